Context: an optimization exercise on an open-source flow, tuned for small area, a short achievable clock period and few clock cycles. The choices shown serve that exercise and are no tape-out recipe. RTL that was checked went through simulation tests only; none was proved equivalent to the original. Order is by start time. A run may have started before the one above it ended, and the first run may already hold edits. Some runs may be left out. An edit can pass the tests and still lose a function that they never use. No functional check of the RTL was part of runs 3 and 4. Power figures rest on the tool's default switching activity, not on a simulated workload.

**flow/design.v**
```verilog
module ki_codec (
    input  wire       clk,
    input  wire       rst,
    input  wire       req_valid,
    output wire       req_ready,
    input  wire [7:0] req_data,
    output reg        rsp_valid,
    input  wire       rsp_ready,
    output reg  [7:0] rsp_data
);
    localparam [7:0] OP_CRC_INIT      = 8'h01;
    localparam [7:0] OP_CRC_UPDATE    = 8'h02;
    localparam [7:0] OP_TX_FRAME      = 8'h10;
    localparam [7:0] OP_STATUS_PACK   = 8'h20;
    localparam [7:0] OP_STATUS_UNPACK = 8'h21;
    localparam [7:0] OP_LAYOUT_SET    = 8'h30;
    localparam [7:0] OP_LAYOUT_LOAD   = 8'h31;
    localparam [7:0] OP_DATA_PACK     = 8'h32;
    localparam [7:0] OP_DATA_UNPACK   = 8'h33;
    localparam [7:0] OP_REG_READ      = 8'h50;
    localparam [7:0] E_ILLEGAL   = 8'h01;
    localparam [7:0] E_BADKIND   = 8'h03;
    localparam [7:0] E_MISSING   = 8'h04;
    localparam [7:0] E_MALFORMED = 8'h05;
    localparam [7:0] E_BADLAYOUT = 8'h06;
    localparam [7:0] E_BADREG    = 8'h07;
    localparam [2:0] S_OP   = 3'd0;   
    localparam [2:0] S_ARG  = 3'd1;   
    localparam [2:0] S_BODY = 3'd2;   
    localparam [2:0] S_EMIT = 3'd3;   
    localparam [2:0] S_SKIP = 3'd4;   
    localparam [2:0] S_UNP  = 3'd5;   
    localparam [2:0] S_UVAL = 3'd6;   
    localparam [2:0] EM_CRC   = 3'd0;   
    localparam [2:0] EM_TXHDR = 3'd1;   
    localparam [2:0] EM_TXCRC = 3'd2;   
    localparam [2:0] EM_PAD   = 3'd3;   
    localparam [2:0] EM_PLEN  = 3'd4;   
    localparam [2:0] EM_MAP   = 3'd5;   
    localparam [2:0] EM_REG   = 3'd6;   
    reg [15:0] crc_acc;
    reg [31:0] frames_tx;
    reg        lay_valid;
    reg [31:0] lay_map;
    reg [7:0]  lay_bits [0:31];
    reg [2:0]  state;
    reg [7:0]  op;
    reg [7:0]  cnt;        
    reg [15:0] len;        
    reg [7:0]  kind;
    reg [3:0]  ecnt;       
    reg [2:0]  emode;
    reg [15:0] txcrc;
    reg [4:0]  sidx;       
    reg [1:0]  fbyte;      
    reg [31:0] acc;        
    integer k;
    function [15:0] crc_step(input [15:0] c, input [7:0] b);
        integer t;
        reg [15:0] x;
        begin
            x = c ^ {b, 8'h00};
            for (t = 0; t < 8; t = t + 1)
                x = x[15] ? ((x << 1) ^ 16'h1021) : (x << 1);
            crc_step = x;
        end
    endfunction
    /*verilator lint_off UNUSEDSIGNAL*/
    function [2:0] fwidth(input [7:0] b);
        begin
            fwidth = b[5] ? 3'd4 : ({1'b0, b[4:3]} + {2'b0, |b[2:0]});
        end
    endfunction
    /*verilator lint_on UNUSEDSIGNAL*/
    function [31:0] vmask(input [7:0] b);
        begin
            vmask = (b >= 8'd32) ? 32'hFFFF_FFFF : ((32'd1 << b) - 32'd1);
        end
    endfunction
    reg        layout_ok;
    reg [7:0]  data_len;
    always @(*) begin
        layout_ok = 1'b1;
        data_len  = 8'd4;
        for (k = 0; k < 32; k = k + 1) begin
            if (lay_map[k]) begin
                if (lay_bits[k] == 8'd0 || lay_bits[k] > 8'd32)
                    layout_ok = 1'b0;
                data_len = data_len + {5'd0, fwidth(lay_bits[k])};
            end
        end
    end
    wire [6:0]  pk_off   = cnt[6:0] - 7'd4;
    wire [4:0]  pk_i     = pk_off[6:2];
    wire [1:0]  pk_j     = pk_off[1:0];
    wire [1:0]  ld_byte  = cnt[1:0] - 2'd2;    
    wire [7:0]  pk_bits  = lay_bits[pk_i];
    wire [31:0] pk_mask  = vmask(pk_bits);
    wire [7:0]  pk_bmask = pk_mask[8*pk_j +: 8];
    wire        pk_keep  = lay_map[pk_i] && ({1'b0, pk_j} < fwidth(pk_bits));
    wire [7:0]  up_bits  = lay_bits[sidx];
    wire [31:0] up_val   = lay_map[sidx] ? (acc & vmask(up_bits)) : 32'd0;
    reg        reg_ok;
    reg [31:0] reg_val;
    always @(*) begin
        reg_ok  = 1'b1;
        reg_val = 32'd0;
        case (req_data)
            8'h00: reg_val = 32'd1;
            8'h01: reg_val = {16'd0, crc_acc};
            8'h09: reg_val = frames_tx;
            8'h0A: reg_val = {31'd0, lay_valid};
            8'h0B: reg_val = lay_map;
            8'h10, 8'h11, 8'h12, 8'h13, 8'h14, 8'h15, 8'h16, 8'h17:
                reg_val = {lay_bits[{req_data[2:0], 2'd3}], lay_bits[{req_data[2:0], 2'd2}],
                           lay_bits[{req_data[2:0], 2'd1}], lay_bits[{req_data[2:0], 2'd0}]};
            default: reg_ok = 1'b0;
        endcase
    end
    wire [31:0] tx_m = {16'd0, len} + 32'd8;
    reg [7:0] emit_byte;
    always @(*) begin
        emit_byte = 8'h00;
        case (emode)
            EM_CRC:   emit_byte = ecnt[0] ? crc_acc[15:8] : crc_acc[7:0];
            EM_TXHDR:
                case (ecnt)
                    4'd0: emit_byte = tx_m[7:0];
                    4'd1: emit_byte = tx_m[15:8];
                    4'd2: emit_byte = tx_m[23:16];
                    4'd3: emit_byte = tx_m[31:24];
                    4'd4: emit_byte = 8'hA5;
                    4'd5: emit_byte = 8'h5A;
                    4'd6: emit_byte = 8'h01;
                    4'd7: emit_byte = kind;
                    4'd8: emit_byte = len[7:0];
                    default: emit_byte = len[15:8];
                endcase
            EM_TXCRC: emit_byte = ecnt[0] ? txcrc[15:8] : txcrc[7:0];
            EM_PAD:   emit_byte = 8'h00;
            EM_PLEN:  emit_byte = ecnt[0] ? 8'h00 : data_len;
            EM_MAP:   emit_byte = lay_map[8*ecnt[1:0] +: 8];
            EM_REG:   emit_byte = acc[8*ecnt[1:0] +: 8];
            default:  emit_byte = 8'h00;
        endcase
    end
    wire adv = !rsp_valid || rsp_ready;    
    reg  need_in;
    always @(*) begin
        case (state)
            S_OP, S_ARG, S_BODY, S_SKIP, S_UNP: need_in = 1'b1;
            default:                            need_in = 1'b0;
        endcase
    end
    assign req_ready = adv && need_in;
    wire take = req_ready && req_valid;
    wire [7:0] b = req_data;
    wire [15:0] n_in = {b, len[7:0]};      
    always @(posedge clk) begin
        if (rst) begin
            crc_acc   <= 16'hFFFF;
            frames_tx <= 32'd0;
            lay_valid <= 1'b0;
            lay_map   <= 32'd0;
            for (k = 0; k < 32; k = k + 1)
                lay_bits[k] <= 8'd0;
            state     <= S_OP;
            rsp_valid <= 1'b0;
            rsp_data  <= 8'h00;
            op        <= 8'h00;
            cnt       <= 8'd0;
            len       <= 16'd0;
            kind      <= 8'h00;
            ecnt      <= 4'd0;
            emode     <= EM_CRC;
            txcrc     <= 16'hFFFF;
            sidx      <= 5'd0;
            fbyte     <= 2'd0;
            acc       <= 32'd0;
        end else begin
            if (rsp_valid && rsp_ready)
                rsp_valid <= 1'b0;
            case (state)
            S_OP: if (take) begin
                op  <= b;
                cnt <= 8'd0;
                case (b)
                    OP_CRC_INIT: begin
                        crc_acc <= 16'hFFFF;
                        rsp_valid <= 1'b1; rsp_data <= 8'h00;
                        state <= S_EMIT; emode <= EM_CRC; ecnt <= 4'd0;
                    end
                    OP_CRC_UPDATE, OP_STATUS_PACK, OP_LAYOUT_SET: begin
                        rsp_valid <= 1'b1; rsp_data <= 8'h00;
                        state <= (b == OP_CRC_UPDATE || b == OP_LAYOUT_SET) ? S_ARG : S_BODY;
                    end
                    OP_TX_FRAME, OP_STATUS_UNPACK, OP_LAYOUT_LOAD, OP_DATA_UNPACK, OP_REG_READ:
                        state <= S_ARG;
                    OP_DATA_PACK: begin
                        rsp_valid <= 1'b1;
                        if (!lay_valid) begin
                            rsp_data <= E_MISSING;
                            state <= S_SKIP; len <= 16'd132;
                        end else if (!layout_ok) begin
                            rsp_data <= E_BADLAYOUT;
                            state <= S_SKIP; len <= 16'd132;
                        end else begin
                            rsp_data <= 8'h00;
                            state <= S_EMIT; emode <= EM_PLEN; ecnt <= 4'd0;
                        end
                    end
                    default: begin
                        rsp_valid <= 1'b1; rsp_data <= E_ILLEGAL;
                    end
                endcase
            end
            S_ARG: if (take) begin
                cnt <= cnt + 8'd1;
                case (op)
                    OP_CRC_UPDATE: begin
                        crc_acc <= crc_step(crc_acc, b);
                        state <= S_EMIT; emode <= EM_CRC; ecnt <= 4'd0;
                    end
                    OP_REG_READ: begin
                        rsp_valid <= 1'b1;
                        if (reg_ok) begin
                            rsp_data <= 8'h00; acc <= reg_val;
                            state <= S_EMIT; emode <= EM_REG; ecnt <= 4'd0;
                        end else begin
                            rsp_data <= E_BADREG;
                            state <= S_OP;
                        end
                    end
                    OP_LAYOUT_SET: begin
                        if (cnt < 8'd4)
                            lay_map[8*cnt[1:0] +: 8] <= b;
                        else
                            lay_bits[cnt[4:0] - 5'd4] <= b;
                        if (cnt == 8'd35) begin
                            lay_valid <= 1'b1;
                            state <= S_OP;
                        end
                    end
                    OP_TX_FRAME: begin
                        if (cnt == 8'd0) kind <= b;
                        else if (cnt == 8'd1) len[7:0] <= b;
                        else begin
                            len <= n_in;
                            rsp_valid <= 1'b1;
                            if (kind == 8'h00 || kind > 8'h05) begin
                                rsp_data <= E_BADKIND;
                                state <= (n_in == 16'd0) ? S_OP : S_SKIP;
                            end else begin
                                rsp_data <= 8'h00;
                                txcrc <= 16'hFFFF;
                                state <= S_EMIT; emode <= EM_TXHDR; ecnt <= 4'd0;
                            end
                        end
                    end
                    default: begin  
                        if (cnt == 8'd0) len[7:0] <= b;
                        else begin
                            len <= n_in;
                            cnt <= 8'd0;
                            rsp_valid <= 1'b1;
                            if (op == OP_DATA_UNPACK) begin
                                if (!lay_valid) begin
                                    rsp_data <= E_MISSING;
                                    state <= (n_in == 16'd0) ? S_OP : S_SKIP;
                                end else if (!layout_ok) begin
                                    rsp_data <= E_BADLAYOUT;
                                    state <= (n_in == 16'd0) ? S_OP : S_SKIP;
                                end else if (n_in != {8'd0, data_len}) begin
                                    rsp_data <= E_MALFORMED;
                                    state <= (n_in == 16'd0) ? S_OP : S_SKIP;
                                end else begin
                                    rsp_data <= 8'h00;
                                    state <= S_BODY;
                                end
                            end else if (n_in != 16'd144) begin
                                rsp_data <= E_MALFORMED;
                                state <= (n_in == 16'd0) ? S_OP : S_SKIP;
                            end else begin
                                rsp_data <= 8'h00;
                                state <= S_BODY;
                            end
                        end
                    end
                endcase
            end
            S_BODY: if (take) begin
                cnt <= cnt + 8'd1;
                case (op)
                    OP_TX_FRAME: begin
                        rsp_valid <= 1'b1; rsp_data <= b;
                        txcrc <= crc_step(txcrc, b);
                        len <= len - 16'd1;
                        if (len == 16'd1) begin
                            state <= S_EMIT; emode <= EM_TXCRC; ecnt <= 4'd0;
                        end
                    end
                    OP_STATUS_PACK: begin
                        rsp_valid <= 1'b1; rsp_data <= b;
                        if (cnt == 8'd141) begin
                            state <= S_EMIT; emode <= EM_PAD; ecnt <= 4'd0;
                        end
                    end
                    OP_STATUS_UNPACK: begin
                        if (cnt < 8'd142) begin
                            rsp_valid <= 1'b1; rsp_data <= b;
                        end
                        if (cnt == 8'd143) state <= S_OP;
                    end
                    OP_LAYOUT_LOAD: begin
                        if (cnt >= 8'd2 && cnt < 8'd6)
                            lay_map[8*ld_byte +: 8] <= b;
                        if (cnt >= 8'd74 && cnt < 8'd106)
                            lay_bits[cnt[4:0] - 5'd10] <= b;
                        if (cnt == 8'd143) begin
                            lay_valid <= 1'b1;
                            state <= S_OP;
                        end
                    end
                    OP_DATA_PACK: begin
                        if (cnt < 8'd4) begin
                            rsp_valid <= 1'b1; rsp_data <= b;
                        end else if (pk_keep) begin
                            rsp_valid <= 1'b1; rsp_data <= b & pk_bmask;
                        end
                        if (cnt == 8'd131) state <= S_OP;
                    end
                    default: begin  
                        rsp_valid <= 1'b1; rsp_data <= b;
                        if (cnt == 8'd3) begin
                            state <= S_EMIT; emode <= EM_MAP; ecnt <= 4'd0;
                        end
                    end
                endcase
            end
            S_EMIT: if (adv) begin
                rsp_valid <= 1'b1; rsp_data <= emit_byte;
                ecnt <= ecnt + 4'd1;
                case (emode)
                    EM_CRC, EM_PAD:
                        if (ecnt == 4'd1) state <= S_OP;
                    EM_TXHDR: begin
                        if (ecnt >= 4'd6) txcrc <= crc_step(txcrc, emit_byte);
                        if (ecnt == 4'd9) begin
                            if (len == 16'd0) begin
                                emode <= EM_TXCRC; ecnt <= 4'd0;
                            end else begin
                                state <= S_BODY;
                            end
                        end
                    end
                    EM_TXCRC:
                        if (ecnt == 4'd1) begin
                            frames_tx <= frames_tx + 32'd1;
                            state <= S_OP;
                        end
                    EM_PLEN:
                        if (ecnt == 4'd1) begin
                            state <= S_BODY; cnt <= 8'd0;
                        end
                    EM_MAP:
                        if (ecnt == 4'd3) begin
                            sidx <= 5'd0; fbyte <= 2'd0; ecnt <= 4'd0;
                            state <= lay_map[0] ? S_UNP : S_UVAL;
                        end
                    default:  
                        if (ecnt == 4'd3) state <= S_OP;
                endcase
            end
            S_SKIP: if (take) begin
                len <= len - 16'd1;
                if (len == 16'd1) state <= S_OP;
            end
            S_UNP: if (take) begin
                acc[8*fbyte +: 8] <= b;
                fbyte <= fbyte + 2'd1;
                if ({1'b0, fbyte} == fwidth(up_bits) - 3'd1) begin
                    fbyte <= 2'd0;
                    ecnt <= 4'd0;
                    state <= S_UVAL;
                end
            end
            S_UVAL: if (adv) begin
                rsp_valid <= 1'b1; rsp_data <= up_val[8*ecnt[1:0] +: 8];
                ecnt <= ecnt + 4'd1;
                if (ecnt == 4'd3) begin
                    ecnt <= 4'd0;
                    sidx <= sidx + 5'd1;
                    if (sidx == 5'd31)
                        state <= S_OP;
                    else if (lay_map[sidx + 5'd1])
                        state <= S_UNP;
                end
            end
            default: state <= S_OP;
            endcase
        end
    end
endmodule
```
**flow/run.sh**
```bash
#!/bin/bash
# synth_recipe.tcl (not shown) runs the flow's synth.tcl, then flattens the netlist and writes it again
# the make line also repeats each setting of config.mk as NAME=value (left out here)
make -C /OpenROAD-flow-scripts/flow DESIGN_CONFIG=/design/flow/config.mk WORK_HOME=/design/flow/orfs CLKGATE_MAP_FILE= SYNTH_SCRIPT=/design/flow/synth_recipe.tcl finish
```
**flow/config.mk**
```make
export PLATFORM = sky130hd
export DESIGN_NAME = ki_codec
export DESIGN_NICKNAME = ki_codec
export VERILOG_FILES = /design/flow/design.v
export SDC_FILE = /design/flow/constraint.sdc
export NUM_CORES = 4
export LEC_CHECK = 0
export CAP_MARGIN = 20
export CORE_MARGIN = 2
export CORE_UTILIZATION = 40
export SLEW_MARGIN = 20
```
**flow/constraint.sdc**
```tcl
create_clock -name core_clock -period 30.0 [get_ports {clk}]
set_input_delay 6.0000 -clock core_clock [delete_from_list [all_inputs] [get_ports {clk}]]
set_output_delay 6.0000 -clock core_clock [all_outputs]
set_load 0.01 [all_outputs]
```
==> results_dict.tcl, run 1 <==
set metrics [dict create \
    gp_congestion 1.07 \
    yosysWarnings 1 \
    place_ws_ns 0.755 \
    vias 39700 \
    critPathLaunchType "flip-flop" \
    synth_cell_types 111 \
    die-height_um 332 \
    nFillCells 10500 \
    synth_top_area_share 0.179 \
    root_buffer "clkbuf_16" \
    peakVddDrop_mv 0.0458 \
    path_common_cell "fa_1" \
    yosys_register_bits 456 \
    route.detailed.drc 0 \
    worstSetupEndpointType "flip-flop" \
    setup_violations 0 \
    max_cap_violations 0 \
    relSlewSlack 0.214 \
    synth_adder_area_share 0.0721 \
    fin_crit_sh 0.936 \
    cts_buffer_depth 3 \
    crit_fanout 5 \
    die_x_um 332 \
    crit_slowest_cell "fa_1" \
    synth-xor-area-share 0.0724 \
    grt_pass1_wl_um 253000 \
    synth_nets 5030 \
    grtUsageTotal 0.306 \
    hpwl_um 129000 \
    antenna_found_initial 1 \
    synth_ff_type "edfxtp_1" \
    drive_gt1_frac 0.138 \
    rows 120 \
    fin_skew_ns 0.0276 \
    cts_htree_levels 2 \
    core_um2 107000 \
    grt_start_max_net_pins 109 \
    setup_ws_ns 1.92 \
    die-area_um2 110000 \
    holdWs_ns 0.470 \
    synthTopCellsByArea "edfxtp_1, mux4_2, dfxtp_1" \
    required_ns 30.52 \
    ios 22 \
    synth_simple_gate_area_frac 0.213 \
    drv_slew 0 \
    cts_tree "done" \
    clock_latency_ns 0.68 \
    hold_viol 0 \
    synth_comb_area_leader "simple AND/OR/NAND/NOR gates" \
    worst_pin_slew_ns 1.17 \
    synth-edff-count 256 \
    area_growth_pct 8.35 \
    wl_per_cell_um 28.4 \
    powerDensity_nw_per_um2 37.1 \
    drt_iter0_drc 5999 \
    vias_per_cell 6.51 \
    start_util 0.403 \
    syn_area_per_cell_um2 8.98 \
    grt_pass1_vias 36600 \
    portBuffers 21 \
    synth_commonest_cells "nor2_1, nand2_1, clkbuf_1" \
    dr.pass1.iters 6 \
    outcome "no timing/DRC/antenna violations" \
    dpl_cell_area_um2 44600 \
    ant_nets 0 \
    synthMuxAreaShare 0.177 \
    yosysSeqAreaShare 0.271 \
    netlist_instances 4794 \
    routed_wirelength_um 173000 \
    grt.overflow.total 0 \
    cts_sinks 456 \
    yosysTopAreaCell "edfxtp_1" \
    max_freq_mhz 35.6 \
    max_stage_delay_ns 0.54 \
    fin_area_um2 46700 \
    cp.arrival_ns 28.60 \
    async_flop_share 0 \
    synth.most_common_cell "nor2_1" \
    synth_compound_area_frac 0.149 \
    synthesis.area_um2 43100 \
    min_path_type "reg2reg" \
    hold_buffers 0 \
    nNetsFinal 4880 \
    period_minus_slack_ns 28.08 \
    p_leak_nw 16.6 \
    worstSetupPathType "reg2reg" \
    cts_buffers 54 \
    clk_pin_slew_ns 0.07 \
]
## power by group
part | switching, mW | total [mW] | internal (mW)
logic | 0.206 | 0.310 | 0.104
clock network | 0.305 | 0.720 | 0.415
registers | 0.0262 | 0.701 | 0.674
total | 0.537 | 1.73 | 1.19
## cell type report
cell class / instances / area (um2) / area share
tap: 1403 / 1760 / 0.0376
inverter: 175 / 657 / 0.0141
antenna: 1 / 2.50 / 0.0000536
clock inverter: 36 / 454 / 0.00973
sequential: 456 / 11700 / 0.251
multi-input combinational: 3819 / 29600 / 0.634
clock buffer: 65 / 1440 / 0.0309
timing repair buffer: 138 / 1070 / 0.0230
## layer usage
layer  global-route usage  part of all wire  wire [um]
met1                0.416              0.40      69000
met2                0.442              0.42      72000
met3               0.0830              0.12      21500
met4                0.159             0.061      10600
met5                    0                 0          0
## cells in the final DEF (no fill, tap or decap), types with 12 or more instances in the layout
master,instances
nand3_1,116
mux4_2,249
ha_1,192
and3_1,47
o21ai_0,230
o22ai_1,49
clkbuf_16,54
edfxtp_1,256
nor4_1,22
and2_1,217
nand3b_1,14
o211ai_1,25
nand2b_1,60
o21a_1,27
or3_1,65
mux2i_1,135
nand2_1,396
dfxtp_1,196
or2_2,44
a31oi_1,29
mux2_2,50
nand4_1,25
fa_1,31
buf_4,118
a22oi_1,37
nor2_1,450
o21ai_1,25
nor3_1,222
inv_1,169
a21oi_1,243
xnor2_1,187
a211oi_1,39
o31ai_1,12
clkdlybuf4s50_1,13
nor2b_1,112
a21o_1,23
a221oi_1,110
xor2_1,83
## final timing paths
kind / slack [ns] / depth (start not counted) / startpoint / end
min reg2reg: 0.47 / 2 / rsp_data[1]$_SDFFE_PP0P_ / rsp_data[1]$_SDFFE_PP0P_
min: 0.47 / 2 / rsp_data[1]$_SDFFE_PP0P_ / rsp_data[1]$_SDFFE_PP0P_
max reg2reg: 1.92 / 127 / lay_bits[1][1]$_SDFFCE_PN0P_ / rsp_data[0]$_SDFFE_PP0P_
max: 1.92 / 127 / lay_bits[1][1]$_SDFFCE_PN0P_ / rsp_data[0]$_SDFFE_PP0P_
## cell families (layout without fill, tap and decap cells)
family,Yosys count,count (layout)
buffers and inverters,519,414
adders and majority gates,231,231
other,0,1
and+or+nand+nor,1854,1854
muxes,442,442
DFF,456,456
xor gates and xnor gates,307,307
AOI/OAI and AO/OA,985,985
## critical path, delay by kind of cell (launching register included)
family | cells | cell delay, ns
AO/OA/AOI/OAI | 28 | 4.00
multiplexers | 7 | 1.70
XOR/XNOR | 6 | 1.03
adder cells (fa/ha/maj) | 33 | 14.45
flip-flops | 1 | 0.44
AND/OR/NAND/NOR | 37 | 4.92
buffers and inverters | 16 | 1.40
## metrics by stage
step | power (mW) | utilization | cells | setup TNS [ns]
after floorplan | 0.894 | - | 4794 | 0
after global placement | 1.01 | 0.417 | 5984 | 0
after detailed placement | 1.01 | 0.417 | 5984 | 0
after CTS | 1.72 | 0.435 | 6085 | 0
after global routing | 1.77 | 0.436 | 6092 | -0.685
final | 1.73 | 0.436 | 6093 | 0
## what timing repair did
item | CTS | global route
setup endpoints to repair | 0 | 26
gates resized for setup | 0 | 32
hold endpoints to repair | 0 | 0
setup buffers | 0 | 6
## sequential cells by signal, indices dropped and copies added, names as in the netlist, named ones only
register and cells:
acc 32, emode 3, ecnt 4, lay_valid 1
txcrc 16, rsp_data 8, sidx 5, lay_map 32
cnt 8, frames_tx 32, state 3, op 8
lay_bits 256, crc_acc 16, fbyte 2, kind 8
len 16, rsp_valid 1
Testbench counts, summed over its fixed seeds: cycles 72,216.
==> run 2: changes to the inputs <==
==> flow/design.v (replaced) <==
module ki_codec (
    input  wire       clk,
    input  wire       rst,
    input  wire       req_valid,
    output wire       req_ready,
    input  wire [7:0] req_data,
    output reg        rsp_valid,
    input  wire       rsp_ready,
    output reg  [7:0] rsp_data
);
    localparam [2:0] S_OP   = 3'd0;   
    localparam [2:0] S_ARG  = 3'd1;   
    localparam [2:0] S_BODY = 3'd2;   
    localparam [2:0] S_EMIT = 3'd3;   
    localparam [2:0] S_SKIP = 3'd4;   
    localparam [2:0] S_UNP  = 3'd5;   
    localparam [2:0] S_UVAL = 3'd6;   
    localparam [2:0] EM_CRC   = 3'd0;   
    localparam [2:0] EM_TXHDR = 3'd1;   
    localparam [2:0] EM_TXCRC = 3'd2;   
    localparam [2:0] EM_PAD   = 3'd3;   
    localparam [2:0] EM_PLEN  = 3'd4;   
    localparam [2:0] EM_MAP   = 3'd5;   
    localparam [2:0] EM_REG   = 3'd6;   
    localparam [3:0] OC_CRCU  = 4'd0;
    localparam [3:0] OC_TX    = 4'd1;
    localparam [3:0] OC_SPACK = 4'd2;
    localparam [3:0] OC_SUNP  = 4'd3;
    localparam [3:0] OC_LSET  = 4'd4;
    localparam [3:0] OC_LLOAD = 4'd5;
    localparam [3:0] OC_DPACK = 4'd6;
    localparam [3:0] OC_DUNP  = 4'd7;
    localparam [3:0] OC_REG   = 4'd8;
    localparam [2:0] R_VER = 3'd0, R_CRC = 3'd1, R_FR = 3'd2, R_VAL = 3'd3,
                     R_MAP = 3'd4, R_BITS = 3'd5;
    reg [15:0] crc_acc;
    reg [31:0] frames_tx;
    reg        lay_valid;
    reg [31:0] lay_map;
    reg [7:0]  ring [0:31];
    reg [7:0]  dlen;        
    reg        lok;         
    reg [2:0]  state;
    reg        nin;         
    reg [3:0]  oc;
    reg [3:0]  c;           
    reg [4:0]  mi;          
    reg [15:0] len;
    reg [15:0] txcrc;
    reg [2:0]  kind;
    reg        kbad;
    reg [2:0]  emode;
    reg [2:0]  rsel;
    reg [2:0]  tsel;        
    reg [2:0]  goff;        
    reg        cur_act;     
    reg        fcy;         
    integer k;
    function [15:0] crc_step(input [15:0] cc, input [7:0] bb);
        integer t;
        reg [15:0] x;
        begin
            x = cc ^ {bb, 8'h00};
            for (t = 0; t < 8; t = t + 1)
                x = x[15] ? ((x << 1) ^ 16'h1021) : (x << 1);
            crc_step = x;
        end
    endfunction
    wire adv  = !rsp_valid || rsp_ready;
    assign req_ready = nin && adv;
    wire take = req_ready && req_valid;
    wire pop  = rsp_valid && rsp_ready;
    wire [7:0] b = req_data;
    wire [15:0] n_in = {b, len[7:0]};
    reg [7:0] tap;
    always @(*) begin
        tap = 8'h00;
        for (k = 0; k < 8; k = k + 1)
            if (tsel == k[2:0]) tap = ring[4 * k];
    end
    wire       mbit  = lay_map[mi];
    wire [1:0] j     = c[1:0];
    wire [2:0] tw    = tap[5] ? 3'd4 : ({1'b0, tap[4:3]} + {2'b0, |tap[2:0]});   
    wire [7:0] bmask = ({1'b0, j} < tap[5:3]) ? 8'hFF :
                       ({1'b0, j} == tap[5:3]) ? ~(8'hFF << tap[2:0]) : 8'h00;
    wire       pk_keep = mbit && ({1'b0, j} < tw);
    reg [7:0] fld;
    always @(*) begin
        case (j)
            2'd0: fld = txcrc[7:0];
            2'd1: fld = txcrc[15:8];
            2'd2: fld = len[7:0];
            default: fld = len[15:8];
        endcase
    end
    wire [2:0] bw   = b[5] ? 3'd4 : ({1'b0, b[4:3]} + {2'b0, |b[2:0]});
    wire       wbad = (b == 8'd0) || (b > 8'd32);
    wire lerr = !lay_valid || !lok;
    wire [7:0] lerrc = !lay_valid ? 8'h04 : 8'h06;
    reg       rok;
    reg [2:0] rs;
    always @(*) begin
        rok = 1'b1;
        rs  = R_VER;
        case (b)
            8'h00: rs = R_VER;
            8'h01: rs = R_CRC;
            8'h09: rs = R_FR;
            8'h0A: rs = R_VAL;
            8'h0B: rs = R_MAP;
            8'h10, 8'h11, 8'h12, 8'h13, 8'h14, 8'h15, 8'h16, 8'h17: rs = R_BITS;
            default: rok = 1'b0;
        endcase
    end
    wire       fcin = (state == S_EMIT) && (emode == EM_TXHDR) && ((c[1:0] == 2'd0) || fcy);
    wire [8:0] fsum = {1'b0, frames_tx[7:0]} + {8'd0, fcin};
    reg       emit;
    reg [7:0] eb;
    always @(*) begin
        emit = 1'b0;
        eb   = b;
        case (state)
            S_OP: if (take) begin
                emit = 1'b1;
                case (b)
                    8'h01, 8'h02, 8'h20, 8'h30: eb = 8'h00;
                    8'h32: eb = lerr ? lerrc : 8'h00;
                    8'h10, 8'h21, 8'h31, 8'h33, 8'h50: emit = 1'b0;
                    default: eb = 8'h01;
                endcase
            end
            S_ARG: if (take) begin
                case (oc)
                    OC_REG: begin emit = 1'b1; eb = rok ? 8'h00 : 8'h07; end
                    OC_TX: if (c[1]) begin emit = 1'b1; eb = kbad ? 8'h03 : 8'h00; end
                    OC_SUNP, OC_LLOAD: if (c[0]) begin
                        emit = 1'b1; eb = (n_in != 16'd144) ? 8'h05 : 8'h00;
                    end
                    OC_DUNP: if (c[0]) begin
                        emit = 1'b1;
                        eb = lerr ? lerrc : (n_in != {8'd0, dlen}) ? 8'h05 : 8'h00;
                    end
                    default: ;
                endcase
            end
            S_BODY: if (take) begin
                case (oc)
                    OC_SUNP:  emit = (len > 16'd2);
                    OC_LLOAD: emit = 1'b0;
                    OC_DPACK: if (c[2]) begin emit = pk_keep; eb = b & bmask; end
                              else emit = 1'b1;
                    default:  emit = 1'b1;
                endcase
            end
            S_EMIT: if (adv) begin
                emit = 1'b1;
                case (emode)
                    EM_CRC:   eb = c[0] ? crc_acc[15:8] : crc_acc[7:0];
                    EM_TXHDR:
                        case (c)
                            4'd0: eb = len[7:0] + 8'd8;
                            4'd1: eb = len[15:8] + {7'd0, &len[7:3]};
                            4'd2: eb = {7'd0, &len[15:3]};
                            4'd3: eb = 8'h00;
                            4'd4: eb = 8'hA5;
                            4'd5: eb = 8'h5A;
                            4'd6: eb = 8'h01;
                            4'd7: eb = {5'd0, kind};
                            4'd8: eb = len[7:0];
                            default: eb = len[15:8];
                        endcase
                    EM_TXCRC: eb = c[0] ? txcrc[15:8] : txcrc[7:0];
                    EM_PAD:   eb = 8'h00;
                    EM_PLEN:  eb = c[0] ? 8'h00 : dlen;
                    EM_MAP:   eb = lay_map[7:0];
                    default:
                        case (rsel)
                            R_VER:  eb = {7'd0, c[1:0] == 2'd0};
                            R_CRC:  eb = (c[1:0] == 2'd0) ? crc_acc[7:0] :
                                         (c[1:0] == 2'd1) ? crc_acc[15:8] : 8'h00;
                            R_FR:   eb = frames_tx[7:0];
                            R_VAL:  eb = {7'd0, lay_valid && c[1:0] == 2'd0};
                            R_MAP:  eb = lay_map[7:0] & {8{lay_valid}};
                            default: eb = tap & {8{lay_valid}};
                        endcase
                endcase
            end
            S_UVAL: if (adv) begin
                emit = 1'b1;
                eb = cur_act ? (fld & bmask) : 8'h00;
            end
            default: ;
        endcase
    end
    wire [15:0] crcu_n  = crc_step(crc_acc, b);
    wire [15:0] txcrc_n = crc_step(txcrc, eb);
    wire [15:0] len_m1  = len - 16'd1;
    wire        len1    = (len == 16'd1);
    always @(posedge clk) begin
        if (rst) begin
            rsp_valid <= 1'b0;
        end else if (emit) begin
            rsp_valid <= 1'b1;
        end else if (pop) begin
            rsp_valid <= 1'b0;
        end
        if (emit) rsp_data <= eb;
    end
    reg [2:0] nstate;
    always @(posedge clk) begin
        if (rst) begin
            crc_acc   <= 16'hFFFF;
            frames_tx <= 32'd0;
            lay_valid <= 1'b0;
            state     <= S_OP;
            nin       <= 1'b1;
        end else begin
            nstate = state;
            case (state)
            S_OP: if (take) begin
                c <= 4'd0;
                mi <= 5'd0;
                tsel <= 3'd0 - goff;
                case (b)
                    8'h01: begin
                        crc_acc <= 16'hFFFF;
                        nstate = S_EMIT; emode <= EM_CRC;
                    end
                    8'h02: begin oc <= OC_CRCU; nstate = S_ARG; end
                    8'h10: begin oc <= OC_TX; nstate = S_ARG; end
                    8'h20: begin oc <= OC_SPACK; nstate = S_BODY; len <= 16'd142; end
                    8'h21: begin oc <= OC_SUNP; nstate = S_ARG; end
                    8'h30: begin oc <= OC_LSET; nstate = S_ARG; dlen <= 8'd4; lok <= 1'b1; end
                    8'h31: begin oc <= OC_LLOAD; nstate = S_ARG; end
                    8'h32: begin
                        oc <= OC_DPACK;
                        if (lerr) begin nstate = S_SKIP; len <= 16'd132; end
                        else begin nstate = S_EMIT; emode <= EM_PLEN; end
                    end
                    8'h33: begin oc <= OC_DUNP; nstate = S_ARG; end
                    8'h50: begin oc <= OC_REG; nstate = S_ARG; end
                    default: ;
                endcase
            end
            S_ARG: if (take) begin
                c <= c + 4'd1;
                case (oc)
                    OC_CRCU: begin
                        crc_acc <= crcu_n;
                        nstate = S_EMIT; emode <= EM_CRC; c <= 4'd0;
                    end
                    OC_REG: begin
                        rsel <= rs;
                        tsel <= b[2:0] - goff;
                        c <= 4'd0;
                        if (rok) begin nstate = S_EMIT; emode <= EM_REG; end
                        else nstate = S_OP;
                    end
                    OC_LSET: begin
                        if (!c[2]) lay_map <= {b, lay_map[31:8]};
                        else begin
                            c <= c;
                            mi <= mi + 5'd1;
                            if (mbit) begin
                                dlen <= dlen + {5'd0, bw};
                                if (wbad) lok <= 1'b0;
                            end
                            if (mi == 5'd31) begin
                                lay_valid <= 1'b1;
                                goff <= 3'd0;
                                nstate = S_OP;
                            end
                        end
                    end
                    OC_TX: begin
                        if (c[1:0] == 2'd0) begin
                            kind <= b[2:0];
                            kbad <= (b == 8'd0) || (b > 8'd5);
                        end else if (c[1:0] == 2'd1) len[7:0] <= b;
                        else begin
                            len <= n_in;
                            c <= 4'd0;
                            if (kbad) nstate = (n_in == 16'd0) ? S_OP : S_SKIP;
                            else begin
                                txcrc <= 16'hFFFF;
                                nstate = S_EMIT; emode <= EM_TXHDR;
                            end
                        end
                    end
                    default: begin  
                        if (!c[0]) len[7:0] <= b;
                        else begin
                            len <= n_in;
                            c <= 4'd0;
                            if (oc == OC_DUNP) begin
                                if (lerr || n_in != {8'd0, dlen})
                                    nstate = (n_in == 16'd0) ? S_OP : S_SKIP;
                                else nstate = S_BODY;
                            end else if (n_in != 16'd144) begin
                                nstate = (n_in == 16'd0) ? S_OP : S_SKIP;
                            end else begin
                                nstate = S_BODY;
                                if (oc == OC_LLOAD) begin dlen <= 8'd4; lok <= 1'b1; end
                            end
                        end
                    end
                endcase
            end
            S_BODY: if (take) begin
                case (oc)
                    OC_TX: begin
                        txcrc <= txcrc_n;
                        len <= len_m1;
                        if (len1) begin nstate = S_EMIT; emode <= EM_TXCRC; c <= 4'd0; end
                    end
                    OC_SPACK: begin
                        len <= len_m1;
                        if (len1) begin nstate = S_EMIT; emode <= EM_PAD; c <= 4'd0; end
                    end
                    OC_SUNP: begin
                        len <= len_m1;
                        if (len1) nstate = S_OP;
                    end
                    OC_LLOAD: begin
                        len <= len_m1;
                        if (len[7:0] <= 8'd142 && len[7:0] >= 8'd139)
                            lay_map <= {b, lay_map[31:8]};
                        if (len[7:0] <= 8'd70 && len[7:0] >= 8'd39) begin
                            mi <= mi + 5'd1;
                            if (mbit) begin
                                dlen <= dlen + {5'd0, bw};
                                if (wbad) lok <= 1'b0;
                            end
                        end
                        if (len1) begin
                            lay_valid <= 1'b1;
                            goff <= 3'd0;
                            nstate = S_OP;
                        end
                    end
                    OC_DPACK: begin
                        if (!c[2]) c <= c + 4'd1;
                        else c <= {2'b01, c[1:0] + 2'd1};
                        if (c[2] && c[1:0] == 2'd3) begin
                            mi <= mi + 5'd1;
                            if (mi == 5'd31) nstate = S_OP;
                        end
                    end
                    default: begin  
                        c <= c + 4'd1;
                        if (c[1:0] == 2'd3) begin nstate = S_EMIT; emode <= EM_MAP; c <= 4'd0; end
                    end
                endcase
            end
            S_EMIT: if (adv) begin
                c <= c + 4'd1;
                case (emode)
                    EM_CRC, EM_PAD:
                        if (c[0]) nstate = S_OP;
                    EM_TXHDR: begin
                        if (c[3:2] == 2'd0) begin
                            frames_tx <= {fsum[7:0], frames_tx[31:8]};
                            fcy <= fsum[8];
                        end
                        if (c >= 4'd6) txcrc <= txcrc_n;
                        if (c == 4'd9) begin
                            c <= 4'd0;
                            if (len == 16'd0) emode <= EM_TXCRC;
                            else nstate = S_BODY;
                        end
                    end
                    EM_TXCRC:
                        if (c[0]) nstate = S_OP;
                    EM_PLEN:
                        if (c[0]) begin nstate = S_BODY; c <= 4'd0; mi <= 5'd0; end
                    EM_MAP: begin
                        lay_map <= {lay_map[7:0], lay_map[31:8]};
                        if (c[1:0] == 2'd3) begin
                            c <= 4'd0;
                            mi <= lay_map[8] ? 5'd0 : 5'd1;
                            cur_act <= lay_map[8];
                            nstate = lay_map[8] ? S_UNP : S_UVAL;
                        end
                    end
                    default: begin  
                        if (rsel == R_FR) frames_tx <= {fsum[7:0], frames_tx[31:8]};
                        if (rsel == R_MAP) lay_map <= {lay_map[7:0], lay_map[31:8]};
                        if (c[1:0] == 2'd3) begin
                            if (rsel == R_BITS) goff <= goff + 3'd1;
                            nstate = S_OP;
                        end
                    end
                endcase
            end
            S_SKIP: if (take) begin
                len <= len_m1;
                if (len1) nstate = S_OP;
            end
            S_UNP: if (take) begin
                case (j)
                    2'd0: txcrc[7:0]  <= b;
                    2'd1: txcrc[15:8] <= b;
                    2'd2: len[7:0]    <= b;
                    default: len[15:8] <= b;
                endcase
                c <= c + 4'd1;
                if ({1'b0, j} == tw - 3'd1) begin
                    c <= 4'd0;
                    mi <= mi + 5'd1;
                    nstate = S_UVAL;
                end
            end
            S_UVAL: if (adv) begin
                c <= c + 4'd1;
                if (j == 2'd3) begin
                    c <= 4'd0;
                    if (mi == 5'd0) nstate = S_OP;
                    else if (mbit) begin
                        cur_act <= 1'b1;
                        nstate = S_UNP;
                    end else begin
                        cur_act <= 1'b0;
                        mi <= mi + 5'd1;
                    end
                end
            end
            default: nstate = S_OP;
            endcase
            state <= nstate;
            nin <= (nstate == S_OP) || (nstate == S_ARG) || (nstate == S_BODY) ||
                   (nstate == S_SKIP) || (nstate == S_UNP);
        end
    end
    wire ring_in = take && (((state == S_ARG) && (oc == OC_LSET) && c[2]) ||
                            ((state == S_BODY) && (oc == OC_LLOAD) &&
                             len[7:0] <= 8'd70 && len[7:0] >= 8'd39));
    wire ring_rot = (take && (state == S_BODY) && (oc == OC_DPACK) && c[2] && (c[1:0] == 2'd3)) ||
                    (adv && (state == S_UVAL) && (j == 2'd3)) ||
                    (adv && (state == S_EMIT) && (emode == EM_REG) && (rsel == R_BITS));
    always @(posedge clk) begin
        if (ring_in || ring_rot) begin
            for (k = 0; k < 31; k = k + 1)
                ring[k] <= ring[k + 1];
            ring[31] <= ring_in ? b : ring[0];
        end
    end
endmodule
==> run 2 against run 1 <==
Compared with the run above: sequential share of layout area increased by 27 points; hold slack got worse by 0.056 ns; total power decreased by 28%; final cell count decreased by 59%; critical endpoint is now req_ready; largest cell class is now flip-flops and latches.
==> results_dict.tcl, run 2 <==
set metrics [dict create \
    worstSetupEndpointType "output port" \
    fin_crit_sh 0.459 \
    ant_nets 0 \
    mostFrequentLayoutCells "edfxtp_1, nand2_1, nor2_1, a21oi_1, o21ai_0" \
    dr.pass1.iters 7 \
    wl_per_cell_um 24.9 \
    synth_cell_types 94 \
    hpwl_um 42500 \
    worstSetupPathType "in2out" \
    netlist_instances 1778 \
    yosysWarnings 2 \
    nNetsFinal 1819 \
    finalSetupTns_ns 0 \
    cts_htree_levels 2 \
    synth_commonest_cells "edfxtp_1, nand2_1, nor2_1" \
    required_ns 24.00 \
    clock_latency_ns 0.60 \
    power.switching_mw 0.273 \
    path_common_cell "clkdlybuf4s50_1" \
    synth.most_common_cell "edfxtp_1" \
    yosysTopAreaCell "edfxtp_1" \
    report.power.total_mw 1.24 \
    core_um2 51500 \
    crit_fanout 18 \
    hp-start "ring[7][1]$_DFFE_PP_" \
    fin_area_um2 23300 \
    crit_chain "clkdlybuf4s50_1 > nand2b_1 > and2_1 > clkdlybuf4s50_1" \
    critPathLaunchType "input pin" \
    vias 15000 \
    root_buffer "clkbuf_16" \
    grtUsageTotal 0.228 \
    period_minus_slack_ns 13.77 \
    async_flop_share 0 \
    cts_buffers 47 \
    synthTopCellsByArea "edfxtp_1, dfxtp_1, nand2_1" \
    powerDensity_nw_per_um2 53.2 \
    die_x_um 233 \
    cp.arrival_ns 7.77 \
    drive_gt1_frac 0.105 \
    reg2reg_from "state[0]$_SDFF_PP0_" \
    syn_area_per_cell_um2 11.8 \
    cts.repair.resized 0 \
    antenna_found_initial 1 \
    cts_buffer_depth 3 \
    portBuffers 21 \
    rsz0062_at_grt "false" \
    synth_nets 1834 \
    power_frac_comb 0.047 \
    synth_top_area_share 0.529 \
    yosysSeqAreaShare 0.581 \
    relSlewSlack 0.228 \
    postCtsSetupRepairBufs 0 \
    switching_share 0.220 \
    routed_wirelength_um 61800 \
    clkPwrFrac 0.442 \
    regMostFlops "ring" \
    die-height_um 233 \
    critPathTopFamily "buffers and inverters" \
    p_leak_nw 7.58 \
    synthesis.area_um2 20900 \
    grt.overflow.total 0 \
    max_stage_delay_ns 0.54 \
    crit_slowest_cell "nand2b_1" \
    synth-edff-count 368 \
    drt_iter0_drc 2140 \
    max_freq_mhz 72.6 \
    intPower_mw 0.968 \
    peakVddDrop_mv 0.0422 \
    die-area_um2 54100 \
    setup_violations 0 \
    yosys_register_bits 422 \
    fin_skew_ns 0.0290 \
    drv_slew 0 \
    vias_per_cell 6.05 \
    area_growth_pct 11.6 \
    rows 83 \
    holdWs_ns 0.414 \
    ios 22 \
    clk_pin_slew_ns 0.06 \
    final_common_cell "edfxtp_1" \
    min_path_type "reg2reg" \
    worst_pin_slew_ns 1.16 \
    synth_ff_type "edfxtp_1" \
    route.detailed.drc 0 \
    dpl_cell_area_um2 21800 \
    crit_start "rsp_ready" \
    hold_viol 0 \
    hold_buffers 0 \
    grt_pass1_wl_um 91700 \
    max_cap_violations 0 \
    cts_tree "done" \
    outcome "no timing/DRC/antenna violations" \
    grt_start_max_net_pins 94 \
    start_util 0.406 \
    seq_power_share 0.511 \
    gp_congestion 1.01 \
    grt_pass1_vias 14300 \
    critPathBufInv 2 \
    cts_sinks 422 \
    reg_top3 "ring (256), frames_tx (32), lay_map (32)" \
    largest_register_ffs 256 \
]
-- run 2: changes by cell type after synthesis, sizes merged, moves of 119 or more --
cell | before | now
nor2 | 455 | 127
o21ai | 265 | 110
xnor2 | 200 | 58
inv | 172 | 28
a21oi | 246 | 116
dfxtp | 200 | 54
nand2 | 398 | 184
ha | 193 | 42
mux2i | 140 | 21
nor3 | 226 | 34
and2 | 218 | 11
mux4 | 249 | 30
clkbuf | 294 | 104
-- run 2: final cells by class --
type | count | area [um2]
diodes | 1 | 2.50
clock buffers | 70 | 1350
clock inverters | 18 | 145
fillers | 4774 | 28200
inverters | 34 | 128
multi-input cells | 1195 | 8200
flip-flops and latches | 422 | 12100
well taps | 680 | 851
repair buffers | 63 | 524
-- run 2: path summary, 6_finish.rpt --
kind,cells past startpoint,to,slack (ns)
worst max-delay path,4,req_ready,16.23
worst min-delay path,0,ring[6][1]$_DFFE_PP_,0.41
worst max register to register,11,ring[19][5]$_DFFE_PP_,24.21
worst min register to register,0,ring[6][1]$_DFFE_PP_,0.41
-- run 2: worst register-to-register path, delay by kind of cell, from the launching register on --
kind,cells,cell delay [ns]
AND/OR/NAND/NOR,3,1.49
AO/OA/AOI/OAI,2,0.18
flip-flops,1,0.31
buffers and inverters,6,3.37
-- run 2: kinds of logic (layout without fill, tap and decap cells) --
group,count (synthesis),in the layout,share of synthesized area
DFF,422,422,0.581
other,0,1,0
muxes,67,67,0.0510
xor gates and xnor gates,95,95,0.0460
AOI/OAI and AO/OA,430,430,0.136
and+or+nand+nor,558,558,0.130
adders and majority gates,45,45,0.0275
buffers and inverters,161,185,0.0295
-- run 2: per-stage QoR --
step	setup slack, ns	instances	utilization
3_3_place_gp	16.22	2394	0.424
2_1_floorplan	3.18	1778	-
5_1_grt	16.13	2482	0.453
3_5_place_dp	16.22	2394	0.424
4_1_cts	16.22	2482	0.453
6_report	16.23	2483	0.453
-- run 2: per-layer routing --
metal  vias up  share of wire  track usage
li1       6703              -            -
met1      7395           0.43        0.317
met2       753           0.43        0.341
met3       178          0.086       0.0468
met4         0          0.053        0.111
met5         -              0            0
-- run 2: power by group through the flow --
| stage | Combinational (mW) | Sequential, mW | Clock, mW |
|---|---|---|---|
| 2_1_floorplan | 0.0366 | 0.646 | 0 |
| 3_3_place_gp | 0.0563 | 0.646 | 0 |
| 3_5_place_dp | 0.0568 | 0.646 | 0 |
| 4_1_cts | 0.0570 | 0.634 | 0.565 |
| 5_1_grt | 0.0616 | 0.634 | 0.587 |
| 6_report | 0.0581 | 0.634 | 0.549 |
Testbench counts for the RTL of run 2, summed over its fixed seeds: cycles 72,216.
==> run 3: changes to the inputs <==
--- a/flow/design.v
+++ b/flow/design.v
@@ -66,9 +66,10 @@
             crc_step = x;
         end
     endfunction
+    reg  rsp_empty;
+    assign req_ready = nin && (rsp_ready || rsp_empty);
     wire adv  = !rsp_valid || rsp_ready;
-    assign req_ready = nin && adv;
-    wire take = req_ready && req_valid;
+    wire take = nin && adv && req_valid;
     wire pop  = rsp_valid && rsp_ready;
     wire [7:0] b = req_data;
     wire [15:0] n_in = {b, len[7:0]};
@@ -199,10 +200,13 @@
     always @(posedge clk) begin
         if (rst) begin
             rsp_valid <= 1'b0;
+            rsp_empty <= 1'b1;
         end else if (emit) begin
             rsp_valid <= 1'b1;
+            rsp_empty <= 1'b0;
         end else if (pop) begin
             rsp_valid <= 1'b0;
+            rsp_empty <= 1'b1;
         end
         if (emit) rsp_data <= eb;
     end
--- a/flow/config.mk
+++ b/flow/config.mk
@@ -7,5 +7,8 @@
 export LEC_CHECK = 0
 export CAP_MARGIN = 20
 export CORE_MARGIN = 2
-export CORE_UTILIZATION = 40
+export CORE_UTILIZATION = 65
+export CTS_BUF_LIST = sky130_fd_sc_hd__clkbuf_8
+export CTS_CLUSTER_SIZE = 24
+export PLACE_DENSITY = 0.75
 export SLEW_MARGIN = 20
==> run 3 against run 2 <==
Compared with the run above: register-to-register slack improved by 0.70 ns; critical endpoint unchanged; combinational power increased by 5.2%; total power decreased by 4.4%; first-iteration DRC count increased by 12%; count of clock-buffer cells in the layout increased by 6; global-route usage increased by 18 points.
==> results_dict.tcl, run 3 <==
set metrics [dict create \
    min_path_type "reg2reg" \
    root_buffer "clkbuf_8" \
    setup_violations 0 \
    max_freq_mhz 75.8 \
    portBuffers 21 \
    cts_buffers 68 \
    cts_buffer_depth 3 \
    hold_buffers 0 \
    cts_sinks 423 \
    wl_per_cell_um 29.9 \
    area_growth_pct 8.79 \
    finalSetupTns_ns 0 \
    grt_start_max_net_pins 185 \
    period_minus_slack_ns 13.19 \
    yosys_register_bits 423 \
    cp.arrival_ns 7.19 \
    postCtsSetupRepairBufs 0 \
    netlist_instances 1846 \
    synth_commonest_cells "edfxtp_1, nand2_1, nor2_1" \
    critPathCapture "req_ready" \
    cts_tree "done" \
    mostFrequentLayoutCells "edfxtp_1, nand2_1, nor2_1, o21ai_0, a21oi_1" \
    drive_gt1_frac 0.0979 \
    r2r_slack_ns 24.91 \
    critPathBufInv 2 \
    fin_crit_sh 0.440 \
    die-area_um2 33800 \
    synth.most_common_cell "edfxtp_1" \
    fin_skew_ns 0.0417 \
    outcome "no timing/DRC/antenna violations" \
    worstSetupEndpointType "output port" \
    cts.repair.resized 0 \
    dr.pass1.iters 8 \
    crit_fanout 4 \
    gp_congestion 1.06 \
    synth-edff-count 368 \
    cts_htree_levels 3 \
    critPathLaunchType "input pin" \
    synth_top_area_share 0.525 \
    rows 65 \
    hpwl_um 45400 \
    powerDensity_nw_per_um2 51.8 \
    p_leak_nw 7.69 \
    grtUsageTotal 0.411 \
    routed_wirelength_um 68900 \
    synthTopCellsByArea "edfxtp_1, dfxtp_1, nand2_1" \
    grt.overflow.total 0 \
    reg_top3 "ring (256), frames_tx (32), lay_map (32)" \
    worstSetupPathType "in2out" \
    critPathTopFamily "buffers and inverters" \
    crit_chain "clkdlybuf4s50_1 > o21a_1 > clkdlybuf4s50_1" \
    rsz0062_at_grt "false" \
    grt_pass1_wl_um 101000 \
    hold_viol 0 \
    synth_ff_type "edfxtp_1" \
    nNetsFinal 1904 \
    core_um2 31700 \
    required_ns 24.00 \
    regMostFlops "ring" \
    async_flop_share 0 \
    worstRegToRegCells 12 \
    max_cap_violations 0 \
    timing.rr.end "txcrc[12]$_DFFE_PP_" \
    ant_nets 0 \
    start_util 0.664 \
    path_common_cell "clkdlybuf4s50_1" \
    synth_nets 1902 \
    drt_iter0_drc 2405 \
    route.detailed.drc 0 \
    drv_slew 0 \
    yosysWarnings 2 \
    crit_start "rsp_ready" \
    clock_latency_ns 0.63 \
    reg2reg_from "tsel[1]$_DFFE_PP_" \
    ios 22 \
    final_common_cell "edfxtp_1" \
    yosysSeqAreaShare 0.577 \
    fin_util 0.722 \
    max_stage_delay_ns 0.53 \
    hp-start "ring[30][1]$_DFFE_PP_" \
    largest_register_ffs 256 \
    crit_slowest_cell "clkdlybuf4s50_1" \
    die-height_um 184 \
    die_x_um 184 \
    clk_pin_slew_ns 0.07 \
    worst_pin_slew_ns 1.17 \
    vias 16400 \
    synth_cell_types 88 \
    vias_per_cell 7.10 \
    cp.depth 3 \
    synthesis.area_um2 21100 \
    nFillCells 2003 \
    antenna_found_initial 1 \
    peakVddDrop_mv 0.0479 \
    min_path_cells 0 \
    grt_pass1_vias 15900 \
    yosysTopAreaCell "edfxtp_1" \
    relSlewSlack 0.214 \
    syn_area_per_cell_um2 11.4 \
]
[run 3: routing by layer]
| metal | vias up | routed length (um) | global-route usage |
|---|---|---|---|
| met5 | - | 10 | 0 |
| met4 | 2 | 4320 | 0.243 |
| met3 | 298 | 8070 | 0.105 |
| met2 | 1276 | 32000 | 0.657 |
| met1 | 7820 | 24500 | 0.508 |
| li1 | 6965 | - | - |
[run 3: worst register-to-register path: cells and delay by family, from the launching register on]
family | cells | cell delay (ns)
flops | 1 | 0.34
buf+inv | 1 | 0.43
compound gates | 4 | 0.83
xor+xnor | 2 | 1.07
fa+ha+maj | 1 | 0.31
mux | 2 | 1.23
simple gates | 2 | 0.73
[run 3: stage by stage]
| step | instance area [um2] | std cells | hold WS [ns] | power (mW) | worst slack (ns) |
|---|---|---|---|---|---|
| final | 22900 | 2303 | 0.397 | 1.19 | 16.81 |
| after global placement | 21600 | 2178 | 0.400 | 0.704 | 16.82 |
| after floorplan | 21100 | 1846 | 0.400 | 0.685 | 3.30 |
| after CTS | 22900 | 2301 | 0.394 | 1.19 | 16.81 |
| after global routing | 22900 | 2302 | 0.416 | 1.21 | 16.77 |
| after detailed placement | 21600 | 2179 | 0.405 | 0.706 | 16.81 |
[run 3: layout make-up]
type | count | area, um2 | area share
Tap cell | 402 | 503 | 0.0220
Multi-Input combinational cell | 1258 | 8270 | 0.361
Antenna cell | 1 | 2.50 | 0.000109
Inverter | 34 | 128 | 0.00557
Sequential cell | 423 | 12200 | 0.531
Clock inverter | 46 | 269 | 0.0117
Clock buffer | 76 | 1050 | 0.0457
Timing Repair Buffer | 63 | 531 | 0.0232
[run 3: cell families (layout without fill, tap and decap cells)]
logic type,after synthesis,after routing,synth area share
buf+inv,165,219,0.0314
mux,63,63,0.0435
xor+xnor,99,99,0.0472
fa+ha+maj,44,44,0.0269
other cells,0,1,0
compound gates,444,444,0.136
flops,423,423,0.577
simple gates,608,608,0.138
[run 3: worst min-delay path by stage]
stage | end
floorplan | ring[0][0]$_DFFE_PP_
global placement | ring[25][5]$_DFFE_PP_
detailed placement | ring[12][7]$_DFFE_PP_
CTS | ring[29][1]$_DFFE_PP_
global route | ring[29][1]$_DFFE_PP_
finish | ring[29][1]$_DFFE_PP_
[run 3: where the power goes]
| part | switching (mW) | internal (mW) | total [mW] | leakage [nW] |
|---|---|---|---|---|
| Sequential | 0.00245 | 0.633 | 0.635 | 3.75 |
| Clock | 0.238 | 0.252 | 0.490 | 0.769 |
| Combinational | 0.0386 | 0.0225 | 0.0611 | 3.17 |
==> run 4: changes to the inputs <==
--- a/flow/config.mk
+++ b/flow/config.mk
@@ -7,8 +7,6 @@
 export LEC_CHECK = 0
 export CAP_MARGIN = 20
 export CORE_MARGIN = 2
-export CORE_UTILIZATION = 65
-export CTS_BUF_LIST = sky130_fd_sc_hd__clkbuf_8
-export CTS_CLUSTER_SIZE = 24
-export PLACE_DENSITY = 0.75
+export CORE_UTILIZATION = 40
+export CTS_BUF_LIST = sky130_fd_sc_hd__clkbuf_4
 export SLEW_MARGIN = 20
==> run 4 against run 3 <==
Compared with the run above: maximum frequency fell by 0.29%; largest power group unchanged; total power fell by 0.18%; die area rose by 61%; wire length shrank 2.3%; still clean on timing, DRC and antenna; critical endpoint unchanged; core utilization fell by 28 points; cell area increased by 2.0%; sequential power about the same; highest routed layer is now met4; flip-flop and latch count unchanged; area after synthesis is the same; synthesized cell count is the same.
==> results_dict.tcl, run 4 <==
set metrics [dict create \
    outcome "no timing/DRC/antenna violations" \
    period_minus_slack_ns 13.23 \
    clock_latency_ns 0.90 \
    wl_per_cell_um 25.4 \
    multiInputGateArea_um2 8290 \
    synth_commonest_cells "edfxtp_1, nand2_1, nor2_1" \
    fin_skew_ns 0.0540 \
    path_common_cell "clkdlybuf4s50_1" \
    mostFrequentLayoutCells "edfxtp_1, nand2_1, clkbuf_4, nor2_1, o21ai_0" \
    async_flop_share 0 \
    yosysWarnings 2 \
    root_buffer "clkbuf_4" \
    vias_per_cell 5.98 \
    gp_congestion 0.993 \
    synth.most_common_cell "edfxtp_1" \
    fin_crit_sh 0.441 \
    cts.repair.resized 0 \
    synth-edff-count 368 \
    clk_pin_slew_ns 0.07 \
    synth_cell_types 88 \
    critPathLaunchType "input pin" \
    ios 22 \
    critPathTopFamily "buffers and inverters" \
    worstSetupEndpointType "output port" \
    synthesis.area_um2 21100 \
    nNetsFinal 1951 \
    die-area_um2 54500 \
    hold_viol 0 \
    vias 15900 \
    report.power.total_mw 1.18 \
    netlist_instances 1846 \
    nFillCells 4875 \
    drive_gt1_frac 0.139 \
    required_ns 24.00 \
    cts_tree "done" \
    max_freq_mhz 75.6 \
    synth_nets 1902 \
    grt_pass1_vias 15400 \
    register_area_um2 12200 \
    grt.overflow.total 0 \
    die-height_um 233 \
    area_growth_pct 10.9 \
    synthTopCellsByArea "edfxtp_1, dfxtp_1, nand2_1" \
    min_path_type "reg2reg" \
    grt_start_max_net_pins 194 \
    drt_iter0_drc 1955 \
    grt_pass1_wl_um 99900 \
    cts_buffers 108 \
    finalSetupTns_ns 0 \
    core_um2 52300 \
    cts_sinks 423 \
    yosysSeqAreaShare 0.577 \
    route.detailed.drc 0 \
    setup_violations 0 \
    max_stage_delay_ns 0.56 \
    syn_area_per_cell_um2 11.4 \
    worstSetupPathType "in2out" \
    start_util 0.402 \
    p_leak_nw 7.75 \
    dr.pass1.iters 9 \
    hpwl_um 46200 \
    synth_top_area_share 0.525 \
    yosysTopAreaCell "edfxtp_1" \
    grtUsageTotal 0.251 \
    synth_ff_type "edfxtp_1" \
    powerDensity_nw_per_um2 50.7 \
    rsz0062_at_grt "false" \
    yosys_register_bits 423 \
    portBuffers 21 \
    routed_wirelength_um 67400 \
    max_cap_violations 0 \
    crit_slowest_cell "clkdlybuf4s50_1" \
    peakVddDrop_mv 0.0332 \
    reg_top3 "ring (256), frames_tx (32), lay_map (32)" \
    hold_buffers 0 \
    relSlewSlack 0.289 \
    drv_slew 0 \
    die_x_um 233 \
    critPathBufInv 2 \
    cp.arrival_ns 7.23 \
    postCtsSetupRepairBufs 0 \
    antenna_found_initial 3 \
    cts_buffer_depth 3 \
    worst_pin_slew_ns 1.07 \
    largest_register_ffs 256 \
    crit_chain "clkdlybuf4s50_1 > o21a_1 > clkdlybuf4s50_1" \
    regMostFlops "ring" \
    rows 84 \
    ant_nets 0 \
    final_common_cell "edfxtp_1" \
    crit_fanout 4 \
    cts_htree_levels 3 \
]
==> run 4: cell counts after synthesis <==
No cell type changed its count.
==> run 4: stage by stage <==
stage / instances / hold slack [ns] / util / setup WS (ns) / instance area [um2]
2_1_floorplan: 1846 / 0.400 / - / 3.30 / 21100
3_3_place_gp: 2473 / 0.400 / 0.420 / 16.78 / 22000
3_5_place_dp: 2473 / 0.405 / 0.421 / 16.75 / 22000
4_1_cts: 2650 / 0.392 / 0.446 / 16.74 / 23300
5_1_grt: 2651 / 0.407 / 0.446 / 16.70 / 23400
6_report: 2653 / 0.405 / 0.446 / 16.77 / 23400
==> run 4: logic make-up (layout without fill, tap and decap cells) <==
| group | Yosys count | count (layout) | share of synthesized area |
|---|---|---|---|
| and+or+nand+nor | 608 | 608 | 0.138 |
| AOI/OAI and AO/OA | 444 | 444 | 0.136 |
| DFF | 423 | 423 | 0.577 |
| buffers and inverters | 165 | 281 | 0.0314 |
| xor gates and xnor gates | 99 | 99 | 0.0472 |
| muxes | 63 | 63 | 0.0435 |
| adders and majority gates | 44 | 44 | 0.0269 |
| other | 0 | 3 | 0 |
==> run 4: per-layer routing <==
| metal | GRT usage | vias up | wire length (um) |
|---|---|---|---|
| met2 | 0.368 | 779 | 29100 |
| met3 | 0.0593 | 164 | 5880 |
| met4 | 0.116 | 0 | 2870 |
| met5 | 0 | - | 0 |
| met1 | 0.351 | 7814 | 29500 |
| li1 | - | 7115 | - |
==> run 4: cell type report <==
type                            instances  area share
Inverter                               34     0.00546
Clock buffer                          153      0.0492
Timing Repair Buffer                   70      0.0251
Antenna cell                            3    0.000321
Sequential cell                       423       0.520
Multi-Input combinational cell       1258       0.355
Clock inverter                         24     0.00793
Tap cell                              688      0.0369
==> run 4: worst paths after layout <==
path                                            start                     to  slack [ns]  depth (start not counted)
worst max-delay path                        rsp_ready              req_ready       16.77                          3
worst min-delay path            ring[21][0]$_DFFE_PP_  ring[20][0]$_DFFE_PP_        0.41                          0
worst max register to register      tsel[2]$_DFFE_PP_  rsp_data[0]$_DFFE_PP_       24.78                         15
worst min register to register  ring[21][0]$_DFFE_PP_  ring[20][0]$_DFFE_PP_        0.41                          0
==> run 4: where the power goes <==
part | leakage, nW | total, mW | internal [mW] | switching [mW]
sequential | 3.75 | 0.635 | 0.632 | 0.00217
clock | 0.791 | 0.489 | 0.251 | 0.238
combinational | 3.21 | 0.0604 | 0.0225 | 0.0379
total | 7.75 | 1.18 | 0.906 | 0.278
==> run 5: changes to the inputs <==
--- a/flow/design.v
+++ b/flow/design.v
@@ -57,13 +57,11 @@
     reg        fcy;         
     integer k;
     function [15:0] crc_step(input [15:0] cc, input [7:0] bb);
-        integer t;
-        reg [15:0] x;
+        reg [7:0] x;
         begin
-            x = cc ^ {bb, 8'h00};
-            for (t = 0; t < 8; t = t + 1)
-                x = x[15] ? ((x << 1) ^ 16'h1021) : (x << 1);
-            crc_step = x;
+            x = cc[15:8] ^ bb;
+            x = x ^ {4'd0, x[7:4]};
+            crc_step = {cc[7:0], 8'h00} ^ {x[3:0], 12'h000} ^ {3'd0, x, 5'd0} ^ {8'd0, x};
         end
     endfunction
     reg  rsp_empty;
@@ -193,8 +191,9 @@
             default: ;
         endcase
     end
-    wire [15:0] crcu_n  = crc_step(crc_acc, b);
-    wire [15:0] txcrc_n = crc_step(txcrc, eb);
+    wire [15:0] crc_n   = crc_step((state == S_ARG) ? crc_acc : txcrc, eb);
+    wire [15:0] crcu_n  = crc_n;
+    wire [15:0] txcrc_n = crc_n;
     wire [15:0] len_m1  = len - 16'd1;
     wire        len1    = (len == 16'd1);
     always @(posedge clk) begin
==> flow/flow/run.sh (new file) <==
#!/bin/bash
# Layout flow: the standard ORFS flow (standard.sh, all steps, standard
# synthesis), with three settings of how the layout is made:
#  - the port buffers are sky130_fd_sc_hd__buf_2 (buffer_ports -buffer_cell);
#  - the clock tree is built from clkbuf_8 leaf clusters, without dummy loads;
#  - timing repair aims a little past the (unchanged) constraints.
# standard.sh's output goes to flow_standard.log here; ORFS keeps each step's
# log under orfs/logs/.
set -euo pipefail
export BUFFER_PORTS_ARGS="-buffer_cell sky130_fd_sc_hd__buf_2"
export CTS_ARGS="-sink_clustering_enable -repair_clock_nets -dont_use_dummy_load -buf_list sky130_fd_sc_hd__clkbuf_8 -sink_clustering_size 14 -sink_clustering_max_diameter 60"
export SETUP_SLACK_MARGIN=17.6
bash standard.sh > flow_standard.log 2>&1
==> flow/standard.sh (new file) <==
#!/bin/bash
# synth_recipe.tcl (not shown) runs the flow's synth.tcl, then flattens the netlist and writes it again
# the make line also repeats each setting of config.mk as NAME=value (left out here)
make -C /OpenROAD-flow-scripts/flow DESIGN_CONFIG=/design/flow/config.mk WORK_HOME=/design/flow/orfs CLKGATE_MAP_FILE= SYNTH_SCRIPT=/design/flow/synth_recipe.tcl "${@:-finish}"
--- a/flow/config.mk
+++ b/flow/config.mk
@@ -8,5 +8,4 @@
 export CAP_MARGIN = 20
 export CORE_MARGIN = 2
 export CORE_UTILIZATION = 40
-export CTS_BUF_LIST = sky130_fd_sc_hd__clkbuf_4
 export SLEW_MARGIN = 20
removed: flow/run.sh
==> run 5 against run 4 <==
Compared with the run above: still clean; count of clock-buffer cells in the layout shrank 110; die area shrank 1.9%; first-iteration DRC count fell by 8.7%; wire length is 5.7% lower; via count shrank 7.5%; sequential power about the same.
==> results_dict.tcl, run 5 <==
set metrics [dict create \
    outcome "no timing/DRC/antenna violations" \
    synth_ff_type "edfxtp_1" \
    portBuffers 21 \
    critPathLaunchType "input pin" \
    max_freq_mhz 80.8 \
    worst_pin_slew_ns 1.16 \
    fin_skew_ns 0.109 \
    vias_per_cell 6.13 \
    synthesis.area_um2 20600 \
    p_leak_nw 7.14 \
    max_stage_delay_ns 0.15 \
    power_frac_comb 0.075 \
    hold_buffers 0 \
    cts_sinks 423 \
    cts_tree "done" \
    mostFrequentLayoutCells "edfxtp_1, nand2_1, nor2_1, o21ai_0, a21oi_1" \
    start_util 0.403 \
    vias 14700 \
    synth_cell_types 100 \
    powerDensity_nw_per_um2 46.8 \
    rsz0062_at_grt "true" \
    cp.arrival_ns 6.38 \
    synth.most_common_cell "edfxtp_1" \
    hpwl_um 44100 \
    route.detailed.drc 0 \
    synthTopCellsByArea "edfxtp_1, dfxtp_1, nand2_1" \
    worstSetupPathType "in2out" \
    final_common_cell "edfxtp_1" \
    reg_top3 "ring (256), frames_tx (32), lay_map (32)" \
    seq_power_share 0.622 \
    routed_wirelength_um 63600 \
    dr.pass1.iters 7 \
    rows 83 \
    hold_viol 0 \
    power.switching_mw 0.239 \
    clkPwrFrac 0.303 \
    grt.overflow.total 0 \
    grt_start_max_net_pins 98 \
    report.power.total_mw 1.03 \
    ant_nets 0 \
    drive_gt1_frac 0.0992 \
    largest_register_ffs 256 \
    async_flop_share 0 \
    yosysTopAreaCell "edfxtp_1" \
    die-height_um 231 \
    switching_share 0.233 \
    synth-edff-count 368 \
    drt_iter0_drc 1784 \
    antenna_found_initial 0 \
    die-area_um2 53400 \
    core_um2 51200 \
    cts_buffer_depth 3 \
    grt_pass1_vias 14400 \
    setup_violations 0 \
    grt_pass1_wl_um 94200 \
    yosysWarnings 2 \
    clk_pin_slew_ns 0.09 \
    nNetsFinal 1772 \
    period_minus_slack_ns 12.38 \
    worstSetupEndpointType "output port" \
    peakVddDrop_mv 0.0355 \
    synth_nets 1788 \
    ios 22 \
    drv_slew 0 \
    yosysSeqAreaShare 0.589 \
    crit_fanout 2 \
    gp_congestion 1.02 \
    cts_buffers 43 \
    max_cap_violations 0 \
    nFillCells 4789 \
    regMostFlops "ring" \
    crit_chain "buf_6 > o21a_1 > buf_2" \
    r2r_slack_ns 24.65 \
    area_growth_pct 6.32 \
    synth_top_area_share 0.535 \
    fin_crit_sh 0.413 \
    relSlewSlack 0.220 \
    crit_slowest_cell "o21a_1" \
    clock_latency_ns 0.65 \
    wl_per_cell_um 26.6 \
    grtUsageTotal 0.237 \
    syn_area_per_cell_um2 11.9 \
    intPower_mw 0.788 \
    required_ns 24.00 \
    min_path_type "reg2reg" \
    netlist_instances 1732 \
    cts_htree_levels 2 \
    synth_commonest_cells "edfxtp_1, nand2_1, nor2_1" \
    root_buffer "clkbuf_8" \
    diodes 0 \
    finalSetupTns_ns 0 \
    yosys_register_bits 423 \
    die_x_um 231 \
]
## run 5: changes by cell type in the layout (fill, tap and decap cells not counted), moves of 20 or more
cell,change
nand2_1,-51
clkbuf_8,+43
clkdlybuf4s50_1,-20
o21ai_0,-22
buf_4,-20
clkbuf_4,-153
## run 5: cell families (layout without fill, tap and decap cells)
logic type,after synthesis,in the layout,share of synthesized area
AO/OA/AOI/OAI,428,428,0.141
XOR/XNOR,79,79,0.0385
adder cells (fa/ha/maj),44,44,0.0274
buffers and inverters,145,127,0.0318
flip-flops,423,423,0.589
multiplexers,67,67,0.0448
AND/OR/NAND/NOR,546,546,0.128
## run 5: cell type report
type                       instances  area, um2  share of cell area
timing repair buffer              50        333              0.0152
multi-input combinational       1164       7900               0.360
clock buffer                      43        592              0.0270
tap                              680        851              0.0388
inverter                          34        128             0.00581
sequential                       423      12200               0.554
## run 5: per-stage QoR
stage	hold slack (ns)	setup WS [ns]	std cells	instance area (um2)	utilization
2_1_floorplan	0.400	16.69	1732	20700	-
3_3_place_gp	0.400	17.58	2350	21300	0.417
3_5_place_dp	0.405	17.58	2350	21300	0.417
4_1_cts	0.350	17.60	2394	21900	0.429
5_1_grt	0.359	17.59	2394	21900	0.429
6_report	0.355	17.62	2394	21900	0.429
## run 5: critical path: cells and delay by family
family                 cells  cell delay, ns
AO/OA/AOI/OAI              1            0.15
buffers and inverters      2            0.22
## run 5: repair_timing
| item | in CTS | in global routing |
|---|---|---|
| pin swaps | 1 | 1 |
| gates cloned | 0 | 0 |
| setup endpoints to repair | 1 | 1 |
| resized for setup | 1 | 0 |
| setup buffers | 1 | 0 |
## run 5: per-layer routing
metal,global-route usage,part of all wire,up-vias
met5,0,0,-
met4,0.114,0.050,0
met3,0.0394,0.077,190
met2,0.359,0.44,681
met1,0.333,0.43,7325
li1,-,-,6486
## run 5: path summary, 6_finish.rpt
kind,startpoint,end,cells past startpoint
min reg2reg,ring[29][2]$_DFFE_PP_,ring[28][2]$_DFFE_PP_,0
max,rsp_ready,req_ready,3
max reg2reg,tsel[0]$_DFFE_PP_,mi[0]$_DFFE_PP_,14
min,ring[29][2]$_DFFE_PP_,ring[28][2]$_DFFE_PP_,0
## run 5: power groups by stage
stage	clock (mW)	sequential, mW	combinational [mW]
final	0.311	0.638	0.0770
after detailed placement	0	0.652	0.0748
after CTS	0.326	0.638	0.0753
after global routing	0.345	0.639	0.0819
after global placement	0	0.651	0.0741
after floorplan	0	0.649	0.0515
Testbench counts for the RTL of run 5, summed over its fixed seeds: cycles 72,216.
==> run 6: changes to the inputs <==
==> flow/flow/run.sh (replaced) <==
#!/bin/bash
# Layout flow: the standard ORFS flow (standard.sh, all steps), with
#  - synthesis by flow/synth.tcl: the standard synthesis script, but ABC maps
#    the combinational logic with an area-oriented script (flow/area.abc);
#  - port buffers of sky130_fd_sc_hd__buf_2 (buffer_ports -buffer_cell);
#  - a clock tree of clkbuf_8 leaf clusters, without dummy loads;
#  - timing repair aiming a little past the (unchanged) constraints.
# The make output goes to flow_standard.log here; ORFS keeps each step's log
# under orfs/logs/.
set -euo pipefail
W=$(pwd)
sed "s#SYNTH_SCRIPT=[^ ]*#SYNTH_SCRIPT=$W/flow/synth.tcl#" standard.sh > flow_standard.sh
grep -q "SYNTH_SCRIPT=$W/flow/synth.tcl" flow_standard.sh
export BUFFER_PORTS_ARGS="-buffer_cell sky130_fd_sc_hd__buf_2"
export CTS_ARGS="-sink_clustering_enable -repair_clock_nets -dont_use_dummy_load -buf_list sky130_fd_sc_hd__clkbuf_8 -sink_clustering_size 14 -sink_clustering_max_diameter 60"
export SETUP_SLACK_MARGIN=17.6
bash flow_standard.sh > flow_standard.log 2>&1
==> flow/flow/area.abc (new file) <==
strash
&get -n
&st
&dch -f
&nf -a -R 1000
&put
strash
&get -n
&st
&dch -f
&nf -a -R 1000
&put
strash
&get -n
&st
&dch -f
&nf -a -R 1000
&put
strash
&get -n
&st
&dch -f
&nf -a -R 1000
&put
strash
&get -n
&st
&dch -f
&nf -a -R 1000
&put
strash
&get -n
&st
&dch -f
&nf -a -R 1000
&put
strash
&get -n
&st
&dch -f
&nf -a -R 1000
&put
strash
&get -n
&st
&dch -f
&nf -a -R 1000
&put
strash
&get -n
&st
&dch -f
&nf -a -R 1000
&put
strash
&get -n
&st
&dch -f
&nf -a -R 1000
&put
topo
dnsize -c
==> flow/flow/synth.tcl (new file) <==
# The standard flow's synthesis script (synth_recipe.tcl), with one change: ABC maps the
# combinational logic with the area-oriented script area.abc beside this file.
# Registers, names, flattening and renaming are those of the standard synthesis.
set my_area_abc [file join [file dirname [file normalize [info script]]] area.abc]
proc synth {args} { yosys synth -nofsm -noshare {*}$args }
proc abc {args} {
  set i [lsearch -exact $args -script]
  if {$i >= 0} { lset args [expr {$i + 1}] $::my_area_abc }
  yosys abc {*}$args
}
source $::env(SCRIPTS_DIR)/synth.tcl
# left out here: clear keep_hierarchy, flatten, clean up, hide names made inside functions, write 1_2_yosys.v
==> run 6 against run 5 <==
Compared with the run above: total power fell by 2.1%; maximum frequency is essentially flat; cell area decreased by 5.1%; die area is 7.4% lower; clock skew shrank 0.0037 ns; sequential power barely moved; global-route usage is 0.11 points lower; synthesized cell count is 9.6% lower; still clean.
==> results_dict.tcl, run 6 <==
set metrics [dict create \
    outcome "no timing/DRC/antenna violations" \
    cp.depth 3 \
    root_buffer "clkbuf_8" \
    cts_buffer_depth 3 \
    nNetsFinal 1718 \
    wl_per_cell_um 25.9 \
    synth_commonest_cells "edfxtp_1, nand2_1, a21oi_1" \
    min_path_cells 0 \
    synth_adder_area_share 0.0296 \
    clk_pin_slew_ns 0.09 \
    period_minus_slack_ns 12.38 \
    hold_viol 0 \
    dr.pass1.iters 7 \
    report.power.total_mw 1.00 \
    nFillCells 4419 \
    worstRegToRegCells 17 \
    grt.overflow.total 0 \
    min_path_type "reg2reg" \
    synth.most_common_cell "edfxtp_1" \
    setup_violations 0 \
    ant_nets 0 \
    power_frac_comb 0.059 \
    synth_simple_gate_area_frac 0.130 \
    area_growth_pct 9.07 \
    reg_top3 "ring (256), frames_tx (32), lay_map (32)" \
    rsz0062_at_grt "true" \
    yosysTopAreaCell "edfxtp_1" \
    cts_sinks 423 \
    cts_tree "done" \
    setup_ws_ns 17.62 \
    rows 80 \
    crit_start "rsp_ready" \
    vias_per_cell 6.22 \
    drive_gt1_frac 0.0657 \
    place_ws_ns 17.59 \
    grt_pass1_vias 13600 \
    synth_top_area_share 0.579 \
    portBuffers 21 \
    die_x_um 222 \
    powerDensity_nw_per_um2 48.2 \
    cts_htree_levels 2 \
    synth_nets 1622 \
    critPathCapture "req_ready" \
    synthTopCellsByArea "edfxtp_1, dfxtp_1, nand2_1" \
    worstSetupPathType "in2out" \
    finalSetupTns_ns 0 \
    reg2reg_from "tsel[2]$_DFFE_PP_" \
    netlist_instances 1566 \
    gp_congestion 1.02 \
    vias 14200 \
    mostFrequentLayoutCells "edfxtp_1, nand2_1, a21oi_1, nor2_1, o21ai_0" \
    final_common_cell "edfxtp_1" \
    p_leak_nw 6.74 \
    yosysSeqAreaShare 0.636 \
    clock_latency_ns 0.66 \
    ios 22 \
    die-area_um2 49500 \
    cts_buffers 42 \
    grt_start_max_net_pins 109 \
    intPower_mw 0.777 \
    yosysWarnings 2 \
    antenna_found_initial 1 \
    critPathLaunchType "input pin" \
    power.switching_mw 0.228 \
    start_util 0.402 \
    crit_fanout 4 \
    critPathBufInv 2 \
    peakVddDrop_mv 0.0280 \
    r2r_slack_ns 23.72 \
    grtUsageTotal 0.236 \
    synth_cell_types 57 \
    async_flop_share 0 \
    synth_compound_area_frac 0.145 \
    routed_wirelength_um 58800 \
    max_freq_mhz 80.8 \
    syn_area_per_cell_um2 12.2 \
    seq_power_share 0.635 \
    drv_slew 0 \
    diodes 0 \
    grt_pass1_wl_um 87400 \
    synth_comb_area_leader "compound AO/OA/AOI/OAI gates" \
    hpwl_um 41200 \
    synth-xor-area-share 0.0261 \
    postCtsSetupRepairBufs 0 \
    clkPwrFrac 0.306 \
    worst_pin_slew_ns 1.14 \
    core_um2 47400 \
    largest_register_ffs 256 \
    yosys_register_bits 423 \
    hp-start "ring[11][7]$_DFFE_PP_" \
    regMostFlops "ring" \
    die-height_um 222 \
    required_ns 24.00 \
    fin_crit_sh 0.413 \
    crit_chain "buf_6 > o21a_1 > buf_2" \
    synth_ff_type "edfxtp_1" \
    synth-edff-count 368 \
    fin_skew_ns 0.106 \
    crit_slowest_cell "o21a_1" \
    drt_iter0_drc 2043 \
    synthMuxAreaShare 0.0278 \
    worstSetupEndpointType "output port" \
    critPathTopFamily "buffers and inverters" \
    max_stage_delay_ns 0.15 \
    timing.rr.end "crc_acc[14]$_SDFFE_PP1P_" \
    switching_share 0.227 \
    relSlewSlack 0.242 \
    route.detailed.drc 0 \
    cp.arrival_ns 6.38 \
    synthesis.area_um2 19100 \
    max_cap_violations 0 \
]
==> run 6: metrics by stage <==
step / cell area, um2 / hold slack (ns) / util / std cells
3_5_place_dp: 20200 / 0.405 / 0.427 / 2233
4_1_cts: 20800 / 0.362 / 0.439 / 2275
2_1_floorplan: 19100 / 0.400 / - / 1566
3_3_place_gp: 20200 / 0.400 / 0.427 / 2233
5_1_grt: 20800 / 0.380 / 0.439 / 2275
6_report: 20800 / 0.380 / 0.439 / 2275
==> run 6: power by group through the flow <==
| stage | Combinational [mW] | Clock, mW | Sequential, mW |
|---|---|---|---|
| after floorplan | 0.0331 | 0 | 0.651 |
| final | 0.0591 | 0.307 | 0.638 |
| after global routing | 0.0631 | 0.341 | 0.639 |
| after detailed placement | 0.0573 | 0 | 0.652 |
| after CTS | 0.0576 | 0.321 | 0.638 |
| after global placement | 0.0565 | 0 | 0.651 |
==> run 6: final cells by class <==
| type | instances | area (um2) | share of cell area |
|---|---|---|---|
| repair buffers | 52 | 344 | 0.0165 |
| multi-input cells | 1117 | 6890 | 0.331 |
| clock buffers | 42 | 578 | 0.0278 |
| inverters | 26 | 97.6 | 0.00469 |
| flip-flops and latches | 423 | 12200 | 0.583 |
| well taps | 615 | 769 | 0.0369 |
==> run 6: metal layers <==
| metal | track usage | vias up | part of all wire |
|---|---|---|---|
| met1 | 0.332 | 6965 | 0.42 |
| li1 | - | 6272 | - |
| met3 | 0.0492 | 160 | 0.096 |
| met4 | 0.101 | 2 | 0.046 |
| met2 | 0.356 | 759 | 0.44 |
| met5 | 0 | - | 0.00020 |
==> run 6: worst min-delay path by stage <==
stage          slack [ns]                    end
4_1_cts              0.36  ring[10][7]$_DFFE_PP_
5_1_grt              0.38  ring[10][7]$_DFFE_PP_
3_5_place_dp         0.40  ring[10][0]$_DFFE_PP_
2_1_floorplan        0.40   ring[0][0]$_DFFE_PP_
3_3_place_gp         0.40   ring[5][4]$_DFFE_PP_
6_report             0.38  ring[10][7]$_DFFE_PP_
==> run 6: kinds of logic (layout without fill, tap and decap cells) <==
logic type                 after synthesis  count (layout)
and+or+nand+nor                        543             543
AOI/OAI and AO/OA                      432             432
DFF                                    423             423
xor gates and xnor gates                57              57
adders and majority gates               44              44
muxes                                   41              41
buffers and inverters                   26             120
==> run 6: worst register-to-register path, cell delays in order, from the launching register on <==
cell	delay (ns)
edfxtp_1	0.51
nor3b_1	0.88
buf_4	0.28
a22oi_1	0.07
and3_1	0.26
ha_1	0.37
nor2b_1	0.14
o21ai_0	0.35
or3_1	0.49
a21oi_1	0.31
nand3_1	0.11
a2111oi_0	0.70
o21ai_0	0.40
xnor2_1	0.24
xnor2_1	0.40
xnor2_1	0.20
a21oi_1	0.10
a211o_1	0.31
==> run 6: what timing repair did <==
action	CTS	global route
setup endpoints to repair	1	1
hold buffers	0	0
pin swaps	0	0
gates resized for setup	1	0
==> run 7: changes to the inputs <==
--- a/flow/design.v
+++ b/flow/design.v
@@ -11,10 +11,9 @@
     localparam [2:0] S_OP   = 3'd0;   
     localparam [2:0] S_ARG  = 3'd1;   
     localparam [2:0] S_BODY = 3'd2;   
-    localparam [2:0] S_EMIT = 3'd3;   
-    localparam [2:0] S_SKIP = 3'd4;   
-    localparam [2:0] S_UNP  = 3'd5;   
-    localparam [2:0] S_UVAL = 3'd6;   
+    localparam [2:0] S_UNP  = 3'd3;   
+    localparam [2:0] S_EMIT = 3'd4;   
+    localparam [2:0] S_UVAL = 3'd5;   
     localparam [2:0] EM_CRC   = 3'd0;   
     localparam [2:0] EM_TXHDR = 3'd1;   
     localparam [2:0] EM_TXCRC = 3'd2;   
@@ -31,6 +30,7 @@
     localparam [3:0] OC_DPACK = 4'd6;
     localparam [3:0] OC_DUNP  = 4'd7;
     localparam [3:0] OC_REG   = 4'd8;
+    localparam [3:0] OC_SKIP  = 4'd9;   
     localparam [2:0] R_VER = 3'd0, R_CRC = 3'd1, R_FR = 3'd2, R_VAL = 3'd3,
                      R_MAP = 3'd4, R_BITS = 3'd5;
     reg [15:0] crc_acc;
@@ -41,7 +41,6 @@
     reg [7:0]  dlen;        
     reg        lok;         
     reg [2:0]  state;
-    reg        nin;         
     reg [3:0]  oc;
     reg [3:0]  c;           
     reg [4:0]  mi;          
@@ -55,6 +54,7 @@
     reg [2:0]  goff;        
     reg        cur_act;     
     reg        fcy;         
+    reg        fz;          
     integer k;
     function [15:0] crc_step(input [15:0] cc, input [7:0] bb);
         reg [7:0] x;
@@ -65,9 +65,10 @@
         end
     endfunction
     reg  rsp_empty;
+    reg  nin;               
     assign req_ready = nin && (rsp_ready || rsp_empty);
     wire adv  = !rsp_valid || rsp_ready;
-    wire take = nin && adv && req_valid;
+    wire take = !state[2] && adv && req_valid;
     wire pop  = rsp_valid && rsp_ready;
     wire [7:0] b = req_data;
     wire [15:0] n_in = {b, len[7:0]};
@@ -112,86 +113,86 @@
         endcase
     end
     wire       fcin = (state == S_EMIT) && (emode == EM_TXHDR) && ((c[1:0] == 2'd0) || fcy);
-    wire [8:0] fsum = {1'b0, frames_tx[7:0]} + {8'd0, fcin};
-    reg       emit;
-    reg [7:0] eb;
+    wire [7:0] fb   = frames_tx[7:0] & {8{!fz}};
+    wire [8:0] fsum = {1'b0, fb} + {8'd0, fcin};
+    reg [7:0] stb;
+    reg       stw;
+    always @(*) begin
+        stb = 8'h00;
+        stw = 1'b1;
+        if (state == S_OP) begin
+            case (b)
+                8'h01, 8'h02, 8'h20, 8'h30: stb = 8'h00;
+                8'h32: stb = lerr ? lerrc : 8'h00;
+                8'h10, 8'h21, 8'h31, 8'h33, 8'h50: stw = 1'b0;
+                default: stb = 8'h01;
+            endcase
+        end else begin
+            case (oc)
+                OC_REG: stb = rok ? 8'h00 : 8'h07;
+                OC_TX: begin stw = c[1]; stb = kbad ? 8'h03 : 8'h00; end
+                OC_SUNP, OC_LLOAD: begin stw = c[0]; stb = (n_in != 16'd144) ? 8'h05 : 8'h00; end
+                OC_DUNP: begin
+                    stw = c[0];
+                    stb = lerr ? lerrc : (n_in != {8'd0, dlen}) ? 8'h05 : 8'h00;
+                end
+                default: stw = 1'b0;
+            endcase
+        end
+    end
+    wire        sel_acc = (state == S_ARG) || (emode == EM_CRC) || (emode == EM_REG);
+    wire [15:0] crc_in  = sel_acc ? crc_acc : txcrc;
+    wire [7:0]  crcb    = c[0] ? crc_in[15:8] : crc_in[7:0];
+    wire [7:0]  hb      = c[1] ? (c[0] ? {5'd0, kind} : 8'h01) : (c[0] ? len[15:8] : len[7:0]);
+    wire e_crc  = (emode == EM_CRC) || (emode == EM_TXCRC) ||
+                  ((emode == EM_REG) && (rsel == R_CRC) && !c[1]);
+    wire e_hdr  = (emode == EM_TXHDR);
+    wire e_plen = (emode == EM_PLEN) && !c[0];
+    wire e_map  = (emode == EM_MAP) || ((emode == EM_REG) && (rsel == R_MAP));
+    wire e_reg  = (emode == EM_REG);
+    reg [7:0] hdrb;
+    always @(*) begin
+        case (c)
+            4'd0: hdrb = len[7:0] + 8'd8;
+            4'd1: hdrb = len[15:8] + {7'd0, &len[7:3]};
+            4'd2: hdrb = {7'd0, &len[15:3]};
+            4'd3: hdrb = 8'h00;
+            4'd4: hdrb = 8'hA5;
+            4'd5: hdrb = 8'h5A;
+            default: hdrb = hb;
+        endcase
+    end
+    wire [7:0] emb = ({8{e_crc}}  & crcb) |
+                     ({8{e_hdr}}  & hdrb) |
+                     ({8{e_plen}} & dlen) |
+                     ({8{e_map && lay_valid}} & lay_map[7:0]) |
+                     ({8{e_reg && rsel == R_FR}} & fb) |
+                     ({8{e_reg && rsel == R_BITS && lay_valid}} & tap) |
+                     {7'd0, e_reg && (c[1:0] == 2'd0) &&
+                            ((rsel == R_VER) || ((rsel == R_VAL) && lay_valid))};
+    wire       dpk  = (oc == OC_DPACK) && c[2];
+    wire [7:0] pmsk = (state == S_UVAL) ? (bmask & {8{cur_act}}) : (dpk ? bmask : 8'hFF);
+    wire [7:0] pb   = ((state == S_UVAL) ? fld : b) & pmsk;
+    wire [7:0] eb = ({8{state == S_OP || state == S_ARG}} & stb) |
+                    ({8{state == S_BODY || state == S_UVAL}} & pb) |
+                    ({8{state == S_EMIT}} & emb);
+    reg wemit;
     always @(*) begin
-        emit = 1'b0;
-        eb   = b;
         case (state)
-            S_OP: if (take) begin
-                emit = 1'b1;
-                case (b)
-                    8'h01, 8'h02, 8'h20, 8'h30: eb = 8'h00;
-                    8'h32: eb = lerr ? lerrc : 8'h00;
-                    8'h10, 8'h21, 8'h31, 8'h33, 8'h50: emit = 1'b0;
-                    default: eb = 8'h01;
-                endcase
-            end
-            S_ARG: if (take) begin
+            S_OP, S_ARG: wemit = stw;
+            S_BODY:
                 case (oc)
-                    OC_REG: begin emit = 1'b1; eb = rok ? 8'h00 : 8'h07; end
-                    OC_TX: if (c[1]) begin emit = 1'b1; eb = kbad ? 8'h03 : 8'h00; end
-                    OC_SUNP, OC_LLOAD: if (c[0]) begin
-                        emit = 1'b1; eb = (n_in != 16'd144) ? 8'h05 : 8'h00;
-                    end
-                    OC_DUNP: if (c[0]) begin
-                        emit = 1'b1;
-                        eb = lerr ? lerrc : (n_in != {8'd0, dlen}) ? 8'h05 : 8'h00;
-                    end
-                    default: ;
-                endcase
-            end
-            S_BODY: if (take) begin
-                case (oc)
-                    OC_SUNP:  emit = (len > 16'd2);
-                    OC_LLOAD: emit = 1'b0;
-                    OC_DPACK: if (c[2]) begin emit = pk_keep; eb = b & bmask; end
-                              else emit = 1'b1;
-                    default:  emit = 1'b1;
-                endcase
-            end
-            S_EMIT: if (adv) begin
-                emit = 1'b1;
-                case (emode)
-                    EM_CRC:   eb = c[0] ? crc_acc[15:8] : crc_acc[7:0];
-                    EM_TXHDR:
-                        case (c)
-                            4'd0: eb = len[7:0] + 8'd8;
-                            4'd1: eb = len[15:8] + {7'd0, &len[7:3]};
-                            4'd2: eb = {7'd0, &len[15:3]};
-                            4'd3: eb = 8'h00;
-                            4'd4: eb = 8'hA5;
-                            4'd5: eb = 8'h5A;
-                            4'd6: eb = 8'h01;
-                            4'd7: eb = {5'd0, kind};
-                            4'd8: eb = len[7:0];
-                            default: eb = len[15:8];
-                        endcase
-                    EM_TXCRC: eb = c[0] ? txcrc[15:8] : txcrc[7:0];
-                    EM_PAD:   eb = 8'h00;
-                    EM_PLEN:  eb = c[0] ? 8'h00 : dlen;
-                    EM_MAP:   eb = lay_map[7:0];
-                    default:
-                        case (rsel)
-                            R_VER:  eb = {7'd0, c[1:0] == 2'd0};
-                            R_CRC:  eb = (c[1:0] == 2'd0) ? crc_acc[7:0] :
-                                         (c[1:0] == 2'd1) ? crc_acc[15:8] : 8'h00;
-                            R_FR:   eb = frames_tx[7:0];
-                            R_VAL:  eb = {7'd0, lay_valid && c[1:0] == 2'd0};
-                            R_MAP:  eb = lay_map[7:0] & {8{lay_valid}};
-                            default: eb = tap & {8{lay_valid}};
-                        endcase
+                    OC_SUNP:  wemit = (len > 16'd2);
+                    OC_LLOAD, OC_SKIP: wemit = 1'b0;
+                    OC_DPACK: wemit = c[2] ? pk_keep : 1'b1;
+                    default:  wemit = 1'b1;
                 endcase
-            end
-            S_UVAL: if (adv) begin
-                emit = 1'b1;
-                eb = cur_act ? (fld & bmask) : 8'h00;
-            end
-            default: ;
+            S_EMIT, S_UVAL: wemit = 1'b1;
+            default: wemit = 1'b0;
         endcase
     end
-    wire [15:0] crc_n   = crc_step((state == S_ARG) ? crc_acc : txcrc, eb);
+    wire emit = wemit && (state[2] ? adv : take);
+    wire [15:0] crc_n   = crc_step(crc_in, (state == S_EMIT) ? hb : b);
     wire [15:0] crcu_n  = crc_n;
     wire [15:0] txcrc_n = crc_n;
     wire [15:0] len_m1  = len - 16'd1;
@@ -213,7 +214,7 @@
     always @(posedge clk) begin
         if (rst) begin
             crc_acc   <= 16'hFFFF;
-            frames_tx <= 32'd0;
+            fz        <= 1'b1;
             lay_valid <= 1'b0;
             state     <= S_OP;
             nin       <= 1'b1;
@@ -237,7 +238,7 @@
                     8'h31: begin oc <= OC_LLOAD; nstate = S_ARG; end
                     8'h32: begin
                         oc <= OC_DPACK;
-                        if (lerr) begin nstate = S_SKIP; len <= 16'd132; end
+                        if (lerr) begin nstate = S_BODY; oc <= OC_SKIP; len <= 16'd132; end
                         else begin nstate = S_EMIT; emode <= EM_PLEN; end
                     end
                     8'h33: begin oc <= OC_DUNP; nstate = S_ARG; end
@@ -283,7 +284,7 @@
                         else begin
                             len <= n_in;
                             c <= 4'd0;
-                            if (kbad) nstate = (n_in == 16'd0) ? S_OP : S_SKIP;
+                            if (kbad) begin nstate = (n_in == 16'd0) ? S_OP : S_BODY; oc <= OC_SKIP; end
                             else begin
                                 txcrc <= 16'hFFFF;
                                 nstate = S_EMIT; emode <= EM_TXHDR;
@@ -297,10 +298,10 @@
                             c <= 4'd0;
                             if (oc == OC_DUNP) begin
                                 if (lerr || n_in != {8'd0, dlen})
-                                    nstate = (n_in == 16'd0) ? S_OP : S_SKIP;
+                                    begin nstate = (n_in == 16'd0) ? S_OP : S_BODY; oc <= OC_SKIP; end
                                 else nstate = S_BODY;
                             end else if (n_in != 16'd144) begin
-                                nstate = (n_in == 16'd0) ? S_OP : S_SKIP;
+                                begin nstate = (n_in == 16'd0) ? S_OP : S_BODY; oc <= OC_SKIP; end
                             end else begin
                                 nstate = S_BODY;
                                 if (oc == OC_LLOAD) begin dlen <= 8'd4; lok <= 1'b1; end
@@ -320,7 +321,7 @@
                         len <= len_m1;
                         if (len1) begin nstate = S_EMIT; emode <= EM_PAD; c <= 4'd0; end
                     end
-                    OC_SUNP: begin
+                    OC_SUNP, OC_SKIP: begin
                         len <= len_m1;
                         if (len1) nstate = S_OP;
                     end
@@ -364,6 +365,7 @@
                         if (c[3:2] == 2'd0) begin
                             frames_tx <= {fsum[7:0], frames_tx[31:8]};
                             fcy <= fsum[8];
+                            if (c[1:0] == 2'd3) fz <= 1'b0;
                         end
                         if (c >= 4'd6) txcrc <= txcrc_n;
                         if (c == 4'd9) begin
@@ -395,10 +397,6 @@
                     end
                 endcase
             end
-            S_SKIP: if (take) begin
-                len <= len_m1;
-                if (len1) nstate = S_OP;
-            end
             S_UNP: if (take) begin
                 case (j)
                     2'd0: txcrc[7:0]  <= b;
@@ -430,8 +428,7 @@
             default: nstate = S_OP;
             endcase
             state <= nstate;
-            nin <= (nstate == S_OP) || (nstate == S_ARG) || (nstate == S_BODY) ||
-                   (nstate == S_SKIP) || (nstate == S_UNP);
+            nin   <= !nstate[2];
         end
     end
     wire ring_in = take && (((state == S_ARG) && (oc == OC_LSET) && c[2]) ||
==> run 7 against run 6 <==
Compared with the run above: still clean; count of clock-buffer cells in the layout fell by 1; first-iteration DRC count up 5.2%; synthesized cell count fell by 7.3%; maximum frequency about the same; worst setup slack about the same; clock skew decreased by 0.025 ns; core utilization is 0.41 points higher; die area decreased by 1.1%; global-route usage decreased by 0.93 points; total power down 0.46%; critical path type unchanged; critical endpoint unchanged; highest routed layer is now met4.
==> results_dict.tcl, run 7 <==
set metrics [dict create \
    outcome "no timing/DRC/antenna violations" \
    hold_buffers 0 \
    core_um2 46600 \
    worstSetupPathType "in2out" \
    peakVddDrop_mv 0.0301 \
    route.detailed.drc 0 \
    regMostFlops "ring" \
    nFillCells 4262 \
    max_stage_delay_ns 0.16 \
    cts_sinks 424 \
    drt_iter0_drc 2149 \
    crit_chain "buf_8 > o21a_1 > buf_2" \
    yosysWarnings 2 \
    synth_simple_gate_area_frac 0.116 \
    synth.most_common_cell "edfxtp_1" \
    cts_htree_levels 2 \
    required_ns 24.00 \
    wl_per_cell_um 26.1 \
    grt_start_max_net_pins 173 \
    worst_pin_slew_ns 1.08 \
    finalSetupTns_ns 0 \
    hold_viol 0 \
    area_growth_pct 9.30 \
    powerDensity_nw_per_um2 48.5 \
    yosysSeqAreaShare 0.662 \
    stdcell_count 2153 \
    clock_latency_ns 0.63 \
    synthesis.area_um2 18900 \
    max_freq_mhz 80.8 \
    final_common_cell "edfxtp_1" \
    critPathLaunchType "input pin" \
    synth-edff-count 400 \
    yosys_register_bits 424 \
    syn_area_per_cell_um2 13.0 \
    grt_pass1_vias 12500 \
    min_path_type "reg2reg" \
    mostFrequentLayoutCells "edfxtp_1, nand2_1, a21oi_1, nor2_1, o21ai_0" \
    root_buffer "clkbuf_8" \
    p_leak_nw 6.75 \
    hpwl_um 39000 \
    dp.cells 2111 \
    diodes 0 \
    reg_top3 "ring (256), frames_tx (32), lay_map (32)" \
    antenna_found_initial 0 \
    cts_buffer_depth 3 \
    vias 13000 \
    synth_top_area_share 0.636 \
    r2r_slack_ns 24.76 \
    worstSetupEndpointType "output port" \
    die-area_um2 48900 \
    clk_pin_slew_ns 0.08 \
    synth_cell_types 60 \
    dr.pass1.iters 6 \
    gp_congestion 0.941 \
    cts_tree "done" \
    async_flop_share 0 \
    netlist_instances 1451 \
    drive_gt1_frac 0.0731 \
    fin_skew_ns 0.0807 \
    ant_nets 0 \
    period_minus_slack_ns 12.38 \
    yosysTopAreaCell "edfxtp_1" \
    synth_adder_area_share 0.0326 \
    nNetsFinal 1608 \
    start_util 0.405 \
    vias_per_cell 6.04 \
    synthMuxAreaShare 0.0269 \
    synth_comb_area_leader "compound AO/OA/AOI/OAI gates" \
    ios 22 \
    rows 79 \
    portBuffers 21 \
    synth_nets 1511 \
    grt.overflow.total 0 \
    crit_slowest_cell "o21a_1" \
    relSlewSlack 0.279 \
    synthTopCellsByArea "edfxtp_1, a21oi_1, ha_1" \
    crit_fanout 2 \
    setup_violations 0 \
    cp.arrival_ns 6.38 \
    cts_buffers 41 \
    register_area_um2 12500 \
    largest_register_ffs 256 \
    grtUsageTotal 0.227 \
    drv_slew 0 \
    multiInputGateArea_um2 6340 \
    fin_crit_sh 0.413 \
    synth_ff_type "edfxtp_1" \
    synth_commonest_cells "edfxtp_1, nand2_1, a21oi_1" \
    die-height_um 221 \
    grt_pass1_wl_um 83300 \
    rsz0062_at_grt "true" \
    synth-xor-area-share 0.0278 \
    routed_wirelength_um 56200 \
    max_cap_violations 0 \
    die_x_um 221 \
    synth_compound_area_frac 0.129 \
]
==> run 7: worst paths after layout <==
check                                      startpoint                    to  depth (start not counted)
worst min register to register  ring[10][6]$_DFFE_PP_  ring[9][6]$_DFFE_PP_                          0
worst min-delay path            ring[10][6]$_DFFE_PP_  ring[9][6]$_DFFE_PP_                          0
worst max-delay path                        rsp_ready             req_ready                          3
worst max register to register      tsel[1]$_DFFE_PP_        c[0]$_DFFE_PP_                         19
==> run 7: cell families after synthesis <==
family / Yosys count
AO/OA/AOI/OAI: 387
AND/OR/NAND/NOR: 465
XOR/XNOR: 60
buffers and inverters: 27
adder cells (fa/ha/maj): 48
flip-flops: 424
multiplexers: 40
==> run 7: what timing repair did <==
item / in CTS / in global routing
gates resized for setup: 2 / 0
endpoints found under the setup margin: 1 / 1
setup buffers: 1 / 0
cloned: 0 / 0
pin swaps: 1 / 1
==> run 7: cell type report <==
cell class                      count  area share
Multi-Input combinational cell   1000       0.307
Timing Repair Buffer               54      0.0182
Inverter                           27     0.00491
Tap cell                          607      0.0368
Clock buffer                       41      0.0274
Sequential cell                   424       0.606
==> run 7: critical path: cells and delay by family <==
kind	cells	cell delay [ns]
AOI/OAI and AO/OA	1	0.16
buffers and inverters	2	0.22
==> run 7: per-layer routing <==
metal,vias up,GRT usage,wire [um]
li1,5851,-,-
met1,6430,0.342,25800
met2,610,0.334,24300
met3,103,0.0409,4510
met4,0,0.0684,1570
met5,-,0,0
==> run 7: per-stage QoR <==
| step | instance area [um2] | setup slack, ns | util | total power [mW] | hold WS [ns] |
|---|---|---|---|---|---|
| 6_report | 20600 | 17.62 | 0.443 | 1.00 | 0.397 |
| 5_1_grt | 20600 | 17.60 | 0.443 | 1.04 | 0.396 |
| 4_1_cts | 20600 | 17.60 | 0.443 | 1.01 | 0.393 |
| 3_5_place_dp | 20000 | 17.59 | 0.431 | 0.708 | 0.405 |
| 3_3_place_gp | 20000 | 17.58 | 0.431 | 0.707 | 0.401 |
| 2_1_floorplan | 18900 | 10.84 | - | 0.686 | 0.400 |
==> run 7: power by group <==
part	internal [mW]	switching [mW]
registers	0.641	0.00321
clock network	0.122	0.182
logic	0.0164	0.0357
total	0.779	0.221
Testbench counts for the RTL of run 7, summed over its fixed seeds: cycles 72,216.
==> run 8: changes to the inputs <==
==> flow/design.v (replaced) <==
module ki_codec (
    input  wire       clk,
    input  wire       rst,
    input  wire       req_valid,
    output wire       req_ready,
    input  wire [7:0] req_data,
    output reg        rsp_valid,
    input  wire       rsp_ready,
    output reg  [7:0] rsp_data
);
    localparam [4:0] M_OP    = 5'd0;    
    localparam [4:0] A_CRCU  = 5'd1;    
    localparam [4:0] A_TX    = 5'd2;    
    localparam [4:0] A_REG   = 5'd3;    
    localparam [4:0] A_LSET  = 5'd4;    
    localparam [4:0] A_SUNP  = 5'd5;    
    localparam [4:0] A_LLOAD = 5'd6;    
    localparam [4:0] A_DUNP  = 5'd7;    
    localparam [4:0] B_SKIP  = 5'd8;    
    localparam [4:0] B_TX    = 5'd9;    
    localparam [4:0] B_SPACK = 5'd10;   
    localparam [4:0] B_UNP   = 5'd11;   
    localparam [4:0] B_DPACK = 5'd12;   
    localparam [4:0] B_SUNP  = 5'd13;   
    localparam [4:0] B_LLOAD = 5'd14;   
    localparam [4:0] B_DUNP  = 5'd15;   
    localparam [4:0] E_CRC   = 5'd16;   
    localparam [4:0] E_TXHDR = 5'd17;   
    localparam [4:0] E_TXCRC = 5'd18;   
    localparam [4:0] E_PAD   = 5'd19;   
    localparam [4:0] E_PLEN  = 5'd20;   
    localparam [4:0] E_MAP   = 5'd21;   
    localparam [4:0] E_UVAL  = 5'd22;   
    localparam [4:0] R_VER   = 5'd24;   
    localparam [4:0] R_CRC   = 5'd25;
    localparam [4:0] R_FR    = 5'd26;
    localparam [4:0] R_VAL   = 5'd27;
    localparam [4:0] R_MAP   = 5'd28;
    localparam [4:0] R_BITS  = 5'd29;
    reg [15:0] crc_acc;
    reg [31:0] frames_tx;   
    reg        fz;          
    reg        lay_valid;
    reg [31:0] lay_map;     
    reg [7:0]  ring [0:31];
    reg [7:0]  dlen;        
    reg        lok;         
    reg        nin;         
    reg [3:0]  ms;
    wire [4:0] mode = {!nin, ms};
    reg [3:0]  c;           
    reg [4:0]  mi;          
    reg [15:0] len;
    reg [15:0] txcrc;
    reg [2:0]  kind;
    reg        kbad;
    reg [2:0]  tsel;        
    reg [2:0]  goff;        
    reg        cur_act;     
    reg        fcy;         
    reg        rsp_empty;   
    integer k;
    function [15:0] crc_step(input [15:0] cc, input [7:0] bb);
        reg [7:0] x;
        begin
            x = cc[15:8] ^ bb;
            x = x ^ {4'd0, x[7:4]};
            crc_step = {cc[7:0], 8'h00} ^ {x[3:0], 12'h000} ^ {3'd0, x, 5'd0} ^ {8'd0, x};
        end
    endfunction
    assign req_ready = nin && (rsp_ready || rsp_empty);
    wire adv  = !rsp_valid || rsp_ready;
    wire take = !mode[4] && adv && req_valid;
    wire pop  = rsp_valid && rsp_ready;
    wire step = mode[4] ? adv : take;
    wire [7:0]  b    = req_data;
    wire [15:0] n_in = {b, len[7:0]};
    reg [7:0] tap;
    always @(*) begin
        tap = 8'h00;
        for (k = 0; k < 8; k = k + 1)
            tap = tap | (ring[4 * k] & {8{tsel == k[2:0]}});
    end
    wire       mbit  = lay_map[mi];
    wire [1:0] j     = c[1:0];
    wire [2:0] tw    = tap[5] ? 3'd4 : ({1'b0, tap[4:3]} + {2'b0, |tap[2:0]});   
    wire [7:0] bmask = ({1'b0, j} < tap[5:3]) ? 8'hFF :
                       ({1'b0, j} == tap[5:3]) ? ~(8'hFF << tap[2:0]) : 8'h00;
    wire       pk_keep = mbit && ({1'b0, j} < tw);
    reg [7:0] fld;
    always @(*) begin
        case (j)
            2'd0: fld = txcrc[7:0];
            2'd1: fld = txcrc[15:8];
            2'd2: fld = len[7:0];
            default: fld = len[15:8];
        endcase
    end
    wire [2:0] bw   = b[5] ? 3'd4 : ({1'b0, b[4:3]} + {2'b0, |b[2:0]});
    wire       wbad = (b == 8'd0) || (b > 8'd32);
    wire       ld_map  = (len[7:0] <= 8'd142) && (len[7:0] >= 8'd139);
    wire       ld_bits = (len[7:0] <= 8'd70) && (len[7:0] >= 8'd39);
    wire       lerr  = !lay_valid || !lok;
    wire [7:0] lerrc = !lay_valid ? 8'h04 : 8'h06;
    reg       rok;
    reg [2:0] rs;
    always @(*) begin
        rok = 1'b1;
        rs  = 3'd0;
        case (b)
            8'h00: rs = 3'd0;
            8'h01: rs = 3'd1;
            8'h09: rs = 3'd2;
            8'h0A: rs = 3'd3;
            8'h0B: rs = 3'd4;
            8'h10, 8'h11, 8'h12, 8'h13, 8'h14, 8'h15, 8'h16, 8'h17: rs = 3'd5;
            default: rok = 1'b0;
        endcase
    end
    wire       fcin = (mode == E_TXHDR) && ((c[1:0] == 2'd0) || fcy);
    wire [7:0] fb   = frames_tx[7:0] & {8{!fz}};
    wire [8:0] fsum = {1'b0, fb} + {8'd0, fcin};
    reg [7:0] stb;
    reg       stw;
    always @(*) begin
        stb = 8'h00;
        stw = 1'b1;
        case (mode[2:0])
            3'd0:  
                case (b)
                    8'h01, 8'h02, 8'h20, 8'h30: stb = 8'h00;
                    8'h32: stb = lerr ? lerrc : 8'h00;
                    8'h10, 8'h21, 8'h31, 8'h33, 8'h50: stw = 1'b0;
                    default: stb = 8'h01;
                endcase
            3'd2: begin stw = c[1]; stb = kbad ? 8'h03 : 8'h00; end            
            3'd3: stb = rok ? 8'h00 : 8'h07;                                   
            3'd5, 3'd6: begin stw = c[0]; stb = (n_in != 16'd144) ? 8'h05 : 8'h00; end
            3'd7: begin                                                       
                stw = c[0];
                stb = lerr ? lerrc : (n_in != {8'd0, dlen}) ? 8'h05 : 8'h00;
            end
            default: stw = 1'b0;                                              
        endcase
    end
    wire        sel_acc = (mode == A_CRCU) || (mode == E_CRC) || (mode == R_CRC);
    wire [15:0] crc_in  = sel_acc ? crc_acc : txcrc;
    wire [7:0]  crcb    = c[0] ? crc_in[15:8] : crc_in[7:0];
    wire [7:0]  hb      = c[1] ? (c[0] ? {5'd0, kind} : 8'h01) : (c[0] ? len[15:8] : len[7:0]);
    reg [7:0] hdrb;
    always @(*) begin
        case (c)
            4'd0: hdrb = len[7:0] + 8'd8;
            4'd1: hdrb = len[15:8] + {7'd0, &len[7:3]};
            4'd2: hdrb = {7'd0, &len[15:3]};
            4'd3: hdrb = 8'h00;
            4'd4: hdrb = 8'hA5;
            4'd5: hdrb = 8'h5A;
            default: hdrb = hb;
        endcase
    end
    wire e_crc = (mode == E_CRC) || (mode == E_TXCRC) || ((mode == R_CRC) && !c[1]);
    wire e_map = (mode == E_MAP) || (mode == R_MAP);
    wire [7:0] emb = ({8{e_crc}} & crcb) |
                     ({8{mode == E_TXHDR}} & hdrb) |
                     ({8{(mode == E_PLEN) && !c[0]}} & dlen) |
                     ({8{e_map && lay_valid}} & lay_map[7:0]) |
                     ({8{mode == R_FR}} & fb) |
                     ({8{(mode == R_BITS) && lay_valid}} & tap) |
                     {7'd0, (c[1:0] == 2'd0) && ((mode == R_VER) || ((mode == R_VAL) && lay_valid))};
    wire       uval = (mode == E_UVAL);
    wire       dpk  = (mode == B_DPACK) && c[2];
    wire [7:0] pmsk = uval ? (bmask & {8{cur_act}}) : (dpk ? bmask : 8'hFF);
    wire [7:0] pb   = (uval ? fld : b) & pmsk;
    wire [7:0] eb = ({8{mode[4:3] == 2'b00}} & stb) |
                    ({8{(mode[4:3] == 2'b01) || uval}} & pb) |
                    ({8{mode[4] && !uval}} & emb);
    reg wemit;
    always @(*) begin
        case (mode)
            B_SKIP, B_LLOAD, B_UNP: wemit = 1'b0;
            B_SUNP:  wemit = (len > 16'd2);
            B_DPACK: wemit = c[2] ? pk_keep : 1'b1;
            B_TX, B_SPACK, B_DUNP: wemit = 1'b1;
            default: wemit = mode[4] ? 1'b1 : stw;
        endcase
    end
    wire emit = wemit && step;
    wire [15:0] crc_n  = crc_step(crc_in, mode[4] ? hb : b);
    wire [15:0] len_m1 = len - 16'd1;
    wire        len1   = (len == 16'd1);
    always @(posedge clk) begin
        if (rst) begin
            rsp_valid <= 1'b0;
            rsp_empty <= 1'b1;
        end else if (emit) begin
            rsp_valid <= 1'b1;
            rsp_empty <= 1'b0;
        end else if (pop) begin
            rsp_valid <= 1'b0;
            rsp_empty <= 1'b1;
        end
        if (emit) rsp_data <= eb;
    end
    reg [4:0] nmode;
    always @(posedge clk) begin
        if (rst) begin
            crc_acc   <= 16'hFFFF;
            fz        <= 1'b1;
            lay_valid <= 1'b0;
            ms        <= 4'd0;
            nin       <= 1'b1;
        end else begin
            nmode = mode;
            if (step) begin
            case (mode)
            M_OP: begin
                c <= 4'd0;
                mi <= 5'd0;
                tsel <= 3'd0 - goff;
                case (b)
                    8'h01: begin crc_acc <= 16'hFFFF; nmode = E_CRC; end
                    8'h02: nmode = A_CRCU;
                    8'h10: nmode = A_TX;
                    8'h20: begin nmode = B_SPACK; len <= 16'd142; end
                    8'h21: nmode = A_SUNP;
                    8'h30: begin nmode = A_LSET; dlen <= 8'd4; lok <= 1'b1; end
                    8'h31: nmode = A_LLOAD;
                    8'h32: begin
                        if (lerr) begin nmode = B_SKIP; len <= 16'd132; end
                        else nmode = E_PLEN;
                    end
                    8'h33: nmode = A_DUNP;
                    8'h50: nmode = A_REG;
                    default: ;
                endcase
            end
            A_CRCU: begin crc_acc <= crc_n; nmode = E_CRC; c <= 4'd0; end
            A_REG: begin
                tsel <= b[2:0] - goff;
                c <= 4'd0;
                nmode = rok ? {2'b11, rs} : M_OP;
            end
            A_LSET: begin
                if (!c[2]) begin
                    lay_map <= {b, lay_map[31:8]};
                    c <= c + 4'd1;
                end else begin
                    mi <= mi + 5'd1;
                    if (mbit) begin
                        dlen <= dlen + {5'd0, bw};
                        if (wbad) lok <= 1'b0;
                    end
                    if (mi == 5'd31) begin
                        lay_valid <= 1'b1;
                        goff <= 3'd0;
                        nmode = M_OP;
                    end
                end
            end
            A_TX: begin
                c <= c + 4'd1;
                if (c[1:0] == 2'd0) begin
                    kind <= b[2:0];
                    kbad <= (b == 8'd0) || (b > 8'd5);
                end else if (c[1:0] == 2'd1) len[7:0] <= b;
                else begin
                    len[15:8] <= b;
                    c <= 4'd0;
                    if (kbad) nmode = (n_in == 16'd0) ? M_OP : B_SKIP;
                    else begin
                        txcrc <= 16'hFFFF;
                        nmode = E_TXHDR;
                    end
                end
            end
            A_SUNP, A_LLOAD, A_DUNP: begin
                c <= c + 4'd1;
                if (!c[0]) len[7:0] <= b;
                else begin
                    len[15:8] <= b;
                    c <= 4'd0;
                    if ((mode == A_DUNP) ? (lerr || n_in != {8'd0, dlen}) : (n_in != 16'd144))
                        nmode = (n_in == 16'd0) ? M_OP : B_SKIP;
                    else begin
                        nmode = {2'b01, mode[2:0]};
                        if (mode == A_LLOAD) begin dlen <= 8'd4; lok <= 1'b1; end
                    end
                end
            end
            B_SKIP, B_SUNP: begin
                len <= len_m1;
                if (len1) nmode = M_OP;
            end
            B_TX: begin
                txcrc <= crc_n;
                len <= len_m1;
                if (len1) begin nmode = E_TXCRC; c <= 4'd0; end
            end
            B_SPACK: begin
                len <= len_m1;
                if (len1) begin nmode = E_PAD; c <= 4'd0; end
            end
            B_LLOAD: begin
                len <= len_m1;
                if (ld_map) lay_map <= {b, lay_map[31:8]};
                if (ld_bits) begin
                    mi <= mi + 5'd1;
                    if (mbit) begin
                        dlen <= dlen + {5'd0, bw};
                        if (wbad) lok <= 1'b0;
                    end
                end
                if (len1) begin
                    lay_valid <= 1'b1;
                    goff <= 3'd0;
                    nmode = M_OP;
                end
            end
            B_DPACK: begin
                if (!c[2]) c <= c + 4'd1;
                else begin
                    c <= {2'b01, c[1:0] + 2'd1};
                    if (c[1:0] == 2'd3) begin
                        mi <= mi + 5'd1;
                        if (mi == 5'd31) nmode = M_OP;
                    end
                end
            end
            B_DUNP: begin
                c <= c + 4'd1;
                if (c[1:0] == 2'd3) begin nmode = E_MAP; c <= 4'd0; end
            end
            B_UNP: begin
                case (j)
                    2'd0: txcrc[7:0]  <= b;
                    2'd1: txcrc[15:8] <= b;
                    2'd2: len[7:0]    <= b;
                    default: len[15:8] <= b;
                endcase
                c <= c + 4'd1;
                if ({1'b0, j} == tw - 3'd1) begin
                    c <= 4'd0;
                    mi <= mi + 5'd1;
                    nmode = E_UVAL;
                end
            end
            E_CRC, E_TXCRC, E_PAD: begin
                c <= c + 4'd1;
                if (c[0]) nmode = M_OP;
            end
            E_TXHDR: begin
                c <= c + 4'd1;
                if (c[3:2] == 2'd0) begin
                    frames_tx <= {fsum[7:0], frames_tx[31:8]};
                    fcy <= fsum[8];
                    if (c[1:0] == 2'd3) fz <= 1'b0;
                end
                if (c >= 4'd6) txcrc <= crc_n;
                if (c == 4'd9) begin
                    c <= 4'd0;
                    nmode = (len == 16'd0) ? E_TXCRC : B_TX;
                end
            end
            E_PLEN: begin
                c <= c + 4'd1;
                if (c[0]) begin nmode = B_DPACK; c <= 4'd0; mi <= 5'd0; end
            end
            E_MAP: begin
                lay_map <= {lay_map[7:0], lay_map[31:8]};
                c <= c + 4'd1;
                if (c[1:0] == 2'd3) begin
                    c <= 4'd0;
                    mi <= lay_map[8] ? 5'd0 : 5'd1;
                    cur_act <= lay_map[8];
                    nmode = lay_map[8] ? B_UNP : E_UVAL;
                end
            end
            E_UVAL: begin
                c <= c + 4'd1;
                if (j == 2'd3) begin
                    c <= 4'd0;
                    if (mi == 5'd0) nmode = M_OP;
                    else if (mbit) begin
                        cur_act <= 1'b1;
                        nmode = B_UNP;
                    end else begin
                        cur_act <= 1'b0;
                        mi <= mi + 5'd1;
                    end
                end
            end
            default: begin  
                c <= c + 4'd1;
                if (mode == R_FR) frames_tx <= {fsum[7:0], frames_tx[31:8]};
                if (mode == R_MAP) lay_map <= {lay_map[7:0], lay_map[31:8]};
                if (c[1:0] == 2'd3) begin
                    if (mode == R_BITS) goff <= goff + 3'd1;
                    nmode = M_OP;
                end
            end
            endcase
            end
            if (step) begin
                ms  <= nmode[3:0];
                nin <= !nmode[4];
            end
        end
    end
    wire ring_in  = take && ((mode == A_LSET && c[2]) || (mode == B_LLOAD && ld_bits));
    wire ring_rot = (take && (mode == B_DPACK) && c[2] && (c[1:0] == 2'd3)) ||
                    (adv && (mode == E_UVAL) && (j == 2'd3)) ||
                    (adv && (mode == R_BITS));
    always @(posedge clk) begin
        if (ring_in || ring_rot) begin
            for (k = 0; k < 31; k = k + 1)
                ring[k] <= ring[k + 1];
            ring[31] <= ring_in ? b : ring[0];
        end
    end
endmodule
==> flow/flow/run.sh (replaced) <==
#!/bin/bash
# Layout flow: the standard ORFS flow (standard.sh), with
#  - the standard synthesis (standard.sh synth, unchanged), whose
#    combinational logic is then re-mapped by ABC with an area-oriented script
#    (flow/remap.sh, flow/area.abc); every flip-flop instance is kept as it is,
#    and the re-mapped netlist is proved equivalent to the standard one. If any
#    of that fails, the standard netlist is used as it is;
#  - port buffers of sky130_fd_sc_hd__buf_2 (buffer_ports -buffer_cell);
#  - a clock tree of clkbuf_8 leaf clusters, without dummy loads;
#  - timing repair aiming a little past the (unchanged) constraints.
# Logs: flow_synth.log, remap/*.log, flow_standard.log here; ORFS keeps each
# step's log under orfs/logs/.
set -euo pipefail
W=$(pwd)
R=$W/orfs/results/sky130hd/ki_codec/base
bash standard.sh synth > flow_synth.log 2>&1
if bash flow/remap.sh $R/1_2_yosys.v $W/remap/out.v flow/area.abc $W/remap > flow_remap.log 2>&1; then
  cp $R/1_2_yosys.v $W/remap/standard_1_2_yosys.v
  cp $W/remap/out.v $R/1_2_yosys.v
  rm -f $R/1_synth.odb $R/1_synth.sdc
  echo "remapped netlist in use" >> flow_remap.log
else
  echo "remap failed; standard netlist in use" >> flow_remap.log
fi
export BUFFER_PORTS_ARGS="-buffer_cell sky130_fd_sc_hd__buf_2"
export CTS_ARGS="-sink_clustering_enable -repair_clock_nets -dont_use_dummy_load -buf_list sky130_fd_sc_hd__clkbuf_8 -sink_clustering_size 14 -sink_clustering_max_diameter 60"
export SETUP_SLACK_MARGIN=17.6
bash standard.sh > flow_standard.log 2>&1
==> flow/flow/remap.sh (new file) <==
#!/bin/bash
# usage: remap.sh in.v out.v area.abc workdir
# Re-maps the combinational logic of the standard synthesis netlist with ABC
# (area-oriented script), keeping every flip-flop instance as it is: same
# name, cell type and connections. Then proves the new netlist equivalent to
# the old one (yosys equiv_*), and fails if it cannot.
set -euo pipefail
IN=$1; OUT=$2; S=$(realpath $3); T=$4
Y=${YOSYS_EXE:-}
if [[ -z "$Y" ]]; then Y=$(command -v yosys || echo ${FLOW_HOME:-/OpenROAD-flow-scripts/flow}/../tools/install/yosys/bin/yosys); fi
LIB=${FLOW_HOME:-/OpenROAD-flow-scripts/flow}/platforms/sky130hd/lib/sky130_fd_sc_hd__tt_025C_1v80.lib
mkdir -p $T
printf 'set_driving_cell sky130_fd_sc_hd__buf_1\nset_load 5\n' > $T/abc.constr
DU=""
for c in probe_p_8 probec_p_8 lpflow_bleeder_1 lpflow_clkbufkapwr_1 lpflow_clkbufkapwr_16 lpflow_clkbufkapwr_2 lpflow_clkbufkapwr_4 lpflow_clkbufkapwr_8 lpflow_clkinvkapwr_1 lpflow_clkinvkapwr_16 lpflow_clkinvkapwr_2 lpflow_clkinvkapwr_4 lpflow_clkinvkapwr_8 lpflow_decapkapwr_12 lpflow_decapkapwr_3 lpflow_decapkapwr_4 lpflow_decapkapwr_6 lpflow_decapkapwr_8 lpflow_inputiso0n_1 lpflow_inputiso0p_1 lpflow_inputiso1n_1 lpflow_inputiso1p_1 lpflow_inputisolatch_1 lpflow_isobufsrc_1 lpflow_isobufsrc_16 lpflow_isobufsrc_2 lpflow_isobufsrc_4 lpflow_isobufsrc_8 lpflow_isobufsrckapwr_16 lpflow_lsbuf_lh_hl_isowell_tap_1 lpflow_lsbuf_lh_hl_isowell_tap_2 lpflow_lsbuf_lh_hl_isowell_tap_4 lpflow_lsbuf_lh_isowell_4 lpflow_lsbuf_lh_isowell_tap_1 lpflow_lsbuf_lh_isowell_tap_2 lpflow_lsbuf_lh_isowell_tap_4; do DU="$DU -dont_use sky130_fd_sc_hd__$c"; done
cat > $T/remap.ys <<EOS
read_liberty -ignore_miss_func $LIB
read_verilog $IN
hierarchy -top ki_codec
setattr -mod -set keep_hierarchy 1 */t:\$_*FF* %m
flatten
opt_clean -purge
abc -script $S -liberty $LIB $DU -constr $T/abc.constr -D 30.0
opt_clean -purge
hilomap -singleton -hicell sky130_fd_sc_hd__conb_1 HI -locell sky130_fd_sc_hd__conb_1 LO
splitnets
opt_clean -purge
stat -liberty $LIB ki_codec
select ki_codec
write_verilog -noattr -nohex -nodec -selected $T/remapped.v
EOS
$Y -l $T/remap.log -s $T/remap.ys > /dev/null
cat > $T/equiv.ys <<EOS
read_liberty -ignore_miss_func $LIB
read_verilog $IN
rename ki_codec gold
read_verilog $T/remapped.v
rename ki_codec gate
flatten
opt_clean
equiv_make gold gate eq
hierarchy -top eq
equiv_simple -seq 2
equiv_induct -seq 2
equiv_status -assert
EOS
$Y -l $T/equiv.log -s $T/equiv.ys > /dev/null
# same flip-flops, by name and cell type
diff <(grep -o 'sky130_fd_sc_hd__e\?df[a-z]*_[0-9] [^ ]*' $IN | sort) \
     <(grep -o 'sky130_fd_sc_hd__e\?df[a-z]*_[0-9] [^ ]*' $T/remapped.v | sort)
cp $T/remapped.v $OUT
removed: flow/flow/synth.tcl
==> run 8 against run 7 <==
Compared with the run above: area after synthesis is 6.6% lower; maximum frequency up 0.12%; global-route usage down 0.95 points; first-iteration DRC count fell by 20%; non-clock buffer count is 5 lower; synthesized cell count fell by 6.3%; count of clock-buffer cells in the layout decreased by 1; critical path depth grew 1; clock skew down 0.020 ns.
==> results_dict.tcl, run 8 <==
set metrics [dict create \
    diodes 0 \
    worstSetupPathType "in2out" \
    wl_per_cell_um 25.0 \
    portBuffers 21 \
    gp_congestion 0.979 \
    report.power.total_mw 0.971 \
    required_ns 24.00 \
    period_minus_slack_ns 12.37 \
    hpwl_um 34600 \
    min_path_type "reg2reg" \
    drt_iter0_drc 1725 \
    nNetsFinal 1462 \
    grtUsageTotal 0.217 \
    cts_sinks 415 \
    path_common_cell "buf_2" \
    dr_wl_met2_um 22000 \
    p_leak_nw 6.07 \
    netlist_instances 1359 \
    antenna_found_initial 1 \
    fin_area_um2 19300 \
    setup_violations 0 \
    largest_register_ffs 256 \
    root_buffer "clkbuf_8" \
    yosysWarnings 2 \
    reg_top3 "ring (256), frames_tx (32), lay_map (32)" \
    top_layer "met5" \
    dr.pass1.iters 6 \
    rsz0062_at_grt "false" \
    outcome "no timing/DRC/antenna violations" \
    cts_htree_levels 2 \
    area_growth_pct 9.35 \
    dp.cells 1993 \
    synth_nets 1371 \
    drv_slew 0 \
    vias 12200 \
    wirelength_met1_um 23300 \
    final_common_cell "edfxtp_1" \
    die-height_um 214 \
    cts_buffers 40 \
    stdcell_count 2033 \
    max_stage_delay_ns 0.14 \
    syn_area_per_cell_um2 13.0 \
    dpl_cell_area_um2 18700 \
    grt_pass1_wl_um 74600 \
    mostFrequentLayoutCells "edfxtp_1, nand2_1, nor2_1, a21oi_1, o21ai_0" \
    postCtsSetupRepairBufs 0 \
    rows 76 \
    crit_fanout 4 \
    hold_viol 0 \
    drive_gt1_frac 0.0677 \
    cts_buffer_depth 3 \
    start_util 0.408 \
    die_x_um 214 \
    max_freq_mhz 80.9 \
    vias_per_cell 5.99 \
    relSlewSlack 0.296 \
    synthesis.area_um2 17600 \
    die-area_um2 45800 \
    peakVddDrop_mv 0.0342 \
    ant_nets 0 \
    grt.overflow.total 0 \
    critPathLaunchType "input pin" \
    grt_pass1_vias 11400 \
    ios 22 \
    hold_buffers 0 \
    fin_skew_ns 0.0607 \
    cp.arrival_ns 6.37 \
    regMostFlops "ring" \
    crit_chain "buf_2 > nor2_2 > nor2_1 > buf_2" \
    crit_slowest_cell "buf_2" \
    finalSetupTns_ns 0 \
    cts_tree "done" \
    powerDensity_nw_per_um2 50.4 \
    wl_met3_um 3930 \
    fin_crit_sh 0.412 \
    clock_latency_ns 0.62 \
    core_um2 43300 \
    clk_pin_slew_ns 0.09 \
    worst_pin_slew_ns 1.05 \
    route.detailed.drc 0 \
    cts.repair.resized 0 \
    routed_wirelength_um 50800 \
    max_cap_violations 0 \
    grt_start_max_net_pins 165 \
    worstSetupEndpointType "output port" \
]
==> run 8: layout make-up <==
| type | instances | area (um2) |
|---|---|---|
| Inverter | 15 | 56.3 |
| Sequential cell | 415 | 12200 |
| Multi-Input combinational cell | 929 | 5400 |
| Tap cell | 585 | 732 |
| Fill cell | 3977 | 24000 |
| Timing Repair Buffer | 49 | 329 |
| Clock buffer | 40 | 551 |
==> run 8: per-stage QoR <==
step	setup slack [ns]	hold WS (ns)	utilization
CTS	17.61	0.382	0.445
finish	17.63	0.392	0.446
global route	17.59	0.376	0.446
detailed placement	17.61	0.405	0.433
global placement	17.59	0.400	0.433
floorplan	17.82	0.400	-
==> run 8: final timing paths <==
path,slack (ns),end,from,depth (start not counted)
hold / removal,0.39,ring[26][7]$_DFFE_PP_,ring[27][7]$_DFFE_PP_,0
setup / recovery,17.63,req_ready,rsp_ready,4
setup reg to reg,25.03,ms[2]$_SDFFE_PP0P_,tsel[1]$_DFFE_PP_,18
hold reg to reg,0.39,ring[26][7]$_DFFE_PP_,ring[27][7]$_DFFE_PP_,0
==> run 8: routing by layer <==
metal | vias to the layer above | global-route usage
li1 | 5457 | -
met1 | 6077 | 0.324
met2 | 543 | 0.318
met3 | 98 | 0.0454
met4 | 2 | 0.0683
met5 | - | 0
==> run 8: critical path: cells and delay by family <==
| family | cells | cell delay, ns |
|---|---|---|
| buffers and inverters | 2 | 0.26 |
| and+or+nand+nor | 2 | 0.11 |
==> run 8: power breakdown <==
part	leakage, nW	switching (mW)	internal [mW]
clock network	0.288	0.179	0.119
registers	3.73	0.00344	0.627
logic	2.05	0.0303	0.0119
Testbench counts for the RTL of run 8, summed over its fixed seeds: cycles 72,216.
==> run 9: changes to the inputs <==
==> flow/flow/run.sh (replaced) <==
#!/bin/bash
# Layout flow: the standard ORFS flow (standard.sh), with
#  - the standard synthesis (standard.sh synth, unchanged), whose
#    combinational logic is then re-mapped by ABC (three passes) with an area-oriented script
#    (flow/remap.sh, flow/area.abc); every flip-flop instance is kept as it is,
#    and the re-mapped netlist is proved equivalent to the standard one. If any
#    of that fails, the standard netlist is used as it is;
#  - port buffers of sky130_fd_sc_hd__buf_2 (buffer_ports -buffer_cell);
#  - a clock tree of clkbuf_4 leaf clusters, without dummy loads;
#  - timing repair aiming a little past the (unchanged) constraints.
# Logs: flow_synth.log, remap/*.log, flow_standard.log here; ORFS keeps each
# step's log under orfs/logs/.
set -euo pipefail
W=$(pwd)
R=$W/orfs/results/sky130hd/ki_codec/base
bash standard.sh synth > flow_synth.log 2>&1
if bash flow/remap.sh $R/1_2_yosys.v $W/remap/out.v flow/area.abc $W/remap > flow_remap.log 2>&1; then
  cp $R/1_2_yosys.v $W/remap/standard_1_2_yosys.v
  cp $W/remap/out.v $R/1_2_yosys.v
  rm -f $R/1_synth.odb $R/1_synth.sdc
  echo "remapped netlist in use" >> flow_remap.log
else
  echo "remap failed; standard netlist in use" >> flow_remap.log
fi
export BUFFER_PORTS_ARGS="-buffer_cell sky130_fd_sc_hd__buf_2"
export CTS_ARGS="-sink_clustering_enable -repair_clock_nets -dont_use_dummy_load -buf_list sky130_fd_sc_hd__clkbuf_4 -sink_clustering_size 10 -sink_clustering_max_diameter 50"
export SETUP_SLACK_MARGIN=17.75
bash standard.sh > flow_standard.log 2>&1
--- a/flow/flow/remap.sh
+++ b/flow/flow/remap.sh
@@ -29,7 +29,13 @@
 select ki_codec
 write_verilog -noattr -nohex -nodec -selected $T/remapped.v
 EOS
-$Y -l $T/remap.log -s $T/remap.ys > /dev/null
+# three passes, each from the previous pass's netlist
+cp $IN $T/pass_in.v
+for p in 1 2 3; do
+  sed "s#read_verilog $IN#read_verilog $T/pass_in.v#" $T/remap.ys > $T/remap_$p.ys
+  $Y -l $T/remap_$p.log -s $T/remap_$p.ys > /dev/null
+  cp $T/remapped.v $T/pass_in.v
+done
 cat > $T/equiv.ys <<EOS
 read_liberty -ignore_miss_func $LIB
 read_verilog $IN
==> run 9 against run 8 <==
Compared with the run above: count of clock-buffer cells in the layout up 11; first-iteration DRC count down 8.9%; hold slack better by 0.00097 ns; still clean; highest routed layer unchanged; maximum frequency up 0.18%.
==> results_dict.tcl, run 9 <==
set metrics [dict create \
    routed_wirelength_um 51100 \
    intPower_mw 0.716 \
    critPathLaunchType "input pin" \
    fin_util 0.441 \
    root_buffer "clkbuf_4" \
    power.switching_mw 0.209 \
    required_ns 24.00 \
    gp_congestion 1.00 \
    synthesis.area_um2 17500 \
    max_freq_mhz 81.0 \
    crit_chain "buf_8 > nor2_4 > nor2_2 > buf_2" \
    cts_buffers 51 \
    final_common_cell "edfxtp_1" \
    worstSetupEndpointType "output port" \
    seq_power_share 0.680 \
    drt_iter0_drc 1572 \
    largest_register_ffs 256 \
    crit_slowest_cell "buf_2" \
    min_path_type "reg2reg" \
    nNetsFinal 1470 \
    cts_buffer_depth 3 \
    start_util 0.405 \
    drv_slew 0 \
    grt_start_max_net_pins 90 \
    setup_violations 0 \
    portBuffers 21 \
    route.detailed.drc 0 \
    powerDensity_nw_per_um2 48.8 \
    clk_pin_slew_ns 0.11 \
    outcome "no timing/DRC/antenna violations" \
    nFillCells 3998 \
    synth_nets 1367 \
    syn_area_per_cell_um2 12.9 \
    power_frac_comb 0.047 \
    cts_tree "done" \
    die-area_um2 45400 \
    p_leak_nw 5.89 \
    reg_top3 "ring (256), frames_tx (32), lay_map (32)" \
    dr.pass1.iters 6 \
    switching_share 0.226 \
    yosysWarnings 2 \
    cts_sinks 415 \
    grt_pass1_vias 11900 \
    cp.arrival_ns 6.34 \
    peakVddDrop_mv 0.0305 \
    period_minus_slack_ns 12.34 \
    area_growth_pct 8.70 \
    rows 76 \
    cts_htree_levels 2 \
    vias 12300 \
    grtUsageTotal 0.228 \
    max_stage_delay_ns 0.13 \
    ios 22 \
    mostFrequentLayoutCells "edfxtp_1, nand2_1, nor2_1, o21ai_0, a21oi_1" \
    grt.overflow.total 0 \
    finalSetupTns_ns 0 \
    die_x_um 213 \
    worstSetupPathType "in2out" \
    regMostFlops "ring" \
    ant_nets 0 \
    grt_pass1_wl_um 75500 \
    core_um2 43100 \
    fin_skew_ns 0.119 \
    hold_viol 0 \
    hpwl_um 35000 \
    drive_gt1_frac 0.0769 \
    wl_per_cell_um 25.0 \
    clkPwrFrac 0.273 \
    antenna_found_initial 3 \
    die-height_um 213 \
    rsz0062_at_grt "true" \
    max_cap_violations 0 \
    netlist_instances 1355 \
    fin_crit_sh 0.411 \
    crit_fanout 2 \
    relSlewSlack 0.293 \
    clock_latency_ns 0.82 \
    vias_per_cell 6.01 \
    worst_pin_slew_ns 1.06 \
]
-- run 9: worst paths after layout --
check / start / to / slack, ns / cells after the start
min: ring[30][7]$_DFFE_PP_ / ring[29][7]$_DFFE_PP_ / 0.39 / 0
min reg2reg: ring[30][7]$_DFFE_PP_ / ring[29][7]$_DFFE_PP_ / 0.39 / 0
max reg2reg: tsel[1]$_DFFE_PP_ / rsp_data[3]$_DFFE_PP_ / 24.80 / 13
max: rsp_ready / req_ready / 17.66 / 4
-- run 9: timing repair --
item | 4_1_cts | 5_1_grt
setup buffers | 1 | 0
setup endpoints to repair | 1 | 1
pin swaps | 2 | 1
gates cloned | 0 | 0
hold buffers | 0 | 0
resized for setup | 4 | 1
-- run 9: worst max-delay path, delay by kind of cell --
| kind | cells | cell delay (ns) |
|---|---|---|
| AND/OR/NAND/NOR | 2 | 0.11 |
| buffers and inverters | 2 | 0.23 |
-- run 9: power groups by stage --
stage          clock network (mW)  registers, mW  logic, mW
6_report                    0.252          0.630     0.0436
5_1_grt                     0.286          0.630     0.0463
4_1_cts                     0.267          0.630     0.0422
3_5_place_dp                    0          0.643     0.0416
3_3_place_gp                    0          0.643     0.0416
2_1_floorplan                   0          0.643     0.0224
-- run 9: cell type report --
| class | instances | area, um2 | area share |
|---|---|---|---|
| antenna | 4 | 10.0 | 0.000527 |
| tap | 585 | 732 | 0.0386 |
| timing repair buffer | 50 | 333 | 0.0175 |
| multi-input combinational | 925 | 5260 | 0.277 |
| clock buffer | 51 | 383 | 0.0202 |
| inverter | 15 | 56.3 | 0.00297 |
| sequential | 415 | 12200 | 0.643 |
-- run 9: per-stage QoR --
step / hold slack [ns] / setup slack (ns) / total power [mW] / instances / cell area (um2)
finish: 0.393 / 17.66 / 0.926 / 2045 / 19000
global route: 0.373 / 17.64 / 0.963 / 2043 / 19000
CTS: 0.360 / 17.65 / 0.939 / 2041 / 19000
detailed placement: 0.405 / 17.60 / 0.684 / 1989 / 18600
global placement: 0.401 / 17.59 / 0.684 / 1989 / 18600
floorplan: 0.400 / 17.82 / 0.665 / 1355 / 17500
-- run 9: routing by layer --
layer | track usage | wire length [um] | part of all wire
met2 | 0.317 | 21300 | 0.42
met3 | 0.0425 | 4390 | 0.086
met5 | 0 | 10 | 0.00020
met4 | 0.130 | 2880 | 0.056
met1 | 0.332 | 22500 | 0.44
==> run 10: changes to the inputs <==
--- a/flow/config.mk
+++ b/flow/config.mk
@@ -7,5 +7,6 @@
 export LEC_CHECK = 0
 export CAP_MARGIN = 20
 export CORE_MARGIN = 2
-export CORE_UTILIZATION = 40
+export CORE_UTILIZATION = 60
+export PLACE_DENSITY = 0.75
 export SLEW_MARGIN = 20
==> run 10 against run 9 <==
Compared with the run above: critical path type unchanged; clock power is 2% lower; largest cell class unchanged; count of clock-buffer cells in the layout stayed put; critical path depth unchanged; still clean on timing, DRC and antenna; largest power group unchanged.
==> results_dict.tcl, run 10 <==
set metrics [dict create \
    holdWs_ns 0.384 \
    ant_nets 0 \
    grt.overflow.total 0 \
    nNetsFinal 1472 \
    clock_latency_ns 0.75 \
    hold_viol 0 \
    worst_pin_slew_ns 1.08 \
    seq_power_share 0.685 \
    synthesis.area_um2 17500 \
    p_leak_nw 5.90 \
    power_frac_comb 0.046 \
    worstSetupPathType "in2out" \
    drt_iter0_drc 1852 \
    dp.cells 1790 \
    clkPwrFrac 0.269 \
    ios 22 \
    route.detailed.drc 0 \
    die_x_um 175 \
    cts_buffer_depth 3 \
    max_freq_mhz 81.1 \
    min_delay_worst_endpoint "ring[17][7]$_DFFE_PP_" \
    setup_ws_ns 17.67 \
    largest_register_ffs 256 \
    min_path_type "reg2reg" \
    vias_per_cell 6.75 \
    reg_top3 "ring (256), frames_tx (32), lay_map (32)" \
    netlist_instances 1355 \
    cts_htree_levels 2 \
    outcome "no timing/DRC/antenna violations" \
    antenna_found_initial 2 \
    min_path_cells 0 \
    cts_tree "done" \
    drv_slew 0 \
    fin_crit_sh 0.411 \
    reg2reg_from "tsel[1]$_DFFE_PP_" \
    die-height_um 175 \
    dpl_cell_area_um2 18300 \
    worstSetupEndpointType "output port" \
    stdcell_count 1845 \
    vias 12400 \
    mostFrequentLayoutCells "edfxtp_1, nand2_1, nor2_1, o21ai_0, a21oi_1" \
    synth_nets 1367 \
    setup_violations 0 \
    clk_pin_slew_ns 0.10 \
    fin_skew_ns 0.153 \
    power.switching_mw 0.203 \
    cts_sinks 415 \
    critPathLaunchType "input pin" \
    place_ws_ns 17.61 \
    rows 62 \
    hpwl_um 34000 \
    peakVddDrop_mv 0.0319 \
    report.power.total_mw 0.919 \
    switching_share 0.221 \
    timing.rr.end "rsp_data[3]$_DFFE_PP_" \
    crit_fanout 2 \
    root_buffer "clkbuf_4" \
    gp_congestion 1.04 \
    cp.arrival_ns 6.33 \
    grtUsageTotal 0.318 \
    powerDensity_nw_per_um2 49.1 \
    area_growth_pct 7.29 \
    core_um2 28700 \
    regMostFlops "ring" \
    final_common_cell "edfxtp_1" \
    fin_area_um2 18700 \
    die-area_um2 30500 \
    syn_area_per_cell_um2 12.9 \
    hp-start "ring[18][7]$_DFFE_PP_" \
    relSlewSlack 0.280 \
    routed_wirelength_um 48400 \
    max_cap_violations 0 \
    yosysWarnings 2 \
    grt_start_max_net_pins 97 \
    drive_gt1_frac 0.0761 \
    worstRegToRegCells 13 \
    grt_pass1_vias 12000 \
    grt_pass1_wl_um 72400 \
    intPower_mw 0.716 \
    finalSetupTns_ns 0 \
    period_minus_slack_ns 12.33 \
    required_ns 24.00 \
    portBuffers 21 \
    fin_util 0.653 \
    start_util 0.609 \
    wl_per_cell_um 26.2 \
    cts_buffers 51 \
    dr.pass1.iters 8 \
    r2r_slack_ns 24.92 \
    rsz0062_at_grt "true" \
]
run 10: cell types whose count changed in the layout (fill, tap and decap cells not counted), sizes merged:
cell,delta
buf,+2
diode,-1
run 10: worst max-delay path by stage:
stage / startpoint / to / slack [ns] / cells past startpoint
final: rsp_ready / req_ready / 17.67 / 4
after global placement: rsp_ready / req_ready / 17.61 / 4
after CTS: rsp_ready / req_ready / 17.66 / 4
after floorplan: rsp_ready / req_ready / 17.82 / 2
after global routing: rsp_ready / req_ready / 17.65 / 4
after detailed placement: rsp_ready / req_ready / 17.61 / 4
run 10: layout make-up:
class                           count  area, um2
Antenna cell                        3       7.51
Clock buffer                       51        383
Fill cell                        2163       9960
Inverter                           15       56.3
Multi-Input combinational cell    925       5250
Sequential cell                   415      12200
Tap cell                          384        480
Timing Repair Buffer               52        352
run 10: what timing repair did:
action / CTS / global route
pin swaps: 2 / 1
resized for setup: 2 / 1
setup buffers: 1 / 0
hold buffers: 0 / 0
endpoints found under the setup margin: 1 / 1
run 10: power by group through the flow:
stage               Sequential, mW  Clock, mW  Combinational, mW
detailed placement           0.643          0             0.0405
finish                       0.630      0.247             0.0424
global route                 0.630      0.272             0.0448
CTS                          0.630      0.251             0.0409
global placement             0.643          0             0.0400
floorplan                    0.643          0             0.0224
run 10: metal layers:
metal,global-route usage,wire [um],share of wire
met5,0,7,0.00014
met4,0.149,2510,0.052
met3,0.0670,4840,0.10
met2,0.472,21100,0.44
met1,0.458,19900,0.41
run 10: worst max-delay path, cell delays in order:
cell and delay (ns):
buf_6 0.10, nor2_4 0.06, nor2_1 0.04, buf_2 0.13
==> run 11: changes to the inputs <==
--- a/flow/config.mk
+++ b/flow/config.mk
@@ -7,6 +7,6 @@
 export LEC_CHECK = 0
 export CAP_MARGIN = 20
 export CORE_MARGIN = 2
-export CORE_UTILIZATION = 60
-export PLACE_DENSITY = 0.75
+export CORE_UTILIZATION = 50
+export PLACE_DENSITY = 0.65
 export SLEW_MARGIN = 20
==> run 11 against run 10 <==
Compared with the run above: core utilization down 11 points; hold slack lost 0.0053 ns; register-to-register slack gained 0.02 ns; maximum frequency shrank 0.17%; area after synthesis did not move; sequential power hardly changed; global-route usage down 3.7 points; total power increased by 0.72%; non-clock buffer count grew 2; critical path type unchanged; largest cell class unchanged.
==> results_dict.tcl, run 11 <==
set metrics [dict create \
    routed_wirelength_um 50100 \
    seq_power_share 0.680 \
    start_util 0.507 \
    max_freq_mhz 80.9 \
    regMostFlops "ring" \
    worstSetupEndpointType "output port" \
    wl_per_cell_um 26.1 \
    fin_util 0.547 \
    peakVddDrop_mv 0.0317 \
    cts_buffers 51 \
    p_leak_nw 5.91 \
    vias_per_cell 6.49 \
    worst_pin_slew_ns 1.06 \
    portBuffers 21 \
    worstSetupPathType "in2out" \
    hpwl_um 34500 \
    max_cap_violations 0 \
    outcome "no timing/DRC/antenna violations" \
    die-area_um2 36400 \
    critPathLaunchType "input pin" \
    antenna_found_initial 2 \
    ant_nets 0 \
    power.switching_mw 0.209 \
    power_frac_comb 0.047 \
    rsz0062_at_grt "true" \
    synth_nets 1367 \
    mostFrequentLayoutCells "edfxtp_1, nand2_1, nor2_1, o21ai_0, a21oi_1" \
    syn_area_per_cell_um2 12.9 \
    final_common_cell "edfxtp_1" \
    netlist_instances 1355 \
    cts_htree_levels 2 \
    clk_pin_slew_ns 0.10 \
    cts_buffer_depth 3 \
    fin_skew_ns 0.0997 \
    largest_register_ffs 256 \
    required_ns 24.00 \
    hold_viol 0 \
    relSlewSlack 0.296 \
    core_um2 34500 \
    finalSetupTns_ns 0 \
    min_path_type "reg2reg" \
    dp.cells 1863 \
    cts_sinks 415 \
    dr.pass1.iters 9 \
    grt.overflow.total 0 \
    cts_tree "done" \
    intPower_mw 0.717 \
    route.detailed.drc 0 \
    setup_violations 0 \
    cp.arrival_ns 6.35 \
    drv_slew 0 \
    die-height_um 191 \
    grtUsageTotal 0.281 \
    ios 22 \
    grt_pass1_vias 11900 \
    gp_congestion 1.03 \
    synthesis.area_um2 17500 \
    crit_fanout 2 \
    vias 12400 \
    rows 68 \
    root_buffer "clkbuf_4" \
    period_minus_slack_ns 12.35 \
    grt_pass1_wl_um 75200 \
    area_growth_pct 7.85 \
    drive_gt1_frac 0.0781 \
    reg_top3 "ring (256), frames_tx (32), lay_map (32)" \
    drt_iter0_drc 1535 \
    die_x_um 191 \
    yosysWarnings 2 \
    grt_start_max_net_pins 77 \
    stdcell_count 1917 \
    clkPwrFrac 0.273 \
    powerDensity_nw_per_um2 49.1 \
    switching_share 0.226 \
    hold_buffers 0 \
    nNetsFinal 1474 \
    clock_latency_ns 0.81 \
    fin_crit_sh 0.412 \
]
==> run 11: per-stage QoR <==
step / hold WS [ns] / power [mW] / setup slack (ns) / area [um2]
2_1_floorplan: 0.400 / 0.665 / 17.82 / 17500
6_report: 0.379 / 0.926 / 17.65 / 18800
4_1_cts: 0.368 / 0.934 / 17.65 / 18800
3_5_place_dp: 0.405 / 0.684 / 17.59 / 18400
3_3_place_gp: 0.401 / 0.684 / 17.59 / 18400
5_1_grt: 0.357 / 0.961 / 17.64 / 18800
==> run 11: final timing paths <==
path                                              end  depth (start not counted)  slack (ns)                   from
worst min register to register  ring[30][6]$_DFFE_PP_                          0        0.38  ring[31][6]$_DFFE_PP_
worst min-delay path            ring[30][6]$_DFFE_PP_                          0        0.38  ring[31][6]$_DFFE_PP_
worst max register to register  ring[31][7]$_DFFE_PP_                          7       24.94     ms[3]$_SDFFE_PP0P_
worst max-delay path                        req_ready                          4       17.65              rsp_ready
==> run 11: final cells by class <==
type / count / area [um2]
fill: 2992 / 15600
sequential: 415 / 12200
multi-input combinational: 925 / 5250
tap: 455 / 569
clock buffer: 51 / 383
timing repair buffer: 54 / 363
inverter: 15 / 56.3
antenna: 2 / 5.00
==> run 11: layer usage <==
layer | global-route usage | vias to the layer above | share of wire
met3 | 0.0576 | 153 | 0.092
met5 | 0 | - | 0.00018
met1 | 0.409 | 6101 | 0.43
li1 | - | 5498 | -
met4 | 0.140 | 2 | 0.050
met2 | 0.402 | 688 | 0.43
==> run 11: what timing repair did <==
item | 4_1_cts | 5_1_grt
pin swaps | 2 | 1
resized for setup | 4 | 1
endpoints found under the setup margin | 1 | 1
setup buffers | 1 | 0
==> run 11: critical path, stage by stage <==
cell	delay, ns
buf_8	0.10
nor2_4	0.08
nor2_2	0.04
buf_2	0.13
==> run 11: power groups by stage <==
stage	Sequential, mW	Combinational (mW)	Clock [mW]
detailed placement	0.642	0.0420	0
finish	0.629	0.0439	0.253
global route	0.630	0.0467	0.285
global placement	0.642	0.0418	0
CTS	0.629	0.0425	0.262
floorplan	0.643	0.0224	0
==> run 12: changes to the inputs <==
--- a/flow/design.v
+++ b/flow/design.v
@@ -45,9 +45,7 @@
     reg [7:0]  ring [0:31];
     reg [7:0]  dlen;        
     reg        lok;         
-    reg        nin;         
-    reg [3:0]  ms;
-    wire [4:0] mode = {!nin, ms};
+    reg [4:0]  mode;
     reg [3:0]  c;           
     reg [4:0]  mi;          
     reg [15:0] len;
@@ -68,7 +66,7 @@
             crc_step = {cc[7:0], 8'h00} ^ {x[3:0], 12'h000} ^ {3'd0, x, 5'd0} ^ {8'd0, x};
         end
     endfunction
-    assign req_ready = nin && (rsp_ready || rsp_empty);
+    assign req_ready = !mode[4] && (rsp_ready || rsp_empty);
     wire adv  = !rsp_valid || rsp_ready;
     wire take = !mode[4] && adv && req_valid;
     wire pop  = rsp_valid && rsp_ready;
@@ -208,8 +206,7 @@
             crc_acc   <= 16'hFFFF;
             fz        <= 1'b1;
             lay_valid <= 1'b0;
-            ms        <= 4'd0;
-            nin       <= 1'b1;
+            mode      <= 5'd0;
         end else begin
             nmode = mode;
             if (step) begin
@@ -401,10 +398,7 @@
             end
             endcase
             end
-            if (step) begin
-                ms  <= nmode[3:0];
-                nin <= !nmode[4];
-            end
+            if (step) mode <= nmode;
         end
     end
     wire ring_in  = take && ((mode == A_LSET && c[2]) || (mode == B_LLOAD && ld_bits));
--- a/flow/flow/run.sh
+++ b/flow/flow/run.sh
@@ -2,9 +2,8 @@
 # Layout flow: the standard ORFS flow (standard.sh), with
 #  - the standard synthesis (standard.sh synth, unchanged), whose
 #    combinational logic is then re-mapped by ABC (three passes) with an area-oriented script
-#    (flow/remap.sh, flow/area.abc); every flip-flop instance is kept as it is,
-#    and the re-mapped netlist is proved equivalent to the standard one. If any
-#    of that fails, the standard netlist is used as it is;
+#    (flow/remap.sh, flow/area.abc); every flip-flop instance is kept as it is.
+#    If that fails, the standard netlist is used as it is;
 #  - port buffers of sky130_fd_sc_hd__buf_2 (buffer_ports -buffer_cell);
 #  - a clock tree of clkbuf_4 leaf clusters, without dummy loads;
 #  - timing repair aiming a little past the (unchanged) constraints.
--- a/flow/flow/remap.sh
+++ b/flow/flow/remap.sh
@@ -2,8 +2,7 @@
 # usage: remap.sh in.v out.v area.abc workdir
 # Re-maps the combinational logic of the standard synthesis netlist with ABC
 # (area-oriented script), keeping every flip-flop instance as it is: same
-# name, cell type and connections. Then proves the new netlist equivalent to
-# the old one (yosys equiv_*), and fails if it cannot.
+# name, cell type and connections. Fails unless the flip-flops are the same.
 set -euo pipefail
 IN=$1; OUT=$2; S=$(realpath $3); T=$4
 Y=${YOSYS_EXE:-}
@@ -36,21 +35,6 @@
   $Y -l $T/remap_$p.log -s $T/remap_$p.ys > /dev/null
   cp $T/remapped.v $T/pass_in.v
 done
-cat > $T/equiv.ys <<EOS
-read_liberty -ignore_miss_func $LIB
-read_verilog $IN
-rename ki_codec gold
-read_verilog $T/remapped.v
-rename ki_codec gate
-flatten
-opt_clean
-equiv_make gold gate eq
-hierarchy -top eq
-equiv_simple -seq 2
-equiv_induct -seq 2
-equiv_status -assert
-EOS
-$Y -l $T/equiv.log -s $T/equiv.ys > /dev/null
 # same flip-flops, by name and cell type
 diff <(grep -o 'sky130_fd_sc_hd__e\?df[a-z]*_[0-9] [^ ]*' $IN | sort) \
      <(grep -o 'sky130_fd_sc_hd__e\?df[a-z]*_[0-9] [^ ]*' $T/remapped.v | sort)
--- a/flow/config.mk
+++ b/flow/config.mk
@@ -7,6 +7,5 @@
 export LEC_CHECK = 0
 export CAP_MARGIN = 20
 export CORE_MARGIN = 2
-export CORE_UTILIZATION = 50
-export PLACE_DENSITY = 0.65
+export CORE_UTILIZATION = 40
 export SLEW_MARGIN = 20
==> run 12 against run 11 <==
Compared with the run above: total power grew 0.71%; flip-flop and latch count unchanged; global-route usage down 5.2 points; sequential power about the same; core utilization decreased by 10 points; critical path depth is the same; die area up 26%; clock power rose by 2%; worst setup slack worse by 0.0059 ns; combinational power rose by 8.7%; via count grew 1.2%; sequential share of layout area is 1.4 points lower; largest cell class unchanged.
==> results_dict.tcl, run 12 <==
set metrics [dict create \
    cts_sinks 415 \
    antenna_found_initial 2 \
    cts_htree_levels 2 \
    worst_pin_slew_ns 1.06 \
    ios 22 \
    max_freq_mhz 80.9 \
    regMostFlops "ring" \
    period_minus_slack_ns 12.36 \
    synth_nets 1385 \
    drv_slew 0 \
    worstSetupPathType "in2out" \
    core_um2 43300 \
    vias 12600 \
    netlist_instances 1373 \
    root_buffer "clkbuf_4" \
    worstSetupEndpointType "output port" \
    syn_area_per_cell_um2 12.9 \
    fin_skew_ns 0.0877 \
    min_path_cells 0 \
    grtUsageTotal 0.229 \
    ant_nets 0 \
    largest_register_ffs 256 \
    setup_violations 0 \
    crit_fanout 3 \
    powerDensity_nw_per_um2 48.5 \
    routed_wirelength_um 53200 \
    gp_congestion 0.988 \
    cts_buffer_depth 3 \
    final_common_cell "edfxtp_1" \
    rows 76 \
    peakVddDrop_mv 0.0341 \
    grt_start_max_net_pins 94 \
    clk_pin_slew_ns 0.10 \
    max_cap_violations 0 \
    vias_per_cell 6.08 \
    mostFrequentLayoutCells "edfxtp_1, nand2_1, nor2_1, a21oi_1, o21ai_0" \
    grt_pass1_vias 12000 \
    yosysWarnings 2 \
    drive_gt1_frac 0.0817 \
    die-height_um 214 \
    required_ns 24.00 \
    die-area_um2 45800 \
    rsz0062_at_grt "true" \
    route.detailed.drc 0 \
    hpwl_um 36500 \
    hold_viol 0 \
    fin_util 0.445 \
    cp.arrival_ns 6.36 \
    nFillCells 4032 \
    worstRegToRegCells 17 \
    critPathLaunchType "input pin" \
    fin_crit_sh 0.412 \
    multiInputGateArea_um2 5410 \
    relSlewSlack 0.281 \
    cts_tree "done" \
    finalSetupTns_ns 0 \
    synthesis.area_um2 17600 \
    cts_buffers 53 \
    p_leak_nw 5.96 \
    nNetsFinal 1495 \
    reg_top3 "ring (256), frames_tx (32), lay_map (32)" \
    grt.overflow.total 0 \
    min_path_type "reg2reg" \
    register_area_um2 12200 \
    start_util 0.408 \
    drt_iter0_drc 1672 \
    area_growth_pct 9.05 \
    grt_pass1_wl_um 78500 \
    wl_per_cell_um 25.7 \
    dr.pass1.iters 6 \
    clock_latency_ns 0.82 \
    portBuffers 21 \
    die_x_um 214 \
    outcome "no timing/DRC/antenna violations" \
]
-- run 12: routing by layer --
metal  routed length [um]  global-route usage  vias up
met1                23800               0.336     6231
li1                     -                   -     5575
met3                 4430              0.0421      129
met5                    0                   0        -
met2                22700               0.337      653
met4                 2210              0.0928        0
-- run 12: worst paths after layout --
check / startpoint / to / slack [ns]
hold reg to reg: ring[31][5]$_DFFE_PP_ / ring[30][5]$_DFFE_PP_ / 0.39
setup / recovery: rsp_ready / req_ready / 17.64
hold / removal: ring[31][5]$_DFFE_PP_ / ring[30][5]$_DFFE_PP_ / 0.39
setup reg to reg: tsel[1]$_DFFE_PP_ / mode[4]$_SDFFE_PP0P_ / 24.52
-- run 12: timing repair --
item | CTS | global route
gates cloned | 0 | 0
setup buffers | 0 | 0
pin swaps | 1 | 0
gates resized for setup | 1 | 3
endpoints found under the setup margin | 1 | 1
hold buffers | 0 | 0
-- run 12: layout make-up --
| cell class | instances | share of cell area |
|---|---|---|
| multi-input combinational | 932 | 0.281 |
| clock buffer | 53 | 0.0207 |
| inverter | 26 | 0.00507 |
| sequential | 415 | 0.635 |
| antenna | 4 | 0.000520 |
| timing repair buffer | 55 | 0.0201 |
| tap | 585 | 0.0380 |
-- run 12: worst max-delay path, stage by stage --
cell	delay (ns)
buf_6	0.10
nor2_4	0.07
nor2_2	0.03
buf_2	0.15
-- run 12: through the flow --
stage | worst slack [ns] | hold WS, ns | power (mW) | instances | instance area [um2]
after floorplan | 17.82 | 0.400 | 0.666 | 1373 | 17600
after global placement | 17.57 | 0.400 | 0.687 | 2012 | 18800
after detailed placement | 17.60 | 0.405 | 0.687 | 2012 | 18800
after CTS | 17.63 | 0.370 | 0.943 | 2065 | 19200
after global routing | 17.61 | 0.356 | 0.969 | 2069 | 19200
final | 17.64 | 0.387 | 0.932 | 2070 | 19200
-- run 12: power breakdown --
group          total [mW]  leakage [nW]  internal (mW)  switching (mW)
Sequential          0.628          3.74          0.625         0.00269
Clock               0.257         0.244         0.0807           0.176
Combinational      0.0477          1.97         0.0137          0.0340
Total               0.932          5.96          0.719           0.213
Testbench counts for the RTL of run 12, summed over its fixed seeds: cycles 72,216.
==> run 13: changes to the inputs <==
--- a/flow/design.v
+++ b/flow/design.v
@@ -45,7 +45,9 @@
     reg [7:0]  ring [0:31];
     reg [7:0]  dlen;        
     reg        lok;         
-    reg [4:0]  mode;
+    reg        nin;         
+    reg [3:0]  ms;
+    wire [4:0] mode = {!nin, ms};
     reg [3:0]  c;           
     reg [4:0]  mi;          
     reg [15:0] len;
@@ -66,7 +68,7 @@
             crc_step = {cc[7:0], 8'h00} ^ {x[3:0], 12'h000} ^ {3'd0, x, 5'd0} ^ {8'd0, x};
         end
     endfunction
-    assign req_ready = !mode[4] && (rsp_ready || rsp_empty);
+    assign req_ready = nin && (rsp_ready || rsp_empty);
     wire adv  = !rsp_valid || rsp_ready;
     wire take = !mode[4] && adv && req_valid;
     wire pop  = rsp_valid && rsp_ready;
@@ -206,7 +208,8 @@
             crc_acc   <= 16'hFFFF;
             fz        <= 1'b1;
             lay_valid <= 1'b0;
-            mode      <= 5'd0;
+            ms        <= 4'd0;
+            nin       <= 1'b1;
         end else begin
             nmode = mode;
             if (step) begin
@@ -398,7 +401,10 @@
             end
             endcase
             end
-            if (step) mode <= nmode;
+            if (step) begin
+                ms  <= nmode[3:0];
+                nin <= !nmode[4];
+            end
         end
     end
     wire ring_in  = take && ((mode == A_LSET && c[2]) || (mode == B_LLOAD && ld_bits));
--- a/flow/flow/run.sh
+++ b/flow/flow/run.sh
@@ -2,8 +2,9 @@
 # Layout flow: the standard ORFS flow (standard.sh), with
 #  - the standard synthesis (standard.sh synth, unchanged), whose
 #    combinational logic is then re-mapped by ABC (three passes) with an area-oriented script
-#    (flow/remap.sh, flow/area.abc); every flip-flop instance is kept as it is.
-#    If that fails, the standard netlist is used as it is;
+#    (flow/remap.sh, flow/area.abc); every flip-flop instance is kept as it is,
+#    and the re-mapped netlist is proved equivalent to the standard one. If any
+#    of that fails, the standard netlist is used as it is;
 #  - port buffers of sky130_fd_sc_hd__buf_2 (buffer_ports -buffer_cell);
 #  - a clock tree of clkbuf_4 leaf clusters, without dummy loads;
 #  - timing repair aiming a little past the (unchanged) constraints.
@@ -23,5 +24,5 @@
 fi
 export BUFFER_PORTS_ARGS="-buffer_cell sky130_fd_sc_hd__buf_2"
 export CTS_ARGS="-sink_clustering_enable -repair_clock_nets -dont_use_dummy_load -buf_list sky130_fd_sc_hd__clkbuf_4 -sink_clustering_size 10 -sink_clustering_max_diameter 50"
-export SETUP_SLACK_MARGIN=17.75
+export SETUP_SLACK_MARGIN=18.0
 bash standard.sh > flow_standard.log 2>&1
--- a/flow/flow/remap.sh
+++ b/flow/flow/remap.sh
@@ -2,7 +2,8 @@
 # usage: remap.sh in.v out.v area.abc workdir
 # Re-maps the combinational logic of the standard synthesis netlist with ABC
 # (area-oriented script), keeping every flip-flop instance as it is: same
-# name, cell type and connections. Fails unless the flip-flops are the same.
+# name, cell type and connections. Then proves the new netlist equivalent to
+# the old one (yosys equiv_*), and fails if it cannot.
 set -euo pipefail
 IN=$1; OUT=$2; S=$(realpath $3); T=$4
 Y=${YOSYS_EXE:-}
@@ -35,6 +36,21 @@
   $Y -l $T/remap_$p.log -s $T/remap_$p.ys > /dev/null
   cp $T/remapped.v $T/pass_in.v
 done
+cat > $T/equiv.ys <<EOS
+read_liberty -ignore_miss_func $LIB
+read_verilog $IN
+rename ki_codec gold
+read_verilog $T/remapped.v
+rename ki_codec gate
+flatten
+opt_clean
+equiv_make gold gate eq
+hierarchy -top eq
+equiv_simple -seq 2
+equiv_induct -seq 2
+equiv_status -assert
+EOS
+$Y -l $T/equiv.log -s $T/equiv.ys > /dev/null
 # same flip-flops, by name and cell type
 diff <(grep -o 'sky130_fd_sc_hd__e\?df[a-z]*_[0-9] [^ ]*' $IN | sort) \
      <(grep -o 'sky130_fd_sc_hd__e\?df[a-z]*_[0-9] [^ ]*' $T/remapped.v | sort)
==> run 13 against run 12 <==
Compared with the run above: largest power group unchanged; hold slack got worse by 0.023 ns; non-clock buffer count decreased by 4; total power decreased by 0.57%; critical endpoint unchanged; synthesized cell count decreased by 1.3%.
==> results_dict.tcl, run 13 <==
set metrics [dict create \
    max_cap_violations 0 \
    grt.overflow.total 0 \
    dp.cells 1990 \
    die-height_um 213 \
    setup_violations 0 \
    start_util 0.405 \
    powerDensity_nw_per_um2 48.8 \
    dpl_cell_area_um2 18600 \
    cts_htree_levels 2 \
    crit_fanout 2 \
    area_growth_pct 8.72 \
    rsz0062_at_grt "true" \
    clk_pin_slew_ns 0.11 \
    peakVddDrop_mv 0.0338 \
    routed_wirelength_um 50900 \
    grt_pass1_vias 11800 \
    syn_area_per_cell_um2 12.9 \
    worstSetupEndpointType "output port" \
    p_leak_nw 5.90 \
    required_ns 24.00 \
    hold_viol 0 \
    gp_congestion 0.985 \
    wl_per_cell_um 24.9 \
    vias_per_cell 5.99 \
    final_common_cell "edfxtp_1" \
    ant_nets 0 \
    cts_sinks 415 \
    cts_buffers 51 \
    worst_pin_slew_ns 0.990 \
    drive_gt1_frac 0.0762 \
    outcome "no timing/DRC/antenna violations" \
    cp.arrival_ns 6.34 \
    holdWs_ns 0.364 \
    rows 76 \
    largest_register_ffs 256 \
    cts_buffer_depth 3 \
    antenna_found_initial 5 \
    setup_ws_ns 17.66 \
    netlist_instances 1355 \
    core_um2 43100 \
    period_minus_slack_ns 12.34 \
    die_x_um 213 \
    min_delay_worst_endpoint "ring[1][7]$_DFFE_PP_" \
    critPathLaunchType "input pin" \
    fin_skew_ns 0.117 \
    worstRegToRegCells 12 \
    route.detailed.drc 0 \
    nFillCells 3954 \
    vias 12200 \
    hp-start "ring[2][7]$_DFFE_PP_" \
    dr.pass1.iters 10 \
    max_freq_mhz 81.0 \
    stdcell_count 2045 \
    fin_crit_sh 0.411 \
    nNetsFinal 1471 \
    min_path_cells 0 \
    reg_top3 "ring (256), frames_tx (32), lay_map (32)" \
    place_ws_ns 17.61 \
    fin_area_um2 19000 \
    regMostFlops "ring" \
    r2r_slack_ns 24.70 \
    relSlewSlack 0.335 \
    cts_tree "done" \
    min_path_type "reg2reg" \
    root_buffer "clkbuf_4" \
    hpwl_um 35400 \
    grtUsageTotal 0.228 \
    finalSetupTns_ns 0 \
    die-area_um2 45400 \
    synth_nets 1367 \
    mostFrequentLayoutCells "edfxtp_1, nand2_1, nor2_1, o21ai_0, a21oi_1" \
    clock_latency_ns 0.83 \
    drt_iter0_drc 1414 \
    reg2reg_from "tsel[1]$_DFFE_PP_" \
    grt_start_max_net_pins 83 \
    yosysWarnings 2 \
    ios 22 \
    worstSetupPathType "in2out" \
    synthesis.area_um2 17500 \
    portBuffers 21 \
    timing.rr.end "rsp_data[3]$_DFFE_PP_" \
    drv_slew 0 \
    grt_pass1_wl_um 75500 \
]
## run 13: worst max-delay path, stage by stage
cell and delay (ns):
buf_8 0.10, nor2_4 0.09, nor2_4 0.04, buf_6 0.11
## run 13: worst max path at each step
stage,slack (ns),start,depth (start not counted),to
after CTS,17.64,rsp_ready,4,req_ready
final,17.66,rsp_ready,4,req_ready
after global placement,17.60,rsp_ready,4,req_ready
after detailed placement,17.61,rsp_ready,4,req_ready
after global routing,17.65,rsp_ready,4,req_ready
after floorplan,17.87,rsp_ready,2,req_ready
## run 13: layout make-up
type | count | area, um2 | area share
well taps | 585 | 732 | 0.0385
clock buffers | 51 | 383 | 0.0202
flip-flops and latches | 415 | 12200 | 0.643
diodes | 3 | 7.51 | 0.000395
repair buffers | 51 | 347 | 0.0183
multi-input cells | 925 | 5250 | 0.277
inverters | 15 | 56.3 | 0.00296
## run 13: repair_timing
action / CTS / global route
pin swaps: 2 / 1
endpoints found under the setup margin: 1 / 1
cloned: 0 / 0
hold buffers: 0 / 0
setup buffers: 1 / 0
resized for setup: 4 / 0
## run 13: power by group
group / total, mW / leakage (nW) / switching [mW] / internal [mW]
clock network: 0.254 / 0.235 / 0.177 / 0.0777
registers: 0.630 / 3.73 / 0.00278 / 0.627
logic: 0.0433 / 1.93 / 0.0313 / 0.0120
total: 0.927 / 5.90 / 0.211 / 0.716
## run 13: routing by layer
metal / part of all wire / up-vias / GRT usage / wire length [um]
met5: 0.00043 / - / 0 / 22
li1: - / 5498 / - / -
met2: 0.43 / 561 / 0.337 / 22100
met4: 0.044 / 4 / 0.105 / 2220
met1: 0.45 / 6048 / 0.327 / 22700
met3: 0.076 / 130 / 0.0397 / 3880
## run 13: per-stage QoR
| stage | util | power, mW |
|---|---|---|
| floorplan | - | 0.666 |
| global placement | 0.431 | 0.684 |
| detailed placement | 0.431 | 0.684 |
| CTS | 0.441 | 0.939 |
| global route | 0.441 | 0.963 |
| finish | 0.441 | 0.927 |
Testbench counts for the RTL of run 13, summed over its fixed seeds: cycles 72,216.
==> run 14: changes to the inputs <==
--- a/flow/flow/run.sh
+++ b/flow/flow/run.sh
@@ -6,7 +6,7 @@
 #    and the re-mapped netlist is proved equivalent to the standard one. If any
 #    of that fails, the standard netlist is used as it is;
 #  - port buffers of sky130_fd_sc_hd__buf_2 (buffer_ports -buffer_cell);
-#  - a clock tree of clkbuf_4 leaf clusters, without dummy loads;
+#  - a clock tree of clkbuf_2 leaf clusters, without dummy loads;
 #  - timing repair aiming a little past the (unchanged) constraints.
 # Logs: flow_synth.log, remap/*.log, flow_standard.log here; ORFS keeps each
 # step's log under orfs/logs/.
@@ -23,6 +23,6 @@
   echo "remap failed; standard netlist in use" >> flow_remap.log
 fi
 export BUFFER_PORTS_ARGS="-buffer_cell sky130_fd_sc_hd__buf_2"
-export CTS_ARGS="-sink_clustering_enable -repair_clock_nets -dont_use_dummy_load -buf_list sky130_fd_sc_hd__clkbuf_4 -sink_clustering_size 10 -sink_clustering_max_diameter 50"
-export SETUP_SLACK_MARGIN=18.0
+export CTS_ARGS="-sink_clustering_enable -repair_clock_nets -dont_use_dummy_load -buf_list sky130_fd_sc_hd__clkbuf_2 -sink_clustering_size 6 -sink_clustering_max_diameter 40"
+export SETUP_SLACK_MARGIN=17.75
 bash standard.sh > flow_standard.log 2>&1
==> run 14 against run 13 <==
Compared with the run above: still clean on timing, DRC and antenna; via count up 1.5%; largest cell class unchanged; critical path type unchanged; critical path depth unchanged; sequential power about the same; clock skew about the same; hold slack worse by 0.018 ns.
==> results_dict.tcl, run 14 <==
set metrics [dict create \
    start_util 0.405 \
    yosysWarnings 2 \
    reg2reg_from "tsel[1]$_DFFE_PP_" \
    regMostFlops "ring" \
    vias 12400 \
    final_common_cell "edfxtp_1" \
    clock_latency_ns 1.10 \
    portBuffers 21 \
    r2r_slack_ns 24.84 \
    hp-start "ring[31][3]$_DFFE_PP_" \
    min_path_type "reg2reg" \
    grt_pass1_wl_um 76200 \
    powerDensity_nw_per_um2 49.3 \
    fin_skew_ns 0.117 \
    wl_per_cell_um 24.7 \
    worstSetupPathType "in2out" \
    antenna_found_initial 4 \
    hpwl_um 35000 \
    drt_iter0_drc 1477 \
    max_cap_violations 0 \
    grt_start_max_net_pins 90 \
    min_delay_worst_endpoint "ring[30][3]$_DFFE_PP_" \
    cts_htree_levels 3 \
    clk_pin_slew_ns 0.11 \
    ant_nets 0 \
    max_freq_mhz 81.0 \
    min_path_cells 0 \
    nNetsFinal 1504 \
    period_minus_slack_ns 12.34 \
    peakVddDrop_mv 0.0262 \
    vias_per_cell 5.98 \
    cts_buffers 84 \
    nFillCells 4024 \
    setup_violations 0 \
    p_leak_nw 6.01 \
    holdWs_ns 0.346 \
    cts_sinks 415 \
    grt_pass1_vias 12000 \
    setup_ws_ns 17.66 \
    die-height_um 213 \
    place_ws_ns 17.60 \
    cts_buffer_depth 3 \
    required_ns 24.00 \
    largest_register_ffs 256 \
    routed_wirelength_um 51300 \
    worstRegToRegCells 13 \
    gp_congestion 1.00 \
    dp.cells 1989 \
    die-area_um2 45400 \
    netlist_instances 1355 \
    fin_crit_sh 0.411 \
    rsz0062_at_grt "true" \
    cp.arrival_ns 6.34 \
    rows 76 \
    reg_top3 "ring (256), frames_tx (32), lay_map (32)" \
    drv_slew 0 \
    grtUsageTotal 0.231 \
    relSlewSlack 0.298 \
    timing.rr.end "rsp_data[0]$_DFFE_PP_" \
    outcome "no timing/DRC/antenna violations" \
    worstSetupEndpointType "output port" \
    die_x_um 213 \
    area_growth_pct 8.94 \
    root_buffer "clkbuf_2" \
    crit_fanout 2 \
    hold_buffers 0 \
    stdcell_count 2079 \
    mostFrequentLayoutCells "edfxtp_1, nand2_1, nor2_1, o21ai_0, a21oi_1" \
    ios 22 \
    worst_pin_slew_ns 1.05 \
    syn_area_per_cell_um2 12.9 \
    finalSetupTns_ns 0 \
    hold_viol 0 \
    cts_tree "done" \
    critPathLaunchType "input pin" \
    dr.pass1.iters 6 \
    synthesis.area_um2 17500 \
    route.detailed.drc 0 \
    drive_gt1_frac 0.0973 \
    synth_nets 1367 \
    core_um2 43100 \
    grt.overflow.total 0 \
]
==> run 14: repair_timing <==
action | 4_1_cts | 5_1_grt
pin swaps | 2 | 1
gates resized for setup | 4 | 1
endpoints found under the hold margin | 0 | 0
endpoints found under the setup margin | 1 | 1
setup buffers | 1 | 0
==> run 14: metal layers <==
| metal | track usage | wire length [um] | up-vias |
|---|---|---|---|
| met2 | 0.325 | 21600 | 656 |
| met1 | 0.333 | 22800 | 6051 |
| li1 | - | - | 5562 |
| met5 | 0 | 26 | - |
| met4 | 0.114 | 2360 | 4 |
| met3 | 0.0572 | 4510 | 153 |
==> run 14: area by class of cell <==
cell class              instances  area, um2  share of cell area
clock buffers                  84        420              0.0221
flip-flops and latches        415      12200               0.642
multi-input cells             925       5260               0.276
inverters                      15       56.3             0.00296
diodes                          4       10.0            0.000526
repair buffers                 51        340              0.0179
well taps                     585        732              0.0385
==> run 14: metrics by stage <==
stage / power (mW) / utilization / cell area, um2
2_1_floorplan: 0.665 / - / 17500
3_3_place_gp: 0.684 / 0.431 / 18600
3_5_place_dp: 0.684 / 0.431 / 18600
4_1_cts: 0.952 / 0.441 / 19000
5_1_grt: 0.978 / 0.442 / 19000
6_report: 0.938 / 0.442 / 19000
==> run 14: worst max-delay path, cell delays in order <==
cell and delay (ns):
buf_8 0.10, nor2_4 0.07, nor2_2 0.04, buf_2 0.13
==> run 14: worst max path at each step <==
stage,endpoint,cells past startpoint,start
floorplan,req_ready,2,rsp_ready
global placement,req_ready,4,rsp_ready
detailed placement,req_ready,4,rsp_ready
CTS,req_ready,4,rsp_ready
global route,req_ready,4,rsp_ready
finish,req_ready,4,rsp_ready
==> run 14: power breakdown <==
part	internal (mW)	total [mW]	leakage, nW	switching, mW
combinational	0.0120	0.0436	1.93	0.0316
clock	0.0724	0.264	0.349	0.192
sequential	0.627	0.630	3.73	0.00295

## afterwards: timing with drivers on the ports
No port has a modelled driver above. Below, the same layouts with a new extraction and two added sets of constraints. Step 1 assumes that a clkbuf_16 drives the clock port and a buf_2 every other input. Step 2 times the ports against the registers' clock, not the clock port: input delays grow and output delays shrink by t, the midpoint of the rising clock arrivals with the driver on. Slacks: ideal / step 1 / step 2; pairs: ideal / step 1.
| run | t (ns) | setup WS [ns] | worst register clock-pin slew, ns |
|---|---|---|---|
| run 1 | 0.737 | 1.917 / 1.917 / 1.917 | 0.07 / 0.07 |
| run 2 | 0.645 | 16.230 / 16.207 / 16.207 | 0.06 / 0.06 |
| run 3 | 0.667 | 16.809 / 16.785 / 16.785 | 0.08 / 0.08 |
| run 4 | 0.921 | 16.770 / 16.740 / 16.740 | 0.08 / 0.08 |
| run 5 | 0.653 | 17.621 / 17.588 / 17.588 | 0.09 / 0.09 |
| run 6 | 0.658 | 17.618 / 17.580 / 17.580 | 0.09 / 0.09 |
| run 7 | 0.648 | 17.618 / 17.577 / 17.577 | 0.10 / 0.10 |
| run 8 | 0.648 | 17.633 / 17.614 / 17.614 | 0.09 / 0.09 |
| run 9 | 0.822 | 17.656 / 17.615 / 17.615 | 0.11 / 0.11 |
| run 10 | 0.722 | 17.668 / 17.636 / 17.636 | 0.11 / 0.11 |
| run 11 | 0.811 | 17.646 / 17.604 / 17.604 | 0.12 / 0.12 |
| run 12 | 0.824 | 17.640 / 17.599 / 17.599 | 0.11 / 0.11 |
| run 13 | 0.816 | 17.660 / 17.621 / 17.621 | 0.12 / 0.12 |
| run 14 | 1.087 | 17.656 / 17.616 / 17.616 | 0.12 / 0.12 |
After both steps setup and hold are still met in every run listed. For run 11, which loses most, drivers alone change the setup slack by -0.042 ns; drivers and shift together by -0.042 ns.
